This is an optimization exercise on Yosys and OpenROAD, whose aim is small area, a short achievable clock period and few clock cycles per item, not a production implementation.
RTL that was checked went through simulation tests only; none was proved equivalent to the original.
Order is by start time. A run may have started before the one above it ended, and the first run may already hold edits.
Not every run is shown, and edits may drop behaviour that the tests do not exercise.
Only the layout flow was run in runs 8, 9, 11, 15 and 27 to 33; the RTL was not checked for function there.
No activity file was given, so power comes from the tool's default toggle rates.

[design/flow/run.sh]
#!/bin/bash
# synth_recipe.tcl (not shown) runs the flow's synth.tcl, then flattens the netlist and writes it again
# the make line also repeats each setting of config.mk as NAME=value (left out here)
make -C /OpenROAD-flow-scripts/flow DESIGN_CONFIG=/design/flow/config.mk WORK_HOME=/design/flow/orfs CLKGATE_MAP_FILE= SYNTH_SCRIPT=/design/flow/synth_recipe.tcl finish
[design/flow/config.mk]
export PLATFORM = sky130hd
export DESIGN_NAME = feistel_core
export DESIGN_NICKNAME = feistel_core
export VERILOG_FILES = /design/flow/design.v
export SDC_FILE = /design/flow/constraint.sdc
export NUM_CORES = 4
export LEC_CHECK = 0
export CAP_MARGIN = 20
export CORE_MARGIN = 2
export CORE_UTILIZATION = 40
export SLEW_MARGIN = 20
[design/flow/constraint.sdc]
create_clock -name core_clock -period 20.0 [get_ports {clk}]
set_input_delay 4.0000 -clock core_clock [delete_from_list [all_inputs] [get_ports {clk}]]
set_output_delay 4.0000 -clock core_clock [all_outputs]
set_load 0.01 [all_outputs]
[design/flow/design.v]
module feistel_core (
    input  wire         clk,
    input  wire         rst,       
    input  wire         start,     
    input  wire         alg,       
    input  wire         dir,       
    input  wire         chain,     
    input  wire         first,     
    input  wire [127:0] key,       
    input  wire [63:0]  iv,        
    input  wire [63:0]  din,       
    output wire         ready,
    output reg          done,      
    output wire [63:0]  dout       
);
    localparam [31:0] DELTA   = 32'h9e3779b9;
    localparam [31:0] SUM_END = 32'hc6ef3720;    
    reg         busy;
    reg         fin;           
    reg  [5:0]  iter_left;
    reg         alg_r, dir_r, chain_r;
    reg  [31:0] k0, k1, k2, k3;
    reg  [31:0] v0, v1, sum;
    reg  [63:0] prev;          
    reg  [63:0] last_ct;       
    reg  [63:0] dout_r;
    wire [63:0] prev_in = first ? iv : last_ct;
    wire [63:0] blk_in  = (chain && !dir) ? (din ^ prev_in) : din;
    wire [127:0] kv = {k3, k2, k1, k0};    
    wire [31:0] fae_sum = sum + DELTA;
    wire [31:0] fae_f0, fae_f1;
    wire [31:0] fae_v0  = v0 + fae_f0;
    wire [31:0] fae_v1  = v1 + fae_f1;
    feistel_fa_f u_fae0 (.v(v1),     .s(fae_sum), .ka(k0), .kb(k1), .f(fae_f0));
    feistel_fa_f u_fae1 (.v(fae_v0), .s(fae_sum), .ka(k2), .kb(k3), .f(fae_f1));
    wire [31:0] fad_f1, fad_f0;
    wire [31:0] fad_v1  = v1 - fad_f1;
    wire [31:0] fad_v0  = v0 - fad_f0;
    wire [31:0] fad_sum = sum - DELTA;
    feistel_fa_f u_fad1 (.v(v0),     .s(sum), .ka(k2), .kb(k3), .f(fad_f1));
    feistel_fa_f u_fad0 (.v(fad_v1), .s(sum), .ka(k0), .kb(k1), .f(fad_f0));
    wire [31:0] fbe_f0, fbe_f1;
    wire [31:0] fbe_v0  = v0 + fbe_f0;
    wire [31:0] fbe_sum = sum + DELTA;
    wire [31:0] fbe_v1  = v1 + fbe_f1;
    feistel_fb_f u_fbe0 (.v(v1),     .s(sum),     .kk(kv[32*sum[1:0] +: 32]),         .f(fbe_f0));
    feistel_fb_f u_fbe1 (.v(fbe_v0), .s(fbe_sum), .kk(kv[32*fbe_sum[12:11] +: 32]),   .f(fbe_f1));
    wire [31:0] fbd_f1, fbd_f0;
    wire [31:0] fbd_v1  = v1 - fbd_f1;
    wire [31:0] fbd_sum = sum - DELTA;
    wire [31:0] fbd_v0  = v0 - fbd_f0;
    feistel_fb_f u_fbd1 (.v(v0),     .s(sum),     .kk(kv[32*sum[12:11] +: 32]),       .f(fbd_f1));
    feistel_fb_f u_fbd0 (.v(fbd_v1), .s(fbd_sum), .kk(kv[32*fbd_sum[1:0] +: 32]),     .f(fbd_f0));
    reg [31:0] nv0, nv1, nsum;
    always @* begin
        case ({alg_r, dir_r})
            2'b00:   begin nv0 = fae_v0; nv1 = fae_v1; nsum = fae_sum; end
            2'b01:   begin nv0 = fad_v0; nv1 = fad_v1; nsum = fad_sum; end
            2'b10:   begin nv0 = fbe_v0; nv1 = fbe_v1; nsum = fbe_sum; end
            default: begin nv0 = fbd_v0; nv1 = fbd_v1; nsum = fbd_sum; end
        endcase
    end
    wire [63:0] blk_out = {v1[7:0], v1[15:8], v1[23:16], v1[31:24],
                           v0[7:0], v0[15:8], v0[23:16], v0[31:24]};
    wire [63:0] result  = (chain_r && dir_r) ? (blk_out ^ prev) : blk_out;
    always @(posedge clk) begin
        if (rst) begin
            busy <= 1'b0;
            fin  <= 1'b0;
            done <= 1'b0;
        end else begin
            done <= 1'b0;
            if (!busy) begin
                if (start) begin
                    busy      <= 1'b1;
                    iter_left <= 6'd32;
                end
            end else if (!fin) begin
                iter_left <= iter_left - 6'd1;
                if (iter_left == 6'd1) fin <= 1'b1;
            end else begin
                fin  <= 1'b0;
                busy <= 1'b0;
                done <= 1'b1;
            end
        end
    end
    always @(posedge clk) begin
        if (!busy) begin
            if (start) begin
                alg_r   <= alg;
                dir_r   <= dir;
                chain_r <= chain;
                k0      <= {key[7:0],    key[15:8],   key[23:16],  key[31:24]};
                k1      <= {key[39:32],  key[47:40],  key[55:48],  key[63:56]};
                k2      <= {key[71:64],  key[79:72],  key[87:80],  key[95:88]};
                k3      <= {key[103:96], key[111:104], key[119:112], key[127:120]};
                v0      <= {blk_in[7:0],   blk_in[15:8],  blk_in[23:16], blk_in[31:24]};
                v1      <= {blk_in[39:32], blk_in[47:40], blk_in[55:48], blk_in[63:56]};
                sum     <= dir ? SUM_END : 32'd0;
                prev    <= prev_in;
                if (dir) last_ct <= din;
            end
        end else if (!fin) begin
            v0  <= nv0;
            v1  <= nv1;
            sum <= nsum;
        end else begin
            dout_r <= result;
            if (!dir_r) last_ct <= result;
        end
    end
    assign ready = !busy;
    assign dout  = dout_r;
endmodule
module feistel_fa_f (
    input  wire [31:0] v, s, ka, kb,
    output wire [31:0] f
);
    assign f = ((v << 4) + ka) ^ (v + s) ^ ((v >> 5) + kb);
endmodule
module feistel_fb_f (
    input  wire [31:0] v, s, kk,
    output wire [31:0] f
);
    assign f = (((v << 4) ^ (v >> 5)) + v) ^ (s + kk);
endmodule
==> results.json, run 1 <==
{
  "yosys_register_bits": 428,
  "drc": 0,
  "synth_top_area_cell": "edfxtp_1",
  "clock_latency_ps": 750,
  "row_count": 145,
  "layout-drive-gt1-share_pct": 8.723,
  "crit_path_max_incr_delay_ps": 920,
  "postCtsSetupRepairBufs": 0,
  "overflow": 0,
  "first_iter_violations": 7304,
  "dieWidth_um": 400.6,
  "drt_wl_total_um": 313000,
  "async_flop_share_pct": 0,
  "initial_core_util_pct": 40.27,
  "syn-instance-count": 6931,
  "htreeDepth": 2,
  "port_buffers": 328,
  "drv_cap": 0,
  "critPathLaunchType": "flip-flop",
  "cts_tree": "built",
  "end_kind": "flip-flop",
  "ant_nets": 0,
  "status": "no timing/DRC/antenna violations",
  "min_period_over_period_pct": 66.48,
  "vias": 60280,
  "synth-edff-count": 425,
  "ys_types": 75,
  "cts-resized-gates": 0,
  "yosys_most_used_dff": "edfxtp_1",
  "yosysWarnings": 1,
  "post_dp_cell_area_sq_um": 70040,
  "skew_ps": 70.24,
  "critPathKind": "reg -> reg",
  "syn_to_final_growth_pct": 14.21,
  "grt_pass1_vias": 58660,
  "vias_per_cell": 6.343,
  "slew_headroom_pct": 7.478,
  "track_usage_pct": 37.54,
  "hold_path.class": "reg -> reg",
  "ioPinCount": 329,
  "dr.pass1.iters": 8,
  "final-setup-viol-count": 0,
  "fillers": 15200,
  "fin_crit_ps": 13300,
  "layout_commonest_cell": "xnor2_1",
  "finalInstanceArea_sq_um": 71850,
  "syn_nets": 8012,
  "grt_max_degree": 77,
  "drv_slew": 0,
  "cts_buffers": 57,
  "synth_area_sq_um": 62910,
  "seq_area_frac_synth_pct": 20.38,
  "avgSynthCellArea_sq_um": 9.077,
  "synthTopCellsByArea": "edfxtp_1 20%, ha_1 16%, xnor2_1 15%",
  "die_area_sq_um": 160500,
  "finalHoldViolCount": 0,
  "synth_top_area_share_pct": 20.29,
  "maxClockFrequency_mhz": 75.21,
  "final_cell_mix": "1036 x xnor2_1, 791 x ha_1, 634 x a21oi_1, 469 x a21o_1, 446 x nand2_1",
  "hold_buffers": 0,
  "path_max_fanout": 7,
  "grt_pass1_wl_um": 429800,
  "fin_nets": 8475,
  "dp_hpwl_um": 254600,
  "die_y_um": 400.6,
  "numClockSinks": 428,
  "clkSlewWorstSetupHoldPaths_ps": 60,
  "rsz0062_at_grt": "no",
  "cts_root_buf": "clkbuf_16",
  "post_drt_wl_per_cell_um": 32.94,
  "tns_ps": 0,
  "place.gp.congestion": 1.041,
  "tightestPinTransition_ps": 1373,
  "cp.arrival_ps": 13720,
  "crit_slowest_cell": "a2111oi_0",
  "antenna_found_initial": 43,
  "required_ps": 20420,
  "clockBufferDepth": 3,
  "core_sq_um": 156200
}
-- critical path, delay by kind of cell (launching register included) --
kind / cells / cell delay, ps
DFF: 1 / 510
and+or+nand+nor: 9 / 1840
xor gates and xnor gates: 6 / 1550
buffers and inverters: 2 / 290
adders and majority gates: 5 / 1780
AOI/OAI and AO/OA: 24 / 7000
-- registers in the layout, summed over array words and instances, names as in the netlist --
name	cells
fin	1
dout_r	64
iter_left	6
sum	32
v1	32
busy	1
k2	32
dir_r	1
k0	32
k1	32
alg_r	1
chain_r	1
k3	32
prev	64
last_ct	64
done	1
v0	32
-- area by class of cell --
class	instances	area (sq um)	share of cell area, %
antenna	5	12.51	0.01741
clock buffer	71	1500	2.088
clock inverter	34	276.5	0.3848
inverter	199	747.0	1.040
multi-input combinational	6159	48930	68.11
sequential	428	12830	17.85
tap	2058	2575	3.584
timing repair buffer	549	4980	6.931
-- path summary, 6_finish.rpt --
path | to | start | cells after the start | slack (ps)
hold / removal | fin | fin | 2 | 480
setup / recovery | v1[31] | sum[1] | 46 | 6700
hold reg to reg | fin | fin | 2 | 480
setup reg to reg | v1[31] | sum[1] | 46 | 6700
-- through the flow --
stage               utilization, %  instances  hold WS [ps]  setup slack [ps]
floorplan                        -       6931         439.4              4698
global placement             44.82       9390         453.9              6928
detailed placement           44.84       9391         481.6              7020
CTS                          45.98       9496         490.7              6930
global route                 45.99       9498         507.4              6194
finish                       46.00       9503         482.7              6705
-- Yosys cell counts (15+ instances only) --
master	instances
ha_1	792
a2111oi_0	21
or2_2	19
edfxtp_1	425
nor2b_1	73
a211oi_1	70
fa_1	26
xnor2_1	1044
a211o_1	19
a21boi_0	30
a21o_1	469
or3_1	32
nand3_1	102
a21oi_1	634
o31ai_1	31
nor2_1	347
mux2i_1	45
o21a_1	100
buf_1	41
nand4_1	37
a31oi_1	68
o21bai_1	91
clkbuf_1	104
and2_1	34
a31o_2	19
inv_1	198
nand2_1	447
and3_1	58
o211ai_1	57
o21ai_0	393
nor4_1	17
mux2_2	140
mux4_2	128
o22ai_1	15
xor2_1	344
xnor3_1	17
nand2b_1	154
nor3_1	90
and4_1	17
o31a_1	15
-- logic make-up after synthesis --
kind of cell             count (synthesis)  share of synthesized area (%)
AO/OA/AOI/OAI                         2163                          22.11
XOR/XNOR                              1406                          19.96
adder cells (fa/ha/maj)                818                          16.58
buffers and inverters                  344                          2.052
flip-flops                             428                          20.38
multiplexers                           313                          7.804
AND/OR/NAND/NOR                       1459                          11.12
-- layer usage --
layer | global-route usage (%) | vias to the layer above | wire [um]
met5 | 0 | - | 52
met4 | 12.18 | 8 | 11800
met3 | 11.56 | 597 | 39000
met2 | 55.76 | 3362 | 129700
met1 | 51.53 | 29610 | 132500
li1 | - | 26700 | -
Testbench counts, summed over its fixed seeds: cycles 26,120, blocks 768.
Power of run 1 is left out: the tool's default activity adds up to more than one toggle a clock period on the data nets, which glitch-free logic cannot reach.
==> run 2, diff against run 1 <==
==> design/flow/design.v (replaced) <==
module feistel_core (
    input  wire         clk,
    input  wire         rst,       
    input  wire         start,     
    input  wire         alg,       
    input  wire         dir,       
    input  wire         chain,     
    input  wire         first,     
    input  wire [127:0] key,       
    input  wire [63:0]  iv,        
    input  wire [63:0]  din,       
    output wire         ready,
    output wire         done,      
    output wire [63:0]  dout       
);
    localparam [31:0] DELTA = 32'h9e3779b9;
    function [31:0] bswap(input [31:0] x);
        bswap = {x[7:0], x[15:8], x[23:16], x[31:24]};
    endfunction
    reg         busy;
    reg         done_r;
    reg  [5:0]  h;             
    reg         alg_r, dir_r, chain_r;
    reg  [31:0] k0, k1, k2, k3;
    reg  [31:0] ta, sb;        
    reg  [63:0] prev;          
    reg  [63:0] last_ct;       
    wire        last = (h == 6'd63);
    wire [63:0] prev_in = first ? iv : last_ct;
    wire [63:0] blk_in  = (chain && !dir) ? (din ^ prev_in) : din;
    wire [31:0] in_v0   = bswap(blk_in[31:0]);
    wire [31:0] in_v1   = bswap(blk_in[63:32]);
    wire        tgt1 = h[0] ^ dir_r;
    wire [4:0]  hr   = h[5:1];
    wire [5:0]  m    = dir_r ? (6'd32 - {1'b0, hr} - {5'd0, alg_r & h[0]})
                             : ({1'b0, hr} + {5'd0, alg_r ? h[0] : 1'b1});
    wire [31:0] sum_tab [0:32];
    genvar gi;
    generate
        for (gi = 0; gi <= 32; gi = gi + 1) begin : g_tab
            assign sum_tab[gi] = gi * DELTA;
        end
    endgenerate
    wire [31:0] s    = sum_tab[m];
    wire [1:0]  kidx = alg_r ? (tgt1 ? s[12:11] : s[1:0]) : {tgt1, 1'b0};
    reg  [31:0] kx;
    always @* begin
        case (kidx)
            2'd0:    kx = k0;
            2'd1:    kx = k1;
            2'd2:    kx = k2;
            default: kx = k3;
        endcase
    end
    wire [31:0] ky = tgt1 ? k3 : k1;
    wire [31:0] a1 = ((sb << 4) ^ (alg_r ? (sb >> 5) : 32'd0)) + (alg_r ? sb : kx);
    wire [31:0] a2 = s + (alg_r ? kx : sb);
    wire [31:0] a3 = (sb >> 5) + ky;
    wire [31:0] f  = a1 ^ a2 ^ (alg_r ? 32'd0 : a3);
    wire [31:0] nb = dir_r ? (ta - f) : (ta + f);
    wire [31:0] r_v0 = dir_r ? sb : ta;
    wire [31:0] r_v1 = dir_r ? ta : sb;
    wire [63:0] blk_out = {bswap(r_v1), bswap(r_v0)};
    assign dout  = (chain_r && dir_r) ? (blk_out ^ prev) : blk_out;
    assign ready = !busy;
    assign done  = done_r;
    always @(posedge clk) begin
        if (rst) begin
            busy   <= 1'b0;
            done_r <= 1'b0;
        end else begin
            done_r <= busy && last;
            if (!busy) busy <= start;
            else if (last) busy <= 1'b0;
        end
    end
    always @(posedge clk) begin
        h <= busy ? (h + 6'd1) : 6'd0;
        if (!busy) begin
            alg_r   <= alg;
            dir_r   <= dir;
            chain_r <= chain;
            k0      <= bswap(key[31:0]);
            k1      <= bswap(key[63:32]);
            k2      <= bswap(key[95:64]);
            k3      <= bswap(key[127:96]);
            ta      <= dir ? in_v1 : in_v0;
            sb      <= dir ? in_v0 : in_v1;
            prev    <= prev_in;
        end else begin
            ta      <= sb;
            sb      <= nb;
        end
        if (!busy && start && dir)
            last_ct <= din;
        else if (busy && last && !dir_r)
            last_ct <= {bswap(nb), bswap(sb)};
    end
endmodule
==> results.json, run 2 <==
{
  "status": "no timing/DRC/antenna violations",
  "core_sq_um": 64460,
  "yosysWarnings": 1,
  "die_area_sq_um": 67240,
  "yosysMostFrequentCell": "nand2_1",
  "die_y_um": 259.3,
  "grt_pass1_wl_um": 149000,
  "critPathLaunchType": "flip-flop",
  "reg.largest.list": "last_ct (64), prev (64)",
  "vias": 24160,
  "postCtsSetupRepairBufs": 0,
  "synth_area_sq_um": 26070,
  "tns_ps": 0,
  "hold_path.class": "reg -> reg",
  "numClockSinks": 331,
  "grt_max_degree": 188,
  "critPathBufInv": 3,
  "slew_headroom_pct": 24.06,
  "ys_types": 85,
  "htreeDepth": 2,
  "avgSynthCellArea_sq_um": 8.324,
  "drt_wl_total_um": 100700,
  "min_period_over_period_pct": 63.09,
  "crit_slowest_cell": "a211oi_1",
  "drv_cap": 0,
  "cts_root_buf": "clkbuf_16",
  "grt_pass1_vias": 23290,
  "rsz0062_at_grt": "no",
  "drc": 0,
  "port_buffers": 328,
  "initial_core_util_pct": 40.44,
  "required_ps": 20500,
  "synth_top_area_share_pct": 29.83,
  "row_count": 93,
  "synth-edff-count": 259,
  "skew_ps": 41.31,
  "vias_per_cell": 5.676,
  "syn_nets": 3531,
  "final-setup-viol-count": 0,
  "finalHoldViolCount": 0,
  "end_kind": "flip-flop",
  "path_max_fanout": 135,
  "yosys_register_bits": 331,
  "cp.arrival_ps": 13120,
  "timing.critical_path.max_delay_family": "compound AO/OA/AOI/OAI gates",
  "synth_top_area_cell": "edfxtp_1",
  "ant_nets": 0,
  "synth_common_cells": "546 x nand2_1, 350 x nor2_1, 288 x a21oi_1",
  "antenna_found_initial": 4,
  "dp_hpwl_um": 78470,
  "dr.pass1.iters": 6,
  "fin_crit_ps": 12620,
  "hold_buffers": 0,
  "synthTopCellsByArea": "edfxtp_1 30%, nand2_1 7.9%, ha_1 6.3%",
  "fin_nets": 3768,
  "yosys_most_used_dff": "edfxtp_1",
  "maxClockFrequency_mhz": 79.26,
  "cp_common_cell": "ha_1",
  "clockBufferDepth": 3,
  "post_drt_wl_per_cell_um": 23.65,
  "syn_to_final_growth_pct": 20.57,
  "clkSlewWorstSetupHoldPaths_ps": 60,
  "track_usage_pct": 29.36,
  "crit_path_max_incr_delay_ps": 850,
  "dieWidth_um": 259.3,
  "fillers": 6140,
  "async_flop_share_pct": 0,
  "seq_area_frac_synth_pct": 35.36,
  "clock_latency_ps": 570,
  "place.gp.congestion": 0.9480,
  "cts_buffers": 40,
  "tightestPinTransition_ps": 1127,
  "syn-instance-count": 3132,
  "cts-resized-gates": 0,
  "first_iter_violations": 2141,
  "layout-drive-gt1-share_pct": 5.590,
  "critPathKind": "reg -> reg",
  "cts_tree": "built",
  "layout_commonest_cell": "nand2_1",
  "ioPinCount": 329,
  "drv_slew": 0,
  "overflow": 0,
  "final_cell_mix": "545 x nand2_1, 350 x nor2_1, 325 x clkdlybuf4s50_1, 288 x a21oi_1, 259 x edfxtp_1"
}
## run 2: kinds of logic after synthesis
group | synth area share [%]
fa+ha+maj | 6.642
simple gates | 19.01
mux | 5.356
flops | 35.36
buf+inv | 3.508
xor+xnor | 11.95
compound gates | 18.18
## run 2: metal layers
metal  vias to the layer above  track usage (%)  part of all wire (%)
met5                         -                0                 0.032
met3                       144            3.183                   4.7
met4                         4            8.541                   3.0
met2                       791            51.91                    50
met1                     11660            37.69                    43
li1                      11560                -                     -
## run 2: layout make-up
cell class                      count  area, sq um  area share (%)
Inverter                           75        289.0          0.9194
Clock buffer                       51         1072           3.411
Sequential cell                   331         9220           29.33
Tap cell                          855         1070           3.403
Clock inverter                     21        251.5          0.8000
Antenna cell                        2        5.005         0.01592
Multi-Input combinational cell   2563        16010           50.92
Timing Repair Buffer              358         3521           11.20
## run 2: through the flow
step	cell area, sq um	hold slack, ps	std cells	utilization, %	setup slack, ps
6_report	31440	567.5	4256	48.76	7383
5_1_grt	31440	584.4	4256	48.76	6499
4_1_cts	31420	569.3	4253	48.74	7551
3_5_place_dp	30100	555.7	4181	46.69	7603
3_3_place_gp	30100	546.4	4181	46.69	7872
2_1_floorplan	26070	488.8	3132	-	8781
## run 2: path summary, 6_finish.rpt
kind / startpoint / depth (start not counted) / slack, ps / endpoint
setup / recovery: alg_r / 43 / 7380 / sb[31]
hold / removal: last_ct[23] / 1 / 570 / prev[23]
setup reg to reg: alg_r / 43 / 7380 / sb[31]
hold reg to reg: last_ct[23] / 1 / 570 / prev[23]
Testbench counts for the RTL of run 2, summed over its fixed seeds: cycles 49,928, blocks 768.
Power of run 2 is not shown: the default activity estimate is doubtful for this run.
==> run 3, diff against run 2 <==
--- a/design/flow/design.v
+++ b/design/flow/design.v
@@ -21,2 +21,3 @@
     reg         done_r;
+    reg         ready_r;       
     reg  [5:0]  h;             
@@ -27,3 +28,2 @@
     reg  [63:0] last_ct;       
-    wire        last = (h == 6'd63);
     wire [63:0] prev_in = first ? iv : last_ct;
@@ -32,7 +32,4 @@
     wire [31:0] in_v1   = bswap(blk_in[63:32]);
-    wire        tgt1 = h[0] ^ dir_r;
-    wire [4:0]  hr   = h[5:1];
-    wire [5:0]  m    = dir_r ? (6'd32 - {1'b0, hr} - {5'd0, alg_r & h[0]})
-                             : ({1'b0, hr} + {5'd0, alg_r ? h[0] : 1'b1});
-    wire [31:0] sum_tab [0:32];
+    wire [31:0] sum_enc [0:32];
+    wire [31:0] sum_dec [0:32];
     genvar gi;
@@ -40,10 +37,33 @@
         for (gi = 0; gi <= 32; gi = gi + 1) begin : g_tab
-            assign sum_tab[gi] = gi * DELTA;
+            assign sum_enc[gi] = (gi + 1) * DELTA;
+            assign sum_dec[gi] = (32 - gi) * DELTA;
         end
     endgenerate
-    wire [31:0] s    = sum_tab[m];
-    wire [1:0]  kidx = alg_r ? (tgt1 ? s[12:11] : s[1:0]) : {tgt1, 1'b0};
+    wire [5:0]  q      = {1'b0, h[5:1]} + {5'd0, alg_r ? dir_r : h[0]};
+    wire [31:0] s_n    = dir_r ? sum_dec[q] : sum_enc[q];
+    wire        tgt1_n = ~h[0] ^ dir_r;
+    wire [1:0]  kidx_n = alg_r ? (tgt1_n ? s_n[12:11] : s_n[1:0]) : {tgt1_n, 1'b0};
+    reg  [31:0] s_r;
+    reg  [1:0]  kidx_r;
+    reg         tgt1_r;
+    reg         last_r;
+    always @(posedge clk) begin
+        if (busy) begin
+            s_r    <= s_n;
+            kidx_r <= kidx_n;
+            tgt1_r <= tgt1_n;
+            last_r <= (h == 6'd62);
+        end else begin
+            s_r    <= dir ? 32'hc6ef3720 : (alg ? 32'd0 : DELTA);
+            kidx_r <= {dir, 1'b0};
+            tgt1_r <= dir;
+            last_r <= 1'b0;
+        end
+    end
+    wire        tgt1 = tgt1_r;
+    wire        last = last_r;
+    wire [31:0] s = s_r;
     reg  [31:0] kx;
     always @* begin
-        case (kidx)
+        case (kidx_r)
             2'd0:    kx = k0;
@@ -59,3 +79,3 @@
     wire [31:0] f  = a1 ^ a2 ^ (alg_r ? 32'd0 : a3);
-    wire [31:0] nb = dir_r ? (ta - f) : (ta + f);
+    wire [31:0] nb = ta + (f ^ {32{dir_r}}) + {31'd0, dir_r};
     wire [31:0] r_v0 = dir_r ? sb : ta;
@@ -64,3 +84,3 @@
     assign dout  = (chain_r && dir_r) ? (blk_out ^ prev) : blk_out;
-    assign ready = !busy;
+    assign ready = ready_r;
     assign done  = done_r;
@@ -68,8 +88,14 @@
         if (rst) begin
-            busy   <= 1'b0;
-            done_r <= 1'b0;
+            busy    <= 1'b0;
+            ready_r <= 1'b1;
+            done_r  <= 1'b0;
         end else begin
-            done_r <= busy && last;
-            if (!busy) busy <= start;
-            else if (last) busy <= 1'b0;
+            done_r  <= busy && last;
+            if (!busy) begin
+                busy    <= start;
+                ready_r <= !start;
+            end else if (last) begin
+                busy    <= 1'b0;
+                ready_r <= 1'b1;
+            end
         end
==> results.json, run 3 <==
{
  "status": "no timing/DRC/antenna violations",
  "htreeDepth": 2,
  "synth_top_area_cell": "edfxtp_1",
  "clkSlewWorstSetupHoldPaths_ps": 60,
  "grt_pass1_wl_um": 145900,
  "cts-resized-gates": 0,
  "seq_area_frac_synth_pct": 36.77,
  "postCtsSetupRepairBufs": 0,
  "synthAdderAreaFrac_pct": 6.061,
  "ys_types": 107,
  "hold_path.class": "reg -> reg",
  "yosys_register_bits": 368,
  "dieWidth_um": 264.2,
  "yosysMostFrequentCell": "nand2_1",
  "layout-drive-gt1-share_pct": 10.06,
  "numClockSinks": 368,
  "rr_worst_depth": 24,
  "synth_xor_xnor_area_share_pct": 11.96,
  "post_drt_wl_per_cell_um": 23.60,
  "synthTopCellsByArea": "edfxtp_1 29%, dfxtp_1 8.1%, nand2_1 6.5%",
  "synth-edff-count": 259,
  "reg2reg_from": "kidx_r[0]",
  "ioPinCount": 329,
  "r2r_end": "last_ct[37]",
  "initial_core_util_pct": 40.33,
  "hold_buffers": 0,
  "syn-instance-count": 3006,
  "reg.largest.list": "last_ct (64), prev (64)",
  "die_area_sq_um": 69810,
  "maxClockFrequency_mhz": 144.2,
  "dr.pass1.iters": 6,
  "port_buffers": 328,
  "critPathBufInv": 3,
  "vias": 23760,
  "final-setup-viol-count": 0,
  "row_count": 95,
  "vias_per_cell": 5.762,
  "yosys_most_used_dff": "edfxtp_1",
  "synthMuxAreaShare_pct": 9.036,
  "synth_compound_area_share_pct": 17.29,
  "final_util_pct": 48.19,
  "end_kind": "output pin",
  "critPathKind": "reg -> out",
  "path_max_fanout": 91,
  "yosysWarnings": 1,
  "first_iter_violations": 1995,
  "die_y_um": 264.2,
  "skew_ps": 37.37,
  "finalInstanceArea_sq_um": 32360,
  "antenna_found_initial": 1,
  "synth_common_cells": "472 x nand2_1, 286 x a21oi_1, 273 x nor2_1",
  "r2r_slack_ps": 13250,
  "tightestPinTransition_ps": 1034,
  "syn_nets": 3397,
  "hp-start": "ready_r",
  "clock_latency_ps": 590,
  "cp.arrival_ps": 2940,
  "fin_crit_ps": 6937,
  "required_ps": 16000,
  "dp_hpwl_um": 73390,
  "cts_buffers": 42,
  "timing.critical_path.max_delay_family": "buffers and inverters",
  "cts_root_buf": "clkbuf_16",
  "finalHoldViolCount": 0,
  "crit_chain": "buf_4, buf_4, nor2_1, a21oi_1, clkdlybuf4s50_1",
  "grt_pass1_vias": 23570,
  "hold_path_end": "ready_r",
  "fillers": 6274,
  "drt_wl_total_um": 97290,
  "drc": 0,
  "n_antenna_cell": 0,
  "place.gp.congestion": 1.013,
  "tns_ps": 0,
  "multiInputGateArea_sq_um": 16160,
  "synth_top_area_share_pct": 28.72,
  "clockBufferDepth": 3,
  "syn_to_final_growth_pct": 19.48,
  "hold_depth": 2,
  "drv_slew": 0,
  "ant_nets": 0,
  "synth_area_sq_um": 27080,
  "final_cell_mix": "471 x nand2_1, 325 x clkdlybuf4s50_1, 286 x a21oi_1, 273 x nor2_1, 259 x edfxtp_1",
  "layout_commonest_cell": "nand2_1",
  "async_flop_share_pct": 0,
  "cp_common_cell": "buf_4",
  "synth_comb_area_leader": "compound AO/OA/AOI/OAI gates",
  "drv_cap": 0,
  "overflow": 0,
  "fin_nets": 3609,
  "crit_slowest_cell": "buf_4",
  "avgSynthCellArea_sq_um": 9.010,
  "crit_path_max_incr_delay_ps": 690,
  "cts_tree": "built",
  "track_usage_pct": 27.31,
  "slew_headroom_pct": 31.09,
  "min_period_over_period_pct": 34.69,
  "rsz0062_at_grt": "no",
  "synthSimpleGateAreaFrac_pct": 15.21,
  "register_area_sq_um": 9967,
  "grt_max_degree": 106,
  "core_sq_um": 67160,
  "critPathLaunchType": "flip-flop",
  "post_dp_cell_area_sq_um": 30960
}
## run 3: cell type report
class                      count  share of cell area [%]
multi-input combinational   2388                   49.94
clock buffer                  55                   3.588
inverter                      58                  0.6959
clock inverter                21                  0.7539
sequential                   368                   30.80
tap                          873                   3.375
timing repair buffer         360                   10.85
## run 3: worst max path at each step
stage,endpoint,start,slack [ps],cells past startpoint
floorplan,last_ct[0],dir,12220,5
global placement,last_ct[37],kidx_r[0],13280,24
detailed placement,last_ct[37],kidx_r[0],13280,24
CTS,dout[41],dir_r,13030,5
global route,last_ct[37],kidx_r[0],12730,24
finish,dout[41],dir_r,13060,5
## run 3: cells by family after synthesis
| family | count (synthesis) |
|---|---|
| AO/OA/AOI/OAI | 755 |
| XOR/XNOR | 366 |
| adder cells (fa/ha/maj) | 129 |
| buffers and inverters | 250 |
| flip-flops | 368 |
| multiplexers | 188 |
| AND/OR/NAND/NOR | 950 |
## run 3: stage by stage
step / hold WS [ps] / instances / setup WS (ps)
final: 478.4 / 4123 / 13060
after detailed placement: 454.8 / 4047 / 13280
after CTS: 474.5 / 4123 / 13030
after global placement: 453.5 / 4047 / 13280
after global routing: 499.4 / 4123 / 12730
after floorplan: 433.6 / 3006 / 12220
## run 3: worst reg2reg max path: cells and delay by family, from the launching register on
family	cells	cell delay, ps
fa+ha+maj	2	640
mux	2	950
buf+inv	1	70
simple gates	1	330
flops	1	640
compound gates	16	3360
xor+xnor	2	550
## run 3: routing by layer
layer | track usage (%) | vias to the layer above | part of all wire (%)
li1 | - | 11130 | -
met1 | 36.79 | 11430 | 43
met2 | 44.89 | 1000 | 47
met3 | 3.812 | 194 | 6.6
met4 | 9.552 | 2 | 3.5
met5 | 0 | - | 0.0072
Testbench counts for the RTL of run 3, summed over its fixed seeds: cycles 49,928, blocks 768.
Power of run 3 is not shown: the default activity estimate is doubtful for this run.
==> run 4, diff against run 3 <==
--- a/design/flow/design.v
+++ b/design/flow/design.v
@@ -45,4 +45,13 @@
     wire [1:0]  kidx_n = alg_r ? (tgt1_n ? s_n[12:11] : s_n[1:0]) : {tgt1_n, 1'b0};
+    reg  [31:0] kx_n;
+    always @* begin
+        case (kidx_n)
+            2'd0:    kx_n = k0;
+            2'd1:    kx_n = k1;
+            2'd2:    kx_n = k2;
+            default: kx_n = k3;
+        endcase
+    end
     reg  [31:0] s_r;
-    reg  [1:0]  kidx_r;
+    reg  [31:0] kx_r;
     reg         tgt1_r;
@@ -52,3 +61,3 @@
             s_r    <= s_n;
-            kidx_r <= kidx_n;
+            kx_r   <= kx_n;
             tgt1_r <= tgt1_n;
@@ -57,3 +66,3 @@
             s_r    <= dir ? 32'hc6ef3720 : (alg ? 32'd0 : DELTA);
-            kidx_r <= {dir, 1'b0};
+            kx_r   <= dir ? bswap(key[95:64]) : bswap(key[31:0]);
             tgt1_r <= dir;
@@ -65,11 +74,3 @@
     wire [31:0] s = s_r;
-    reg  [31:0] kx;
-    always @* begin
-        case (kidx_r)
-            2'd0:    kx = k0;
-            2'd1:    kx = k1;
-            2'd2:    kx = k2;
-            default: kx = k3;
-        endcase
-    end
+    wire [31:0] kx = kx_r;
     wire [31:0] ky = tgt1 ? k3 : k1;
==> results.json, run 4 <==
{
  "status": "no timing/DRC/antenna violations",
  "drc": 0,
  "synth_comb_area_leader": "compound AO/OA/AOI/OAI gates",
  "syn-instance-count": 3267,
  "clockBufferDepth": 3,
  "skew_ps": 14.44,
  "track_usage_pct": 26.16,
  "min_period_over_period_pct": 36.64,
  "dieWidth_um": 273.1,
  "synth_top_area_share_pct": 26.84,
  "postCtsSetupRepairBufs": 0,
  "final_cells": 4464,
  "tns_ps": 0,
  "vias": 25580,
  "die_area_sq_um": 74600,
  "hold_path.class": "reg -> reg",
  "path_max_fanout": 96,
  "synth_compound_area_share_pct": 21.50,
  "antenna_found_initial": 1,
  "clkSlewWorstSetupHoldPaths_ps": 60,
  "timing.critical_path.max_delay_family": "buffers and inverters",
  "die_y_um": 273.1,
  "fillers": 6920,
  "rsz0062_at_grt": "no",
  "grt_max_degree": 108,
  "finalHoldViolCount": 0,
  "numClockSinks": 398,
  "critPathBufInv": 3,
  "synthAdderAreaFrac_pct": 5.588,
  "post_drt_wl_per_cell_um": 22.52,
  "fin_nets": 3864,
  "core_sq_um": 71610,
  "drv_cap": 0,
  "syn_nets": 3657,
  "clock_latency_ps": 600,
  "cts_buffers": 48,
  "cts-resized-gates": 0,
  "setup_ws_ps": 12670,
  "rr_worst_depth": 21,
  "dp_cells": 4373,
  "cp.arrival_ps": 3330,
  "first_iter_violations": 2365,
  "htreeDepth": 2,
  "cp_common_cell": "buf_4",
  "layout-drive-gt1-share_pct": 8.936,
  "yosysWarnings": 1,
  "drv_slew": 0,
  "ys_types": 90,
  "maxClockFrequency_mhz": 136.5,
  "crit_slowest_cell": "buf_4",
  "yosys_register_bits": 398,
  "end_kind": "output pin",
  "register_area_sq_um": 10560,
  "n_antenna_cell": 0,
  "yosys_most_used_dff": "edfxtp_1",
  "async_flop_share_pct": 0,
  "grt_pass1_wl_um": 151000,
  "synth_area_sq_um": 28970,
  "dr.pass1.iters": 7,
  "avgSynthCellArea_sq_um": 8.868,
  "final_cell_mix": "447 x nand2_1, 326 x clkdlybuf4s50_1, 304 x a21oi_1, 259 x edfxtp_1, 237 x nor2_1",
  "critPathLaunchType": "flip-flop",
  "port_buffers": 328,
  "row_count": 98,
  "ioPinCount": 329,
  "multiInputGateArea_sq_um": 17190,
  "cts_root_buf": "clkbuf_16",
  "synthSimpleGateAreaFrac_pct": 15.01,
  "reg.largest.list": "last_ct (64), prev (64)",
  "crit_chain": "buf_4, buf_4, nor2_1, a21oi_1, clkdlybuf4s50_1",
  "hold_depth": 2,
  "grt_pass1_vias": 24410,
  "final-setup-viol-count": 0,
  "place.gp.congestion": 1.014,
  "layout_commonest_cell": "nand2_1",
  "synth_top_area_cell": "edfxtp_1",
  "syn_to_final_growth_pct": 19.17,
  "hold_buffers": 0,
  "dp_hpwl_um": 73940,
  "tightestPinTransition_ps": 1053,
  "final_util_pct": 48.21,
  "synth_common_cells": "449 x nand2_1, 304 x a21oi_1, 259 x edfxtp_1",
  "fin_crit_ps": 7328,
  "initial_core_util_pct": 40.46,
  "critPathKind": "reg -> out",
  "seq_area_frac_synth_pct": 36.45,
  "synthTopCellsByArea": "edfxtp_1 27%, dfxtp_1 9.6%, nand2_1 5.8%",
  "overflow": 0,
  "dpl_worst_slack_ps": 12630,
  "crit_path_max_incr_delay_ps": 780,
  "synth-edff-count": 259,
  "synth_xor_xnor_area_share_pct": 10.19,
  "synthMuxAreaShare_pct": 6.879,
  "cts_tree": "built",
  "ant_nets": 0,
  "required_ps": 16000,
  "vias_per_cell": 5.730,
  "slew_headroom_pct": 28.88,
  "yosysMostFrequentCell": "nand2_1",
  "drt_wl_total_um": 100500,
  "path_depth": 5
}
==> run 4: worst paths after layout <==
kind / from / endpoint / slack [ps]
setup reg to reg: tgt1_r / last_ct[37] / 13070
setup / recovery: dir_r / dout[39] / 12670
hold / removal: ready_r / ready_r / 460
hold reg to reg: ready_r / ready_r / 460
==> run 4: worst reg2reg max path, stage by stage (launching register included) <==
cell	delay, ps
dfxtp_1	310
buf_4	450
mux2_2	500
ha_1	240
fa_1	450
a211oi_1	300
o21ai_0	240
a21oi_1	300
o21bai_1	100
a21oi_1	260
xnor2_1	120
nor2_1	280
xnor3_1	390
ha_1	350
and3_1	190
nand2_1	90
o41ai_1	970
a31oi_1	380
o211ai_1	310
a21oi_1	110
xor2_1	180
o21ai_0	110
==> run 4: stage by stage <==
step,hold slack (ps),cell area [sq um]
after global placement,455.7,32890
after global routing,493.5,34530
after CTS,468.0,34500
after detailed placement,458.2,32890
final,456.7,34530
after floorplan,433.6,28970
==> run 4: area by class of cell <==
cell class	count	share of cell area (%)
Inverter	87	0.9676
Sequential cell	398	30.60
Timing Repair Buffer	374	10.56
Clock buffer	73	4.048
Tap cell	950	3.443
Multi-Input combinational cell	2565	49.78
Clock inverter	17	0.6016
==> run 4: logic make-up (layout without fill, tap and decap cells) <==
group / count (synthesis) / in the layout
mux: 187 / 187
flops: 398 / 398
simple gates: 973 / 973
xor+xnor: 334 / 334
fa+ha+maj: 127 / 127
compound gates: 944 / 944
buf+inv: 304 / 551
==> run 4: metal layers <==
layer  track usage, %  part of all wire (%)
met5                0                     0
met4            7.909                   3.0
met3            3.541                   7.6
met2            40.81                    44
met1            37.51                    46
Testbench counts for the RTL of run 4, summed over its fixed seeds: cycles 49,928, blocks 768.
Power of run 4 is not shown: the default activity estimate is doubtful for this run.
==> run 5, diff against run 4 <==
--- a/design/flow/design.v
+++ b/design/flow/design.v
@@ -45,13 +45,4 @@
     wire [1:0]  kidx_n = alg_r ? (tgt1_n ? s_n[12:11] : s_n[1:0]) : {tgt1_n, 1'b0};
-    reg  [31:0] kx_n;
-    always @* begin
-        case (kidx_n)
-            2'd0:    kx_n = k0;
-            2'd1:    kx_n = k1;
-            2'd2:    kx_n = k2;
-            default: kx_n = k3;
-        endcase
-    end
     reg  [31:0] s_r;
-    reg  [31:0] kx_r;
+    reg  [1:0]  kidx_r;
     reg         tgt1_r;
@@ -61,3 +52,3 @@
             s_r    <= s_n;
-            kx_r   <= kx_n;
+            kidx_r <= kidx_n;
             tgt1_r <= tgt1_n;
@@ -66,3 +57,3 @@
             s_r    <= dir ? 32'hc6ef3720 : (alg ? 32'd0 : DELTA);
-            kx_r   <= dir ? bswap(key[95:64]) : bswap(key[31:0]);
+            kidx_r <= {dir, 1'b0};
             tgt1_r <= dir;
@@ -74,3 +65,11 @@
     wire [31:0] s = s_r;
-    wire [31:0] kx = kx_r;
+    reg  [31:0] kx;
+    always @* begin
+        case (kidx_r)
+            2'd0:    kx = k0;
+            2'd1:    kx = k1;
+            2'd2:    kx = k2;
+            default: kx = k3;
+        endcase
+    end
     wire [31:0] ky = tgt1 ? k3 : k1;
==> design/flow/flow/run.sh (new file) <==
#!/bin/bash
# The standard layout, with the smallest buffer on each port in place of the
# delay buffer that buffer_ports picks by default.
bash standard.sh BUFFER_PORTS_ARGS="-buffer_cell sky130_fd_sc_hd__buf_1" finish > standard.log 2>&1
==> design/flow/standard.sh (new file) <==
#!/bin/bash
# synth_recipe.tcl (not shown) runs the flow's synth.tcl, then flattens the netlist and writes it again
# the make line also repeats each setting of config.mk as NAME=value (left out here)
make -C /OpenROAD-flow-scripts/flow DESIGN_CONFIG=/design/flow/config.mk WORK_HOME=/design/flow/orfs CLKGATE_MAP_FILE= SYNTH_SCRIPT=/design/flow/synth_recipe.tcl "${@:-finish}"
removed: design/flow/run.sh
==> results.json, run 5 <==
{
  "async_flop_share_pct": 0,
  "use_met1_pct": 33.71,
  "synth_common_cells": "472 x nand2_1, 286 x a21oi_1, 273 x nor2_1",
  "final_cell_mix": "471 x nand2_1, 325 x buf_1, 286 x a21oi_1, 273 x nor2_1, 259 x edfxtp_1",
  "end_kind": "flip-flop",
  "required_ps": 20320,
  "port_buffers": 328,
  "synth_compound_area_share_pct": 17.29,
  "fillers": 6563,
  "syn_nets": 3397,
  "status": "no timing/DRC/antenna violations",
  "ioPinCount": 329,
  "synth_top_area_cell": "edfxtp_1",
  "finalHoldViolCount": 0,
  "avgSynthCellArea_sq_um": 9.010,
  "synthSimpleGateAreaFrac_pct": 15.21,
  "clockBufferDepth": 3,
  "layout_commonest_cell": "nand2_1",
  "seq_area_frac_synth_pct": 36.77,
  "numClockSinks": 368,
  "busiest_layer": "met2",
  "vias_per_cell": 5.639,
  "initial_core_util_pct": 40.33,
  "met2_usage_pct": 40.09,
  "cts-resized-gates": 0,
  "skew_ps": 26.72,
  "critPathKind": "reg -> reg",
  "first_iter_violations": 1960,
  "dp_hpwl_um": 66000,
  "cts_root_buf": "clkbuf_16",
  "synthAdderAreaFrac_pct": 6.061,
  "die_area_sq_um": 69810,
  "synthTopCellsByArea": "edfxtp_1 29%, dfxtp_1 8.1%, nand2_1 6.5%",
  "cp.arrival_ps": 7180,
  "slew_headroom_pct": 31.22,
  "yosysMostFrequentCell": "nand2_1",
  "reg.largest.list": "last_ct (64), prev (64)",
  "drc": 0,
  "clock_latency_ps": 570,
  "grt_pass1_vias": 22170,
  "final_util_pct": 45.13,
  "drv_cap": 0,
  "synth_comb_area_leader": "compound AO/OA/AOI/OAI gates",
  "register_area_sq_um": 9967,
  "yosys_register_bits": 368,
  "yosys_most_used_dff": "edfxtp_1",
  "vias": 23240,
  "postCtsSetupRepairBufs": 0,
  "antenna_found_initial": 3,
  "path_max_fanout": 83,
  "row_count": 95,
  "cts_buffers": 43,
  "grt_max_degree": 91,
  "synth-edff-count": 259,
  "rsz0062_at_grt": "no",
  "yosysWarnings": 1,
  "synth_area_sq_um": 27080,
  "layout-drive-gt1-share_pct": 9.917,
  "drv_slew": 0,
  "min_period_over_period_pct": 34.29,
  "core_sq_um": 67160,
  "hold_slack_ps": 457.3,
  "cts_tree": "built",
  "fin_crit_ps": 6858,
  "dr.pass1.iters": 8,
  "place.gp.congestion": 0.9950,
  "maxClockFrequency_mhz": 145.8,
  "post_drt_wl_per_cell_um": 21.41,
  "tns_ps": 0,
  "ys_types": 107,
  "track_usage_pct": 24.54,
  "dieWidth_um": 264.2,
  "clkSlewWorstSetupHoldPaths_ps": 60,
  "hold_path.class": "reg -> reg",
  "die_y_um": 264.2,
  "tightestPinTransition_ps": 1030,
  "hold_buffers": 0,
  "overflow": 0,
  "fin_nets": 3606,
  "synth_top_area_share_pct": 28.72,
  "syn-instance-count": 3006,
  "synth_xor_xnor_area_share_pct": 11.96,
  "ant_nets": 0,
  "grt_pass1_wl_um": 133000,
  "grtUsageMet3_pct": 3.281,
  "syn_to_final_growth_pct": 11.90,
  "multiInputGateArea_sq_um": 16160,
  "final-setup-viol-count": 0,
  "htreeDepth": 2,
  "drt_wl_total_um": 88220,
  "critPathLaunchType": "flip-flop",
  "synthMuxAreaShare_pct": 9.036
}
-- run 5: changes by cell type after synthesis, sizes merged, moves of 23 or more --
cell and delta:
mux2i -66, mux2 +35, xor2 +30, a221oi -35, dfxtp -30, inv -29, nand2 +23, o21ai -26
and2 -33, nor2b -30, or3 -30, mux4 +32, a211oi -78, nor2 +42
-- run 5: kinds of logic after synthesis --
| kind of cell | count (synthesis) |
|---|---|
| flip-flops | 368 |
| buffers and inverters | 250 |
| AO/OA/AOI/OAI | 755 |
| multiplexers | 188 |
| adder cells (fa/ha/maj) | 129 |
| XOR/XNOR | 366 |
| AND/OR/NAND/NOR | 950 |
-- run 5: cell type report --
class,instances,share of cell area [%]
Sequential cell,368,32.89
Clock inverter,22,0.8917
Multi-Input combinational cell,2388,53.32
Timing Repair Buffer,356,4.777
Antenna cell,1,0.008257
Tap cell,873,3.604
Clock buffer,55,3.765
Inverter,58,0.7431
-- run 5: final timing paths --
check	from	to	slack [ps]	depth (start not counted)
max reg2reg	alg_r	last_ct[37]	13140	26
min	ready_r	ready_r	460	2
min reg2reg	ready_r	ready_r	460	2
max	alg_r	last_ct[37]	13140	26
-- run 5: stage by stage --
step / instance area [sq um] / worst slack (ps) / cells
after floorplan: 27080 / 12220 / 3006
after global placement: 28890 / 13280 / 4043
after detailed placement: 28890 / 13230 / 4043
after CTS: 30300 / 13220 / 4120
after global routing: 30310 / 12690 / 4121
final: 30310 / 13140 / 4121
-- run 5: critical path: stages (launching register included) --
cell and delay [ps]:
edfxtp_1 320, buf_4 420, buf_4 760, nand2_1 240
xnor2_1 190, ha_1 350, and3_1 250, o2111ai_2 140
a31oi_1 160, o41a_1 400, a31oi_1 320, o21ai_1 180
xnor2_1 250, xnor2_1 110, xnor2_1 280, ha_1 340
a21oi_1 150, o21ai_0 140, a21o_1 190, a21o_1 180
a21oi_1 150, inv_1 70, o21ai_1 170, a21boi_1 90
o21a_1 170, or3_1 330, a31o_1 220
-- run 5: per-layer routing --
| metal | vias up | wire [um] |
|---|---|---|
| met5 | - | 13 |
| met4 | 2 | 2676 |
| met3 | 176 | 6360 |
| met2 | 953 | 40560 |
| met1 | 10970 | 38610 |
| li1 | 11140 | - |
Testbench counts for the RTL of run 5, summed over its fixed seeds: cycles 49,928, blocks 768.
Power of run 5 is not shown: the default activity estimate is doubtful for this run.
==> run 6, diff against run 5 <==
==> design/flow/flow/run.sh (replaced) <==
#!/bin/bash
# The standard layout, with the smallest buffer on each port in place of the
# delay buffer that buffer_ports picks by default, and timing repair aiming
# for a shorter period than the clock's.
bash standard.sh BUFFER_PORTS_ARGS="-buffer_cell sky130_fd_sc_hd__buf_1" SETUP_SLACK_MARGIN=14 finish > standard.log 2>&1
==> results.json, run 6 <==
{
  "status": "no timing/DRC/antenna violations",
  "dp_hpwl_um": 66560,
  "yosys_most_used_dff": "edfxtp_1",
  "layout-drive-gt1-share_pct": 15.34,
  "rsz0062_at_grt": "yes",
  "cp.arrival_ps": 2030,
  "drc": 0,
  "numClockSinks": 368,
  "die_y_um": 264.2,
  "fin_nets": 3665,
  "register_area_sq_um": 9975,
  "rr_worst_depth": 26,
  "antenna_found_initial": 3,
  "required_ps": 16000,
  "syn-instance-count": 3006,
  "htreeDepth": 2,
  "cts_tree": "built",
  "synth_top_area_share_pct": 28.72,
  "fillers": 6404,
  "initial_core_util_pct": 40.33,
  "hold_path.class": "reg -> reg",
  "drv_slew": 0,
  "drv_cap": 0,
  "reg.largest.list": "last_ct (64), prev (64)",
  "synthTopCellsByArea": "edfxtp_1 29%, dfxtp_1 8.1%, nand2_1 6.5%",
  "cts_root_buf": "clkbuf_16",
  "yosysMostFrequentCell": "nand2_1",
  "clkSlewWorstSetupHoldPaths_ps": 60,
  "die_area_sq_um": 69810,
  "slew_headroom_pct": 29.89,
  "end_kind": "output pin",
  "final_cell_mix": "454 x nand2_1, 288 x buf_1, 272 x nor2_1, 259 x edfxtp_1, 247 x a21oi_1",
  "critPathLaunchType": "flip-flop",
  "hold_depth": 2,
  "cts_buffers": 43,
  "final-setup-viol-count": 0,
  "synth-edff-count": 259,
  "async_flop_share_pct": 0,
  "fin_crit_ps": 6029,
  "hp-start": "ready_r",
  "seq_area_frac_synth_pct": 36.77,
  "r2r_end": "last_ct[37]",
  "track_usage_pct": 25.56,
  "avgSynthCellArea_sq_um": 9.010,
  "final_util_pct": 47.04,
  "yosysWarnings": 1,
  "overflow": 0,
  "first_iter_violations": 2317,
  "grt_max_degree": 102,
  "syn_nets": 3397,
  "maxClockFrequency_mhz": 165.9,
  "clockBufferDepth": 3,
  "critPathKind": "reg -> out",
  "vias": 23890,
  "tightestPinTransition_ps": 1050,
  "post_drt_wl_per_cell_um": 22.60,
  "vias_per_cell": 5.711,
  "row_count": 95,
  "yosys_register_bits": 368,
  "core_sq_um": 67160,
  "port_buffers": 328,
  "layout_commonest_cell": "nand2_1",
  "grt_pass1_vias": 22360,
  "hold_path_end": "ready_r",
  "dpl_worst_slack_ps": 13190,
  "syn_to_final_growth_pct": 16.63,
  "dieWidth_um": 264.2,
  "ioPinCount": 329,
  "r2r_slack_ps": 14010,
  "reg2reg_from": "kidx_r[0]",
  "dr.pass1.iters": 6,
  "synth_common_cells": "472 x nand2_1, 286 x a21oi_1, 273 x nor2_1",
  "ant_nets": 0,
  "finalHoldViolCount": 0,
  "drt_wl_total_um": 94510,
  "setup_ws_ps": 13970,
  "synth_area_sq_um": 27080,
  "multiInputGateArea_sq_um": 16630,
  "skew_ps": 24.42,
  "path_max_fanout": 8,
  "ys_types": 107,
  "tns_ps": 0,
  "min_period_over_period_pct": 30.15,
  "grt_pass1_wl_um": 137300,
  "synth_top_area_cell": "edfxtp_1",
  "place.gp.congestion": 0.9879,
  "clock_latency_ps": 590
}
[run 6: cell counts after synthesis]
Identical to the previous run, type by type.
[run 6: how the worst max path moves through the flow]
stage / startpoint / to / slack, ps / cells past startpoint
2_1_floorplan: dir_r / dout[23] / 14020 / 6
3_3_place_gp: dir / last_ct[35] / 13270 / 6
3_5_place_dp: kidx_r[0] / last_ct[37] / 13190 / 26
4_1_cts: chain_r / dout[37] / 13920 / 6
5_1_grt: kidx_r[0] / last_ct[37] / 13750 / 26
6_report: chain_r / dout[3] / 13970 / 6
[run 6: metal layers]
layer / part of all wire [%] / track usage [%]
met1: 43 / 34.84
met5: 0.014 / 0
met4: 3.4 / 8.615
met2: 47 / 41.66
met3: 7.1 / 3.551
[run 6: worst max-delay path: stages, from the launching register on]
cell       delay (ps)
edfxtp_1          470
buf_6             200
clkbuf_16         210
nand2_1            80
xor2_1            140
a21oi_1           180
buf_1             170
[run 6: cells by family (layout without fill, tap and decap cells)]
| family | after synthesis | count (layout) | share of synthesized area [%] |
|---|---|---|---|
| AOI/OAI and AO/OA | 755 | 755 | 17.29 |
| xor gates and xnor gates | 366 | 366 | 11.96 |
| adders and majority gates | 129 | 129 | 6.061 |
| buffers and inverters | 250 | 550 | 3.677 |
| DFF | 368 | 368 | 36.77 |
| muxes | 188 | 188 | 9.036 |
| other | 0 | 3 | 0 |
| and+or+nand+nor | 950 | 950 | 15.21 |
[run 6: layout make-up]
class / count / share of cell area, %
Tap cell: 873 / 3.458
Sequential cell: 368 / 31.58
Timing Repair Buffer: 415 / 7.161
Multi-Input combinational cell: 2388 / 52.66
Inverter: 58 / 0.7130
Antenna cell: 3 / 0.02377
Clock buffer: 62 / 3.862
Clock inverter: 15 / 0.5506
[run 6: through the flow]
| step | std cells | hold slack [ps] | cell area [sq um] |
|---|---|---|---|
| finish | 4182 | 465.0 | 31590 |
| global route | 4180 | 480.7 | 31580 |
| CTS | 4156 | 462.7 | 30890 |
| detailed placement | 4045 | 453.4 | 28900 |
| global placement | 4045 | 445.3 | 28900 |
| floorplan | 3006 | 476.1 | 27120 |
[run 6: what timing repair did]
action                                  in CTS  in global routing
pin swaps                                   22                 65
hold buffers                                 0                  0
cloned                                       5                  5
setup buffers                               29                 18
resized for setup                           56                158
endpoints found under the setup margin     154                128
Power of run 6 is not shown: the default activity estimate is doubtful for this run.
==> run 7, diff against run 6 <==
--- a/design/flow/design.v
+++ b/design/flow/design.v
@@ -28,2 +28,4 @@
     reg  [63:0] last_ct;       
+    reg         out_enc;       
+    reg         out_xor;       
     wire [63:0] prev_in = first ? iv : last_ct;
@@ -32,4 +34,3 @@
     wire [31:0] in_v1   = bswap(blk_in[63:32]);
-    wire [31:0] sum_enc [0:32];
-    wire [31:0] sum_dec [0:32];
+    wire [31:0] sum_tab [0:32];
     genvar gi;
@@ -37,4 +38,3 @@
         for (gi = 0; gi <= 32; gi = gi + 1) begin : g_tab
-            assign sum_enc[gi] = (gi + 1) * DELTA;
-            assign sum_dec[gi] = (32 - gi) * DELTA;
+            assign sum_tab[gi] = gi * DELTA;
         end
@@ -42,3 +42,4 @@
     wire [5:0]  q      = {1'b0, h[5:1]} + {5'd0, alg_r ? dir_r : h[0]};
-    wire [31:0] s_n    = dir_r ? sum_dec[q] : sum_enc[q];
+    wire [5:0]  m_n    = dir_r ? (6'd32 - q) : (q + 6'd1);
+    wire [31:0] s_n    = sum_tab[m_n];
     wire        tgt1_n = ~h[0] ^ dir_r;
@@ -49,2 +50,3 @@
     reg         last_r;
+    reg         first_r;
     always @(posedge clk) begin
@@ -55,2 +57,3 @@
             last_r <= (h == 6'd62);
+            first_r <= 1'b0;
         end else begin
@@ -60,2 +63,3 @@
             last_r <= 1'b0;
+            first_r <= 1'b1;
         end
@@ -80,6 +84,6 @@
     wire [31:0] nb = ta + (f ^ {32{dir_r}}) + {31'd0, dir_r};
-    wire [31:0] r_v0 = dir_r ? sb : ta;
-    wire [31:0] r_v1 = dir_r ? ta : sb;
+    wire [31:0] r_v0 = out_enc ? ta : sb;
+    wire [31:0] r_v1 = out_enc ? sb : ta;
     wire [63:0] blk_out = {bswap(r_v1), bswap(r_v0)};
-    assign dout  = (chain_r && dir_r) ? (blk_out ^ prev) : blk_out;
+    assign dout  = out_xor ? (blk_out ^ prev) : blk_out;
     assign ready = ready_r;
@@ -115,2 +119,4 @@
             prev    <= prev_in;
+            out_enc <= !dir;
+            out_xor <= chain && dir;
         end else begin
@@ -119,6 +125,4 @@
         end
-        if (!busy && start && dir)
-            last_ct <= din;
-        else if (busy && last && !dir_r)
-            last_ct <= {bswap(nb), bswap(sb)};
+        if (busy && (dir_r ? first_r : last))
+            last_ct <= {bswap(dir_r ? ta : nb), bswap(sb)};
     end
==> design/flow/flow/run.sh (replaced) <==
#!/bin/bash
# The standard layout, with the smallest buffer on each port in place of the
# delay buffer that buffer_ports picks by default.
bash standard.sh BUFFER_PORTS_ARGS="-buffer_cell sky130_fd_sc_hd__buf_1" finish > standard.log 2>&1
==> results.json, run 7 <==
{
  "clkSlewWorstSetupHoldPaths_ps": 60,
  "drv_cap": 0,
  "yosys_most_used_dff": "edfxtp_1",
  "finalHoldViolCount": 0,
  "final-setup-viol-count": 0,
  "avgSynthCellArea_sq_um": 9.638,
  "synth-edff-count": 260,
  "yosysWarnings": 1,
  "syn_to_final_growth_pct": 13.64,
  "hold_path.class": "reg -> reg",
  "critPathKind": "reg -> reg",
  "syn-instance-count": 2662,
  "reg2reg_from": "kidx_r[0]",
  "path_depth": 25,
  "end_kind": "flip-flop",
  "synth_top_area_cell": "edfxtp_1",
  "drc": 0,
  "syn_nets": 3063,
  "busiest_layer": "met2",
  "crit_path_max_incr_delay_ps": 1100,
  "maxClockFrequency_mhz": 132.1,
  "rr_worst_depth": 25,
  "fin_crit_ps": 7568,
  "dp_hpwl_um": 62320,
  "async_flop_share_pct": 0,
  "synthTopCellsByArea": "edfxtp_1 30%, dfxtp_1 8.6%, xnor2_1 6.6%",
  "tightestPinTransition_ps": 1293,
  "use_met1_pct": 34.61,
  "die_area_sq_um": 66180,
  "synth_top_area_share_pct": 30.43,
  "post_drt_wl_per_cell_um": 21.73,
  "cts_buffers": 44,
  "grtUsageMet3_pct": 2.857,
  "path_max_fanout": 32,
  "drv_slew": 0,
  "seq_area_frac_synth_pct": 39.01,
  "critPathBufInv": 1,
  "layout-drive-gt1-share_pct": 8.614,
  "min_period_over_period_pct": 37.84,
  "ioPinCount": 329,
  "layout_commonest_cell": "nand2_1",
  "clock_latency_ps": 570,
  "overflow": 0,
  "hold_depth": 2,
  "r2r_slack_ps": 12430,
  "first_iter_violations": 1965,
  "required_ps": 20280,
  "yosys_register_bits": 370,
  "met2_usage_pct": 39.18,
  "dr.pass1.iters": 5,
  "dieWidth_um": 257.3,
  "core_sq_um": 63200,
  "htreeDepth": 2,
  "critPathLaunchType": "flip-flop",
  "place.gp.congestion": 0.9454,
  "r2r_end": "last_ct[37]",
  "hp-start": "ready_r",
  "reg.largest.list": "last_ct (64), prev (64)",
  "port_buffers": 328,
  "slew_headroom_pct": 11.55,
  "final_cell_mix": "386 x nand2_1, 325 x buf_1, 260 x edfxtp_1, 230 x a21oi_1, 202 x o21ai_0",
  "timing.critical_path.max_delay_family": "compound AO/OA/AOI/OAI gates",
  "cts_tree": "built",
  "yosysMostFrequentCell": "nand2_1",
  "cp.arrival_ps": 7850,
  "tns_ps": 0,
  "clockBufferDepth": 3,
  "ys_types": 80,
  "ant_nets": 0,
  "antenna_found_initial": 2,
  "postCtsSetupRepairBufs": 0,
  "vias": 21410,
  "vias_per_cell": 5.604,
  "rsz0062_at_grt": "no",
  "drt_wl_total_um": 83010,
  "status": "no timing/DRC/antenna violations",
  "die_y_um": 257.3,
  "hold_buffers": 0,
  "initial_core_util_pct": 40.60,
  "cts_root_buf": "clkbuf_16",
  "skew_ps": 21.12,
  "synth_area_sq_um": 25660,
  "grt_max_degree": 91,
  "fillers": 6054,
  "cts-resized-gates": 0,
  "grt_pass1_wl_um": 125800,
  "hold_path_end": "ready_r",
  "row_count": 92,
  "crit_slowest_cell": "a2111oi_0",
  "fin_nets": 3341,
  "synth_common_cells": "387 x nand2_1, 260 x edfxtp_1, 230 x a21oi_1",
  "numClockSinks": 370,
  "grt_pass1_vias": 21270,
  "track_usage_pct": 24.42
}
==> run 7: worst max-delay path by stage <==
stage               slack, ps           to  startpoint
finish                  12430  last_ct[37]   kidx_r[0]
global route            12140  last_ct[37]   kidx_r[0]
CTS                     12490  last_ct[37]   kidx_r[0]
detailed placement      12480  last_ct[37]   kidx_r[0]
global placement        12640  last_ct[37]   kidx_r[0]
floorplan                7380   last_ct[0]        busy
==> run 7: layout make-up <==
class / count / area (sq um) / area share [%]
Antenna cell: 2 / 5.005 / 0.01717
Clock buffer: 65 / 1231 / 4.223
Clock inverter: 13 / 145.1 / 0.4978
Inverter: 64 / 247.7 / 0.8498
Multi-Input combinational cell: 2101 / 14980 / 51.38
Sequential cell: 370 / 10020 / 34.35
Tap cell: 846 / 1059 / 3.631
Timing Repair Buffer: 359 / 1473 / 5.051
==> run 7: layer usage <==
layer	routed length [um]	vias up
met5	0	-
met4	2160	0
met3	4710	121
met2	37940	705
met1	38200	10380
li1	-	10210
==> run 7: kinds of logic (layout without fill, tap and decap cells) <==
kind of cell	after synthesis	count (layout)	synth area share [%]
other	0	2	0
adders and majority gates	139	139	6.886
muxes	246	246	11.64
AOI/OAI and AO/OA	666	666	15.69
and+or+nand+nor	708	708	12.09
buffers and inverters	191	501	2.809
xor gates and xnor gates	342	342	11.87
DFF	370	370	39.01
==> run 7: through the flow <==
step           utilization, %  hold slack (ps)  instances  setup WS (ps)  instance area (sq um)
2_1_floorplan               -            430.9       2662           7378                  25660
3_3_place_gp            43.94            441.8       3740          12640                  27770
3_5_place_dp            43.95            455.6       3740          12480                  27770
4_1_cts                 46.12            465.2       3818          12490                  29150
5_1_grt                 46.13            502.3       3820          12140                  29150
6_report                46.13            461.0       3820          12430                  29150
==> run 7: worst min-delay path: stages, from the launching register on <==
cell	delay [ps]
dfxtp_1	310
nand2_1	60
nand2_1	50
Testbench counts for the RTL of run 7, summed over its fixed seeds: cycles 49,928, blocks 768.
Power of run 7 is not shown: the default activity estimate is doubtful for this run.
==> run 8, diff against run 7 <==
--- a/design/flow/design.v
+++ b/design/flow/design.v
@@ -79,7 +79,10 @@
     wire [31:0] ky = tgt1 ? k3 : k1;
-    wire [31:0] a1 = ((sb << 4) ^ (alg_r ? (sb >> 5) : 32'd0)) + (alg_r ? sb : kx);
-    wire [31:0] a2 = s + (alg_r ? kx : sb);
-    wire [31:0] a3 = (sb >> 5) + ky;
+    wire [31:0] a1, a2, a3;
+    feistel_add32 u_a1 (.a((sb << 4) ^ (alg_r ? (sb >> 5) : 32'd0)), .b(alg_r ? sb : kx),
+                        .ci(1'b0), .y(a1));
+    feistel_add32 u_a2 (.a(s), .b(alg_r ? kx : sb), .ci(1'b0), .y(a2));
+    feistel_add32 u_a3 (.a(sb >> 5), .b(ky), .ci(1'b0), .y(a3));
     wire [31:0] f  = a1 ^ a2 ^ (alg_r ? 32'd0 : a3);
-    wire [31:0] nb = ta + (f ^ {32{dir_r}}) + {31'd0, dir_r};
+    wire [31:0] nb;
+    feistel_add32 u_nb (.a(ta), .b(f ^ {32{dir_r}}), .ci(dir_r), .y(nb));
     wire [31:0] r_v0 = out_enc ? ta : sb;
@@ -129 +132,60 @@
 endmodule
+module feistel_add32 (
+    input  wire [31:0] a, b,
+    input  wire        ci,
+    output wire [31:0] y
+);
+    wire [31:0] p = a ^ b;
+    wire [31:0] g0 = (a & b) | {31'd0, p[0] & ci};
+    wire [31:0] t0 = p;
+    wire [31:0] g1, t1, g2, t2, g3, t3, g4, t4, g5, t5;
+    genvar i;
+    generate
+        for (i = 0; i < 32; i = i + 1) begin : g_l1
+            if (i & 1) begin : g_c
+                assign g1[i] = g0[i] | (t0[i] & g0[i - 1]);
+                assign t1[i] = t0[i] & t0[i - 1];
+            end else begin : g_p
+                assign g1[i] = g0[i];
+                assign t1[i] = t0[i];
+            end
+        end
+        for (i = 0; i < 32; i = i + 1) begin : g_l2
+            if (i & 2) begin : g_c
+                assign g2[i] = g1[i] | (t1[i] & g1[(i & ~3) + 1]);
+                assign t2[i] = t1[i] & t1[(i & ~3) + 1];
+            end else begin : g_p
+                assign g2[i] = g1[i];
+                assign t2[i] = t1[i];
+            end
+        end
+        for (i = 0; i < 32; i = i + 1) begin : g_l3
+            if (i & 4) begin : g_c
+                assign g3[i] = g2[i] | (t2[i] & g2[(i & ~7) + 3]);
+                assign t3[i] = t2[i] & t2[(i & ~7) + 3];
+            end else begin : g_p
+                assign g3[i] = g2[i];
+                assign t3[i] = t2[i];
+            end
+        end
+        for (i = 0; i < 32; i = i + 1) begin : g_l4
+            if (i & 8) begin : g_c
+                assign g4[i] = g3[i] | (t3[i] & g3[(i & ~15) + 7]);
+                assign t4[i] = t3[i] & t3[(i & ~15) + 7];
+            end else begin : g_p
+                assign g4[i] = g3[i];
+                assign t4[i] = t3[i];
+            end
+        end
+        for (i = 0; i < 32; i = i + 1) begin : g_l5
+            if (i & 16) begin : g_c
+                assign g5[i] = g4[i] | (t4[i] & g4[15]);
+                assign t5[i] = t4[i] & t4[15];
+            end else begin : g_p
+                assign g5[i] = g4[i];
+                assign t5[i] = t4[i];
+            end
+        end
+    endgenerate
+    assign y = p ^ {g5[30:0], ci};
+endmodule
==> design/flow/flow/run.sh (replaced) <==
#!/bin/bash
# The standard layout, with the smallest buffer on each port in place of the
# delay buffer that buffer_ports picks by default, and timing repair aiming
# for a shorter period than the clock's.
bash standard.sh BUFFER_PORTS_ARGS="-buffer_cell sky130_fd_sc_hd__buf_1" SETUP_SLACK_MARGIN=14 finish > standard.log 2>&1
==> results.json, run 8 <==
{
  "crit_slowest_cell": "mux4_2",
  "critPathLaunchType": "flip-flop",
  "synth-edff-count": 260,
  "post_dp_cell_area_sq_um": 26390,
  "cts_buffers": 43,
  "rr_worst_depth": 27,
  "reg2reg_from": "kidx_r[0]",
  "slew_headroom_pct": 32.58,
  "final_cell_mix": "285 x buf_1, 260 x edfxtp_1, 255 x nand2_1, 183 x a21oi_1, 173 x xnor2_1",
  "required_ps": 20280,
  "min_period_over_period_pct": 32.41,
  "critPathBufInv": 0,
  "crit_start": "kidx_r[0]",
  "first_iter_violations": 1318,
  "hold_path.class": "reg -> reg",
  "synth_xor_xnor_area_share_pct": 12.45,
  "tightestPinTransition_ps": 1011,
  "finalHoldViolCount": 0,
  "maxClockFrequency_mhz": 154.3,
  "tns_ps": 0,
  "die_area_sq_um": 62940,
  "htreeDepth": 2,
  "timing.critical_path.max_delay_family": "compound AO/OA/AOI/OAI gates",
  "layout_commonest_cell": "buf_1",
  "drv_cap": 0,
  "synth_top_area_share_pct": 32.03,
  "yosysMostFrequentCell": "edfxtp_1",
  "hold_slack_ps": 464.4,
  "cp.arrival_ps": 6760,
  "yosys_most_used_dff": "edfxtp_1",
  "vias": 19450,
  "place.gp.congestion": 0.9383,
  "yosys_register_bits": 370,
  "synth_top_area_cell": "edfxtp_1",
  "hold_depth": 2,
  "layout-drive-gt1-share_pct": 16.05,
  "crit_path_max_incr_delay_ps": 530,
  "overflow": 0,
  "synthTopCellsByArea": "edfxtp_1 32%, dfxtp_1 9.0%, xnor2_1 6.5%",
  "cp_common_cell": "a21o_1",
  "cts_root_buf": "clkbuf_16",
  "skew_ps": 32.61,
  "drv_slew": 0,
  "post_drt_wl_per_cell_um": 21.95,
  "fin_crit_ps": 6483,
  "reg.largest.list": "last_ct (64), prev (64)",
  "drt_wl_total_um": 77510,
  "finalInstanceArea_sq_um": 29150,
  "synth_compound_area_share_pct": 12.73,
  "row_count": 90,
  "dr.pass1.iters": 5,
  "dp_cells": 3399,
  "syn_to_final_growth_pct": 19.55,
  "vias_per_cell": 5.509,
  "initial_core_util_pct": 40.39,
  "die_y_um": 250.9,
  "synthSimpleGateAreaFrac_pct": 9.577,
  "end_kind": "flip-flop",
  "grt_pass1_wl_um": 114800,
  "async_flop_share_pct": 0,
  "synth_comb_area_leader": "multiplexers",
  "final_cells": 3531,
  "clock_latency_ps": 580,
  "core_sq_um": 60360,
  "yosysWarnings": 1,
  "track_usage_pct": 23.66,
  "cts_tree": "built",
  "grt_pass1_vias": 19290,
  "status": "no timing/DRC/antenna violations",
  "drc": 0,
  "ys_types": 76,
  "path_depth": 27,
  "syn-instance-count": 2384,
  "grt_max_degree": 83,
  "fin_nets": 3117,
  "rsz0062_at_grt": "yes",
  "dp_hpwl_um": 54670,
  "ioPinCount": 329,
  "avgSynthCellArea_sq_um": 10.23,
  "port_buffers": 328,
  "synthMuxAreaShare_pct": 12.99,
  "dieWidth_um": 250.9,
  "antenna_found_initial": 3,
  "syn_nets": 2788,
  "clkSlewWorstSetupHoldPaths_ps": 60,
  "seq_area_frac_synth_pct": 41.06,
  "synth_area_sq_um": 24380,
  "path_max_fanout": 5,
  "final-setup-viol-count": 0,
  "ant_nets": 0,
  "numClockSinks": 370,
  "synth_common_cells": "260 x edfxtp_1, 258 x nand2_1, 189 x a21oi_1",
  "hp-start": "ready_r",
  "critPathKind": "reg -> reg",
  "synthAdderAreaFrac_pct": 7.853,
  "clockBufferDepth": 3
}
==> run 8: cell count changes in the layout (fill, tap and decap cells not counted), moves of 23 or more <==
cell,change
a21oi_1,-47
nand2_1,-131
a21o_1,-23
mux2i_1,-24
inv_1,+24
o21ai_0,-31
buf_1,-40
mux2i_2,+24
buf_2,+28
==> run 8: final cells by class <==
cell class,count,area [sq um]
clock buffer,57,1191
fill,5586,31210
antenna,2,5.005
timing repair buffer,406,2187
tap,782,978.4
clock inverter,22,265.3
multi-input combinational,1805,14160
inverter,87,334.1
sequential,370,10020
==> run 8: per-stage QoR <==
stage          setup slack [ps]  utilization (%)
6_report                  13520            48.29
5_1_grt                   13320            48.29
4_1_cts                   13630            47.31
3_5_place_dp              13050            43.72
3_3_place_gp              13210            43.71
2_1_floorplan             13740                -
==> run 8: kinds of logic after synthesis <==
logic type               Yosys count
multiplexers                     263
adder cells (fa/ha/maj)          141
XOR/XNOR                         340
AND/OR/NAND/NOR                  526
flip-flops                       370
buffers and inverters            209
AO/OA/AOI/OAI                    535
==> run 8: worst min-delay path, delay by kind of cell (launching register included) <==
kind | cells | cell delay [ps]
DFF | 1 | 310
and+or+nand+nor | 2 | 110
==> run 8: repair_timing <==
| item | CTS | global route |
|---|---|---|
| gates resized for setup | 87 | 110 |
| setup buffers | 29 | 12 |
| cloned | 5 | 5 |
| pin swaps | 44 | 58 |
| hold buffers | 0 | 0 |
| endpoints found under the setup margin | 134 | 81 |
==> run 8: worst paths after layout <==
check	end	slack, ps
setup / recovery	last_ct[36]	13520
hold / removal	ready_r	460
setup reg to reg	last_ct[36]	13520
hold reg to reg	ready_r	460
==> run 8: layer usage <==
layer | GRT usage, % | part of all wire, % | wire, um
met1 | 33.75 | 44 | 34380
met2 | 37.78 | 46 | 35940
met3 | 3.210 | 6.7 | 5178
met4 | 6.361 | 2.6 | 1997
met5 | 0 | 0.017 | 13
Power of run 8 is not shown: the default activity estimate is doubtful for this run.
==> run 9, diff against run 8 <==
==> design/flow/flow/run.sh (replaced) <==
#!/bin/bash
# The standard layout, with the smallest buffer on each port in place of the
# delay buffer that buffer_ports picks by default, and timing repair aiming
# for a shorter period than the clock's.
bash standard.sh BUFFER_PORTS_ARGS="-buffer_cell sky130_fd_sc_hd__buf_1" SETUP_SLACK_MARGIN=14 CTS_BUF_LIST=sky130_fd_sc_hd__clkbuf_8 finish > standard.log 2>&1
==> results.json, run 9 <==
{
  "status": "no timing/DRC/antenna violations",
  "crit_start": "kidx_r[0]",
  "dpl_worst_slack_ps": 13050,
  "hold_depth": 2,
  "place.gp.congestion": 0.9383,
  "fin_crit_ps": 6569,
  "initial_core_util_pct": 40.39,
  "cp.arrival_ps": 6910,
  "vias_per_cell": 5.468,
  "synth-edff-count": 260,
  "synthTopCellsByArea": "edfxtp_1 32%, dfxtp_1 9.0%, xnor2_1 6.5%",
  "async_flop_share_pct": 0,
  "layout_commonest_cell": "buf_1",
  "tightestPinTransition_ps": 999.7,
  "die_area_sq_um": 62940,
  "dieWidth_um": 250.9,
  "reg.largest.list": "last_ct (64), prev (64)",
  "clockBufferDepth": 3,
  "hp-start": "ready_r",
  "tns_ps": 0,
  "drv_cap": 0,
  "row_count": 90,
  "layout-drive-gt1-share_pct": 18.06,
  "grt_pass1_vias": 19570,
  "final-setup-viol-count": 0,
  "synth_common_cells": "260 x edfxtp_1, 258 x nand2_1, 189 x a21oi_1",
  "numClockSinks": 370,
  "antenna_found_initial": 2,
  "track_usage_pct": 24.11,
  "port_buffers": 328,
  "final_cell_mix": "261 x buf_1, 260 x edfxtp_1, 256 x nand2_1, 182 x a21oi_1, 175 x o21ai_0",
  "synth_top_area_cell": "edfxtp_1",
  "yosysMostFrequentCell": "edfxtp_1",
  "vias": 19580,
  "r2r_end": "last_ct[36]",
  "drt_wl_total_um": 77150,
  "ioPinCount": 329,
  "rr_worst_depth": 27,
  "yosys_most_used_dff": "edfxtp_1",
  "skew_ps": 33.97,
  "first_iter_violations": 1349,
  "setup_ws_ps": 13430,
  "cts_tree": "built",
  "grt_pass1_wl_um": 116500,
  "overflow": 0,
  "critPathKind": "reg -> reg",
  "dr.pass1.iters": 5,
  "avgSynthCellArea_sq_um": 10.23,
  "rsz0062_at_grt": "yes",
  "drv_slew": 0,
  "clock_latency_ps": 650,
  "finalHoldViolCount": 0,
  "ys_types": 76,
  "clkSlewWorstSetupHoldPaths_ps": 60,
  "reg2reg_from": "kidx_r[0]",
  "min_period_over_period_pct": 32.84,
  "critPathLaunchType": "flip-flop",
  "core_sq_um": 60360,
  "syn_nets": 2788,
  "path_max_fanout": 5,
  "post_drt_wl_per_cell_um": 21.55,
  "seq_area_frac_synth_pct": 41.06,
  "slew_headroom_pct": 33.35,
  "htreeDepth": 3,
  "yosysWarnings": 1,
  "cts_buffers": 71,
  "required_ps": 20340,
  "die_y_um": 250.9,
  "ant_nets": 0,
  "r2r_slack_ps": 13430,
  "cts_root_buf": "clkbuf_8",
  "maxClockFrequency_mhz": 152.2,
  "yosys_register_bits": 370,
  "drc": 0,
  "syn_to_final_growth_pct": 20.13,
  "fin_nets": 3144,
  "hold_path.class": "reg -> reg",
  "hold_path_end": "ready_r",
  "synth_top_area_share_pct": 32.03,
  "end_kind": "flip-flop",
  "dp_hpwl_um": 54670,
  "synth_area_sq_um": 24380,
  "grt_max_degree": 83,
  "syn-instance-count": 2384
}
==> run 9: cell counts after synthesis <==
No cell type changed its count.
==> run 9: repair_timing <==
| item | CTS | global route |
|---|---|---|
| setup buffers | 28 | 13 |
| hold buffers | 0 | 0 |
| gates resized for setup | 159 | 77 |
| cloned | 8 | 1 |
| pin swaps | 73 | 59 |
| setup endpoints to repair | 105 | 100 |
==> run 9: worst max-delay path by stage <==
stage | to | slack, ps | cells past startpoint
2_1_floorplan | last_ct[39] | 13740 | 28
3_3_place_gp | last_ct[46] | 13210 | 26
3_5_place_dp | last_ct[39] | 13050 | 26
4_1_cts | last_ct[39] | 13640 | 26
5_1_grt | last_ct[36] | 13240 | 27
6_report | last_ct[36] | 13430 | 27
==> run 9: critical path, cell delays in order (launching register included) <==
cell and delay [ps]:
dfxtp_4 410, mux4_2 530, mux2_4 290, ha_4 160
fa_2 340, a21o_1 210, a31o_4 250, o21a_4 210
a31o_4 230, a21o_1 160, a21o_1 170, a21o_1 190
a21o_1 200, fa_1 440, xor2_1 160, xnor2_1 180
xnor2_1 250, ha_2 320, o21a_1 210, o21ai_2 200
a211oi_2 100, a21bo_4 230, nand2_4 60, and3_4 190
o21ai_4 170, nand2b_1 100, xnor2_1 210, o21ai_1 90
==> run 9: cell families (layout without fill, tap and decap cells) <==
logic type               count (synthesis)  in the layout  share of synthesized area, %
AO/OA/AOI/OAI                          535            535                         12.73
XOR/XNOR                               340            340                         12.45
adder cells (fa/ha/maj)                141            141                         7.853
buffers and inverters                  209            621                         3.346
flip-flops                             370            370                         41.06
multiplexers                           263            263                         12.98
other                                    0              2                             0
AND/OR/NAND/NOR                        526            526                         9.577
==> run 9: layer usage <==
metal	up-vias	routed length, um	track usage (%)
li1	9273	-	-
met1	9503	34550	33.83
met2	684	35670	38.72
met3	114	4787	3.407
met4	2	2136	7.262
met5	-	13	0
==> run 9: per-stage QoR <==
stage	std cells	cell area, sq um	utilization (%)	hold WS, ps
finish	3580	29290	48.52	467.2
detailed placement	3399	26390	43.72	461.1
floorplan	2384	24440	-	430.9
global placement	3399	26380	43.71	442.2
CTS	3564	28720	47.57	471.6
global route	3580	29290	48.52	493.2
==> run 9: area by class of cell <==
class                   instances  area, sq um
multi-input cells            1805        14340
clock inverters                46        249.0
diodes                          2        5.005
well taps                     782        978.4
repair buffers                405         2217
flip-flops and latches        370        10020
fillers                      5631        31070
inverters                      87        334.1
clock buffers                  83         1142
Power of run 9 is not shown: the default activity estimate is doubtful for this run.
==> run 10, diff against run 9 <==
==> design/flow/design.v: back to that of run 7 <==
==> design/flow/flow/run.sh (replaced) <==
#!/bin/bash
# The standard layout, with the smallest buffer on each port in place of the
# delay buffer that buffer_ports picks by default, and timing repair aiming
# for a shorter period than the clock's.
bash standard.sh BUFFER_PORTS_ARGS="-buffer_cell sky130_fd_sc_hd__buf_1" SETUP_SLACK_MARGIN=14 finish > standard.log 2>&1
==> results.json, run 10 <==
{
  "fin_nets": 3402,
  "drt_wl_total_um": 85380,
  "yosys_most_used_dff": "edfxtp_1",
  "layout_commonest_cell": "nand2_1",
  "synth-edff-count": 260,
  "die_y_um": 257.3,
  "drv_slew": 0,
  "final_cell_mix": "381 x nand2_1, 288 x buf_1, 260 x edfxtp_1, 216 x a21oi_1, 189 x o21ai_0",
  "maxClockFrequency_mhz": 162.7,
  "timing.critical_path.max_delay_family": "compound AO/OA/AOI/OAI gates",
  "drc": 0,
  "overflow": 0,
  "synth_top_area_share_pct": 30.43,
  "finalHoldViolCount": 0,
  "track_usage_pct": 24.38,
  "hold_path.class": "reg -> reg",
  "clkSlewWorstSetupHoldPaths_ps": 60,
  "ant_nets": 0,
  "syn-instance-count": 2662,
  "htreeDepth": 2,
  "cp.arrival_ps": 6440,
  "row_count": 92,
  "cts_root_buf": "clkbuf_16",
  "cts_buffers": 43,
  "async_flop_share_pct": 0,
  "yosysMostFrequentCell": "nand2_1",
  "cts_tree": "built",
  "post_drt_wl_per_cell_um": 21.98,
  "yosysWarnings": 1,
  "place.gp.congestion": 0.9824,
  "critPathLaunchType": "flip-flop",
  "synth_area_sq_um": 25660,
  "slew_headroom_pct": 24.54,
  "synth_common_cells": "387 x nand2_1, 260 x edfxtp_1, 230 x a21oi_1",
  "grt_pass1_wl_um": 125400,
  "final-setup-viol-count": 0,
  "required_ps": 20300,
  "tns_ps": 0,
  "grt_max_degree": 100,
  "critPathBufInv": 4,
  "dpl_worst_slack_ps": 12780,
  "clock_latency_ps": 570,
  "fin_crit_ps": 6146,
  "dr.pass1.iters": 5,
  "dieWidth_um": 257.3,
  "layout-drive-gt1-share_pct": 16.45,
  "numClockSinks": 370,
  "syn_nets": 3063,
  "port_buffers": 328,
  "dp_hpwl_um": 61640,
  "final_cells": 3884,
  "skew_ps": 11.52,
  "tightestPinTransition_ps": 1132,
  "vias": 21870,
  "first_iter_violations": 2001,
  "avgSynthCellArea_sq_um": 9.638,
  "min_period_over_period_pct": 30.73,
  "drv_cap": 0,
  "grt_pass1_vias": 20980,
  "syn_to_final_growth_pct": 20.53,
  "rsz0062_at_grt": "yes",
  "path_max_fanout": 6,
  "synthTopCellsByArea": "edfxtp_1 30%, dfxtp_1 8.6%, xnor2_1 6.6%",
  "setup_ws_ps": 13850,
  "crit_slowest_cell": "or4_1",
  "antenna_found_initial": 4,
  "end_kind": "flip-flop",
  "yosys_register_bits": 370,
  "final_util_pct": 48.93,
  "reg.largest.list": "last_ct (64), prev (64)",
  "clockBufferDepth": 3,
  "ioPinCount": 329,
  "initial_core_util_pct": 40.60,
  "core_sq_um": 63200,
  "synth_top_area_cell": "edfxtp_1",
  "vias_per_cell": 5.630,
  "dp_cells": 3740,
  "die_area_sq_um": 66180,
  "critPathKind": "reg -> reg",
  "seq_area_frac_synth_pct": 39.01,
  "status": "no timing/DRC/antenna violations",
  "ys_types": 80,
  "crit_path_max_incr_delay_ps": 590
}
[run 10: final cells by class]
type,instances,area [sq um]
fillers,5845,32270
clock buffers,66,1280
inverters,64,251.5
repair inverters,1,5.005
diodes,4,10.01
repair buffers,420,2320
flip-flops and latches,370,10020
clock inverters,12,86.33
multi-input cells,2101,15890
well taps,846,1059
[run 10: kinds of logic after synthesis]
| kind of cell | after synthesis | share of synthesized area [%] |
|---|---|---|
| muxes | 246 | 11.64 |
| buffers and inverters | 191 | 2.809 |
| xor gates and xnor gates | 342 | 11.87 |
| adders and majority gates | 139 | 6.886 |
| AOI/OAI and AO/OA | 666 | 15.69 |
| and+or+nand+nor | 708 | 12.09 |
| DFF | 370 | 39.01 |
[run 10: stage by stage]
step | hold slack (ps) | instance area (sq um)
2_1_floorplan | 430.9 | 25660
3_3_place_gp | 438.3 | 27760
3_5_place_dp | 439.2 | 27780
4_1_cts | 455.8 | 29850
5_1_grt | 493.4 | 30920
6_report | 453.0 | 30920
[run 10: tightest hold or removal path: cells and delay by family (launching register included)]
family / cells / cell delay (ps)
flops: 1 / 300
simple gates: 2 / 110
[run 10: repair_timing]
action	in CTS	in global routing
hold buffers	0	0
gates resized for setup	76	208
setup buffers	26	26
setup endpoints to repair	97	79
pin swaps	35	80
cloned	4	6
[run 10: routing by layer]
| metal | part of all wire [%] | vias to the layer above | wire length, um | GRT usage [%] |
|---|---|---|---|---|
| li1 | - | 10340 | - | - |
| met1 | 45 | 10590 | 38520 | 34.44 |
| met2 | 46 | 790 | 39510 | 39.23 |
| met3 | 5.8 | 139 | 4985 | 3.251 |
| met4 | 2.8 | 2 | 2349 | 6.508 |
| met5 | 0.013 | - | 11 | 0 |
[run 10: worst paths after layout]
path | cells after the start | startpoint | end | slack, ps
setup / recovery | 25 | kidx_r[0] | last_ct[39] | 13850
hold / removal | 2 | ready_r | ready_r | 450
setup reg to reg | 25 | kidx_r[0] | last_ct[39] | 13850
hold reg to reg | 2 | ready_r | ready_r | 450
Testbench counts for the RTL of run 10, summed over its fixed seeds: cycles 49,928, blocks 768.
Power of run 10 is not shown: the default activity estimate is doubtful for this run.
==> run 11, diff against run 10 <==
--- a/design/flow/design.v
+++ b/design/flow/design.v
@@ -29,3 +29,2 @@
     reg         out_enc;       
-    reg         out_xor;       
     wire [63:0] prev_in = first ? iv : last_ct;
@@ -47,3 +46,4 @@
     reg  [31:0] s_r;
-    reg  [1:0]  kidx_r;
+    reg         sel1_k0, sel1_k2;
+    reg  [3:0]  sel2_k;
     reg         tgt1_r;
@@ -54,3 +54,5 @@
             s_r    <= s_n;
-            kidx_r <= kidx_n;
+            sel1_k0 <= !alg_r && !tgt1_n;
+            sel1_k2 <= !alg_r && tgt1_n;
+            sel2_k  <= alg_r ? (4'd1 << kidx_n) : 4'd0;
             tgt1_r <= tgt1_n;
@@ -60,3 +62,5 @@
             s_r    <= dir ? 32'hc6ef3720 : (alg ? 32'd0 : DELTA);
-            kidx_r <= {dir, 1'b0};
+            sel1_k0 <= !alg && !dir;
+            sel1_k2 <= !alg && dir;
+            sel2_k  <= alg ? (dir ? 4'b0100 : 4'b0001) : 4'd0;
             tgt1_r <= dir;
@@ -69,14 +73,8 @@
     wire [31:0] s = s_r;
-    reg  [31:0] kx;
-    always @* begin
-        case (kidx_r)
-            2'd0:    kx = k0;
-            2'd1:    kx = k1;
-            2'd2:    kx = k2;
-            default: kx = k3;
-        endcase
-    end
+    wire [31:0] b1 = ({32{sel1_k0}} & k0) | ({32{sel1_k2}} & k2) | ({32{alg_r}} & sb);
+    wire [31:0] b2 = ({32{sel2_k[0]}} & k0) | ({32{sel2_k[1]}} & k1) |
+                     ({32{sel2_k[2]}} & k2) | ({32{sel2_k[3]}} & k3) | ({32{!alg_r}} & sb);
     wire [31:0] ky = tgt1 ? k3 : k1;
-    wire [31:0] a1 = ((sb << 4) ^ (alg_r ? (sb >> 5) : 32'd0)) + (alg_r ? sb : kx);
-    wire [31:0] a2 = s + (alg_r ? kx : sb);
+    wire [31:0] a1 = ((sb << 4) ^ (alg_r ? (sb >> 5) : 32'd0)) + b1;
+    wire [31:0] a2 = s + b2;
     wire [31:0] a3 = (sb >> 5) + ky;
@@ -87,3 +85,3 @@
     wire [63:0] blk_out = {bswap(r_v1), bswap(r_v0)};
-    assign dout  = out_xor ? (blk_out ^ prev) : blk_out;
+    assign dout  = blk_out ^ prev;
     assign ready = ready_r;
@@ -108,2 +106,3 @@
         h <= busy ? (h + 6'd1) : 6'd0;
+        out_enc <= !dir_r;
         if (!busy) begin
@@ -118,5 +117,3 @@
             sb      <= dir ? in_v0 : in_v1;
-            prev    <= prev_in;
-            out_enc <= !dir;
-            out_xor <= chain && dir;
+            prev    <= (chain && dir) ? prev_in : 64'd0;
         end else begin
==> results.json, run 11 <==
{
  "core_sq_um": 61940,
  "drv_slew": 0,
  "grt_pass1_vias": 21350,
  "rr_worst_depth": 27,
  "antenna_found_initial": 1,
  "required_ps": 20320,
  "cp_common_cell": "nand2_1",
  "avgSynthCellArea_sq_um": 9.478,
  "synth_top_area_cell": "edfxtp_1",
  "dieWidth_um": 254.8,
  "clkSlewWorstSetupHoldPaths_ps": 60,
  "path_max_fanout": 8,
  "dr_wl_met3_um": 6271,
  "syn-instance-count": 2655,
  "fillers": 5878,
  "multiInputGateArea_sq_um": 14950,
  "endpoint": "last_ct[37]",
  "synth_top_area_share_pct": 30.79,
  "synth_common_cells": "315 x nand2_1, 278 x xnor2_1, 258 x edfxtp_1",
  "final-setup-viol-count": 0,
  "dp_cells": 3715,
  "die_area_sq_um": 64940,
  "grt_max_degree": 99,
  "crit_path_max_incr_delay_ps": 470,
  "critPathKind": "reg -> reg",
  "ioPinCount": 329,
  "register_area_sq_um": 10070,
  "end_kind": "flip-flop",
  "rsz0062_at_grt": "yes",
  "maxClockFrequency_mhz": 161.4,
  "drv_cap": 0,
  "syn_to_final_growth_pct": 18.14,
  "dr.max_layer_used": "met4",
  "fin_nets": 3374,
  "yosysWarnings": 1,
  "yosysMostFrequentCell": "nand2_1",
  "r2r_slack_ps": 13800,
  "critPathLaunchType": "flip-flop",
  "route.met2.wl_um": 39990,
  "htreeDepth": 2,
  "track_usage_pct": 26.23,
  "overflow": 0,
  "cts_root_buf": "clkbuf_16",
  "syn_nets": 3056,
  "ant_nets": 0,
  "vias_per_cell": 5.767,
  "path_depth": 27,
  "r2r_end": "last_ct[37]",
  "first_iter_violations": 2279,
  "yosys_most_used_dff": "edfxtp_1",
  "hold_path.class": "reg -> reg",
  "final_cells": 3845,
  "ys_types": 81,
  "fin_crit_ps": 6196,
  "dp_hpwl_um": 65810,
  "crit_start": "alg_r",
  "critPathBufInv": 4,
  "cts_tree": "built",
  "dr.pass1.iters": 9,
  "hold_buffers": 0,
  "numClockSinks": 373,
  "tns_ps": 0,
  "drt_wl_total_um": 88380,
  "cts_buffers": 42,
  "initial_core_util_pct": 40.63,
  "die_y_um": 254.8,
  "layout-drive-gt1-share_pct": 10.77,
  "synthTopCellsByArea": "edfxtp_1 31%, xnor2_1 9.7%, dfxtp_1 9.1%",
  "skew_ps": 14.44,
  "seq_area_frac_synth_pct": 39.93,
  "vias": 22170,
  "dpl_worst_slack_ps": 13200,
  "met1_length_um": 40010,
  "layout_commonest_cell": "buf_1",
  "synth_area_sq_um": 25170,
  "min_period_over_period_pct": 30.98,
  "tightestPinTransition_ps": 963.4,
  "yosys_register_bits": 373,
  "place.gp.congestion": 0.9809,
  "synth-edff-count": 258,
  "finalHoldViolCount": 0,
  "async_flop_share_pct": 0,
  "reg.largest.list": "last_ct (64), prev (64)",
  "clockBufferDepth": 3,
  "row_count": 91,
  "final_cell_mix": "326 x buf_1, 314 x nand2_1, 266 x xnor2_1, 258 x edfxtp_1, 213 x a21oi_1",
  "crit_slowest_cell": "a2111oi_2",
  "reg2reg_from": "alg_r",
  "grt_pass1_wl_um": 129400,
  "post_drt_wl_per_cell_um": 22.99,
  "timing.critical_path.max_delay_family": "compound AO/OA/AOI/OAI gates",
  "setup_ws_ps": 13800,
  "clock_latency_ps": 570,
  "final_util_pct": 48.00,
  "port_buffers": 328,
  "drc": 0,
  "slew_headroom_pct": 35.77,
  "cp.arrival_ps": 6510,
  "status": "no timing/DRC/antenna violations"
}
run 11: metrics by stage:
stage / instance area, sq um / hold slack (ps)
3_5_place_dp: 27210 / 458.0
3_3_place_gp: 27210 / 450.7
6_report: 29730 / 471.1
5_1_grt: 29730 / 504.2
4_1_cts: 29110 / 472.6
2_1_floorplan: 25180 / 430.9
run 11: cells by family after synthesis:
family                     Yosys count  synth area share, %
buffers and inverters              197                2.963
DFF                                373                39.93
AOI/OAI and AO/OA                  732                18.37
muxes                              181                7.493
and+or+nand+nor                    677                11.70
xor gates and xnor gates           354                12.43
adders and majority gates          141                7.105
run 11: what timing repair did:
action | CTS | global route
setup endpoints to repair | 61 | 30
setup buffers | 25 | 23
cloned | 2 | 1
pin swaps | 31 | 58
gates resized for setup | 55 | 84
run 11: layer usage:
metal | global-route usage [%] | vias up
met5 | 0 | -
met4 | 6.901 | 0
met3 | 3.173 | 129
met2 | 41.71 | 983
met1 | 37.74 | 10710
li1 | - | 10360
run 11: layout make-up:
| type | instances | area share, % |
|---|---|---|
| flip-flops and latches | 373 | 33.87 |
| repair buffers | 414 | 6.885 |
| inverters | 57 | 0.7449 |
| clock buffers | 62 | 4.070 |
| diodes | 1 | 0.008417 |
| clock inverters | 16 | 0.6271 |
| well taps | 837 | 3.523 |
| multi-input cells | 2085 | 50.28 |
run 11: worst min path at each step:
stage / startpoint / end / slack [ps] / cells past startpoint
after floorplan: last_r / done_r / 430 / 2
after global placement: ready_r / ready_r / 450 / 2
after detailed placement: ready_r / ready_r / 460 / 2
after CTS: ready_r / ready_r / 470 / 2
after global routing: last_r / done_r / 500 / 2
final: ready_r / ready_r / 470 / 2
run 11: worst register-to-register path, stage by stage, from the launching register on:
cell,delay [ps]
edfxtp_1,420
inv_2,80
buf_12,140
a222oi_1,330
nand2_1,220
buf_4,190
ha_1,350
nand2_1,160
a2111oi_2,470
nor2_2,120
buf_4,160
nand2_1,100
a21o_1,120
a21oi_1,70
xor2_1,190
xnor2_1,230
xnor2_1,130
ha_1,240
a211o_1,290
a21oi_2,150
and4_1,230
a211oi_2,100
or3b_1,370
a31o_1,220
a21o_1,220
a221oi_2,310
nor4b_2,80
a211o_1,240
Power of run 11 is not shown: the default activity estimate is doubtful for this run.
==> run 12, diff against run 11 <==
--- a/design/flow/design.v
+++ b/design/flow/design.v
@@ -46,4 +46,3 @@
     reg  [31:0] s_r;
-    reg         sel1_k0, sel1_k2;
-    reg  [3:0]  sel2_k;
+    reg  [1:0]  kidx_r;
     reg         tgt1_r;
@@ -54,5 +53,3 @@
             s_r    <= s_n;
-            sel1_k0 <= !alg_r && !tgt1_n;
-            sel1_k2 <= !alg_r && tgt1_n;
-            sel2_k  <= alg_r ? (4'd1 << kidx_n) : 4'd0;
+            kidx_r <= kidx_n;
             tgt1_r <= tgt1_n;
@@ -62,5 +59,3 @@
             s_r    <= dir ? 32'hc6ef3720 : (alg ? 32'd0 : DELTA);
-            sel1_k0 <= !alg && !dir;
-            sel1_k2 <= !alg && dir;
-            sel2_k  <= alg ? (dir ? 4'b0100 : 4'b0001) : 4'd0;
+            kidx_r <= {dir, 1'b0};
             tgt1_r <= dir;
@@ -73,11 +68,20 @@
     wire [31:0] s = s_r;
-    wire [31:0] b1 = ({32{sel1_k0}} & k0) | ({32{sel1_k2}} & k2) | ({32{alg_r}} & sb);
-    wire [31:0] b2 = ({32{sel2_k[0]}} & k0) | ({32{sel2_k[1]}} & k1) |
-                     ({32{sel2_k[2]}} & k2) | ({32{sel2_k[3]}} & k3) | ({32{!alg_r}} & sb);
+    reg  [31:0] kx;
+    always @* begin
+        case (kidx_r)
+            2'd0:    kx = k0;
+            2'd1:    kx = k1;
+            2'd2:    kx = k2;
+            default: kx = k3;
+        endcase
+    end
     wire [31:0] ky = tgt1 ? k3 : k1;
-    wire [31:0] a1 = ((sb << 4) ^ (alg_r ? (sb >> 5) : 32'd0)) + b1;
-    wire [31:0] a2 = s + b2;
-    wire [31:0] a3 = (sb >> 5) + ky;
+    wire [31:0] a1, a2, a3;
+    feistel_add32 u_a1 (.a((sb << 4) ^ (alg_r ? (sb >> 5) : 32'd0)), .b(alg_r ? sb : kx),
+                        .ci(1'b0), .y(a1));
+    feistel_add32 u_a2 (.a(s), .b(alg_r ? kx : sb), .ci(1'b0), .y(a2));
+    feistel_add32 u_a3 (.a(sb >> 5), .b(ky), .ci(1'b0), .y(a3));
     wire [31:0] f  = a1 ^ a2 ^ (alg_r ? 32'd0 : a3);
-    wire [31:0] nb = ta + (f ^ {32{dir_r}}) + {31'd0, dir_r};
+    wire [31:0] nb;
+    feistel_add32 u_nb (.a(ta), .b(f ^ {32{dir_r}}), .ci(dir_r), .y(nb));
     wire [31:0] r_v0 = out_enc ? ta : sb;
@@ -126 +130,60 @@
 endmodule
+module feistel_add32 (
+    input  wire [31:0] a, b,
+    input  wire        ci,
+    output wire [31:0] y
+);
+    wire [31:0] p = a ^ b;
+    wire [31:0] g0 = (a & b) | {31'd0, p[0] & ci};
+    wire [31:0] t0 = p;
+    wire [31:0] g1, t1, g2, t2, g3, t3, g4, t4, g5, t5;
+    genvar i;
+    generate
+        for (i = 0; i < 32; i = i + 1) begin : g_l1
+            if (i & 1) begin : g_c
+                assign g1[i] = g0[i] | (t0[i] & g0[i - 1]);
+                assign t1[i] = t0[i] & t0[i - 1];
+            end else begin : g_p
+                assign g1[i] = g0[i];
+                assign t1[i] = t0[i];
+            end
+        end
+        for (i = 0; i < 32; i = i + 1) begin : g_l2
+            if (i & 2) begin : g_c
+                assign g2[i] = g1[i] | (t1[i] & g1[(i & ~3) + 1]);
+                assign t2[i] = t1[i] & t1[(i & ~3) + 1];
+            end else begin : g_p
+                assign g2[i] = g1[i];
+                assign t2[i] = t1[i];
+            end
+        end
+        for (i = 0; i < 32; i = i + 1) begin : g_l3
+            if (i & 4) begin : g_c
+                assign g3[i] = g2[i] | (t2[i] & g2[(i & ~7) + 3]);
+                assign t3[i] = t2[i] & t2[(i & ~7) + 3];
+            end else begin : g_p
+                assign g3[i] = g2[i];
+                assign t3[i] = t2[i];
+            end
+        end
+        for (i = 0; i < 32; i = i + 1) begin : g_l4
+            if (i & 8) begin : g_c
+                assign g4[i] = g3[i] | (t3[i] & g3[(i & ~15) + 7]);
+                assign t4[i] = t3[i] & t3[(i & ~15) + 7];
+            end else begin : g_p
+                assign g4[i] = g3[i];
+                assign t4[i] = t3[i];
+            end
+        end
+        for (i = 0; i < 32; i = i + 1) begin : g_l5
+            if (i & 16) begin : g_c
+                assign g5[i] = g4[i] | (t4[i] & g4[15]);
+                assign t5[i] = t4[i] & t4[15];
+            end else begin : g_p
+                assign g5[i] = g4[i];
+                assign t5[i] = t4[i];
+            end
+        end
+    endgenerate
+    assign y = p ^ {g5[30:0], ci};
+endmodule
==> design/flow/flow/run.sh (replaced) <==
#!/bin/bash
# The standard layout, with the smallest buffer on each port in place of the
# delay buffer that buffer_ports picks by default, and timing repair aiming
# for a shorter period than the clock's.
bash standard.sh BUFFER_PORTS_ARGS="-buffer_cell sky130_fd_sc_hd__buf_1" SETUP_SLACK_MARGIN=15 finish > standard.log 2>&1
==> results.json, run 12 <==
{
  "status": "no timing/DRC/antenna violations",
  "finalHoldViolCount": 0,
  "layout_commonest_cell": "buf_1",
  "overflow": 0,
  "core_sq_um": 59240,
  "cts_tree": "built",
  "syn_to_final_growth_pct": 25.29,
  "maxClockFrequency_mhz": 161.0,
  "synth_top_area_cell": "edfxtp_1",
  "clkSlewWorstSetupHoldPaths_ps": 60,
  "yosysWarnings": 1,
  "required_ps": 20330,
  "tightestPinTransition_ps": 949.7,
  "multiInputGateArea_sq_um": 14850,
  "clock_latency_ps": 590,
  "r2r_end": "last_ct[41]",
  "dr.pass1.iters": 6,
  "grt_pass1_vias": 19330,
  "antenna_found_initial": 1,
  "synthTopCellsByArea": "edfxtp_1 32%, xnor2_1 9.5%, dfxtp_1 9.2%",
  "register_area_sq_um": 10010,
  "skew_ps": 24.70,
  "vias": 19730,
  "rr_worst_depth": 23,
  "seq_area_frac_synth_pct": 41.40,
  "synth_area_sq_um": 24080,
  "cts_root_buf": "clkbuf_16",
  "grt_max_degree": 91,
  "synthAdderAreaFrac_pct": 7.991,
  "final_cell_mix": "259 x buf_1, 258 x edfxtp_1, 220 x xnor2_1, 216 x nand2_1, 187 x a21oi_1",
  "critPathLaunchType": "flip-flop",
  "die_y_um": 249.4,
  "tns_ps": 0,
  "die_area_sq_um": 62180,
  "fin_crit_ps": 6210,
  "post_drt_wl_per_cell_um": 23.53,
  "hp-start": "h[0]",
  "vias_per_cell": 5.594,
  "first_iter_violations": 1838,
  "ys_types": 76,
  "critPathBufInv": 2,
  "dieWidth_um": 249.4,
  "final-setup-viol-count": 0,
  "dp_hpwl_um": 57400,
  "fin_nets": 3122,
  "ioPinCount": 329,
  "fillers": 5307,
  "synth_compound_area_share_pct": 12.97,
  "drc": 0,
  "synthMuxAreaShare_pct": 12.47,
  "crit_slowest_cell": "mux4_2",
  "ant_nets": 0,
  "hold_depth": 1,
  "syn-instance-count": 2354,
  "drv_slew": 0,
  "end_kind": "flip-flop",
  "layout-drive-gt1-share_pct": 22.08,
  "drt_wl_total_um": 83030,
  "critPathKind": "reg -> reg",
  "numClockSinks": 369,
  "drv_cap": 0,
  "hold_path.class": "reg -> reg",
  "crit_chain": "mux4_2, mux2_4, ha_4, fa_2, a211oi_2, o21bai_1, o31a_1, a21o_1, fa_1, xnor2_2, xnor2_1, xnor2_1, ha_1, nand3_2, nand2_2, a21o_1, a41o_4, a31oi_4, buf_4, inv_2, fa_2, xor2_2, mux2_4",
  "track_usage_pct": 25.45,
  "min_period_over_period_pct": 31.05,
  "synth_common_cells": "261 x xnor2_1, 258 x edfxtp_1, 237 x nand2_1",
  "synth-edff-count": 258,
  "avgSynthCellArea_sq_um": 10.23,
  "async_flop_share_pct": 0,
  "r2r_slack_ps": 13790,
  "synthSimpleGateAreaFrac_pct": 9.742,
  "path_max_fanout": 4,
  "cts_buffers": 44,
  "timing.critical_path.max_delay_family": "adder cells",
  "rsz0062_at_grt": "yes",
  "yosys_most_used_dff": "edfxtp_1",
  "htreeDepth": 2,
  "reg2reg_from": "kidx_r[0]",
  "hold_path_end": "h[0]",
  "port_buffers": 328,
  "yosys_register_bits": 369,
  "slew_headroom_pct": 36.69,
  "clockBufferDepth": 3,
  "syn_nets": 2758,
  "synth_xor_xnor_area_share_pct": 12.52,
  "initial_core_util_pct": 40.65,
  "reg.largest.list": "last_ct (64), prev (64)",
  "hold_buffers": 0,
  "crit_path_max_incr_delay_ps": 540,
  "synth_top_area_share_pct": 32.17,
  "yosysMostFrequentCell": "xnor2_1",
  "grt_pass1_wl_um": 121200,
  "place.gp.congestion": 0.9375,
  "cp.arrival_ps": 6540,
  "row_count": 89,
  "synth_comb_area_leader": "compound AO/OA/AOI/OAI gates"
}
run 12: cell types whose count changed after synthesis, sizes merged, moves of 22 or more:
cell / previous run / this run
clkbuf: 114 / 85
nand3: 39 / 10
nor2: 184 / 162
mux4: 0 / 32
a21o: 66 / 44
a222oi: 40 / 1
mux2: 59 / 104
nand2: 315 / 237
a21oi: 234 / 205
a22oi: 53 / 1
run 12: cell families (layout without fill, tap and decap cells):
family	after synthesis	count (layout)
DFF	369	369
and+or+nand+nor	534	539
muxes	247	247
buffers and inverters	184	579
xor gates and xnor gates	341	341
AOI/OAI and AO/OA	537	537
adders and majority gates	142	142
other	0	1
run 12: worst max-delay path by stage:
stage	start	to	slack [ps]	depth (start not counted)
after floorplan	kidx_r[0]	last_ct[39]	14030	27
after global placement	kidx_r[0]	last_ct[39]	13090	26
after detailed placement	kidx_r[0]	last_ct[39]	13040	26
final	kidx_r[0]	last_ct[41]	13790	23
after global routing	kidx_r[0]	last_ct[39]	13600	24
after CTS	kidx_r[0]	last_ct[39]	13930	25
run 12: per-stage QoR:
step / util, % / setup slack [ps] / instance area, sq um / instances / hold slack (ps)
after floorplan: - / 14030 / 24590 / 2354 / 430.9
after CTS: 48.90 / 13930 / 28970 / 3492 / 521.2
after global routing: 50.93 / 13600 / 30170 / 3528 / 554.4
after detailed placement: 44.41 / 13040 / 26310 / 3364 / 448.2
final: 50.93 / 13790 / 30170 / 3528 / 519.5
after global placement: 44.41 / 13090 / 26310 / 3364 / 454.0
run 12: worst reg2reg max path: cells and delay by family, from the launching register on:
family / cells / cell delay [ps]
adder cells (fa/ha/maj): 5 / 1690
AO/OA/AOI/OAI: 7 / 1670
XOR/XNOR: 4 / 760
multiplexers: 3 / 1100
flip-flops: 1 / 400
buffers and inverters: 2 / 210
AND/OR/NAND/NOR: 2 / 150
run 12: routing by layer:
metal	vias to the layer above	GRT usage, %	wire (um)
li1	9175	-	-
met1	9594	36.09	36510
met2	843	41.12	38390
met3	122	3.271	5987
met4	0	6.454	2142
met5	-	0	0
run 12: final cells by class:
class                   instances  share of cell area (%)
inverters                      65                  0.8750
repair buffers                432                   8.638
clock buffers                  51                   3.877
clock inverters                31                   1.020
flip-flops and latches        369                   33.17
well taps                     773                   3.205
diodes                          1                0.008294
multi-input cells            1806                   49.20
run 12: repair_timing:
| action | in CTS | in global routing |
|---|---|---|
| cloned | 11 | 4 |
| endpoints found under the setup margin | 207 | 147 |
| setup buffers | 35 | 31 |
| resized for setup | 188 | 173 |
| pin swaps | 73 | 98 |
Testbench counts for the RTL of run 12, summed over its fixed seeds: cycles 49,928, blocks 768.
Power of run 12 is not shown: the default activity estimate is doubtful for this run.
==> run 13, diff against run 12 <==
==> design/flow/flow/run.sh (replaced) <==
#!/bin/bash
# The standard layout, with the smallest buffer on each port in place of the
# delay buffer that buffer_ports picks by default, and timing repair aiming
# for a shorter period than the clock's.
bash standard.sh BUFFER_PORTS_ARGS="-buffer_cell sky130_fd_sc_hd__buf_1" SETUP_SLACK_MARGIN=13 finish > standard.log 2>&1
==> results.json, run 13 <==
{
  "place.gp.congestion": 0.8882,
  "synth_top_area_share_pct": 32.17,
  "dp_cells": 3362,
  "syn_nets": 2758,
  "cts_tree": "built",
  "antenna_found_initial": 2,
  "synth_common_cells": "261 x xnor2_1, 258 x edfxtp_1, 237 x nand2_1",
  "hold_buffers": 0,
  "yosysWarnings": 1,
  "register_area_sq_um": 9978,
  "hold_slack_ps": 462.6,
  "vias_per_cell": 5.495,
  "synth_xor_xnor_area_share_pct": 12.52,
  "fillers": 5582,
  "maxClockFrequency_mhz": 149.2,
  "post_drt_wl_per_cell_um": 21.66,
  "yosys_register_bits": 369,
  "rsz0062_at_grt": "no",
  "yosys_most_used_dff": "edfxtp_1",
  "vias": 18990,
  "clockBufferDepth": 3,
  "layout_commonest_cell": "buf_1",
  "ioPinCount": 329,
  "htreeDepth": 2,
  "final-setup-viol-count": 0,
  "crit_path_max_incr_delay_ps": 760,
  "tns_ps": 0,
  "initial_core_util_pct": 40.65,
  "synthMuxAreaShare_pct": 12.47,
  "crit_chain": "buf_4, mux2i_1, xnor2_1, buf_1",
  "clkSlewWorstSetupHoldPaths_ps": 60,
  "synth_compound_area_share_pct": 12.97,
  "hold_path.class": "reg -> reg",
  "timing.critical_path.max_delay_family": "buffers and inverters",
  "drc": 0,
  "seq_area_frac_synth_pct": 41.40,
  "track_usage_pct": 23.57,
  "die_y_um": 249.4,
  "numClockSinks": 369,
  "critPathLaunchType": "flip-flop",
  "drv_cap": 0,
  "synth_top_area_cell": "edfxtp_1",
  "synthSimpleGateAreaFrac_pct": 9.742,
  "critPathKind": "reg -> out",
  "syn-instance-count": 2354,
  "skew_ps": 17.86,
  "fin_nets": 3045,
  "reg.largest.list": "last_ct (64), prev (64)",
  "dr.pass1.iters": 7,
  "crit_slowest_cell": "buf_4",
  "dp_hpwl_um": 55000,
  "grt_max_degree": 114,
  "grt_pass1_wl_um": 113500,
  "syn_to_final_growth_pct": 14.79,
  "drt_wl_total_um": 74830,
  "final_util_pct": 46.66,
  "cts_buffers": 45,
  "avgSynthCellArea_sq_um": 10.23,
  "path_max_fanout": 50,
  "synth_comb_area_leader": "compound AO/OA/AOI/OAI gates",
  "dieWidth_um": 249.4,
  "status": "no timing/DRC/antenna violations",
  "layout-drive-gt1-share_pct": 10.46,
  "end_kind": "output pin",
  "fin_crit_ps": 6702,
  "yosysMostFrequentCell": "xnor2_1",
  "first_iter_violations": 1471,
  "required_ps": 16000,
  "cp.arrival_ps": 2700,
  "clock_latency_ps": 590,
  "die_area_sq_um": 62180,
  "critPathBufInv": 2,
  "final_cells": 3455,
  "port_buffers": 328,
  "cts_root_buf": "clkbuf_16",
  "finalHoldViolCount": 0,
  "ant_nets": 0,
  "async_flop_share_pct": 0,
  "row_count": 89,
  "synth_area_sq_um": 24080,
  "grt_pass1_vias": 18700,
  "synthTopCellsByArea": "edfxtp_1 32%, xnor2_1 9.5%, dfxtp_1 9.2%",
  "slew_headroom_pct": 30.62,
  "ys_types": 76,
  "tightestPinTransition_ps": 1041,
  "multiInputGateArea_sq_um": 13490,
  "final_cell_mix": "325 x buf_1, 259 x xnor2_1, 258 x edfxtp_1, 235 x nand2_1, 201 x a21oi_1",
  "min_period_over_period_pct": 33.51,
  "synth-edff-count": 258,
  "core_sq_um": 59240,
  "synthAdderAreaFrac_pct": 7.991,
  "drv_slew": 0,
  "overflow": 0
}
[run 13: changes by cell type in the layout (fill, tap and decap cells not counted), moves of 43 or more]
cell / before / now
buf_2: 62 / 0
buf_4: 70 / 27
mux2i_1: 51 / 111
buf_1: 259 / 325
o21ai_1: 59 / 11
o21ai_0: 135 / 189
[run 13: final timing paths]
check                 start  depth (start not counted)  slack [ps]          end
setup reg to reg  kidx_r[0]                         26       13340  last_ct[39]
hold reg to reg     ready_r                          2         460      ready_r
hold / removal      ready_r                          2         460      ready_r
setup / recovery    out_enc                          4       13300     dout[57]
[run 13: kinds of logic (layout without fill, tap and decap cells)]
group,count (synthesis),after routing
other cells,0,4
flops,369,369
simple gates,534,534
buf+inv,184,508
mux,247,247
xor+xnor,341,341
compound gates,537,537
fa+ha+maj,142,142
[run 13: layer usage]
layer / vias up / share of wire [%] / routed length [um] / track usage, %
met5: - / 0 / 0 / 0
li1: 9011 / - / - / -
met3: 81 / 6.3 / 4703 / 3.250
met1: 9234 / 45 / 34000 / 33.43
met2: 659 / 47 / 34980 / 38.29
met4: 0 / 1.5 / 1145 / 5.146
[run 13: through the flow]
step	setup slack (ps)	area (sq um)
4_1_cts	13020	27580
3_5_place_dp	12510	26090
6_report	13300	27640
3_3_place_gp	12650	26090
5_1_grt	13010	27640
2_1_floorplan	13050	24080
[run 13: cell type report]
class                      instances  area share, %
multi-input combinational       1801          48.80
sequential                       369          36.10
timing repair buffer             359          5.518
clock buffer                      63          4.508
tap                              773          3.499
inverter                          65         0.9098
clock inverter                    21         0.6337
antenna                            4        0.03621
[run 13: repair_timing]
action	4_1_cts	5_1_grt
cloned	1	0
setup buffers	2	2
resized for setup	6	10
pin swaps	0	1
endpoints found under the setup margin	13	10
[run 13: tightest hold or removal path: stages (launching register included)]
cell and delay (ps):
dfxtp_1 310, nand2_1 60, nand2_1 50
Power of run 13 is not shown: the default activity estimate is doubtful for this run.
==> run 14, diff against run 13 <==
==> design/flow/flow/run.sh (replaced) <==
#!/bin/bash
# The standard layout, with the smallest buffer on each port in place of the
# delay buffer that buffer_ports picks by default, timing repair aiming for a
# shorter period than the clock's, and adders left to ABC (no full/half adder
# cell extraction).
bash standard.sh ADDER_MAP_FILE= BUFFER_PORTS_ARGS="-buffer_cell sky130_fd_sc_hd__buf_1" SETUP_SLACK_MARGIN=14 finish > standard.log 2>&1
==> results.json, run 14 <==
{
  "yosys_most_used_dff": "edfxtp_1",
  "rr_worst_depth": 24,
  "antenna_found_initial": 3,
  "synth_top_area_share_pct": 30.26,
  "fin_crit_ps": 6438,
  "cts_tree": "built",
  "dr.pass1.iters": 8,
  "vias_per_cell": 5.576,
  "die_y_um": 257,
  "ioPinCount": 329,
  "syn_nets": 2926,
  "hp-start": "ready_r",
  "r2r_slack_ps": 13560,
  "fin_nets": 3243,
  "drv_slew": 0,
  "vias": 21540,
  "synthMuxAreaShare_pct": 12.12,
  "min_period_over_period_pct": 32.19,
  "slew_headroom_pct": 31.32,
  "synth-edff-count": 258,
  "synthTopCellsByArea": "edfxtp_1 30%, xnor2_1 12%, dfxtp_1 8.7%",
  "clock_latency_ps": 610,
  "synth_compound_area_share_pct": 13.38,
  "drc": 0,
  "tightestPinTransition_ps": 1030,
  "row_count": 92,
  "skew_ps": 30.12,
  "hold_path.class": "reg -> reg",
  "dieWidth_um": 257,
  "first_iter_violations": 2009,
  "drv_cap": 0,
  "tns_ps": 0,
  "overflow": 0,
  "synthAdderAreaFrac_pct": 2.346,
  "hold_path_end": "ready_r",
  "drt_wl_total_um": 84410,
  "critPathLaunchType": "flip-flop",
  "syn-instance-count": 2663,
  "initial_core_util_pct": 40.51,
  "clkSlewWorstSetupHoldPaths_ps": 70,
  "post_drt_wl_per_cell_um": 21.86,
  "grt_max_degree": 102,
  "reg.largest.list": "last_ct (64), prev (64)",
  "die_area_sq_um": 66050,
  "async_flop_share_pct": 0,
  "htreeDepth": 2,
  "yosysWarnings": 1,
  "yosysMostFrequentCell": "xnor2_1",
  "maxClockFrequency_mhz": 155.3,
  "grt_pass1_wl_um": 125800,
  "synth_top_area_cell": "edfxtp_1",
  "track_usage_pct": 24.47,
  "ys_types": 94,
  "clockBufferDepth": 3,
  "synthSimpleGateAreaFrac_pct": 12.28,
  "final_cell_mix": "336 x xnor2_1, 325 x buf_1, 258 x edfxtp_1, 250 x nand2_1, 233 x nor2_1",
  "synth_common_cells": "362 x xnor2_1, 258 x edfxtp_1, 251 x nand2_1",
  "synth_comb_area_leader": "XOR/XNOR gates",
  "grt_pass1_vias": 20880,
  "r2r_end": "last_ct[37]",
  "synth_area_sq_um": 25600,
  "end_kind": "flip-flop",
  "critPathKind": "reg -> reg",
  "path_max_fanout": 4,
  "final-setup-viol-count": 0,
  "layout_commonest_cell": "xnor2_1",
  "cts_root_buf": "clkbuf_16",
  "numClockSinks": 369,
  "cp.arrival_ps": 6770,
  "finalHoldViolCount": 0,
  "required_ps": 20330,
  "cts_buffers": 42,
  "ant_nets": 0,
  "core_sq_um": 63200,
  "seq_area_frac_synth_pct": 38.94,
  "reg2reg_from": "kidx_r[0]",
  "yosys_register_bits": 369,
  "status": "no timing/DRC/antenna violations",
  "rsz0062_at_grt": "yes",
  "avgSynthCellArea_sq_um": 9.614,
  "hold_buffers": 0,
  "hold_depth": 2,
  "dp_hpwl_um": 59550,
  "syn_to_final_growth_pct": 19.90,
  "layout-drive-gt1-share_pct": 15.40,
  "place.gp.congestion": 0.9412,
  "synth_xor_xnor_area_share_pct": 17.38,
  "port_buffers": 328
}
[run 14: changes by cell type in the layout (fill, tap and decap cells not counted), sizes merged, moves of 27 or more]
cell	before	now
a21o	44	8
mux2i	111	165
nand3	10	39
a21oi	205	178
mux2	104	70
ha	121	0
buf	355	440
xnor2	262	364
nor2	162	239
maj3	1	59
[run 14: metal layers]
| metal | GRT usage, % | vias up | wire [um] |
|---|---|---|---|
| met5 | 0 | - | 0 |
| met4 | 7.316 | 0 | 2520 |
| met3 | 3.586 | 135 | 5873 |
| met2 | 39.68 | 856 | 39000 |
| met1 | 33.81 | 10440 | 37010 |
| li1 | - | 10100 | - |
[run 14: kinds of logic (layout without fill, tap and decap cells)]
family                   count (synthesis)  after routing
flip-flops                             369            369
other                                    0              3
AO/OA/AOI/OAI                          558            558
buffers and inverters                  230            580
XOR/XNOR                               478            478
multiplexers                           264            264
AND/OR/NAND/NOR                        705            705
adder cells (fa/ha/maj)                 59             59
[run 14: repair_timing]
item / in CTS / in global routing
setup buffers: 52 / 26
gates resized for setup: 127 / 59
pin swaps: 48 / 37
setup endpoints to repair: 78 / 29
cloned: 2 / 2
[run 14: through the flow]
step	instance area, sq um	setup slack [ps]	hold WS [ps]	utilization, %	instances
after floorplan	25670	13920	406.4	-	2663
after global placement	27610	12700	443.0	43.68	3700
after detailed placement	27610	12560	457.5	43.68	3700
after CTS	30130	13620	469.1	47.68	3831
after global routing	30700	13390	493.5	48.58	3862
final	30700	13560	469.7	48.58	3862
[run 14: worst max-delay path by stage]
stage                     startpoint           to  cells after the start
after floorplan            kidx_r[0]  last_ct[37]                     23
after global placement     kidx_r[1]  last_ct[37]                     23
after detailed placement      tgt1_r  last_ct[37]                     23
after CTS                  kidx_r[0]  last_ct[37]                     23
after global routing       kidx_r[0]  last_ct[37]                     24
final                      kidx_r[0]  last_ct[37]                     24
[run 14: layout make-up]
type	count	area, sq um
diodes	3	7.507
clock buffers	54	1144
clock inverters	23	291.5
fillers	5821	32500
inverters	56	221.5
multi-input cells	2064	15550
flip-flops and latches	369	10010
well taps	846	1059
repair buffers	447	2412
[run 14: worst max-delay path: stages (launching register included)]
cell,delay (ps)
dfxtp_4,390
buf_12,140
mux4_2,540
mux2i_1,190
xor2_1,170
or2_1,290
or3_1,300
o31a_1,350
a21boi_2,280
buf_4,160
a21oi_2,50
xnor2_1,170
xnor3_2,290
maj3_2,310
maj3_2,310
maj3_2,330
o2bb2ai_4,150
o31ai_4,290
a211oi_4,110
a2111oi_4,230
o21bai_2,130
and3_4,200
maj3_2,330
mux2_4,320
xnor2_2,120
Power of run 14 is not shown: the default activity estimate is doubtful for this run.
==> run 15, diff against run 14 <==
--- a/design/flow/design.v
+++ b/design/flow/design.v
@@ -46,3 +46,12 @@
     reg  [31:0] s_r;
-    reg  [1:0]  kidx_r;
+    reg  [31:0] kx_n;
+    always @* begin
+        case (kidx_n)
+            2'd0:    kx_n = k0;
+            2'd1:    kx_n = k1;
+            2'd2:    kx_n = k2;
+            default: kx_n = k3;
+        endcase
+    end
+    reg  [31:0] kx_r;
     reg         tgt1_r;
@@ -53,3 +62,3 @@
             s_r    <= s_n;
-            kidx_r <= kidx_n;
+            kx_r   <= kx_n;
             tgt1_r <= tgt1_n;
@@ -59,3 +68,3 @@
             s_r    <= dir ? 32'hc6ef3720 : (alg ? 32'd0 : DELTA);
-            kidx_r <= {dir, 1'b0};
+            kx_r   <= dir ? bswap(key[95:64]) : bswap(key[31:0]);
             tgt1_r <= dir;
@@ -68,11 +77,3 @@
     wire [31:0] s = s_r;
-    reg  [31:0] kx;
-    always @* begin
-        case (kidx_r)
-            2'd0:    kx = k0;
-            2'd1:    kx = k1;
-            2'd2:    kx = k2;
-            default: kx = k3;
-        endcase
-    end
+    wire [31:0] kx = kx_r;
     wire [31:0] ky = tgt1 ? k3 : k1;
==> design/flow/flow/run.sh (replaced) <==
#!/bin/bash
# The standard layout, with the smallest buffer on each port in place of the
# delay buffer that buffer_ports picks by default, and timing repair aiming
# for a shorter period than the clock's.
bash standard.sh BUFFER_PORTS_ARGS="-buffer_cell sky130_fd_sc_hd__buf_1" SETUP_SLACK_MARGIN=14 finish > standard.log 2>&1
==> results.json, run 15 <==
{
  "synth_area_sq_um": 26350,
  "ys_types": 86,
  "antenna_found_initial": 1,
  "finalHoldViolCount": 0,
  "hold_path.class": "reg -> reg",
  "final_cells": 3879,
  "fillers": 6071,
  "die_area_sq_um": 67930,
  "die_y_um": 260.6,
  "htreeDepth": 2,
  "yosysMostFrequentCell": "nand2_1",
  "yosys_most_used_dff": "edfxtp_1",
  "vias": 21710,
  "maxClockFrequency_mhz": 167.0,
  "rsz0062_at_grt": "yes",
  "clock_latency_ps": 610,
  "cts_tree": "built",
  "min_period_over_period_pct": 29.93,
  "vias_per_cell": 5.596,
  "port_buffers": 328,
  "dp_hpwl_um": 60630,
  "dpl_worst_slack_ps": 12790,
  "hold_buffers": 0,
  "synth_top_area_cell": "edfxtp_1",
  "syn-instance-count": 2646,
  "overflow": 0,
  "final_cell_mix": "324 x buf_1, 276 x nand2_1, 258 x edfxtp_1, 238 x xnor2_1, 184 x o21ai_0",
  "reg.largest.list": "last_ct (64), prev (64)",
  "synthTopCellsByArea": "edfxtp_1 29%, dfxtp_1 11%, xnor2_1 8.2%",
  "r2r_end": "last_ct[39]",
  "cp.arrival_ps": 1990,
  "layout_commonest_cell": "buf_1",
  "grt_pass1_vias": 20940,
  "reg2reg_from": "tgt1_r",
  "tightestPinTransition_ps": 1048,
  "hp-start": "ready_r",
  "synth-edff-count": 258,
  "multiInputGateArea_sq_um": 15460,
  "drv_slew": 0,
  "synth_common_cells": "276 x nand2_1, 258 x edfxtp_1, 248 x xnor2_1",
  "status": "no timing/DRC/antenna violations",
  "clockBufferDepth": 3,
  "critPathKind": "reg -> out",
  "place.gp.congestion": 0.9603,
  "numClockSinks": 399,
  "grt_pass1_wl_um": 126500,
  "path_max_fanout": 13,
  "register_area_sq_um": 10580,
  "async_flop_share_pct": 0,
  "drv_cap": 0,
  "critPathLaunchType": "flip-flop",
  "skew_ps": 22.19,
  "tns_ps": 0,
  "synth_top_area_share_pct": 29.41,
  "r2r_slack_ps": 14080,
  "track_usage_pct": 24.30,
  "ioPinCount": 329,
  "post_drt_wl_per_cell_um": 22.22,
  "finalInstanceArea_sq_um": 31490,
  "avgSynthCellArea_sq_um": 9.957,
  "crit_start": "out_enc",
  "final-setup-viol-count": 0,
  "fin_nets": 3378,
  "setup_ws_ps": 14010,
  "yosysWarnings": 1,
  "row_count": 94,
  "syn_nets": 3050,
  "dp_cells": 3724,
  "endpoint": "dout[23]",
  "dieWidth_um": 260.6,
  "seq_area_frac_synth_pct": 40.12,
  "syn_to_final_growth_pct": 19.51,
  "slew_headroom_pct": 30.14,
  "ant_nets": 0,
  "drt_wl_total_um": 86180,
  "cts_root_buf": "clkbuf_16",
  "dr.pass1.iters": 7,
  "first_iter_violations": 1954,
  "drc": 0,
  "layout-drive-gt1-share_pct": 15.26,
  "core_sq_um": 65510,
  "yosys_register_bits": 399,
  "end_kind": "output pin",
  "grt_max_degree": 157,
  "required_ps": 16000,
  "rr_worst_depth": 22,
  "clkSlewWorstSetupHoldPaths_ps": 50,
  "post_dp_cell_area_sq_um": 28340,
  "initial_core_util_pct": 40.22,
  "cts_buffers": 48,
  "fin_crit_ps": 5987
}
run 15: cell types whose count changed in the layout (fill, tap and decap cells not counted), sizes merged, moves of 39 or more:
| cell | before | now |
|---|---|---|
| a21o | 8 | 47 |
| nor2 | 239 | 165 |
| a211oi | 15 | 70 |
| xnor2 | 364 | 250 |
| maj3 | 59 | 1 |
| ha | 0 | 121 |
run 15: kinds of logic (layout without fill, tap and decap cells):
group,count (synthesis),in the layout,synth area share (%)
buf+inv,228,596,3.643
compound gates,651,651,16.81
fa+ha+maj,142,142,7.304
simple gates,667,667,11.63
mux,230,230,9.185
flops,399,399,40.12
xor+xnor,329,329,11.31
other cells,0,1,0
run 15: worst min-delay path by stage:
stage / endpoint / depth (start not counted)
4_1_cts: ready_r / 2
5_1_grt: ready_r / 2
3_5_place_dp: ready_r / 2
3_3_place_gp: ready_r / 2
2_1_floorplan: done_r / 2
6_report: ready_r / 2
run 15: cell type report:
class / instances / area share [%]
well taps: 864 / 3.433
flip-flops and latches: 399 / 33.62
clock buffers: 59 / 4.077
multi-input cells: 2019 / 49.11
diodes: 1 / 0.007948
clock inverters: 31 / 1.375
inverters: 81 / 1.001
repair buffers: 425 / 7.380
run 15: per-layer routing:
layer | track usage [%] | vias up | share of wire, %
met1 | 35.27 | 10480 | 46
met5 | 0 | - | 0.015
li1 | - | 10200 | -
met4 | 6.587 | 2 | 2.4
met3 | 3.778 | 136 | 6.8
met2 | 37.49 | 887 | 44
run 15: critical path, stage by stage (launching register included):
cell       delay [ps]
dfxtp_4           490
clkbuf_16         260
mux2i_1           240
xnor2_1           180
buf_1             210
run 15: repair_timing:
| item | 4_1_cts | 5_1_grt |
|---|---|---|
| endpoints found under the setup margin | 89 | 25 |
| hold endpoints to repair | 0 | 0 |
| setup buffers | 17 | 36 |
| cloned | 7 | 4 |
| gates resized for setup | 47 | 103 |
| pin swaps | 11 | 55 |
run 15: stage by stage:
step	utilization (%)	hold WS, ps
floorplan	-	430.9
global placement	43.26	449.3
detailed placement	43.26	450.9
CTS	46.74	463.5
global route	48.06	480.8
finish	48.06	467.4
Power of run 15 is not shown: the default activity estimate is doubtful for this run.
==> run 16, diff against run 15 <==
--- a/design/flow/design.v
+++ b/design/flow/design.v
@@ -46,12 +46,3 @@
     reg  [31:0] s_r;
-    reg  [31:0] kx_n;
-    always @* begin
-        case (kidx_n)
-            2'd0:    kx_n = k0;
-            2'd1:    kx_n = k1;
-            2'd2:    kx_n = k2;
-            default: kx_n = k3;
-        endcase
-    end
-    reg  [31:0] kx_r;
+    reg  [1:0]  kidx_r;
     reg         tgt1_r;
@@ -62,3 +53,3 @@
             s_r    <= s_n;
-            kx_r   <= kx_n;
+            kidx_r <= kidx_n;
             tgt1_r <= tgt1_n;
@@ -68,3 +59,3 @@
             s_r    <= dir ? 32'hc6ef3720 : (alg ? 32'd0 : DELTA);
-            kx_r   <= dir ? bswap(key[95:64]) : bswap(key[31:0]);
+            kidx_r <= {dir, 1'b0};
             tgt1_r <= dir;
@@ -77,3 +68,11 @@
     wire [31:0] s = s_r;
-    wire [31:0] kx = kx_r;
+    reg  [31:0] kx;
+    always @* begin
+        case (kidx_r)
+            2'd0:    kx = k0;
+            2'd1:    kx = k1;
+            2'd2:    kx = k2;
+            default: kx = k3;
+        endcase
+    end
     wire [31:0] ky = tgt1 ? k3 : k1;
==> design/flow/flow/run.sh (replaced) <==
#!/bin/bash
# The standard layout, with the smallest buffer on each port in place of the
# delay buffer that buffer_ports picks by default, and timing repair aiming
# for a shorter period than the clock's.
bash standard.sh BUFFER_PORTS_ARGS="-buffer_cell sky130_fd_sc_hd__buf_1" SETUP_SLACK_MARGIN=14 RECOVER_POWER=100 finish > standard.log 2>&1
==> results.json, run 16 <==
{
  "status": "complete, but fails checks",
  "violations": "capacitance limit, slew limit",
  "finalHoldViolCount": 0,
  "antenna_found_initial": 2,
  "synth_top_area_cell": "edfxtp_1",
  "grt_pass1_wl_um": 114100,
  "skew_ps": 21.29,
  "n_antenna_cell": 0,
  "synthTopCellsByArea": "edfxtp_1 32%, xnor2_1 9.5%, dfxtp_1 9.2%",
  "synth_common_cells": "261 x xnor2_1, 258 x edfxtp_1, 237 x nand2_1",
  "layout-drive-gt1-share_pct": 11.87,
  "r2r_slack_ps": 9060,
  "crit_start": "busy",
  "vias_per_cell": 5.512,
  "syn_nets": 2758,
  "rr_worst_depth": 3,
  "die_area_sq_um": 62180,
  "ys_types": 76,
  "hold_buffers": 0,
  "syn_to_final_growth_pct": 17.03,
  "yosys_most_used_dff": "edfxtp_1",
  "min_period_over_period_pct": 54.69,
  "yosys_register_bits": 369,
  "final_cell_mix": "324 x buf_1, 258 x edfxtp_1, 255 x xnor2_1, 236 x nand2_1, 196 x a21oi_1",
  "end_kind": "flip-flop",
  "ant_nets": 0,
  "synth-edff-count": 258,
  "synth_area_sq_um": 24080,
  "cts_root_buf": "clkbuf_16",
  "yosysMostFrequentCell": "xnor2_1",
  "critPathLaunchType": "flip-flop",
  "grt_pass1_vias": 19100,
  "critPathKind": "reg -> reg",
  "final-setup-viol-count": 0,
  "seq_area_frac_synth_pct": 41.40,
  "grt_max_degree": 106,
  "clock_latency_ps": 580,
  "reg.largest.list": "last_ct (64), prev (64)",
  "dr.pass1.iters": 5,
  "place.gp.congestion": 0.8924,
  "drt_wl_total_um": 76370,
  "tns_ps": 0,
  "rsz0062_at_grt": "yes",
  "required_ps": 20140,
  "overflow": 0,
  "hp-start": "ready_r",
  "clockBufferDepth": 3,
  "post_drt_wl_per_cell_um": 21.81,
  "syn-instance-count": 2354,
  "numClockSinks": 369,
  "drv_slew": 729,
  "track_usage_pct": 23.80,
  "cts_tree": "built",
  "htreeDepth": 2,
  "cts_buffers": 45,
  "cp.arrival_ps": 11080,
  "async_flop_share_pct": 0,
  "synth_top_area_share_pct": 32.17,
  "r2r_end": "last_ct[48]",
  "drc": 0,
  "dieWidth_um": 249.4,
  "dp_hpwl_um": 54950,
  "slew_headroom_pct": -219.4,
  "ioPinCount": 329,
  "endpoint": "last_ct[48]",
  "initial_core_util_pct": 40.65,
  "core_sq_um": 59240,
  "drv_cap": 16,
  "path_max_fanout": 90,
  "avgSynthCellArea_sq_um": 10.23,
  "row_count": 89,
  "clkSlewWorstSetupHoldPaths_ps": 50,
  "vias": 19300,
  "layout_commonest_cell": "buf_1",
  "hold_path.class": "reg -> reg",
  "first_iter_violations": 1331,
  "maxClockFrequency_mhz": 91.43,
  "fin_nets": 3097,
  "port_buffers": 328,
  "yosysWarnings": 1,
  "die_y_um": 249.4,
  "reg2reg_from": "busy",
  "tightestPinTransition_ps": 4764,
  "fin_crit_ps": 10940
}
[run 16: area by class of cell]
| class | instances | area [sq um] |
|---|---|---|
| inverter | 65 | 245.2 |
| timing repair buffer | 411 | 1868 |
| tap | 773 | 967.2 |
| sequential | 369 | 9977 |
| fill | 5558 | 31060 |
| clock inverter | 15 | 200.2 |
| clock buffer | 68 | 1358 |
| multi-input combinational | 1801 | 13570 |
[run 16: cell families (layout without fill, tap and decap cells)]
family,count (synthesis),count (layout),synth area share [%]
AOI/OAI and AO/OA,537,537,12.97
adders and majority gates,142,142,7.991
muxes,247,247,12.47
and+or+nand+nor,534,534,9.742
buffers and inverters,184,559,2.904
xor gates and xnor gates,341,341,12.52
DFF,369,369,41.40
[run 16: worst max-delay path, cell delays in order (launching register included)]
cell	delay, ps
dfxtp_1	810
clkinvlp_2	3850
nor2_1	4050
clkbuf_1	1760
[run 16: layer usage]
layer / vias to the layer above / track usage [%] / share of wire (%)
li1: 9108 / - / -
met1: 9394 / 33.02 / 44
met2: 681 / 38.45 / 46
met3: 118 / 3.521 / 6.6
met4: 2 / 7.160 / 2.8
met5: - / 0 / 0.014
[run 16: through the flow]
stage,utilization [%],worst slack [ps],cell area [sq um],hold WS [ps],cells
floorplan,-,14030,24160,430.9,2354
global placement,44.11,13090,26130,449.9,3364
detailed placement,44.11,12930,26130,453.1,3364
CTS,47.65,13950,28230,463.3,3491
global route,47.57,8087,28180,478.6,3502
finish,47.57,9063,28180,460.2,3502
[run 16: repair_timing]
action                                  4_1_cts  5_1_grt
setup buffers                                42       10
endpoints found under the setup margin      101       36
endpoints found under the hold margin         0        0
gates cloned                                  2        1
resized for setup                            39       46
pin swaps                                    30       33
[run 16: worst min path at each step]
stage / endpoint / slack, ps / cells after the start
2_1_floorplan: done_r / 430 / 2
3_3_place_gp: ready_r / 450 / 2
3_5_place_dp: ready_r / 450 / 2
4_1_cts: ready_r / 460 / 2
5_1_grt: ready_r / 480 / 2
6_report: ready_r / 460 / 2
Testbench counts for the RTL of run 16, summed over its fixed seeds: cycles 49,928, blocks 768.
Power of run 16 is not shown: the default activity estimate is doubtful for this run.
==> run 17, diff against run 16 <==
==> design/flow/flow/run.sh (replaced) <==
#!/bin/bash
# The standard layout, with the smallest buffer on each port in place of the
# delay buffer that buffer_ports picks by default, and timing repair aiming
# for a shorter period than the clock's.
bash standard.sh BUFFER_PORTS_ARGS="-buffer_cell sky130_fd_sc_hd__buf_1" SETUP_SLACK_MARGIN=14 finish > standard.log 2>&1
==> results.json, run 17 <==
{
  "avgSynthCellArea_sq_um": 10.23,
  "numClockSinks": 369,
  "yosysWarnings": 1,
  "dp_hpwl_um": 54950,
  "ys_types": 76,
  "grt_pass1_vias": 19100,
  "async_flop_share_pct": 0,
  "finalHoldViolCount": 0,
  "fin_crit_ps": 6076,
  "synth_top_area_share_pct": 32.17,
  "grtUsageMet3_pct": 3.521,
  "ioPinCount": 329,
  "htreeDepth": 2,
  "track_usage_pct": 23.80,
  "vias_per_cell": 5.508,
  "synth_area_sq_um": 24080,
  "die_area_sq_um": 62180,
  "fin_nets": 3097,
  "hold_path.class": "reg -> reg",
  "drv_slew": 0,
  "critPathKind": "reg -> reg",
  "seq_area_frac_synth_pct": 41.40,
  "first_iter_violations": 1321,
  "core_sq_um": 59240,
  "met2_usage_pct": 38.45,
  "initial_core_util_pct": 40.65,
  "crit_slowest_cell": "mux4_2",
  "port_buffers": 328,
  "clkSlewWorstSetupHoldPaths_ps": 60,
  "clockBufferDepth": 3,
  "syn_nets": 2758,
  "final_cell_mix": "325 x buf_1, 258 x edfxtp_1, 254 x xnor2_1, 235 x nand2_1, 187 x a21oi_1",
  "slew_headroom_pct": 29.87,
  "layout_commonest_cell": "buf_1",
  "use_met1_pct": 33.02,
  "maxClockFrequency_mhz": 164.6,
  "hold_buffers": 0,
  "tightestPinTransition_ps": 1052,
  "antenna_found_initial": 2,
  "drc": 0,
  "row_count": 89,
  "clock_latency_ps": 580,
  "dieWidth_um": 249.4,
  "cts_root_buf": "clkbuf_16",
  "overflow": 0,
  "syn-instance-count": 2354,
  "tns_ps": 0,
  "busiest_layer": "met2",
  "rsz0062_at_grt": "yes",
  "syn_to_final_growth_pct": 18.40,
  "grt_pass1_wl_um": 114100,
  "hp-start": "ready_r",
  "drt_wl_total_um": 76460,
  "cp.arrival_ps": 6370,
  "min_period_over_period_pct": 30.38,
  "cts_buffers": 45,
  "yosysMostFrequentCell": "xnor2_1",
  "grt_max_degree": 106,
  "reg.largest.list": "last_ct (64), prev (64)",
  "synth-edff-count": 258,
  "status": "no timing/DRC/antenna violations",
  "skew_ps": 19.65,
  "path_max_fanout": 4,
  "layout-drive-gt1-share_pct": 13.78,
  "yosys_register_bits": 369,
  "ant_nets": 0,
  "vias": 19290,
  "cts_tree": "built",
  "drv_cap": 0,
  "crit_start": "kidx_r[0]",
  "die_y_um": 249.4,
  "yosys_most_used_dff": "edfxtp_1",
  "cp_common_cell": "buf_4",
  "post_drt_wl_per_cell_um": 21.83,
  "dr.pass1.iters": 5,
  "end_kind": "flip-flop",
  "synth_common_cells": "261 x xnor2_1, 258 x edfxtp_1, 237 x nand2_1",
  "final-setup-viol-count": 0,
  "synth_top_area_cell": "edfxtp_1",
  "critPathLaunchType": "flip-flop",
  "synthTopCellsByArea": "edfxtp_1 32%, xnor2_1 9.5%, dfxtp_1 9.2%",
  "n_antenna_cell": 0,
  "reg2reg_from": "kidx_r[0]",
  "place.gp.congestion": 0.8924,
  "required_ps": 20300,
  "crit_path_max_incr_delay_ps": 520
}
==> run 17: changes by cell type in the layout (fill, tap and decap cells not counted), sizes merged <==
cell,before,now
buf,381,405
clkbuf,95,72
clkdlybuf4s25,1,0
clkinvlp,1,0
inv,70,71
==> run 17: metal layers <==
metal | wire [um] | part of all wire (%)
met5 | 11 | 0.014
met1 | 34240 | 45
met4 | 2112 | 2.8
met2 | 35160 | 46
met3 | 4937 | 6.5
==> run 17: cells by family (layout without fill, tap and decap cells) <==
kind of cell	Yosys count	in the layout	synth area share (%)
flops	369	369	41.40
buf+inv	184	559	2.904
simple gates	534	534	9.742
fa+ha+maj	142	142	7.991
mux	247	247	12.47
compound gates	537	537	12.97
xor+xnor	341	341	12.52
==> run 17: what timing repair did <==
action	4_1_cts	5_1_grt
pin swaps	30	33
gates cloned	2	1
resized for setup	39	46
endpoints found under the hold margin	0	0
setup buffers	42	10
endpoints found under the setup margin	101	36
==> run 17: layout make-up <==
| type | instances | area [sq um] |
|---|---|---|
| clock buffers | 68 | 1358 |
| clock inverters | 15 | 200.2 |
| fillers | 5500 | 30730 |
| inverters | 65 | 251.5 |
| multi-input cells | 1801 | 13720 |
| flip-flops and latches | 369 | 9990 |
| well taps | 773 | 967.2 |
| repair buffers | 411 | 2031 |
==> run 17: through the flow <==
step                hold slack (ps)  instances  area, sq um  util, %  worst slack (ps)
floorplan                     430.9       2354        24160        -             14030
global placement              449.9       3364        26130    44.11             13090
detailed placement            453.1       3364        26130    44.11             12930
CTS                           463.3       3491        28230    47.65             13950
global route                  478.6       3502        28510    48.13             13660
finish                        462.2       3502        28510    48.13             13920
==> run 17: worst max-delay path: cells and delay by family (launching register included) <==
family | cells | cell delay [ps]
multiplexers | 2 | 820
AO/OA/AOI/OAI | 12 | 2180
flip-flops | 1 | 350
adder cells (fa/ha/maj) | 4 | 1160
buffers and inverters | 6 | 580
XOR/XNOR | 4 | 690
==> run 17: worst paths after layout <==
check,endpoint,slack [ps],cells after the start
min reg2reg,ready_r,460,2
max,last_ct[46],13920,28
max reg2reg,last_ct[46],13920,28
min,ready_r,460,2
Power of run 17 is not shown: the default activity estimate is doubtful for this run.
==> run 18, diff against run 17 <==
==> design/flow/flow/run.sh (replaced) <==
#!/bin/bash
# The standard layout, with the smallest buffer on each port in place of the
# delay buffer that buffer_ports picks by default, and timing repair aiming
# for a shorter period than the clock's.
bash standard.sh BUFFER_PORTS_ARGS="-buffer_cell sky130_fd_sc_hd__buf_1" SETUP_SLACK_MARGIN=14 PLACE_DENSITY=0.75 finish > standard.log 2>&1
==> results.json, run 18 <==
{
  "grt_pass1_vias": 18490,
  "drc": 0,
  "hold_buffers": 0,
  "dr.max_layer_used": "met5",
  "dp_hpwl_um": 52500,
  "tightestPinTransition_ps": 1072,
  "hold_path.class": "reg -> reg",
  "port_buffers": 328,
  "r2r_slack_ps": 13850,
  "drt_wl_total_um": 74670,
  "slew_headroom_pct": 28.53,
  "path_depth": 27,
  "clockBufferDepth": 3,
  "finalHoldViolCount": 0,
  "async_flop_share_pct": 0,
  "syn_nets": 2758,
  "reg2reg_from": "kidx_r[0]",
  "maxClockFrequency_mhz": 162.7,
  "ys_types": 76,
  "min_period_over_period_pct": 30.73,
  "synth_top_area_share_pct": 32.17,
  "yosysMostFrequentCell": "xnor2_1",
  "tns_ps": 0,
  "numClockSinks": 369,
  "avgSynthCellArea_sq_um": 10.23,
  "die_y_um": 249.4,
  "dieWidth_um": 249.4,
  "skew_ps": 22.61,
  "row_count": 89,
  "cts_buffers": 43,
  "rsz0062_at_grt": "yes",
  "overflow": 0,
  "final-setup-viol-count": 0,
  "cts_root_buf": "clkbuf_16",
  "fin_nets": 3100,
  "hold_path_end": "ready_r",
  "track_usage_pct": 22.91,
  "required_ps": 20330,
  "rr_worst_depth": 27,
  "clock_latency_ps": 590,
  "synth-edff-count": 258,
  "initial_core_util_pct": 40.65,
  "dr.pass1.iters": 6,
  "critPathLaunchType": "flip-flop",
  "synth_common_cells": "261 x xnor2_1, 258 x edfxtp_1, 237 x nand2_1",
  "grt_max_degree": 100,
  "crit_path_max_incr_delay_ps": 500,
  "synth_top_area_cell": "edfxtp_1",
  "post_drt_wl_per_cell_um": 21.29,
  "reg.largest.list": "last_ct (64), prev (64)",
  "drv_slew": 0,
  "ant_nets": 0,
  "met1_length_um": 31770,
  "yosysWarnings": 1,
  "hold_depth": 2,
  "route.met2.wl_um": 34630,
  "seq_area_frac_synth_pct": 41.40,
  "crit_slowest_cell": "mux4_2",
  "layout_commonest_cell": "buf_1",
  "drv_cap": 0,
  "synth_area_sq_um": 24080,
  "syn-instance-count": 2354,
  "syn_to_final_growth_pct": 18.49,
  "multiInputGateArea_sq_um": 13750,
  "layout-drive-gt1-share_pct": 13.91,
  "critPathKind": "reg -> reg",
  "critPathBufInv": 4,
  "fin_crit_ps": 6147,
  "end_kind": "flip-flop",
  "vias": 19390,
  "cp.arrival_ps": 6480,
  "r2r_end": "last_ct[34]",
  "fillers": 5362,
  "yosys_most_used_dff": "edfxtp_1",
  "final_cell_mix": "322 x buf_1, 258 x edfxtp_1, 254 x xnor2_1, 233 x nand2_1, 193 x a21oi_1",
  "grt_pass1_wl_um": 109700,
  "timing.critical_path.max_delay_family": "compound AO/OA/AOI/OAI gates",
  "die_area_sq_um": 62180,
  "register_area_sq_um": 9991,
  "dr_wl_met3_um": 6068,
  "core_sq_um": 59240,
  "ioPinCount": 329,
  "cts_tree": "built",
  "hp-start": "ready_r",
  "htreeDepth": 2,
  "antenna_found_initial": 4,
  "status": "no timing/DRC/antenna violations",
  "final_util_pct": 48.16,
  "yosys_register_bits": 369,
  "synthTopCellsByArea": "edfxtp_1 32%, xnor2_1 9.5%, dfxtp_1 9.2%",
  "first_iter_violations": 1740,
  "clkSlewWorstSetupHoldPaths_ps": 60,
  "vias_per_cell": 5.528,
  "path_max_fanout": 4,
  "place.gp.congestion": 0.9076
}
-- run 18: cell counts after synthesis --
Identical to the previous run, type by type.
-- run 18: cell type report --
type,count,share of cell area [%]
Clock inverter,16,0.6884
Sequential cell,369,35.01
Multi-Input combinational cell,1801,48.17
Tap cell,773,3.390
Antenna cell,3,0.02631
Timing Repair Buffer,416,7.551
Clock buffer,64,4.271
Inverter,65,0.8858
-- run 18: worst max path at each step --
stage,start,end,slack [ps]
after floorplan,tgt1_r,last_ct[41],14030
after global placement,kidx_r[1],last_ct[39],13140
after detailed placement,dir,ta[21],13060
after CTS,out_enc,dout[41],13950
after global routing,kidx_r[0],last_ct[39],13600
final,kidx_r[0],last_ct[34],13850
-- run 18: cell families (layout without fill, tap and decap cells) --
logic type / count (synthesis) / in the layout / share of synthesized area (%)
AO/OA/AOI/OAI: 537 / 537 / 12.97
adder cells (fa/ha/maj): 142 / 142 / 7.991
flip-flops: 369 / 369 / 41.40
XOR/XNOR: 341 / 341 / 12.52
multiplexers: 247 / 247 / 12.47
AND/OR/NAND/NOR: 534 / 534 / 9.742
buffers and inverters: 184 / 561 / 2.904
other: 0 / 3 / 0
-- run 18: worst reg2reg max path: stages (launching register included) --
cell	delay, ps
dfxtp_4	350
buf_12	120
mux4_2	500
mux2_4	300
ha_4	160
fa_2	340
a211oi_2	220
o21bai_1	110
o31a_1	320
buf_4	150
a21o_1	190
fa_1	470
xnor2_2	220
xnor2_2	100
ha_1	350
a21oi_1	230
nand2_2	90
a21o_1	150
a41o_2	270
a31oi_4	290
o41ai_4	130
buf_4	160
buf_6	120
a21oi_4	130
o21bai_1	120
xor2_1	190
nand2_1	80
nand2_1	50
-- run 18: repair_timing --
item	4_1_cts	5_1_grt
setup buffers	32	22
gates cloned	3	4
resized for setup	40	60
endpoints found under the setup margin	129	116
pin swaps	32	48
-- run 18: layer usage --
layer | vias up | GRT usage [%]
met1 | 9273 | 31.18
met5 | - | 0
met2 | 851 | 37.22
li1 | 9119 | -
met3 | 140 | 4.002
met4 | 4 | 7.022
-- run 18: per-stage QoR --
| stage | area [sq um] | hold slack, ps | setup WS, ps | std cells |
|---|---|---|---|---|
| floorplan | 24160 | 430.9 | 14030 | 2354 |
| global placement | 26110 | 448.7 | 13140 | 3363 |
| detailed placement | 26110 | 459.0 | 13060 | 3363 |
| CTS | 28030 | 467.6 | 13950 | 3478 |
| global route | 28530 | 492.8 | 13600 | 3505 |
| finish | 28530 | 464.7 | 13850 | 3507 |
Power of run 18 is not shown: the default activity estimate is doubtful for this run.
==> run 19, diff against run 18 <==
==> design/flow/flow/run.sh (replaced) <==
#!/bin/bash
# The standard layout, with the smallest buffer on each port in place of the
# delay buffer that buffer_ports picks by default, and timing repair aiming
# for a shorter period than the clock's.
bash standard.sh BUFFER_PORTS_ARGS="-buffer_cell sky130_fd_sc_hd__buf_1" SETUP_SLACK_MARGIN=14 CTS_CLUSTER_SIZE=30 CTS_CLUSTER_DIAMETER=80 finish > standard.log 2>&1
==> results.json, run 19 <==
{
  "reg2reg_from": "kidx_r[0]",
  "cp_common_cell": "a21oi_2",
  "synthAdderAreaFrac_pct": 7.991,
  "drc": 0,
  "numClockSinks": 369,
  "synthMuxAreaShare_pct": 12.47,
  "finalHoldViolCount": 0,
  "place.gp.congestion": 0.8924,
  "overflow": 0,
  "synth_area_sq_um": 24080,
  "end_kind": "flip-flop",
  "cp.arrival_ps": 6480,
  "first_iter_violations": 1380,
  "grt_pass1_wl_um": 113900,
  "synth_top_area_cell": "edfxtp_1",
  "drv_cap": 0,
  "layout-drive-gt1-share_pct": 13.53,
  "slew_headroom_pct": 30.47,
  "grt_pass1_vias": 18920,
  "syn_nets": 2758,
  "track_usage_pct": 23.52,
  "syn-instance-count": 2354,
  "vias_per_cell": 5.522,
  "r2r_slack_ps": 13970,
  "vias": 19160,
  "dieWidth_um": 249.4,
  "crit_path_max_incr_delay_ps": 520,
  "clockBufferDepth": 3,
  "cts_buffers": 28,
  "critPathLaunchType": "flip-flop",
  "port_buffers": 328,
  "skew_ps": 32.43,
  "hold_buffers": 0,
  "cts_tree": "built",
  "rsz0062_at_grt": "yes",
  "hold_depth": 2,
  "yosysWarnings": 1,
  "synth_common_cells": "261 x xnor2_1, 258 x edfxtp_1, 237 x nand2_1",
  "fin_nets": 3079,
  "synthTopCellsByArea": "edfxtp_1 32%, xnor2_1 9.5%, dfxtp_1 9.2%",
  "synth_comb_area_leader": "compound AO/OA/AOI/OAI gates",
  "htreeDepth": 1,
  "hold_path_end": "ready_r",
  "crit_slowest_cell": "mux4_2",
  "final_cell_mix": "325 x buf_1, 258 x edfxtp_1, 252 x xnor2_1, 235 x nand2_1, 189 x a21oi_1",
  "timing.critical_path.max_delay_family": "compound AO/OA/AOI/OAI gates",
  "ioPinCount": 329,
  "final-setup-viol-count": 0,
  "cts_root_buf": "clkbuf_16",
  "yosys_register_bits": 369,
  "die_y_um": 249.4,
  "rr_worst_depth": 26,
  "tightestPinTransition_ps": 1043,
  "dr.pass1.iters": 7,
  "ys_types": 76,
  "required_ps": 20460,
  "drt_wl_total_um": 75820,
  "hp-start": "ready_r",
  "row_count": 89,
  "tns_ps": 0,
  "maxClockFrequency_mhz": 165.9,
  "core_sq_um": 59240,
  "path_max_fanout": 4,
  "n_antenna_cell": 0,
  "synth_xor_xnor_area_share_pct": 12.52,
  "min_period_over_period_pct": 30.13,
  "die_area_sq_um": 62180,
  "avgSynthCellArea_sq_um": 10.23,
  "layout_commonest_cell": "buf_1",
  "r2r_end": "last_ct[39]",
  "antenna_found_initial": 2,
  "hold_slack_ps": 467.7,
  "post_drt_wl_per_cell_um": 21.85,
  "critPathKind": "reg -> reg",
  "synthSimpleGateAreaFrac_pct": 9.742,
  "synth_top_area_share_pct": 32.17,
  "fillers": 5562,
  "drv_slew": 0,
  "grt_max_degree": 106,
  "syn_to_final_growth_pct": 16.77,
  "reg.largest.list": "last_ct (64), prev (64)",
  "status": "no timing/DRC/antenna violations",
  "synth_compound_area_share_pct": 12.97,
  "yosysMostFrequentCell": "xnor2_1",
  "clock_latency_ps": 610,
  "hold_path.class": "reg -> reg",
  "async_flop_share_pct": 0,
  "synth-edff-count": 258,
  "initial_core_util_pct": 40.65,
  "fin_crit_ps": 6027,
  "yosys_most_used_dff": "edfxtp_1",
  "seq_area_frac_synth_pct": 41.40,
  "clkSlewWorstSetupHoldPaths_ps": 100,
  "ant_nets": 0,
  "dp_hpwl_um": 54950,
  "critPathBufInv": 1
}
run 19: how the worst max path moves through the flow:
stage | startpoint | endpoint | cells after the start
after floorplan | tgt1_r | last_ct[41] | 25
after global placement | kidx_r[0] | last_ct[39] | 28
after detailed placement | kidx_r[0] | last_ct[39] | 27
after CTS | kidx_r[0] | last_ct[39] | 26
after global routing | kidx_r[0] | last_ct[39] | 25
final | kidx_r[0] | last_ct[39] | 26
run 19: through the flow:
stage | instance area, sq um | setup WS [ps] | std cells | utilization (%)
floorplan | 24160 | 14030 | 2354 | -
global placement | 26130 | 13090 | 3364 | 44.11
detailed placement | 26130 | 12930 | 3364 | 44.11
CTS | 27780 | 13920 | 3454 | 46.90
global route | 28120 | 13700 | 3470 | 47.47
finish | 28120 | 13970 | 3470 | 47.47
run 19: worst min-delay path: stages, from the launching register on:
cell     delay [ps]
dfxtp_1         330
nand2_1          60
nand2_1          40
run 19: routing by layer:
metal | part of all wire [%] | vias to the layer above | global-route usage (%)
met4 | 1.9 | 2 | 4.699
met5 | 0.017 | - | 0
met2 | 47 | 655 | 39.24
li1 | - | 9055 | -
met3 | 5.9 | 92 | 2.487
met1 | 46 | 9358 | 33.13
run 19: kinds of logic after synthesis:
kind of cell / count (synthesis)
DFF: 369
muxes: 247
adders and majority gates: 142
buffers and inverters: 184
xor gates and xnor gates: 341
AOI/OAI and AO/OA: 537
and+or+nand+nor: 534
run 19: timing repair:
item	in CTS	in global routing
gates resized for setup	41	55
setup buffers	36	16
setup endpoints to repair	105	42
pin swaps	32	42
gates cloned	2	0
endpoints found under the hold margin	0	0
run 19: cell type report:
cell class              count  area (sq um)  area share [%]
repair buffers            410          2014           7.164
clock inverters            23         404.1           1.437
well taps                 773         967.2           3.439
inverters                  65         251.5          0.8943
multi-input cells        1801         13770           48.95
clock buffers              29         725.7           2.581
flip-flops and latches    369          9992           35.53
Power of run 19 is not shown: the default activity estimate is doubtful for this run.
==> run 20, diff against run 19 <==
--- a/design/flow/design.v
+++ b/design/flow/design.v
@@ -46,3 +46,3 @@
     reg  [31:0] s_r;
-    reg  [1:0]  kidx_r;
+    reg  [3:0]  ksel_r;
     reg         tgt1_r;
@@ -53,3 +53,3 @@
             s_r    <= s_n;
-            kidx_r <= kidx_n;
+            ksel_r <= 4'd1 << kidx_n;
             tgt1_r <= tgt1_n;
@@ -59,3 +59,3 @@
             s_r    <= dir ? 32'hc6ef3720 : (alg ? 32'd0 : DELTA);
-            kidx_r <= {dir, 1'b0};
+            ksel_r <= dir ? 4'b0100 : 4'b0001;
             tgt1_r <= dir;
@@ -68,11 +68,4 @@
     wire [31:0] s = s_r;
-    reg  [31:0] kx;
-    always @* begin
-        case (kidx_r)
-            2'd0:    kx = k0;
-            2'd1:    kx = k1;
-            2'd2:    kx = k2;
-            default: kx = k3;
-        endcase
-    end
+    wire [31:0] kx = ({32{ksel_r[0]}} & k0) | ({32{ksel_r[1]}} & k1) |
+                     ({32{ksel_r[2]}} & k2) | ({32{ksel_r[3]}} & k3);
     wire [31:0] ky = tgt1 ? k3 : k1;
==> design/flow/flow/run.sh (replaced) <==
#!/bin/bash
# The standard layout, with the smallest buffer on each port in place of the
# delay buffer that buffer_ports picks by default, and timing repair aiming
# for a shorter period than the clock's.
bash standard.sh BUFFER_PORTS_ARGS="-buffer_cell sky130_fd_sc_hd__buf_1" SETUP_SLACK_MARGIN=14.5 CTS_CLUSTER_SIZE=30 CTS_CLUSTER_DIAMETER=80 finish > standard.log 2>&1
==> results.json, run 20 <==
{
  "grt_pass1_wl_um": 117600,
  "critPathKind": "reg -> out",
  "cts_root_buf": "clkbuf_16",
  "hp-start": "ready_r",
  "fin_nets": 3173,
  "required_ps": 16000,
  "antenna_found_initial": 8,
  "yosysMostFrequentCell": "edfxtp_1",
  "skew_ps": 23.08,
  "hold_slack_ps": 472.4,
  "timing.critical_path.max_delay_family": "buffers and inverters",
  "syn-instance-count": 2445,
  "final_util_pct": 49.62,
  "tightestPinTransition_ps": 1067,
  "final_cells": 3566,
  "vias_per_cell": 5.672,
  "die_area_sq_um": 62220,
  "track_usage_pct": 24.35,
  "hold_path_end": "ready_r",
  "clock_latency_ps": 580,
  "synth_common_cells": "258 x edfxtp_1, 256 x xnor2_1, 224 x a21oi_1",
  "reg.largest.list": "last_ct (64), prev (64)",
  "layout-drive-gt1-share_pct": 17.41,
  "ys_types": 78,
  "reg2reg_from": "sb[6]",
  "r2r_slack_ps": 14210,
  "seq_area_frac_synth_pct": 41.54,
  "synth_top_area_cell": "edfxtp_1",
  "overflow": 0,
  "cts_tree": "built",
  "synthTopCellsByArea": "edfxtp_1 32%, dfxtp_1 9.4%, xnor2_1 9.3%",
  "slew_headroom_pct": 28.81,
  "cts_buffers": 25,
  "yosysWarnings": 1,
  "grtUsageMet3_pct": 4.735,
  "crit_chain": "buf_12, clkbuf_16, mux2i_1, xnor2_1, buf_2",
  "async_flop_share_pct": 0,
  "use_met1_pct": 35.50,
  "avgSynthCellArea_sq_um": 9.855,
  "layout_commonest_cell": "buf_1",
  "crit_path_max_incr_delay_ps": 430,
  "syn_nets": 2849,
  "met2_usage_pct": 36.41,
  "syn_to_final_growth_pct": 22.00,
  "ant_nets": 0,
  "port_buffers": 328,
  "drt_wl_total_um": 79630,
  "ioPinCount": 329,
  "clockBufferDepth": 3,
  "status": "no timing/DRC/antenna violations",
  "place.gp.congestion": 0.9282,
  "grt_max_degree": 98,
  "finalHoldViolCount": 0,
  "dieWidth_um": 249.4,
  "htreeDepth": 1,
  "vias": 20230,
  "dp_hpwl_um": 55870,
  "initial_core_util_pct": 40.67,
  "drv_cap": 0,
  "rsz0062_at_grt": "yes",
  "critPathBufInv": 3,
  "synth-edff-count": 258,
  "die_y_um": 249.4,
  "r2r_end": "last_ct[38]",
  "drc": 0,
  "cp.arrival_ps": 1960,
  "tns_ps": 0,
  "synth_top_area_share_pct": 32.15,
  "busiest_layer": "met2",
  "post_drt_wl_per_cell_um": 22.33,
  "rr_worst_depth": 25,
  "end_kind": "output pin",
  "final_cell_mix": "262 x buf_1, 258 x edfxtp_1, 230 x xnor2_1, 209 x a21oi_1, 205 x nand2_1",
  "yosys_register_bits": 371,
  "final-setup-viol-count": 0,
  "yosys_most_used_dff": "edfxtp_1",
  "first_iter_violations": 1597,
  "maxClockFrequency_mhz": 167.7,
  "path_max_fanout": 4,
  "dp_cells": 3427,
  "hold_path.class": "reg -> reg",
  "numClockSinks": 371,
  "grt_pass1_vias": 19650,
  "clkSlewWorstSetupHoldPaths_ps": 100,
  "core_sq_um": 59240,
  "fin_crit_ps": 5964,
  "hold_depth": 2,
  "min_period_over_period_pct": 29.82,
  "critPathLaunchType": "flip-flop",
  "dr.pass1.iters": 5,
  "row_count": 89,
  "crit_slowest_cell": "dfxtp_4",
  "synth_area_sq_um": 24100,
  "drv_slew": 0
}
[run 20: final cells by class]
class	instances	area, sq um
clock buffers	28	646.9
fillers	5438	29840
clock inverters	16	292.8
diodes	7	17.52
well taps	773	967.2
repair buffers	443	2794
multi-input cells	1888	14460
inverters	40	163.9
flip-flops and latches	371	10050
[run 20: how the worst max path moves through the flow]
stage / from / end / slack [ps] / depth (start not counted)
2_1_floorplan: first / ta[29] / 14400 / 7
3_3_place_gp: alg_r / last_ct[38] / 13290 / 26
3_5_place_dp: dir / sb[2] / 13190 / 9
4_1_cts: out_enc / dout[43] / 14080 / 4
5_1_grt: ksel_r[2] / last_ct[38] / 13940 / 31
6_report: out_enc / dout[35] / 14040 / 5
[run 20: metal layers]
metal	vias to the layer above	share of wire (%)
met2	872	44
met5	-	0
met3	93	8.2
met1	9793	46
met4	0	2.5
li1	9469	-
[run 20: repair_timing]
| item | 4_1_cts | 5_1_grt |
|---|---|---|
| resized for setup | 205 | 130 |
| endpoints found under the setup margin | 212 | 195 |
| endpoints found under the hold margin | 0 | 0 |
| cloned | 11 | 6 |
| hold buffers | 0 | 0 |
| pin swaps | 57 | 65 |
| setup buffers | 51 | 20 |
[run 20: kinds of logic (layout without fill, tap and decap cells)]
kind of cell | after synthesis | after routing | share of synthesized area, %
AOI/OAI and AO/OA | 651 | 651 | 15.98
and+or+nand+nor | 562 | 563 | 10.45
DFF | 371 | 371 | 41.54
xor gates and xnor gates | 315 | 315 | 11.72
muxes | 217 | 217 | 9.362
buffers and inverters | 187 | 527 | 2.960
adders and majority gates | 142 | 142 | 7.986
other | 0 | 7 | 0
[run 20: worst reg2reg max path, delay by kind of cell (launching register included)]
kind	cells	cell delay, ps
and+or+nand+nor	6	830
AOI/OAI and AO/OA	9	1540
DFF	1	710
adders and majority gates	3	1270
xor gates and xnor gates	4	660
buffers and inverters	3	540
[run 20: metrics by stage]
step | cell area, sq um | setup slack (ps)
floorplan | 24180 | 14400
global placement | 26020 | 13290
detailed placement | 26020 | 13190
CTS | 28410 | 14080
global route | 29400 | 13940
finish | 29400 | 14040
Testbench counts for the RTL of run 20, summed over its fixed seeds: cycles 49,928, blocks 768.
Power of run 20 is not shown: the default activity estimate is doubtful for this run.
==> run 21, diff against run 20 <==
==> design/flow/flow/run.sh (replaced) <==
#!/bin/bash
# The standard layout, with the smallest buffer on each port in place of the
# delay buffer that buffer_ports picks by default, and timing repair aiming
# for a shorter period than the clock's.
bash standard.sh BUFFER_PORTS_ARGS="-buffer_cell sky130_fd_sc_hd__buf_1" SETUP_SLACK_MARGIN=14 CTS_CLUSTER_SIZE=30 CTS_CLUSTER_DIAMETER=80 finish > standard.log 2>&1
==> results.json, run 21 <==
{
  "drv_slew": 0,
  "yosysWarnings": 1,
  "hold_path.class": "reg -> reg",
  "post_drt_wl_per_cell_um": 22.09,
  "finalInstanceArea_sq_um": 28100,
  "yosys_register_bits": 371,
  "first_iter_violations": 1537,
  "track_usage_pct": 24.27,
  "critPathBufInv": 3,
  "clock_latency_ps": 620,
  "place.gp.congestion": 0.9106,
  "cts_buffers": 28,
  "crit_slowest_cell": "dfxtp_4",
  "yosysMostFrequentCell": "edfxtp_1",
  "vias": 19810,
  "syn_to_final_growth_pct": 16.62,
  "die_y_um": 249.4,
  "fin_nets": 3141,
  "clkSlewWorstSetupHoldPaths_ps": 90,
  "htreeDepth": 1,
  "critPathKind": "reg -> out",
  "row_count": 89,
  "crit_chain": "buf_12, buf_16, mux2i_2, xnor2_1, buf_2",
  "tightestPinTransition_ps": 992.3,
  "yosys_most_used_dff": "edfxtp_1",
  "crit_path_max_incr_delay_ps": 470,
  "post_dp_cell_area_sq_um": 26010,
  "synth_common_cells": "258 x edfxtp_1, 256 x xnor2_1, 224 x a21oi_1",
  "die_area_sq_um": 62220,
  "rsz0062_at_grt": "yes",
  "hold_buffers": 0,
  "layout-drive-gt1-share_pct": 11.38,
  "grt_pass1_vias": 19270,
  "final_cells": 3534,
  "syn-instance-count": 2445,
  "synth_top_area_cell": "edfxtp_1",
  "path_max_fanout": 7,
  "min_period_over_period_pct": 30.02,
  "dp_hpwl_um": 56630,
  "ys_types": 78,
  "numClockSinks": 371,
  "fin_crit_ps": 6004,
  "vias_per_cell": 5.605,
  "final-setup-viol-count": 0,
  "drv_cap": 0,
  "seq_area_frac_synth_pct": 41.54,
  "fillers": 5588,
  "critPathLaunchType": "flip-flop",
  "overflow": 0,
  "drt_wl_total_um": 78070,
  "tns_ps": 0,
  "cts_root_buf": "clkbuf_16",
  "avgSynthCellArea_sq_um": 9.855,
  "reg.largest.list": "last_ct (64), prev (64)",
  "required_ps": 16000,
  "drc": 0,
  "dr.pass1.iters": 8,
  "initial_core_util_pct": 40.67,
  "final_cell_mix": "317 x buf_1, 258 x edfxtp_1, 249 x xnor2_1, 215 x a21oi_1, 204 x nand2_1",
  "register_area_sq_um": 10040,
  "synth-edff-count": 258,
  "finalHoldViolCount": 0,
  "antenna_found_initial": 2,
  "synthTopCellsByArea": "edfxtp_1 32%, dfxtp_1 9.4%, xnor2_1 9.3%",
  "core_sq_um": 59240,
  "ant_nets": 0,
  "timing.critical_path.max_delay_family": "buffers and inverters",
  "async_flop_share_pct": 0,
  "syn_nets": 2849,
  "slew_headroom_pct": 33.85,
  "grt_pass1_wl_um": 117700,
  "end_kind": "output pin",
  "maxClockFrequency_mhz": 166.5,
  "synth_top_area_share_pct": 32.15,
  "grt_max_degree": 110,
  "clockBufferDepth": 3,
  "port_buffers": 328,
  "layout_commonest_cell": "buf_1",
  "cp.arrival_ps": 2000,
  "cts_tree": "built",
  "skew_ps": 30.97,
  "dp_cells": 3429,
  "status": "no timing/DRC/antenna violations",
  "synth_area_sq_um": 24100,
  "multiInputGateArea_sq_um": 13720,
  "dieWidth_um": 249.4,
  "ioPinCount": 329
}
==> run 21: cell counts after synthesis <==
Identical to the previous run, type by type.
==> run 21: cell type report <==
| class | count | share of cell area [%] |
|---|---|---|
| timing repair buffer | 409 | 7.498 |
| clock buffer | 30 | 2.596 |
| antenna | 2 | 0.01781 |
| sequential | 371 | 35.72 |
| multi-input combinational | 1887 | 48.84 |
| inverter | 40 | 0.5610 |
| clock inverter | 22 | 1.322 |
| tap | 773 | 3.442 |
==> run 21: through the flow <==
stage | utilization, % | setup WS (ps) | hold slack, ps
after floorplan | - | 14030 | 430.9
after CTS | 46.35 | 13920 | 510.4
after global routing | 47.43 | 13850 | 526.8
final | 47.43 | 14000 | 508.8
after detailed placement | 43.90 | 13090 | 450.0
after global placement | 43.90 | 13200 | 453.3
==> run 21: logic make-up after synthesis <==
group	share of synthesized area, %
fa+ha+maj	7.986
xor+xnor	11.72
simple gates	10.45
mux	9.362
compound gates	15.98
flops	41.54
buf+inv	2.960
==> run 21: repair_timing <==
item	in CTS	in global routing
resized for setup	42	82
endpoints found under the setup margin	102	145
endpoints found under the hold margin	0	0
gates cloned	4	3
setup buffers	10	34
pin swaps	5	45
==> run 21: worst min-delay path, delay by kind of cell (launching register included) <==
family,cells,cell delay [ps]
AND/OR/NAND/NOR,2,130
flip-flops,1,340
==> run 21: final timing paths <==
kind | from | endpoint | slack, ps | depth (start not counted)
max reg2reg | ksel_r[2] | last_ct[39] | 14090 | 28
min reg2reg | ready_r | ready_r | 510 | 2
min | ready_r | ready_r | 510 | 2
max | out_enc | dout[48] | 14000 | 5
==> run 21: metal layers <==
metal	part of all wire (%)	up-vias	track usage (%)
met5	0	-	0
met4	2.3	0	5.783
met2	45	709	38.56
li1	-	9392	-
met3	6.9	93	2.795
met1	45	9613	35.29
Power of run 21 is not shown: the default activity estimate is doubtful for this run.
==> run 22, diff against run 21 <==
==> design/flow/flow/run.sh (replaced) <==
#!/bin/bash
# The standard layout, with the smallest buffer on each port in place of the
# delay buffer that buffer_ports picks by default, and timing repair aiming
# for a shorter period than the clock's.
bash standard.sh BUFFER_PORTS_ARGS="-buffer_cell sky130_fd_sc_hd__buf_1" SETUP_SLACK_MARGIN=14 CTS_CLUSTER_SIZE=30 CTS_CLUSTER_DIAMETER=80 CORE_UTILIZATION=55 finish > standard.log 2>&1
==> results.json, run 22 <==
{
  "cts_tree": "built",
  "reg.largest.list": "last_ct (64), prev (64)",
  "hold_depth": 2,
  "drt_wl_total_um": 74460,
  "syn-instance-count": 2445,
  "numClockSinks": 371,
  "met2_usage_pct": 47.03,
  "grt_max_degree": 90,
  "final_cells": 3327,
  "yosysWarnings": 1,
  "rsz0062_at_grt": "yes",
  "layout-drive-gt1-share_pct": 10.84,
  "ioPinCount": 329,
  "drv_slew": 0,
  "clock_latency_ps": 600,
  "cp.arrival_ps": 1980,
  "critPathKind": "reg -> out",
  "dr.pass1.iters": 6,
  "htreeDepth": 1,
  "core_sq_um": 43170,
  "reg2reg_from": "ksel_r[1]",
  "end_kind": "output pin",
  "die_y_um": 213.3,
  "first_iter_violations": 2202,
  "drc": 0,
  "layout_commonest_cell": "buf_1",
  "avgSynthCellArea_sq_um": 9.855,
  "die_area_sq_um": 45500,
  "dp_cells": 3239,
  "vias": 19970,
  "drv_cap": 0,
  "initial_core_util_pct": 55.81,
  "post_drt_wl_per_cell_um": 22.38,
  "synth_common_cells": "258 x edfxtp_1, 256 x xnor2_1, 224 x a21oi_1",
  "r2r_end": "last_ct[43]",
  "critPathLaunchType": "flip-flop",
  "clockBufferDepth": 3,
  "hp-start": "last_r",
  "maxClockFrequency_mhz": 167.1,
  "synth_area_sq_um": 24100,
  "final_cell_mix": "308 x buf_1, 258 x edfxtp_1, 247 x xnor2_1, 216 x a21oi_1, 205 x nand2_1",
  "r2r_slack_ps": 14070,
  "cts_buffers": 26,
  "place.gp.congestion": 0.9226,
  "dieWidth_um": 213.3,
  "grtUsageMet3_pct": 3.265,
  "rr_worst_depth": 24,
  "final-setup-viol-count": 0,
  "yosys_register_bits": 371,
  "synth-edff-count": 258,
  "tns_ps": 0,
  "synth_top_area_cell": "edfxtp_1",
  "row_count": 76,
  "overflow": 0,
  "clkSlewWorstSetupHoldPaths_ps": 100,
  "path_max_fanout": 7,
  "multiInputGateArea_sq_um": 13800,
  "synth_top_area_share_pct": 32.15,
  "yosys_most_used_dff": "edfxtp_1",
  "fillers": 3627,
  "register_area_sq_um": 10020,
  "ant_nets": 0,
  "syn_to_final_growth_pct": 15.30,
  "tightestPinTransition_ps": 1071,
  "vias_per_cell": 6.004,
  "min_period_over_period_pct": 29.92,
  "hold_buffers": 0,
  "ys_types": 78,
  "busiest_layer": "met1",
  "synthTopCellsByArea": "edfxtp_1 32%, dfxtp_1 9.4%, xnor2_1 9.3%",
  "fin_nets": 3123,
  "async_flop_share_pct": 0,
  "antenna_found_initial": 5,
  "track_usage_pct": 31.43,
  "status": "no timing/DRC/antenna violations",
  "finalHoldViolCount": 0,
  "hold_path.class": "reg -> reg",
  "fin_crit_ps": 5984,
  "hold_path_end": "done_r",
  "slew_headroom_pct": 28.53,
  "use_met1_pct": 49.07,
  "seq_area_frac_synth_pct": 41.54,
  "grt_pass1_wl_um": 108800,
  "skew_ps": 37.02,
  "syn_nets": 2849,
  "required_ps": 16000,
  "cts_root_buf": "clkbuf_16",
  "port_buffers": 328,
  "yosysMostFrequentCell": "edfxtp_1",
  "dp_hpwl_um": 53180,
  "grt_pass1_vias": 18540
}
==> run 22: worst max-delay path by stage <==
stage	slack, ps	startpoint	end
finish	14020	out_enc	dout[23]
detailed placement	13100	alg_r	last_ct[38]
global route	13810	ksel_r[0]	last_ct[43]
global placement	13280	alg_r	last_ct[38]
floorplan	14030	alg_r	last_ct[38]
CTS	13950	tgt1_r	last_ct[38]
==> run 22: logic make-up (layout without fill, tap and decap cells) <==
| group | Yosys count | in the layout | synth area share (%) |
|---|---|---|---|
| AOI/OAI and AO/OA | 651 | 651 | 15.98 |
| xor gates and xnor gates | 315 | 315 | 11.72 |
| adders and majority gates | 142 | 142 | 7.986 |
| buffers and inverters | 187 | 481 | 2.960 |
| DFF | 371 | 371 | 41.54 |
| muxes | 217 | 217 | 9.362 |
| other | 0 | 3 | 0 |
| and+or+nand+nor | 562 | 562 | 10.45 |
==> run 22: worst max-delay path, cell delays in order, from the launching register on <==
cell       delay [ps]
dfxtp_4           440
buf_4             180
clkbuf_16         200
mux2i_1           230
xnor2_1           180
buf_2             170
==> run 22: layout make-up <==
| class | count | area share, % |
|---|---|---|
| Antenna cell | 3 | 0.02702 |
| Clock buffer | 28 | 2.445 |
| Clock inverter | 20 | 1.392 |
| Inverter | 40 | 0.5674 |
| Multi-Input combinational cell | 1887 | 49.66 |
| Sequential cell | 371 | 36.08 |
| Tap cell | 585 | 2.635 |
| Timing Repair Buffer | 393 | 7.197 |
==> run 22: through the flow <==
step	cell area, sq um	hold slack [ps]	setup WS [ps]	utilization, %
floorplan	24100	430.9	14030	-
detailed placement	25770	448.1	13100	59.68
finish	27780	453.6	14020	64.35
CTS	27130	460.0	13950	62.84
global placement	25770	438.5	13280	59.68
global route	27780	479.3	13810	64.35
==> run 22: repair_timing <==
item	in CTS	in global routing
hold endpoints to repair	0	0
pin swaps	8	50
resized for setup	31	103
gates cloned	3	5
setup buffers	7	22
endpoints found under the setup margin	115	81
==> run 22: per-layer routing <==
metal / vias to the layer above / routed length, um
met4: 6 / 1526
li1: 9354 / -
met5: - / 37
met3: 107 / 6484
met2: 933 / 32290
met1: 9574 / 34120
Power of run 22 is not shown: the default activity estimate is doubtful for this run.
==> run 23, diff against run 22 <==
==> design/flow/flow/run.sh (replaced) <==
#!/bin/bash
# The standard layout, with the smallest buffer on each port in place of the
# delay buffer that buffer_ports picks by default, and timing repair aiming
# for a shorter period than the clock's.
bash standard.sh BUFFER_PORTS_ARGS="-buffer_cell sky130_fd_sc_hd__buf_1" SETUP_SLACK_MARGIN=14 CTS_CLUSTER_SIZE=30 CTS_CLUSTER_DIAMETER=80 ABC_AREA=1 finish > standard.log 2>&1
==> results.json, run 23 <==
{
  "antenna_found_initial": 1,
  "seq_area_frac_synth_pct": 39.61,
  "numClockSinks": 371,
  "vias": 22330,
  "reg2reg_from": "ksel_r[0]",
  "dpl_worst_slack_ps": 13180,
  "grt_pass1_wl_um": 124300,
  "maxClockFrequency_mhz": 166.6,
  "initial_core_util_pct": 40.28,
  "final_cell_mix": "760 x nand2_1, 330 x inv_1, 324 x buf_1, 258 x edfxtp_1, 251 x o21ai_0",
  "required_ps": 16000,
  "crit_path_max_incr_delay_ps": 460,
  "track_usage_pct": 24.51,
  "min_period_over_period_pct": 30.01,
  "critPathBufInv": 2,
  "hold_buffers": 0,
  "cts_buffers": 26,
  "syn-instance-count": 3146,
  "drv_cap": 0,
  "power_leakage_nw": 12.92,
  "yosysWarnings": 1,
  "core_sq_um": 62740,
  "crit_slowest_cell": "dfxtp_4",
  "yosys_register_bits": 371,
  "ir_worst_vdd_uv": 126.0,
  "cts_root_buf": "clkbuf_16",
  "drc": 0,
  "synth-edff-count": 258,
  "die_area_sq_um": 65200,
  "drt_wl_total_um": 82720,
  "grt_pass1_vias": 20450,
  "critPathKind": "reg -> out",
  "syn_to_final_growth_pct": 13.69,
  "hp-start": "ready_r",
  "cp.arrival_ps": 2000,
  "fin_nets": 3812,
  "rsz0062_at_grt": "yes",
  "post_drt_wl_per_cell_um": 19.35,
  "finalInstanceArea_sq_um": 28730,
  "end_kind": "output pin",
  "tns_ps": 0,
  "fin_crit_ps": 6001,
  "ioPinCount": 329,
  "dieWidth_um": 255.3,
  "crit_start": "out_enc",
  "syn_nets": 3550,
  "layout_commonest_cell": "nand2_1",
  "timing.critical_path.max_delay_family": "flip-flops",
  "synthTopCellsByArea": "edfxtp_1 31%, nand2_1 11%, dfxtp_1 9.0%",
  "place.gp.congestion": 0.9862,
  "layout-drive-gt1-share_pct": 5.982,
  "htreeDepth": 1,
  "drv_slew": 0,
  "yosys_most_used_dff": "edfxtp_1",
  "port_buffers": 328,
  "synth_top_area_cell": "edfxtp_1",
  "vias_per_cell": 5.223,
  "ys_types": 58,
  "clockBufferDepth": 3,
  "clkSlewWorstSetupHoldPaths_ps": 100,
  "hold_path.class": "reg -> reg",
  "post_dp_cell_area_sq_um": 27250,
  "finalHoldViolCount": 0,
  "crit_chain": "buf_12, nand2_1, o21ai_2, xor2_2, clkbuf_2",
  "skew_ps": 37.22,
  "synth_area_sq_um": 25270,
  "synth_top_area_share_pct": 30.66,
  "status": "no timing/DRC/antenna violations",
  "power_density_nw_per_um2": 179.6,
  "async_flop_share_pct": 0,
  "path_max_fanout": 31,
  "synth_common_cells": "766 x nand2_1, 333 x inv_1, 283 x o21ai_0",
  "power_w": 0.005160,
  "first_iter_violations": 1918,
  "overflow": 0,
  "cts_tree": "built",
  "die_y_um": 255.3,
  "setup_ws_ps": 14000,
  "final-setup-viol-count": 0,
  "row_count": 92,
  "avgSynthCellArea_sq_um": 8.032,
  "reg.largest.list": "last_ct (64), prev (64)",
  "slew_headroom_pct": 29.71,
  "tightestPinTransition_ps": 1054,
  "yosysMostFrequentCell": "nand2_1",
  "ant_nets": 0,
  "grt_max_degree": 99,
  "clock_latency_ps": 610,
  "dr.pass1.iters": 6,
  "dp_hpwl_um": 62410,
  "critPathLaunchType": "flip-flop"
}
run 23: tightest hold or removal path, stage by stage, from the launching register on:
cell,delay (ps)
dfxtp_1,320
nand2_1,60
nand2_1,50
run 23: logic make-up after synthesis:
logic type               Yosys count  synth area share (%)
AO/OA/AOI/OAI                    518                 11.73
XOR/XNOR                         278                 9.764
adder cells (fa/ha/maj)          141                 7.576
buffers and inverters            464                 7.051
flip-flops                       371                 39.61
multiplexers                      42                 1.664
AND/OR/NAND/NOR                 1332                 22.60
run 23: what timing repair did:
| item | 4_1_cts | 5_1_grt |
|---|---|---|
| pin swaps | 2 | 3 |
| setup buffers | 4 | 2 |
| endpoints found under the setup margin | 88 | 59 |
| resized for setup | 58 | 52 |
| cloned | 3 | 1 |
run 23: cell type report:
class                   instances  area, sq um
fillers                      6263        34010
multi-input cells            2311        13660
flip-flops and latches        371        10050
repair buffers                355         1560
inverters                     341         1299
well taps                     846         1059
clock buffers                  27        675.6
clock inverters                20        409.1
repair inverters                2        15.01
diodes                          2        5.005
run 23: path summary, 6_finish.rpt:
check | end | slack [ps] | depth (start not counted)
max | dout[39] | 14000 | 5
min | ready_r | 460 | 2
max reg2reg | last_ct[33] | 14230 | 28
min reg2reg | ready_r | 460 | 2
run 23: through the flow:
stage | hold WS [ps] | utilization, % | std cells
global placement | 435.8 | 43.43 | 4216
detailed placement | 443.5 | 43.43 | 4216
floorplan | 429.2 | - | 3146
CTS | 463.0 | 45.46 | 4270
finish | 456.7 | 45.79 | 4275
global route | 497.1 | 45.79 | 4274
run 23: metal layers:
metal,vias to the layer above,track usage (%),wire length (um)
li1,11030,-,-
met1,10330,38.37,40100
met2,889,36.20,34850
met3,80,2.808,6216
met4,0,4.526,1551
met5,-,0,0
run 23: where the power goes:
group          internal, W  switching [W]
sequential         0.00102       0.000152
clock             0.000297       0.000356
combinational      0.00124        0.00210
total              0.00256        0.00260
==> run 24, diff against run 23 <==
==> design/flow/flow/run.sh (replaced) <==
#!/bin/bash
# The standard layout, with the smallest buffer on each port in place of the
# delay buffer that buffer_ports picks by default, and timing repair aiming
# for a shorter period than the clock's.
bash standard.sh BUFFER_PORTS_ARGS="-buffer_cell sky130_fd_sc_hd__buf_1" SETUP_SLACK_MARGIN=14 CTS_CLUSTER_SIZE=30 CTS_CLUSTER_DIAMETER=80 CAP_MARGIN=5 SLEW_MARGIN=5 finish > standard.log 2>&1
==> results.json, run 24 <==
{
  "layout-drive-gt1-share_pct": 11.38,
  "overflow": 0,
  "syn_nets": 2849,
  "fin_nets": 3141,
  "port_buffers": 328,
  "slew_headroom_pct": 33.85,
  "final-setup-viol-count": 0,
  "vias": 19810,
  "first_iter_violations": 1537,
  "die_area_sq_um": 62220,
  "grt_pass1_vias": 19270,
  "ys_types": 78,
  "min_period_over_period_pct": 30.02,
  "final_cell_mix": "317 x buf_1, 258 x edfxtp_1, 249 x xnor2_1, 215 x a21oi_1, 204 x nand2_1",
  "cts_buffers": 28,
  "synth_top_area_cell": "edfxtp_1",
  "grt_max_degree": 110,
  "dr.pass1.iters": 8,
  "dp_hpwl_um": 56630,
  "avgSynthCellArea_sq_um": 9.855,
  "numClockSinks": 371,
  "final_cells": 3534,
  "clockBufferDepth": 3,
  "die_y_um": 249.4,
  "ioPinCount": 329,
  "synth_area_sq_um": 24100,
  "tns_ps": 0,
  "skew_ps": 30.97,
  "cts_tree": "built",
  "ant_nets": 0,
  "initial_core_util_pct": 40.67,
  "antenna_found_initial": 2,
  "status": "no timing/DRC/antenna violations",
  "drc": 0,
  "rr_worst_depth": 28,
  "rsz0062_at_grt": "yes",
  "setup_ws_ps": 14000,
  "async_flop_share_pct": 0,
  "reg.largest.list": "last_ct (64), prev (64)",
  "track_usage_pct": 24.27,
  "core_sq_um": 59240,
  "hold_depth": 2,
  "yosys_register_bits": 371,
  "seq_area_frac_synth_pct": 41.54,
  "drv_cap": 0,
  "required_ps": 16000,
  "yosysWarnings": 1,
  "syn_to_final_growth_pct": 16.62,
  "end_kind": "output pin",
  "path_max_fanout": 7,
  "cts_root_buf": "clkbuf_16",
  "syn-instance-count": 2445,
  "post_drt_wl_per_cell_um": 22.09,
  "yosys_most_used_dff": "edfxtp_1",
  "drt_wl_total_um": 78070,
  "place.gp.congestion": 0.9106,
  "dp_cells": 3429,
  "clock_latency_ps": 620,
  "critPathLaunchType": "flip-flop",
  "synth_common_cells": "258 x edfxtp_1, 256 x xnor2_1, 224 x a21oi_1",
  "grt_pass1_wl_um": 117700,
  "yosysMostFrequentCell": "edfxtp_1",
  "dieWidth_um": 249.4,
  "synth-edff-count": 258,
  "finalHoldViolCount": 0,
  "layout_commonest_cell": "buf_1",
  "critPathKind": "reg -> out",
  "row_count": 89,
  "synthTopCellsByArea": "edfxtp_1 32%, dfxtp_1 9.4%, xnor2_1 9.3%",
  "dpl_worst_slack_ps": 13090,
  "hold_buffers": 0,
  "htreeDepth": 1,
  "fin_crit_ps": 6004,
  "tightestPinTransition_ps": 992.3,
  "hold_path.class": "reg -> reg",
  "synth_top_area_share_pct": 32.15,
  "maxClockFrequency_mhz": 166.5,
  "drv_slew": 0,
  "clkSlewWorstSetupHoldPaths_ps": 90,
  "vias_per_cell": 5.605,
  "cp.arrival_ps": 2000
}
## run 24: cell count changes after synthesis, moves of 67 or more
cell	before	now
nand2_1	766	207
inv_1	333	37
xnor2_1	65	256
nand3_1	179	20
xor2_1	211	52
a21oi_1	96	224
mux2i_1	42	150
o21ai_0	283	182
nor3_1	82	10
mux2_2	0	67
## run 24: repair_timing
action | 4_1_cts | 5_1_grt
gates cloned | 4 | 3
pin swaps | 5 | 45
setup endpoints to repair | 102 | 145
gates resized for setup | 42 | 82
setup buffers | 10 | 34
## run 24: stage by stage
stage | cell area [sq um] | hold WS (ps) | utilization (%)
floorplan | 24100 | 430.9 | -
global placement | 26010 | 453.3 | 43.90
detailed placement | 26010 | 450.0 | 43.90
CTS | 27460 | 510.4 | 46.35
global route | 28100 | 526.8 | 47.43
finish | 28100 | 508.8 | 47.43
## run 24: path summary, 6_finish.rpt
kind	from	endpoint	slack (ps)
setup reg to reg	ksel_r[2]	last_ct[39]	14090
hold / removal	ready_r	ready_r	510
hold reg to reg	ready_r	ready_r	510
setup / recovery	out_enc	dout[48]	14000
## run 24: logic make-up (layout without fill, tap and decap cells)
family	after synthesis	count (layout)	synth area share, %
AO/OA/AOI/OAI	651	651	15.98
AND/OR/NAND/NOR	562	562	10.45
flip-flops	371	371	41.54
XOR/XNOR	315	315	11.72
multiplexers	217	217	9.362
buffers and inverters	187	501	2.960
adder cells (fa/ha/maj)	142	142	7.986
other	0	2	0
## run 24: final cells by class
type / instances / area, sq um
Antenna cell: 2 / 5.005
Clock buffer: 30 / 729.5
Clock inverter: 22 / 371.6
Fill cell: 5588 / 31140
Inverter: 40 / 157.7
Multi-Input combinational cell: 1887 / 13720
Sequential cell: 371 / 10040
Tap cell: 773 / 967.2
Timing Repair Buffer: 409 / 2107
## run 24: metal layers
metal | wire length [um] | global-route usage (%) | vias up
li1 | - | - | 9392
met1 | 35510 | 35.29 | 9613
met2 | 35370 | 38.56 | 709
met3 | 5405 | 2.795 | 93
met4 | 1782 | 5.783 | 0
met5 | 0 | 0 | -
## run 24: critical path, cell delays in order (launching register included)
cell     delay (ps)
dfxtp_4         470
buf_12          160
buf_16          150
mux2i_2         230
xnor2_1         190
buf_2           190
Power of run 24 is not shown: the default activity estimate is doubtful for this run.
==> run 25, diff against run 24 <==
==> design/flow/flow/run.sh (replaced) <==
#!/bin/bash
# The standard layout, with the smallest buffer on each port in place of the
# delay buffer that buffer_ports picks by default, and timing repair aiming
# for a shorter period than the clock's.
bash standard.sh BUFFER_PORTS_ARGS="-buffer_cell sky130_fd_sc_hd__buf_1" SETUP_SLACK_MARGIN=13.5 CTS_CLUSTER_SIZE=30 CTS_CLUSTER_DIAMETER=80 finish > standard.log 2>&1
==> results.json, run 25 <==
{
  "vias_per_cell": 5.641,
  "dr.pass1.iters": 6,
  "ys_types": 78,
  "clockBufferDepth": 3,
  "fin_crit_ps": 6314,
  "tns_ps": 0,
  "die_area_sq_um": 62220,
  "cts_root_buf": "clkbuf_16",
  "path_max_fanout": 44,
  "vias": 19650,
  "clkSlewWorstSetupHoldPaths_ps": 90,
  "drt_wl_total_um": 76060,
  "track_usage_pct": 23.77,
  "critPathKind": "reg -> out",
  "syn-instance-count": 2445,
  "post_drt_wl_per_cell_um": 21.84,
  "cts_tree": "built",
  "cts_buffers": 27,
  "final_cell_mix": "326 x buf_1, 258 x edfxtp_1, 254 x xnor2_1, 221 x a21oi_1, 205 x nand2_1",
  "drc": 0,
  "fin_nets": 3090,
  "yosysWarnings": 1,
  "path_depth": 4,
  "drv_slew": 0,
  "status": "no timing/DRC/antenna violations",
  "clock_latency_ps": 610,
  "finalHoldViolCount": 0,
  "yosysMostFrequentCell": "edfxtp_1",
  "grt_max_degree": 111,
  "critPathLaunchType": "flip-flop",
  "timing.critical_path.max_delay_family": "flip-flops",
  "final_util_pct": 46.00,
  "seq_area_frac_synth_pct": 41.54,
  "ant_nets": 0,
  "layout_commonest_cell": "buf_1",
  "crit_chain": "buf_12, mux2i_1, xnor2_1, buf_1",
  "syn_to_final_growth_pct": 13.10,
  "synthMuxAreaShare_pct": 9.362,
  "dp_hpwl_um": 56630,
  "crit_path_max_incr_delay_ps": 620,
  "hold_buffers": 0,
  "final-setup-viol-count": 0,
  "setup_ws_ps": 13690,
  "slew_headroom_pct": 32.32,
  "avgSynthCellArea_sq_um": 9.855,
  "synth_top_area_cell": "edfxtp_1",
  "required_ps": 16000,
  "port_buffers": 328,
  "hold_path.class": "reg -> reg",
  "ioPinCount": 329,
  "synth_comb_area_leader": "compound AO/OA/AOI/OAI gates",
  "rr_worst_depth": 29,
  "hold_depth": 2,
  "synthSimpleGateAreaFrac_pct": 10.45,
  "place.gp.congestion": 0.9031,
  "dpl_worst_slack_ps": 13190,
  "grt_pass1_vias": 19100,
  "row_count": 89,
  "synth-edff-count": 258,
  "tightestPinTransition_ps": 1013,
  "die_y_um": 249.4,
  "maxClockFrequency_mhz": 158.4,
  "synth_xor_xnor_area_share_pct": 11.72,
  "min_period_over_period_pct": 31.57,
  "synth_area_sq_um": 24100,
  "async_flop_share_pct": 0,
  "end_kind": "output pin",
  "synthTopCellsByArea": "edfxtp_1 32%, dfxtp_1 9.4%, xnor2_1 9.3%",
  "grt_pass1_wl_um": 115200,
  "fillers": 5667,
  "crit_slowest_cell": "dfxtp_4",
  "synth_top_area_share_pct": 32.15,
  "htreeDepth": 1,
  "layout-drive-gt1-share_pct": 7.536,
  "dieWidth_um": 249.4,
  "synth_common_cells": "258 x edfxtp_1, 256 x xnor2_1, 224 x a21oi_1",
  "initial_core_util_pct": 40.67,
  "drv_cap": 0,
  "antenna_found_initial": 2,
  "critPathBufInv": 2,
  "yosys_most_used_dff": "edfxtp_1",
  "synthAdderAreaFrac_pct": 7.986,
  "core_sq_um": 59240,
  "r2r_slack_ps": 13950,
  "yosys_register_bits": 371,
  "skew_ps": 34.30,
  "cp.arrival_ps": 2310,
  "numClockSinks": 371,
  "rsz0062_at_grt": "no",
  "reg.largest.list": "last_ct (64), prev (64)",
  "overflow": 0,
  "synth_compound_area_share_pct": 15.98,
  "syn_nets": 2849,
  "first_iter_violations": 1556
}
## run 25: cell count changes in the layout (fill, tap and decap cells not counted), sizes merged
cell,previous run,this run
bufbuf,2,0
inv,51,45
bufinv,0,1
diode,2,3
clkinv,11,16
buf,398,356
clkbuf,39,31
## run 25: cells by family after synthesis
group / Yosys count
AOI/OAI and AO/OA: 651
xor gates and xnor gates: 315
adders and majority gates: 142
buffers and inverters: 187
DFF: 371
muxes: 217
and+or+nand+nor: 562
## run 25: metrics by stage
| stage | std cells | hold WS (ps) | instance area (sq um) |
|---|---|---|---|
| 6_report | 3483 | 487.0 | 27250 |
| 5_1_grt | 3482 | 509.3 | 27250 |
| 4_1_cts | 3478 | 483.5 | 27110 |
| 3_5_place_dp | 3428 | 467.7 | 26010 |
| 3_3_place_gp | 3428 | 439.3 | 26010 |
| 2_1_floorplan | 2445 | 430.9 | 24100 |
## run 25: repair_timing
action                     4_1_cts  5_1_grt
gates cloned                     0        1
pin swaps                        0        1
gates resized for setup         10       29
setup buffers                    0        1
setup endpoints to repair       52       18
## run 25: worst register-to-register path, delay by kind of cell (launching register included)
kind / cells / cell delay [ps]
buffers and inverters: 1 / 270
adder cells (fa/ha/maj): 2 / 690
flip-flops: 1 / 420
AND/OR/NAND/NOR: 7 / 920
XOR/XNOR: 3 / 500
AO/OA/AOI/OAI: 16 / 2970
## run 25: cell type report
cell class | count | area [sq um] | area share, %
multi-input cells | 1887 | 13530 | 49.63
repair buffers | 359 | 1520 | 5.579
diodes | 3 | 7.507 | 0.02755
well taps | 773 | 967.2 | 3.549
clock buffers | 28 | 689.4 | 2.530
clock inverters | 22 | 366.6 | 1.345
inverters | 40 | 157.7 | 0.5785
flip-flops and latches | 371 | 10020 | 36.76
## run 25: metal layers
metal / wire length (um) / GRT usage, % / vias to the layer above
li1: - / - / 9292
met1: 35480 / 34.72 / 9554
met4: 1566 / 5.714 / 0
met2: 33700 / 37.30 / 705
met3: 5303 / 3.066 / 96
met5: 0 / 0 / -
## run 25: worst paths after layout
kind,startpoint,end
setup reg to reg,ksel_r[0],last_ct[39]
hold / removal,ready_r,ready_r
setup / recovery,out_enc,dout[3]
hold reg to reg,ready_r,ready_r
Power of run 25 is not shown: the default activity estimate is doubtful for this run.
==> run 26, diff against run 25 <==
==> design/flow/flow/run.sh (replaced) <==
#!/bin/bash
# The standard layout, with the smallest buffer on each port in place of the
# delay buffer that buffer_ports picks by default, and timing repair aiming
# for a shorter period than the clock's.
bash standard.sh BUFFER_PORTS_ARGS="-buffer_cell sky130_fd_sc_hd__buf_1" SETUP_SLACK_MARGIN=14.2 CTS_CLUSTER_SIZE=30 CTS_CLUSTER_DIAMETER=80 finish > standard.log 2>&1
==> results.json, run 26 <==
{
  "status": "no timing/DRC/antenna violations",
  "use_met1_pct": 35.57,
  "rr_worst_depth": 24,
  "syn-instance-count": 2445,
  "finalInstanceArea_sq_um": 29170,
  "skew_ps": 33.32,
  "busiest_layer": "met2",
  "yosysMostFrequentCell": "edfxtp_1",
  "cts_root_buf": "clkbuf_16",
  "synth_top_area_cell": "edfxtp_1",
  "syn_to_final_growth_pct": 21.05,
  "hold_path.class": "reg -> reg",
  "synth_top_area_share_pct": 32.15,
  "ys_types": 78,
  "drt_wl_total_um": 79580,
  "row_count": 89,
  "hold_buffers": 0,
  "antenna_found_initial": 5,
  "yosysWarnings": 1,
  "final_cells": 3557,
  "grt_pass1_vias": 19700,
  "cts_tree": "built",
  "r2r_slack_ps": 14080,
  "endpoint": "dout[29]",
  "synthTopCellsByArea": "edfxtp_1 32%, dfxtp_1 9.4%, xnor2_1 9.3%",
  "reg.largest.list": "last_ct (64), prev (64)",
  "clkSlewWorstSetupHoldPaths_ps": 100,
  "post_dp_cell_area_sq_um": 26030,
  "layout_commonest_cell": "buf_1",
  "synth-edff-count": 258,
  "overflow": 0,
  "yosys_most_used_dff": "edfxtp_1",
  "fin_nets": 3163,
  "tns_ps": 0,
  "syn_nets": 2849,
  "port_buffers": 328,
  "htreeDepth": 1,
  "rsz0062_at_grt": "yes",
  "first_iter_violations": 1962,
  "required_ps": 16000,
  "clock_latency_ps": 600,
  "dieWidth_um": 249.4,
  "vias": 20070,
  "dr.pass1.iters": 6,
  "crit_start": "out_enc",
  "cts_buffers": 26,
  "die_area_sq_um": 62220,
  "core_sq_um": 59240,
  "final_util_pct": 49.24,
  "ioPinCount": 329,
  "finalHoldViolCount": 0,
  "grtUsageMet3_pct": 2.691,
  "final-setup-viol-count": 0,
  "grt_max_degree": 89,
  "layout-drive-gt1-share_pct": 16.77,
  "avgSynthCellArea_sq_um": 9.855,
  "slew_headroom_pct": 32.36,
  "place.gp.congestion": 0.9201,
  "drv_cap": 0,
  "drv_slew": 0,
  "critPathLaunchType": "flip-flop",
  "critPathKind": "reg -> out",
  "yosys_register_bits": 371,
  "numClockSinks": 371,
  "reg2reg_from": "ksel_r[0]",
  "min_period_over_period_pct": 29.81,
  "track_usage_pct": 24.47,
  "vias_per_cell": 5.641,
  "drc": 0,
  "met2_usage_pct": 38.44,
  "fin_crit_ps": 5962,
  "synth_area_sq_um": 24100,
  "clockBufferDepth": 3,
  "dp_hpwl_um": 57520,
  "tightestPinTransition_ps": 1015,
  "end_kind": "output pin",
  "synth_common_cells": "258 x edfxtp_1, 256 x xnor2_1, 224 x a21oi_1",
  "cp.arrival_ps": 1960,
  "die_y_um": 249.4,
  "path_max_fanout": 6,
  "maxClockFrequency_mhz": 167.7,
  "initial_core_util_pct": 40.67,
  "seq_area_frac_synth_pct": 41.54,
  "async_flop_share_pct": 0,
  "dp_cells": 3430,
  "r2r_end": "last_ct[43]",
  "final_cell_mix": "261 x buf_1, 258 x edfxtp_1, 227 x xnor2_1, 212 x a21oi_1, 204 x nand2_1",
  "ant_nets": 0,
  "grt_pass1_wl_um": 118800,
  "post_drt_wl_per_cell_um": 22.37
}
[run 26: logic make-up (layout without fill, tap and decap cells)]
logic type / after synthesis / in the layout / synth area share (%)
AO/OA/AOI/OAI: 651 / 651 / 15.98
XOR/XNOR: 315 / 315 / 11.72
adder cells (fa/ha/maj): 142 / 142 / 7.986
buffers and inverters: 187 / 521 / 2.960
flip-flops: 371 / 371 / 41.54
multiplexers: 217 / 217 / 9.362
other: 0 / 5 / 0
AND/OR/NAND/NOR: 562 / 562 / 10.45
[run 26: worst max-delay path, stage by stage, from the launching register on]
cell     delay [ps]
dfxtp_4         460
buf_4           160
buf_12          150
mux2i_2         230
xnor2_1         180
buf_2           180
[run 26: worst min path at each step]
stage	from	endpoint	slack (ps)	cells past startpoint
2_1_floorplan	last_r	done_r	430	2
3_3_place_gp	ready_r	ready_r	450	2
3_5_place_dp	ready_r	ready_r	460	2
4_1_cts	ready_r	ready_r	470	2
5_1_grt	ready_r	ready_r	490	2
6_report	ready_r	ready_r	470	2
[run 26: layout make-up]
class                   instances  area [sq um]
inverters                      40         157.7
clock inverters                20         342.8
fillers                      5458         30070
well taps                     773         967.2
flip-flops and latches        371         10050
repair buffers                433          2492
multi-input cells            1887         14470
clock buffers                  28         679.4
diodes                          5         12.51
[run 26: through the flow]
step,hold slack [ps],setup WS [ps]
2_1_floorplan,430.9,14210
3_3_place_gp,450.2,13210
3_5_place_dp,459.4,13060
4_1_cts,473.9,14030
5_1_grt,487.1,13870
6_report,473.5,14040
[run 26: routing by layer]
layer | part of all wire (%) | wire length (um)
met1 | 46 | 36370
met2 | 45 | 35550
met3 | 6.7 | 5327
met4 | 2.9 | 2344
met5 | 0 | 0
[run 26: timing repair]
action                                 4_1_cts  5_1_grt
pin swaps                                   42       67
gates resized for setup                    163      155
gates cloned                                 6        6
endpoints found under the hold margin        0        0
setup endpoints to repair                  166      137
setup buffers                               39       23
Power of run 26 is not shown: the default activity estimate is doubtful for this run.
==> run 27, diff against run 26 <==
--- a/design/flow/design.v
+++ b/design/flow/design.v
@@ -29,3 +29,6 @@
     reg         out_enc;       
-    wire [63:0] prev_in = first ? iv : last_ct;
+    reg         out_enc1;      
+    reg         fwd_ct;        
+    wire [31:0] ct_hi   = fwd_ct ? bswap(sb) : last_ct[63:32];
+    wire [63:0] prev_in = first ? iv : {ct_hi, last_ct[31:0]};
     wire [63:0] blk_in  = (chain && !dir) ? (din ^ prev_in) : din;
@@ -79,4 +82,4 @@
     feistel_add32 u_nb (.a(ta), .b(f ^ {32{dir_r}}), .ci(dir_r), .y(nb));
-    wire [31:0] r_v0 = out_enc ? ta : sb;
-    wire [31:0] r_v1 = out_enc ? sb : ta;
+    wire [31:0] r_v0 = out_enc  ? ta : sb;
+    wire [31:0] r_v1 = out_enc1 ? sb : ta;
     wire [63:0] blk_out = {bswap(r_v1), bswap(r_v0)};
@@ -103,3 +106,5 @@
         h <= busy ? (h + 6'd1) : 6'd0;
-        out_enc <= !dir_r;
+        out_enc  <= !dir_r;
+        out_enc1 <= tgt1_r;
+        fwd_ct   <= busy && last && !dir_r;
         if (!busy) begin
@@ -120,3 +125,5 @@
         if (busy && (dir_r ? first_r : last))
-            last_ct <= {bswap(dir_r ? ta : nb), bswap(sb)};
+            last_ct[31:0]  <= bswap(sb);
+        if ((busy && dir_r && first_r) || fwd_ct)
+            last_ct[63:32] <= bswap(dir_r ? ta : sb);
     end
==> design/flow/flow/run.sh (replaced) <==
#!/bin/bash
# The standard layout, with the smallest buffer on each port in place of the
# delay buffer that buffer_ports picks by default, and timing repair aiming
# for a shorter period than the clock's.
bash standard.sh BUFFER_PORTS_ARGS="-buffer_cell sky130_fd_sc_hd__buf_1" SETUP_SLACK_MARGIN=14 CTS_CLUSTER_SIZE=30 CTS_CLUSTER_DIAMETER=80 finish > standard.log 2>&1
==> results.json, run 27 <==
{
  "reg2reg_from": "alg_r",
  "final_util_pct": 46.30,
  "cts_root_buf": "clkbuf_16",
  "tns_ps": 0,
  "tightestPinTransition_ps": 1044,
  "final-setup-viol-count": 0,
  "avgSynthCellArea_sq_um": 9.985,
  "hp-start": "ready_r",
  "ioPinCount": 329,
  "seq_area_frac_synth_pct": 40.63,
  "numClockSinks": 373,
  "yosys_most_used_dff": "edfxtp_1",
  "hold_path.class": "reg -> reg",
  "synth_top_area_cell": "edfxtp_1",
  "port_buffers": 328,
  "place.gp.congestion": 0.9520,
  "status": "no timing/DRC/antenna violations",
  "grt_max_degree": 119,
  "crit_start": "alg_r",
  "finalHoldViolCount": 0,
  "min_period_over_period_pct": 30.54,
  "yosysMostFrequentCell": "xnor2_1",
  "r2r_slack_ps": 13890,
  "cp.arrival_ps": 6630,
  "antenna_found_initial": 3,
  "drv_slew": 0,
  "reg.largest.list": "last_ct (64), prev (64)",
  "clkSlewWorstSetupHoldPaths_ps": 90,
  "fin_crit_ps": 6109,
  "yosys_register_bits": 373,
  "slew_headroom_pct": 30.37,
  "track_usage_pct": 24.70,
  "cts_tree": "built",
  "synth-edff-count": 258,
  "path_max_fanout": 16,
  "vias_per_cell": 5.726,
  "clockBufferDepth": 3,
  "grt_pass1_vias": 19350,
  "synth_top_area_share_pct": 31.32,
  "rsz0062_at_grt": "yes",
  "dieWidth_um": 252.7,
  "async_flop_share_pct": 0,
  "r2r_end": "sb[31]",
  "die_y_um": 252.7,
  "drt_wl_total_um": 83220,
  "required_ps": 20520,
  "syn_nets": 2881,
  "synth_common_cells": "272 x xnor2_1, 258 x edfxtp_1, 220 x nand2_1",
  "rr_worst_depth": 26,
  "overflow": 0,
  "drv_cap": 0,
  "hold_buffers": 0,
  "first_iter_violations": 1634,
  "die_area_sq_um": 63840,
  "critPathKind": "reg -> reg",
  "skew_ps": 26.77,
  "post_drt_wl_per_cell_um": 23.43,
  "synth_area_sq_um": 24730,
  "hold_depth": 2,
  "critPathLaunchType": "flip-flop",
  "grt_pass1_wl_um": 120700,
  "final_cell_mix": "325 x buf_1, 269 x xnor2_1, 258 x edfxtp_1, 219 x nand2_1, 173 x a21oi_1",
  "syn-instance-count": 2477,
  "layout_commonest_cell": "buf_1",
  "end_kind": "flip-flop",
  "cts_buffers": 27,
  "ant_nets": 0,
  "clock_latency_ps": 600,
  "fin_nets": 3144,
  "vias": 20340,
  "htreeDepth": 1,
  "hold_path_end": "ready_r",
  "fillers": 5772,
  "syn_to_final_growth_pct": 14.88,
  "dp_hpwl_um": 59140,
  "ys_types": 88,
  "initial_core_util_pct": 40.30,
  "synthTopCellsByArea": "edfxtp_1 31%, xnor2_1 9.6%, dfxtp_1 9.3%",
  "layout-drive-gt1-share_pct": 10.65,
  "yosysWarnings": 1,
  "core_sq_um": 61370,
  "drc": 0,
  "row_count": 91,
  "dr.pass1.iters": 6,
  "maxClockFrequency_mhz": 163.7
}
run 27: critical path, cell delays in order (launching register included):
cell and delay (ps):
edfxtp_1 470, buf_6 160, buf_12 120, buf_16 120, buf_8 150, and2_1 180, fa_2 420, a211oi_2 290
o31a_1 260, o31ai_4 140, a21oi_2 220, o21bai_2 100, a21o_1 180, a21o_1 190, a21oi_2 120, xnor3_2 470
ha_4 270, and4_1 210, a21o_1 180, a311o_1 290, a21oi_2 180, o31a_2 200, o21ai_4 80, o41a_1 430
a31oi_1 210, xnor3_1 260, a21oi_1 120
run 27: repair_timing:
item / 4_1_cts / 5_1_grt
pin swaps: 16 / 22
resized for setup: 41 / 57
setup buffers: 12 / 12
setup endpoints to repair: 80 / 39
gates cloned: 2 / 6
run 27: worst max-delay path by stage:
stage / end / slack (ps)
after CTS: sb[31] / 13940
after global placement: sb[31] / 13230
final: sb[31] / 13890
after global routing: sb[31] / 13750
after detailed placement: sb[31] / 13170
after floorplan: sb[31] / 14040
run 27: layout make-up:
cell class	instances	area, sq um	share of cell area [%]
diodes	2	5.005	0.01761
clock inverters	22	327.8	1.154
well taps	790	988.4	3.479
inverters	36	145.1	0.5108
multi-input cells	1911	14160	49.83
repair buffers	391	2027	7.134
flip-flops and latches	373	10090	35.50
clock buffers	27	675.6	2.378
run 27: cell families (layout without fill, tap and decap cells):
logic type | Yosys count | count (layout) | synth area share [%]
other | 0 | 2 | 0
AND/OR/NAND/NOR | 563 | 563 | 10.27
flip-flops | 373 | 373 | 40.63
adder cells (fa/ha/maj) | 142 | 142 | 7.781
multiplexers | 238 | 238 | 10.04
AO/OA/AOI/OAI | 643 | 643 | 16.33
XOR/XNOR | 325 | 325 | 11.79
buffers and inverters | 193 | 476 | 3.147
run 27: metrics by stage:
stage               hold WS (ps)  setup WS, ps  instances  instance area (sq um)
floorplan                  350.7         14040       2477                  24790
global placement           446.2         13230       3469                  26630
detailed placement         455.9         13170       3469                  26630
CTS                        469.8         13940       3532                  27950
global route               497.2         13750       3550                  28410
finish                     467.9         13890       3552                  28410
run 27: metal layers:
metal,GRT usage [%],wire length (um),vias to the layer above
li1,-,-,9486
met1,35.13,36630,9918
met2,40.04,38550,816
met3,2.904,6030,114
met4,5.883,1991,4
met5,0,18,-
Power of run 27 is not shown: the default activity estimate is doubtful for this run.
==> run 28, diff against run 27 <==
==> design/flow/flow/run.sh (replaced) <==
#!/bin/bash
# The standard layout, with the smallest buffer on each port in place of the
# delay buffer that buffer_ports picks by default, and timing repair aiming
# for a shorter period than the clock's.
bash standard.sh BUFFER_PORTS_ARGS="-buffer_cell sky130_fd_sc_hd__buf_1" SETUP_SLACK_MARGIN=14.5 CTS_CLUSTER_SIZE=30 CTS_CLUSTER_DIAMETER=80 finish > standard.log 2>&1
==> results.json, run 28 <==
{
  "tns_ps": 0,
  "met1_length_um": 37430,
  "layout-drive-gt1-share_pct": 18.50,
  "final-setup-viol-count": 0,
  "synth_top_area_share_pct": 31.32,
  "skew_ps": 35.01,
  "required_ps": 16000,
  "hold_path.class": "reg -> reg",
  "rsz0062_at_grt": "yes",
  "end_kind": "output pin",
  "yosysWarnings": 1,
  "critPathLaunchType": "flip-flop",
  "async_flop_share_pct": 0,
  "first_iter_violations": 1695,
  "synth_top_area_cell": "edfxtp_1",
  "synth_area_sq_um": 24730,
  "dieWidth_um": 252.7,
  "tightestPinTransition_ps": 1068,
  "vias": 20610,
  "ioPinCount": 329,
  "drv_cap": 0,
  "synth-edff-count": 258,
  "place.gp.congestion": 0.9494,
  "numClockSinks": 373,
  "drc": 0,
  "syn_to_final_growth_pct": 20.94,
  "final_cell_mix": "261 x buf_1, 258 x edfxtp_1, 243 x xnor2_1, 216 x nand2_1, 171 x o21ai_0",
  "min_period_over_period_pct": 29.77,
  "antenna_found_initial": 3,
  "vias_per_cell": 5.756,
  "clock_latency_ps": 610,
  "grt_pass1_vias": 20150,
  "cts_buffers": 26,
  "drv_slew": 0,
  "clkSlewWorstSetupHoldPaths_ps": 100,
  "dp_hpwl_um": 60140,
  "grt_max_degree": 138,
  "fin_nets": 3173,
  "yosys_most_used_dff": "edfxtp_1",
  "layout_commonest_cell": "buf_1",
  "synthTopCellsByArea": "edfxtp_1 31%, xnor2_1 9.6%, dfxtp_1 9.3%",
  "track_usage_pct": 25.93,
  "crit_slowest_cell": "dfxtp_4",
  "yosysMostFrequentCell": "xnor2_1",
  "die_area_sq_um": 63840,
  "port_buffers": 328,
  "cts_tree": "built",
  "cp.arrival_ps": 1950,
  "crit_path_max_incr_delay_ps": 440,
  "slew_headroom_pct": 28.83,
  "path_max_fanout": 8,
  "die_y_um": 252.7,
  "critPathKind": "reg -> out",
  "crit_chain": "buf_12, buf_16, mux2i_4, xnor2_2, buf_2",
  "drt_wl_total_um": 85510,
  "htreeDepth": 1,
  "route.met2.wl_um": 39910,
  "fin_crit_ps": 5954,
  "initial_core_util_pct": 40.30,
  "ant_nets": 0,
  "syn-instance-count": 2477,
  "seq_area_frac_synth_pct": 40.63,
  "synth_common_cells": "272 x xnor2_1, 258 x edfxtp_1, 220 x nand2_1",
  "clockBufferDepth": 3,
  "syn_nets": 2881,
  "core_sq_um": 61370,
  "dr.pass1.iters": 5,
  "cts_root_buf": "clkbuf_16",
  "maxClockFrequency_mhz": 168.0,
  "grt_pass1_wl_um": 126200,
  "dr_wl_met3_um": 5906,
  "post_drt_wl_per_cell_um": 23.88,
  "ys_types": 88,
  "dr.max_layer_used": "met5",
  "status": "no timing/DRC/antenna violations",
  "yosys_register_bits": 373,
  "finalHoldViolCount": 0,
  "avgSynthCellArea_sq_um": 9.985,
  "row_count": 91,
  "reg.largest.list": "last_ct (64), prev (64)",
  "overflow": 0
}
## run 28: critical path, delay by kind of cell, from the launching register on
kind | cells | cell delay, ps
xor gates and xnor gates | 1 | 150
buffers and inverters | 3 | 490
DFF | 1 | 440
muxes | 1 | 270
## run 28: final timing paths
kind                                 end  slack, ps  cells after the start     start
worst max-delay path            dout[50]      14050                      5  out_enc1
worst min-delay path             ready_r        470                      2   ready_r
worst max register to register    sb[29]      14130                     26     alg_r
worst min register to register   ready_r        470                      2   ready_r
## run 28: cell families (layout without fill, tap and decap cells)
kind of cell | after synthesis | count (layout) | share of synthesized area (%)
AOI/OAI and AO/OA | 643 | 643 | 16.33
and+or+nand+nor | 563 | 563 | 10.27
DFF | 373 | 373 | 40.63
xor gates and xnor gates | 325 | 325 | 11.79
muxes | 238 | 238 | 10.04
buffers and inverters | 193 | 505 | 3.147
adders and majority gates | 142 | 142 | 7.781
other | 0 | 2 | 0
## run 28: final cells by class
type | instances | area [sq um]
fill | 5571 | 31460
inverter | 36 | 142.6
sequential | 373 | 10100
timing repair buffer | 421 | 2486
multi-input combinational | 1911 | 15140
tap | 790 | 988.4
antenna | 2 | 5.005
clock buffer | 29 | 683.2
clock inverter | 19 | 361.6
## run 28: routing by layer
layer | GRT usage, % | up-vias
li1 | - | 9544
met1 | 36.40 | 10140
met2 | 41.85 | 809
met3 | 2.904 | 123
met4 | 8.098 | 2
met5 | 0 | -
## run 28: repair_timing
action | CTS | global route
hold buffers | 0 | 0
gates cloned | 9 | 0
pin swaps | 65 | 71
setup buffers | 31 | 19
resized for setup | 198 | 162
setup endpoints to repair | 126 | 114
## run 28: through the flow
stage                     setup slack (ps)  hold slack, ps  instances  instance area (sq um)  utilization, %
after floorplan                      14270           350.7       2477                  24830               -
after global routing                 13910           506.0       3580                  29910           48.74
after CTS                            14000           466.8       3560                  28920           47.13
final                                14050           468.0       3581                  29910           48.74
after detailed placement             12730           452.4       3472                  26670           43.46
after global placement               12930           445.1       3472                  26670           43.46
Power of run 28 is not shown: the default activity estimate is doubtful for this run.
==> run 29, diff against run 28 <==
--- a/design/flow/design.v
+++ b/design/flow/design.v
@@ -28,7 +28,3 @@
     reg  [63:0] last_ct;       
-    reg         out_enc;       
-    reg         out_enc1;      
-    reg         fwd_ct;        
-    wire [31:0] ct_hi   = fwd_ct ? bswap(sb) : last_ct[63:32];
-    wire [63:0] prev_in = first ? iv : {ct_hi, last_ct[31:0]};
+    wire [63:0] prev_in = first ? iv : last_ct;
     wire [63:0] blk_in  = (chain && !dir) ? (din ^ prev_in) : din;
@@ -52,2 +48,3 @@
     reg         last_r;
+    reg         last_dec;
     reg         first_r;
@@ -59,2 +56,3 @@
             last_r <= (h == 6'd62);
+            last_dec <= (h == 6'd62) && dir_r;
             first_r <= 1'b0;
@@ -65,2 +63,3 @@
             last_r <= 1'b0;
+            last_dec <= 1'b0;
             first_r <= 1'b1;
@@ -82,6 +81,3 @@
     feistel_add32 u_nb (.a(ta), .b(f ^ {32{dir_r}}), .ci(dir_r), .y(nb));
-    wire [31:0] r_v0 = out_enc  ? ta : sb;
-    wire [31:0] r_v1 = out_enc1 ? sb : ta;
-    wire [63:0] blk_out = {bswap(r_v1), bswap(r_v0)};
-    assign dout  = blk_out ^ prev;
+    assign dout  = {bswap(sb), bswap(ta)} ^ prev;
     assign ready = ready_r;
@@ -106,5 +102,2 @@
         h <= busy ? (h + 6'd1) : 6'd0;
-        out_enc  <= !dir_r;
-        out_enc1 <= tgt1_r;
-        fwd_ct   <= busy && last && !dir_r;
         if (!busy) begin
@@ -120,2 +113,4 @@
             prev    <= (chain && dir) ? prev_in : 64'd0;
+        end else if (last_dec) begin
+            ta      <= nb;
         end else begin
@@ -125,5 +120,3 @@
         if (busy && (dir_r ? first_r : last))
-            last_ct[31:0]  <= bswap(sb);
-        if ((busy && dir_r && first_r) || fwd_ct)
-            last_ct[63:32] <= bswap(dir_r ? ta : sb);
+            last_ct <= {bswap(dir_r ? ta : nb), bswap(sb)};
     end
==> design/flow/flow/run.sh (replaced) <==
#!/bin/bash
# The standard layout, with the smallest buffer on each port in place of the
# delay buffer that buffer_ports picks by default, and timing repair aiming
# for a shorter period than the clock's.
bash standard.sh BUFFER_PORTS_ARGS="-buffer_cell sky130_fd_sc_hd__buf_1" SETUP_SLACK_MARGIN=14 CTS_CLUSTER_SIZE=30 CTS_CLUSTER_DIAMETER=80 finish > standard.log 2>&1
==> results.json, run 29 <==
{
  "slew_headroom_pct": 25.65,
  "cts_tree": "built",
  "cts_root_buf": "clkbuf_16",
  "synth-edff-count": 290,
  "cp_common_cell": "xnor2_1",
  "dp_hpwl_um": 58090,
  "syn_nets": 2812,
  "grt_pass1_vias": 19270,
  "critPathKind": "reg -> reg",
  "die_area_sq_um": 62860,
  "synth_xor_xnor_area_share_pct": 12.49,
  "dr_wl_met3_um": 6076,
  "synthAdderAreaFrac_pct": 7.986,
  "maxClockFrequency_mhz": 168.3,
  "rr_worst_depth": 26,
  "crit_slowest_cell": "fa_2",
  "clock_latency_ps": 600,
  "fillers": 5605,
  "fin_nets": 3121,
  "synthTopCellsByArea": "edfxtp_1 36%, dfxtp_1 6.7%, xnor2_1 6.5%",
  "die_y_um": 250.7,
  "drt_wl_total_um": 81580,
  "layout_commonest_cell": "buf_1",
  "hold_depth": 2,
  "rsz0062_at_grt": "yes",
  "ant_nets": 0,
  "drc": 0,
  "synthSimpleGateAreaFrac_pct": 10.55,
  "end_kind": "flip-flop",
  "port_buffers": 328,
  "clockBufferDepth": 3,
  "first_iter_violations": 1842,
  "synthMuxAreaShare_pct": 7.837,
  "finalHoldViolCount": 0,
  "hold_buffers": 0,
  "row_count": 90,
  "place.gp.congestion": 0.9410,
  "syn-instance-count": 2408,
  "layout-drive-gt1-share_pct": 12.07,
  "avgSynthCellArea_sq_um": 10.11,
  "final-setup-viol-count": 0,
  "min_period_over_period_pct": 29.70,
  "clkSlewWorstSetupHoldPaths_ps": 100,
  "initial_core_util_pct": 40.41,
  "cts_buffers": 25,
  "hold_path.class": "reg -> reg",
  "crit_path_max_incr_delay_ps": 540,
  "critPathLaunchType": "flip-flop",
  "reg.largest.list": "last_ct (64), prev (64)",
  "yosys_most_used_dff": "edfxtp_1",
  "status": "no timing/DRC/antenna violations",
  "async_flop_share_pct": 0,
  "synth_comb_area_leader": "compound AO/OA/AOI/OAI gates",
  "syn_to_final_growth_pct": 16.13,
  "synth_area_sq_um": 24350,
  "dr.pass1.iters": 5,
  "track_usage_pct": 24.49,
  "yosysMostFrequentCell": "edfxtp_1",
  "cp.arrival_ps": 6360,
  "ys_types": 73,
  "htreeDepth": 1,
  "required_ps": 20420,
  "tns_ps": 0,
  "synth_compound_area_share_pct": 16.03,
  "ioPinCount": 329,
  "vias": 20040,
  "post_drt_wl_per_cell_um": 23.20,
  "met1_length_um": 36110,
  "numClockSinks": 371,
  "yosysWarnings": 1,
  "antenna_found_initial": 1,
  "synth_top_area_share_pct": 35.77,
  "vias_per_cell": 5.698,
  "path_max_fanout": 9,
  "dieWidth_um": 250.7,
  "overflow": 0,
  "dr.max_layer_used": "met5",
  "grt_pass1_wl_um": 118500,
  "yosys_register_bits": 371,
  "core_sq_um": 60250,
  "synth_common_cells": "290 x edfxtp_1, 207 x a21oi_1, 201 x nand2_1",
  "n_antenna_cell": 0,
  "final_cell_mix": "325 x buf_1, 290 x edfxtp_1, 197 x a21oi_1, 196 x nand2_1, 189 x nor2_1",
  "tightestPinTransition_ps": 1115,
  "drv_slew": 0,
  "fin_crit_ps": 5941,
  "route.met2.wl_um": 37170,
  "skew_ps": 27.65,
  "seq_area_frac_synth_pct": 42.43,
  "synth_top_area_cell": "edfxtp_1",
  "grt_max_degree": 92,
  "drv_cap": 0
}
==> run 29: cell count changes in the layout (fill, tap and decap cells not counted), moves of 20 or more <==
cell      previous run  this run
nor2_1             163       189
dfxtp_2             29         0
mux2i_4             41         0
edfxtp_1           258       290
mux2_2              78       100
mux2i_2             20         0
buf_1              261       325
xnor2_1            243       176
a21oi_1            167       197
o21ai_0            171       138
nand2_1            216       196
xor2_1              45       148
buf_2               64         1
xnor2_2             30         6
==> run 29: cell families (layout without fill, tap and decap cells) <==
group | Yosys count | count (layout)
and+or+nand+nor | 572 | 572
adders and majority gates | 144 | 144
DFF | 371 | 371
buffers and inverters | 172 | 499
xor gates and xnor gates | 339 | 339
muxes | 178 | 178
AOI/OAI and AO/OA | 632 | 632
==> run 29: area by class of cell <==
cell class / instances / area [sq um] / area share, %
Multi-Input combinational cell: 1865 / 13770 / 48.69
Clock buffer: 27 / 653.1 / 2.310
Clock inverter: 18 / 265.3 / 0.9381
Sequential cell: 371 / 10350 / 36.60
Timing Repair Buffer: 412 / 2097 / 7.417
Inverter: 42 / 165.2 / 0.5841
Tap cell: 782 / 978.4 / 3.460
==> run 29: stage by stage <==
stage	hold slack (ps)	std cells	setup slack (ps)	instance area [sq um]	utilization [%]
after floorplan	430.9	2408	14020	24370	-
after global placement	437.9	3420	12730	26380	43.79
after detailed placement	441.6	3420	12640	26380	43.79
after CTS	458.1	3482	14000	27650	45.90
after global routing	482.9	3517	13840	28270	46.93
final	454.0	3517	14060	28270	46.93
==> run 29: worst paths after layout <==
path / startpoint / slack, ps / end
setup reg to reg: ksel_r[0] / 14060 / sb[31]
setup / recovery: ksel_r[0] / 14060 / sb[31]
hold reg to reg: ready_r / 450 / ready_r
hold / removal: ready_r / 450 / ready_r
==> run 29: repair_timing <==
item	CTS	global route
cloned	1	6
endpoints found under the setup margin	65	52
gates resized for setup	49	67
setup buffers	16	29
pin swaps	15	46
==> run 29: worst max-delay path, delay by kind of cell (launching register included) <==
kind / cells / cell delay, ps
AO/OA/AOI/OAI: 8 / 1820
multiplexers: 2 / 470
AND/OR/NAND/NOR: 4 / 460
flip-flops: 1 / 360
buffers and inverters: 3 / 380
adder cells (fa/ha/maj): 3 / 1250
XOR/XNOR: 6 / 1040
==> run 29: routing by layer <==
layer / vias to the layer above / track usage [%]
li1: 9341 / -
met1: 9746 / 34.99
met2: 828 / 38.84
met3: 123 / 3.575
met4: 2 / 6.330
met5: - / 0
Power of run 29 is not shown: the default activity estimate is doubtful for this run.
==> run 30, diff against run 29 <==
==> design/flow/flow/run.sh (replaced) <==
#!/bin/bash
# The standard layout, with the smallest buffer on each port in place of the
# delay buffer that buffer_ports picks by default, and timing repair aiming
# for a shorter period than the clock's.
bash standard.sh BUFFER_PORTS_ARGS="-buffer_cell sky130_fd_sc_hd__buf_1" SETUP_SLACK_MARGIN=14.5 CTS_CLUSTER_SIZE=30 CTS_CLUSTER_DIAMETER=80 finish > standard.log 2>&1
==> results.json, run 30 <==
{
  "path_max_fanout": 3,
  "synth-edff-count": 290,
  "grt_max_degree": 97,
  "maxClockFrequency_mhz": 171.8,
  "synth_top_area_share_pct": 35.77,
  "fin_crit_ps": 5820,
  "yosys_register_bits": 371,
  "clkSlewWorstSetupHoldPaths_ps": 90,
  "row_count": 90,
  "initial_core_util_pct": 40.41,
  "endpoint": "last_ct[39]",
  "min_period_over_period_pct": 29.10,
  "r2r_end": "last_ct[39]",
  "crit_path_max_incr_delay_ps": 580,
  "syn_nets": 2812,
  "numClockSinks": 371,
  "dieWidth_um": 250.7,
  "crit_start": "k2[0]",
  "first_iter_violations": 1940,
  "fillers": 5497,
  "final_cells": 3588,
  "async_flop_share_pct": 0,
  "tns_ps": 0,
  "reg2reg_from": "k2[0]",
  "critPathLaunchType": "flip-flop",
  "synth_top_area_cell": "edfxtp_1",
  "cts_tree": "built",
  "final-setup-viol-count": 0,
  "finalHoldViolCount": 0,
  "yosysWarnings": 1,
  "rsz0062_at_grt": "yes",
  "fin_nets": 3186,
  "yosysMostFrequentCell": "edfxtp_1",
  "core_sq_um": 60250,
  "dp_cells": 3419,
  "die_area_sq_um": 62860,
  "syn-instance-count": 2408,
  "place.gp.congestion": 0.9482,
  "avgSynthCellArea_sq_um": 10.11,
  "vias": 20320,
  "die_y_um": 250.7,
  "drv_cap": 0,
  "dr.pass1.iters": 6,
  "track_usage_pct": 25.06,
  "port_buffers": 328,
  "antenna_found_initial": 4,
  "status": "no timing/DRC/antenna violations",
  "synthTopCellsByArea": "edfxtp_1 36%, dfxtp_1 6.7%, xnor2_1 6.5%",
  "htreeDepth": 1,
  "cts_root_buf": "clkbuf_16",
  "tightestPinTransition_ps": 1054,
  "clockBufferDepth": 3,
  "hold_path.class": "reg -> reg",
  "critPathKind": "reg -> reg",
  "skew_ps": 51.12,
  "synth_area_sq_um": 24350,
  "hold_depth": 2,
  "path_depth": 26,
  "seq_area_frac_synth_pct": 42.43,
  "final_cell_mix": "318 x buf_1, 290 x edfxtp_1, 193 x nand2_1, 193 x a21oi_1, 188 x nor2_1",
  "ioPinCount": 329,
  "post_drt_wl_per_cell_um": 22.72,
  "crit_slowest_cell": "fa_2",
  "timing.critical_path.max_delay_family": "compound AO/OA/AOI/OAI gates",
  "overflow": 0,
  "ys_types": 73,
  "required_ps": 20460,
  "synth_common_cells": "290 x edfxtp_1, 207 x a21oi_1, 201 x nand2_1",
  "drt_wl_total_um": 81540,
  "reg.largest.list": "last_ct (64), prev (64)",
  "r2r_slack_ps": 14180,
  "cp.arrival_ps": 6280,
  "drv_slew": 0,
  "layout-drive-gt1-share_pct": 16.38,
  "end_kind": "flip-flop",
  "dp_hpwl_um": 58260,
  "drc": 0,
  "hold_buffers": 0,
  "yosys_most_used_dff": "edfxtp_1",
  "clock_latency_ps": 620,
  "grt_pass1_wl_um": 121100,
  "rr_worst_depth": 26,
  "ant_nets": 0,
  "grt_pass1_vias": 19630,
  "layout_commonest_cell": "buf_1",
  "critPathBufInv": 1,
  "slew_headroom_pct": 29.74,
  "cts_buffers": 26,
  "vias_per_cell": 5.664,
  "syn_to_final_growth_pct": 20.56
}
[run 30: area by class of cell]
type	instances	area (sq um)	area share (%)
well taps	782	978.4	3.333
diodes	4	10.01	0.03410
clock buffers	28	689.4	2.349
clock inverters	20	316.6	1.078
flip-flops and latches	371	10350	35.26
repair buffers	476	2689	9.161
inverters	42	168.9	0.5755
multi-input cells	1865	14150	48.21
[run 30: kinds of logic (layout without fill, tap and decap cells)]
kind of cell	count (synthesis)	after routing	share of synthesized area, %
other	0	4	0
xor gates and xnor gates	339	339	12.49
and+or+nand+nor	572	572	10.55
muxes	178	178	7.837
AOI/OAI and AO/OA	632	632	16.03
adders and majority gates	144	144	7.986
DFF	371	371	42.43
buffers and inverters	172	566	2.683
[run 30: stage by stage]
stage	area, sq um	worst slack [ps]	hold WS [ps]	util, %
5_1_grt	29350	13880	490.1	48.71
3_3_place_gp	26440	13300	443.3	43.89
6_report	29350	14180	461.4	48.72
2_1_floorplan	24500	14460	430.9	-
4_1_cts	28700	14200	466.9	47.63
3_5_place_dp	26440	13120	451.6	43.89
[run 30: routing by layer]
layer | GRT usage, % | up-vias | part of all wire (%)
met5 | 0 | - | 0
met3 | 2.993 | 115 | 6.8
met1 | 36.07 | 9958 | 45
met4 | 6.176 | 0 | 2.4
li1 | - | 9475 | -
met2 | 40.10 | 773 | 46
[run 30: worst min-delay path by stage]
| stage | from | end | slack, ps |
|---|---|---|---|
| finish | ready_r | ready_r | 460 |
| global route | ready_r | ready_r | 490 |
| CTS | ready_r | ready_r | 470 |
| detailed placement | ready_r | ready_r | 450 |
| global placement | ready_r | ready_r | 440 |
| floorplan | last_r | done_r | 430 |
[run 30: tightest hold or removal path: stages, from the launching register on]
cell,delay [ps]
dfxtp_1,320
nand2_1,60
nand2_1,50
[run 30: timing repair]
item | in CTS | in global routing
pin swaps | 52 | 65
endpoints found under the setup margin | 118 | 83
gates resized for setup | 93 | 91
cloned | 7 | 0
setup buffers | 78 | 32
Power of run 30 is not shown: the default activity estimate is doubtful for this run.
==> run 31, diff against run 30 <==
--- a/design/flow/design.v
+++ b/design/flow/design.v
@@ -45,3 +45,12 @@
     reg  [31:0] s_r;
-    reg  [3:0]  ksel_r;
+    reg  [31:0] kx_n;
+    always @* begin
+        case (kidx_n)
+            2'd0:    kx_n = k0;
+            2'd1:    kx_n = k1;
+            2'd2:    kx_n = k2;
+            default: kx_n = k3;
+        endcase
+    end
+    reg  [31:0] kx_r;
     reg         tgt1_r;
@@ -53,3 +62,3 @@
             s_r    <= s_n;
-            ksel_r <= 4'd1 << kidx_n;
+            kx_r   <= kx_n;
             tgt1_r <= tgt1_n;
@@ -60,3 +69,3 @@
             s_r    <= dir ? 32'hc6ef3720 : (alg ? 32'd0 : DELTA);
-            ksel_r <= dir ? 4'b0100 : 4'b0001;
+            kx_r   <= dir ? bswap(key[95:64]) : bswap(key[31:0]);
             tgt1_r <= dir;
@@ -70,4 +79,3 @@
     wire [31:0] s = s_r;
-    wire [31:0] kx = ({32{ksel_r[0]}} & k0) | ({32{ksel_r[1]}} & k1) |
-                     ({32{ksel_r[2]}} & k2) | ({32{ksel_r[3]}} & k3);
+    wire [31:0] kx = kx_r;
     wire [31:0] ky = tgt1 ? k3 : k1;
==> design/flow/flow/run.sh (replaced) <==
#!/bin/bash
# The standard layout, with the smallest buffer on each port in place of the
# delay buffer that buffer_ports picks by default, and timing repair aiming
# for a shorter period than the clock's.
bash standard.sh BUFFER_PORTS_ARGS="-buffer_cell sky130_fd_sc_hd__buf_1" SETUP_SLACK_MARGIN=14 CTS_CLUSTER_SIZE=30 CTS_CLUSTER_DIAMETER=80 finish > standard.log 2>&1
==> results.json, run 31 <==
{
  "cts_tree": "built",
  "critPathLaunchType": "flip-flop",
  "syn_to_final_growth_pct": 15.23,
  "cp.arrival_ps": 6520,
  "crit_start": "alg_r",
  "vias_per_cell": 5.569,
  "drc": 0,
  "synth_compound_area_share_pct": 15.32,
  "core_sq_um": 64230,
  "multiInputGateArea_sq_um": 14530,
  "tns_ps": 0,
  "reg2reg_from": "alg_r",
  "fin_crit_ps": 6163,
  "place.gp.congestion": 0.9843,
  "ant_nets": 0,
  "drt_wl_total_um": 86570,
  "path_max_fanout": 8,
  "ys_types": 84,
  "layout-drive-gt1-share_pct": 13.02,
  "die_area_sq_um": 66870,
  "skew_ps": 77.88,
  "initial_core_util_pct": 40.37,
  "track_usage_pct": 25.09,
  "end_kind": "flip-flop",
  "yosys_most_used_dff": "edfxtp_1",
  "synth_top_area_cell": "edfxtp_1",
  "final-setup-viol-count": 0,
  "dr.pass1.iters": 6,
  "final_cell_mix": "325 x buf_1, 290 x edfxtp_1, 192 x a21oi_1, 184 x nor2_1, 178 x nand2_1",
  "rsz0062_at_grt": "yes",
  "grt_max_degree": 87,
  "htreeDepth": 1,
  "tightestPinTransition_ps": 1040,
  "hp-start": "ready_r",
  "required_ps": 20360,
  "yosysWarnings": 1,
  "first_iter_violations": 1803,
  "reg.largest.list": "last_ct (64), prev (64)",
  "min_period_over_period_pct": 30.82,
  "layout_commonest_cell": "buf_1",
  "slew_headroom_pct": 30.04,
  "numClockSinks": 399,
  "status": "no timing/DRC/antenna violations",
  "post_dp_cell_area_sq_um": 27970,
  "synthSimpleGateAreaFrac_pct": 10.04,
  "hold_path.class": "reg -> reg",
  "syn_nets": 2942,
  "cts_root_buf": "clkbuf_16",
  "register_area_sq_um": 10900,
  "synth-edff-count": 290,
  "synth_common_cells": "290 x edfxtp_1, 204 x a21oi_1, 188 x nor2_1",
  "grt_pass1_wl_um": 128500,
  "drv_slew": 0,
  "n_antenna_cell": 0,
  "cts_buffers": 25,
  "yosysMostFrequentCell": "edfxtp_1",
  "synthTopCellsByArea": "edfxtp_1 34%, dfxtp_1 8.4%, ha_1 5.8%",
  "synthAdderAreaFrac_pct": 7.383,
  "grt_pass1_vias": 20360,
  "fillers": 6113,
  "synth_area_sq_um": 25930,
  "antenna_found_initial": 0,
  "clockBufferDepth": 3,
  "yosys_register_bits": 399,
  "row_count": 93,
  "synthMuxAreaShare_pct": 9.897,
  "synth_top_area_share_pct": 33.59,
  "synth_xor_xnor_area_share_pct": 11.67,
  "dieWidth_um": 258.6,
  "clkSlewWorstSetupHoldPaths_ps": 110,
  "critPathKind": "reg -> reg",
  "syn-instance-count": 2538,
  "maxClockFrequency_mhz": 162.3,
  "die_y_um": 258.6,
  "hold_buffers": 0,
  "vias": 20710,
  "clock_latency_ps": 630,
  "overflow": 0,
  "dp_hpwl_um": 64140,
  "avgSynthCellArea_sq_um": 10.22,
  "async_flop_share_pct": 0,
  "final_util_pct": 46.52,
  "synth_comb_area_leader": "compound AO/OA/AOI/OAI gates",
  "ioPinCount": 329,
  "drv_cap": 0,
  "fin_nets": 3249,
  "seq_area_frac_synth_pct": 42.00,
  "finalInstanceArea_sq_um": 29880,
  "post_drt_wl_per_cell_um": 23.28,
  "port_buffers": 328,
  "finalHoldViolCount": 0
}
run 31: changes by cell type in the layout (fill, tap and decap cells not counted), sizes merged, moves of 28 or more:
cell	previous run	this run
and3	7	39
a211oi	32	86
dfxtp	81	109
buf	469	410
mux2i	77	136
inv	51	94
a22oi	67	0
run 31: kinds of logic (layout without fill, tap and decap cells):
logic type / after synthesis / in the layout
adder cells (fa/ha/maj): 141 / 141
multiplexers: 243 / 243
XOR/XNOR: 339 / 339
AND/OR/NAND/NOR: 567 / 567
buffers and inverters: 223 / 549
AO/OA/AOI/OAI: 626 / 626
flip-flops: 399 / 399
run 31: layout make-up:
cell class | instances | area share (%)
clock buffers | 27 | 2.119
inverters | 85 | 1.106
multi-input cells | 1916 | 48.64
repair buffers | 418 | 7.157
flip-flops and latches | 399 | 36.47
well taps | 855 | 3.580
clock inverters | 19 | 0.9296
run 31: metrics by stage:
stage	hold WS (ps)	setup slack, ps	instances
after floorplan	430.9	14020	2538
after global placement	447.3	12660	3621
after detailed placement	449.3	12490	3621
after CTS	461.6	13930	3695
after global routing	496.4	13630	3719
final	456.0	13840	3719
run 31: final timing paths:
path | to | slack [ps] | cells past startpoint
setup / recovery | sb[31] | 13840 | 26
hold / removal | ready_r | 460 | 2
setup reg to reg | sb[31] | 13840 | 26
hold reg to reg | ready_r | 460 | 2
run 31: timing repair:
action | 4_1_cts | 5_1_grt
gates resized for setup | 55 | 38
setup buffers | 23 | 23
gates cloned | 5 | 0
pin swaps | 46 | 36
setup endpoints to repair | 93 | 66
run 31: worst max-delay path, cell delays in order, from the launching register on:
cell	delay, ps
edfxtp_1	440
buf_12	180
buf_16	140
mux2_4	310
ha_4	160
fa_2	360
a211o_1	260
o211ai_1	130
a21oi_2	150
a21oi_2	170
o21ai_2	90
a21o_1	200
fa_1	460
xnor2_1	150
xnor2_1	280
xnor2_2	140
ha_1	330
and4_4	210
a211oi_2	180
o21a_1	200
o211a_4	190
nor3_4	50
o41ai_4	330
xnor2_1	190
xnor3_2	330
xor2_1	180
mux2i_1	90
run 31: layer usage:
layer	global-route usage (%)	wire length [um]	vias up
met5	0	0	-
met3	2.758	4928	105
li1	-	-	9732
met2	43.02	41940	733
met1	33.78	37480	10140
met4	6.390	2218	0
Power of run 31 is not shown: the default activity estimate is doubtful for this run.
==> run 32, diff against run 31 <==
==> design/flow/flow/run.sh (replaced) <==
#!/bin/bash
# The standard layout, with the smallest buffer on each port in place of the
# delay buffer that buffer_ports picks by default, and timing repair aiming
# for a shorter period than the clock's.
bash standard.sh BUFFER_PORTS_ARGS="-buffer_cell sky130_fd_sc_hd__buf_1" SETUP_SLACK_MARGIN=14.5 CTS_CLUSTER_SIZE=30 CTS_CLUSTER_DIAMETER=80 finish > standard.log 2>&1
==> results.json, run 32 <==
{
  "clkSlewWorstSetupHoldPaths_ps": 110,
  "drv_slew": 0,
  "r2r_end": "ta[31]",
  "slew_headroom_pct": 25.85,
  "place.gp.congestion": 0.9828,
  "core_sq_um": 64230,
  "r2r_slack_ps": 13930,
  "post_drt_wl_per_cell_um": 23.69,
  "tightestPinTransition_ps": 1104,
  "grt_pass1_vias": 20900,
  "cts_root_buf": "clkbuf_16",
  "tns_ps": 0,
  "overflow": 0,
  "syn_nets": 2942,
  "initial_core_util_pct": 40.37,
  "vias_per_cell": 5.573,
  "route.met2.wl_um": 43040,
  "crit_slowest_cell": "edfxtp_1",
  "hold_depth": 2,
  "cts_buffers": 25,
  "met1_length_um": 38870,
  "syn-instance-count": 2538,
  "dieWidth_um": 258.6,
  "skew_ps": 41.96,
  "critPathLaunchType": "flip-flop",
  "critPathKind": "reg -> reg",
  "dr_wl_met3_um": 5547,
  "htreeDepth": 1,
  "required_ps": 20520,
  "ys_types": 84,
  "final_util_pct": 48.09,
  "hold_buffers": 0,
  "synth_common_cells": "290 x edfxtp_1, 204 x a21oi_1, 188 x nor2_1",
  "fillers": 6056,
  "syn_to_final_growth_pct": 19.14,
  "layout-drive-gt1-share_pct": 17.72,
  "dr.max_layer_used": "met5",
  "cts_tree": "built",
  "grt_pass1_wl_um": 132800,
  "cp_common_cell": "xnor2_1",
  "critPathBufInv": 2,
  "drv_cap": 0,
  "finalHoldViolCount": 0,
  "crit_path_max_incr_delay_ps": 450,
  "path_max_fanout": 7,
  "min_period_over_period_pct": 30.35,
  "numClockSinks": 399,
  "end_kind": "flip-flop",
  "yosysMostFrequentCell": "edfxtp_1",
  "row_count": 93,
  "timing.critical_path.max_delay_family": "compound AO/OA/AOI/OAI gates",
  "rsz0062_at_grt": "yes",
  "grt_max_degree": 80,
  "clock_latency_ps": 620,
  "avgSynthCellArea_sq_um": 10.22,
  "fin_crit_ps": 6070,
  "final_cell_mix": "298 x buf_1, 290 x edfxtp_1, 186 x a21oi_1, 181 x nor2_1, 178 x nand2_1",
  "reg.largest.list": "last_ct (64), prev (64)",
  "final-setup-viol-count": 0,
  "rr_worst_depth": 25,
  "vias": 21160,
  "hp-start": "ready_r",
  "synth_area_sq_um": 25930,
  "cp.arrival_ps": 6590,
  "yosysWarnings": 1,
  "yosys_most_used_dff": "edfxtp_1",
  "reg2reg_from": "alg_r",
  "drc": 0,
  "yosys_register_bits": 399,
  "die_y_um": 258.6,
  "hold_path.class": "reg -> reg",
  "crit_start": "alg_r",
  "dr.pass1.iters": 5,
  "synth_top_area_cell": "edfxtp_1",
  "clockBufferDepth": 3,
  "first_iter_violations": 1871,
  "dp_hpwl_um": 64980,
  "hold_path_end": "ready_r",
  "async_flop_share_pct": 0,
  "drt_wl_total_um": 89940,
  "seq_area_frac_synth_pct": 42.00,
  "layout_commonest_cell": "buf_1",
  "fin_nets": 3327,
  "maxClockFrequency_mhz": 164.7,
  "port_buffers": 328,
  "ant_nets": 0,
  "die_area_sq_um": 66870,
  "status": "no timing/DRC/antenna violations",
  "synth_top_area_share_pct": 33.59,
  "ioPinCount": 329,
  "synthTopCellsByArea": "edfxtp_1 34%, dfxtp_1 8.4%, ha_1 5.8%",
  "track_usage_pct": 26.09,
  "antenna_found_initial": 3,
  "synth-edff-count": 290
}
## run 32: changes by cell type in the layout (fill, tap and decap cells not counted), sizes merged
cell      previous run  this run
clkinv               8         9
bufbuf               5         3
bufinv               1         2
buf                410       483
clkinvlp             1         2
inv                 94        91
diode                0         1
clkbuf              30        36
## run 32: worst min-delay path: cells and delay by family (launching register included)
kind	cells	cell delay [ps]
AND/OR/NAND/NOR	2	100
flip-flops	1	320
## run 32: worst max path at each step
stage	to	slack, ps	cells after the start
floorplan	sb[31]	14220	26
global placement	last_ct[39]	13210	24
detailed placement	last_ct[39]	13140	24
CTS	sb[31]	13960	25
global route	sb[31]	13660	24
finish	ta[31]	13930	25
## run 32: cells by family after synthesis
family,count (synthesis),share of synthesized area [%]
compound gates,626,15.32
xor+xnor,339,11.67
fa+ha+maj,141,7.383
buf+inv,223,3.687
flops,399,42.00
mux,243,9.897
simple gates,567,10.04
## run 32: layout make-up
class | count | area, sq um | share of cell area, %
Multi-Input combinational cell | 1916 | 14790 | 47.87
Tap cell | 855 | 1070 | 3.463
Inverter | 85 | 331.6 | 1.073
Timing Repair Buffer | 496 | 2821 | 9.133
Clock inverter | 19 | 345.3 | 1.118
Sequential cell | 399 | 10910 | 35.30
Clock buffer | 26 | 629.4 | 2.037
Antenna cell | 1 | 2.502 | 0.008100
## run 32: routing by layer
metal | vias up | global-route usage, %
met5 | - | 0
met4 | 2 | 6.888
met3 | 112 | 2.514
met2 | 744 | 44.04
met1 | 10440 | 35.86
li1 | 9868 | -
## run 32: per-stage QoR
step           hold slack (ps)  worst slack [ps]  instance area, sq um  instances
6_report                 458.9             13930                 30890       3797
3_3_place_gp             440.7             13210                 28020       3622
5_1_grt                  499.6             13660                 30890       3796
2_1_floorplan            430.9             14220                 26070       2538
3_5_place_dp             450.5             13140                 28020       3622
4_1_cts                  464.0             13960                 30380       3772
## run 32: what timing repair did
action | 4_1_cts | 5_1_grt
setup buffers | 102 | 24
pin swaps | 60 | 47
resized for setup | 119 | 77
gates cloned | 3 | 0
endpoints found under the setup margin | 172 | 139
Power of run 32 is not shown: the default activity estimate is doubtful for this run.
==> run 33, diff against run 32 <==
==> design/flow/design.v (replaced) <==
module feistel_core (
    input  wire         clk,
    input  wire         rst,       
    input  wire         start,     
    input  wire         alg,       
    input  wire         dir,       
    input  wire         chain,     
    input  wire         first,     
    input  wire [127:0] key,       
    input  wire [63:0]  iv,        
    input  wire [63:0]  din,       
    output wire         ready,
    output wire         done,      
    output wire [63:0]  dout       
);
    localparam [31:0] DELTA = 32'h9e3779b9;
    function [31:0] bswap(input [31:0] x);
        bswap = {x[7:0], x[15:8], x[23:16], x[31:24]};
    endfunction
    reg         busy;
    reg         done_r;
    reg         ready_r;       
    reg  [5:0]  h;             
    reg         alg_r, dir_r, chain_r;
    reg  [31:0] k0, k1, k2, k3;
    reg  [31:0] ta, sb;        
    reg  [63:0] prev;          
    reg  [63:0] last_ct;       
    reg         out_enc;       
    wire [63:0] prev_in = first ? iv : last_ct;
    wire [63:0] blk_in  = (chain && !dir) ? (din ^ prev_in) : din;
    wire [31:0] in_v0   = bswap(blk_in[31:0]);
    wire [31:0] in_v1   = bswap(blk_in[63:32]);
    wire [31:0] sum_tab [0:32];
    genvar gi;
    generate
        for (gi = 0; gi <= 32; gi = gi + 1) begin : g_tab
            assign sum_tab[gi] = gi * DELTA;
        end
    endgenerate
    wire [5:0]  q      = {1'b0, h[5:1]} + {5'd0, alg_r ? dir_r : h[0]};
    wire [5:0]  m_n    = dir_r ? (6'd32 - q) : (q + 6'd1);
    wire [31:0] s_n    = sum_tab[m_n];
    wire        tgt1_n = ~h[0] ^ dir_r;
    wire [1:0]  kidx_n = alg_r ? (tgt1_n ? s_n[12:11] : s_n[1:0]) : {tgt1_n, 1'b0};
    reg  [31:0] s_r;
    reg  [3:0]  ksel_r;
    reg         tgt1_r;
    reg         last_r;
    reg         first_r;
    always @(posedge clk) begin
        if (busy) begin
            s_r    <= s_n;
            ksel_r <= 4'd1 << kidx_n;
            tgt1_r <= tgt1_n;
            last_r <= (h == 6'd62);
            first_r <= 1'b0;
        end else begin
            s_r    <= dir ? 32'hc6ef3720 : (alg ? 32'd0 : DELTA);
            ksel_r <= dir ? 4'b0100 : 4'b0001;
            tgt1_r <= dir;
            last_r <= 1'b0;
            first_r <= 1'b1;
        end
    end
    wire        tgt1 = tgt1_r;
    wire        last = last_r;
    wire [31:0] s = s_r;
    wire [31:0] kx = ({32{ksel_r[0]}} & k0) | ({32{ksel_r[1]}} & k1) |
                     ({32{ksel_r[2]}} & k2) | ({32{ksel_r[3]}} & k3);
    wire [31:0] ky = tgt1 ? k3 : k1;
    wire [31:0] a1 = ((sb << 4) ^ (alg_r ? (sb >> 5) : 32'd0)) + (alg_r ? sb : kx);
    wire [31:0] a2 = s + (alg_r ? kx : sb);
    wire [31:0] a3 = (sb >> 5) + ky;
    wire [31:0] f  = a1 ^ a2 ^ (alg_r ? 32'd0 : a3);
    wire [31:0] nb = ta + (f ^ {32{dir_r}}) + {31'd0, dir_r};
    wire [31:0] r_v0 = out_enc ? ta : sb;
    wire [31:0] r_v1 = out_enc ? sb : ta;
    wire [63:0] blk_out = {bswap(r_v1), bswap(r_v0)};
    assign dout  = blk_out ^ prev;
    assign ready = ready_r;
    assign done  = done_r;
    always @(posedge clk) begin
        if (rst) begin
            busy    <= 1'b0;
            ready_r <= 1'b1;
            done_r  <= 1'b0;
        end else begin
            done_r  <= busy && last;
            if (!busy) begin
                busy    <= start;
                ready_r <= !start;
            end else if (last) begin
                busy    <= 1'b0;
                ready_r <= 1'b1;
            end
        end
    end
    always @(posedge clk) begin
        h <= busy ? (h + 6'd1) : 6'd0;
        out_enc <= !dir_r;
        if (!busy) begin
            alg_r   <= alg;
            dir_r   <= dir;
            chain_r <= chain;
            k0      <= bswap(key[31:0]);
            k1      <= bswap(key[63:32]);
            k2      <= bswap(key[95:64]);
            k3      <= bswap(key[127:96]);
            ta      <= dir ? in_v1 : in_v0;
            sb      <= dir ? in_v0 : in_v1;
            prev    <= (chain && dir) ? prev_in : 64'd0;
        end else begin
            ta      <= sb;
            sb      <= nb;
        end
        if (busy && (dir_r ? first_r : last))
            last_ct <= {bswap(dir_r ? ta : nb), bswap(sb)};
    end
endmodule
==> design/flow/flow/run.sh (replaced) <==
#!/bin/bash
# The standard layout, with the smallest buffer on each port in place of the
# delay buffer that buffer_ports picks by default, and timing repair aiming
# for a shorter period than the clock's.
bash standard.sh BUFFER_PORTS_ARGS="-buffer_cell sky130_fd_sc_hd__buf_1" SETUP_SLACK_MARGIN=14 CTS_CLUSTER_SIZE=30 CTS_CLUSTER_DIAMETER=80 finish > standard.log 2>&1
==> results.json, run 33 <==
{
  "async_flop_share_pct": 0,
  "dp_hpwl_um": 61400,
  "hold_path.class": "reg -> reg",
  "post_drt_wl_per_cell_um": 21.89,
  "dr.pass1.iters": 6,
  "synth_top_area_cell": "edfxtp_1",
  "layout-drive-gt1-share_pct": 9.558,
  "synth_common_cells": "258 x edfxtp_1, 257 x xnor2_1, 251 x a21oi_1",
  "syn_nets": 3066,
  "yosys_register_bits": 371,
  "min_period_over_period_pct": 30.17,
  "cts_tree": "built",
  "synth-edff-count": 258,
  "skew_ps": 26.83,
  "cp.arrival_ps": 2030,
  "synthTopCellsByArea": "edfxtp_1 31%, dfxtp_1 9.0%, xnor2_1 8.9%",
  "crit_path_max_incr_delay_ps": 430,
  "htreeDepth": 1,
  "place.gp.congestion": 0.9290,
  "clock_latency_ps": 590,
  "grt_pass1_vias": 20400,
  "fillers": 5996,
  "finalHoldViolCount": 0,
  "overflow": 0,
  "path_max_fanout": 12,
  "ys_types": 76,
  "syn-instance-count": 2665,
  "yosysMostFrequentCell": "edfxtp_1",
  "fin_nets": 3322,
  "cts_root_buf": "clkbuf_16",
  "syn_to_final_growth_pct": 14.28,
  "synth_top_area_share_pct": 30.70,
  "critPathKind": "reg -> out",
  "status": "no timing/DRC/antenna violations",
  "grt_pass1_wl_um": 121900,
  "fin_crit_ps": 6034,
  "ant_nets": 0,
  "end_kind": "output pin",
  "yosys_most_used_dff": "edfxtp_1",
  "drt_wl_total_um": 82940,
  "die_area_sq_um": 65110,
  "tns_ps": 0,
  "maxClockFrequency_mhz": 165.7,
  "clockBufferDepth": 3,
  "critPathBufInv": 3,
  "crit_slowest_cell": "dfxtp_4",
  "core_sq_um": 62740,
  "grt_max_degree": 113,
  "vias": 21500,
  "reg.largest.list": "last_ct (64), prev (64)",
  "layout_commonest_cell": "buf_1",
  "antenna_found_initial": 6,
  "synth_area_sq_um": 25230,
  "track_usage_pct": 24.48,
  "vias_per_cell": 5.674,
  "ioPinCount": 329,
  "final-setup-viol-count": 0,
  "tightestPinTransition_ps": 1029,
  "required_ps": 16000,
  "drc": 0,
  "slew_headroom_pct": 31.40,
  "drv_cap": 0,
  "row_count": 92,
  "die_y_um": 255.2,
  "final_cell_mix": "316 x buf_1, 258 x edfxtp_1, 251 x xnor2_1, 245 x a21oi_1, 238 x nand2_1",
  "initial_core_util_pct": 40.22,
  "dieWidth_um": 255.2,
  "drv_slew": 0,
  "yosysWarnings": 1,
  "rsz0062_at_grt": "yes",
  "cts_buffers": 25,
  "critPathLaunchType": "flip-flop",
  "seq_area_frac_synth_pct": 39.67,
  "port_buffers": 328,
  "avgSynthCellArea_sq_um": 9.469,
  "clkSlewWorstSetupHoldPaths_ps": 90,
  "crit_chain": "buf_4, buf_16, mux2i_2, xnor2_1, buf_1",
  "timing.critical_path.max_delay_family": "buffers and inverters",
  "hold_buffers": 0,
  "first_iter_violations": 1847,
  "numClockSinks": 371
}
run 33: per-layer routing:
| metal | share of wire, % | global-route usage [%] | up-vias |
|---|---|---|---|
| met4 | 2.5 | 6.182 | 6 |
| met5 | 0.042 | 0 | - |
| met1 | 46 | 35.08 | 10330 |
| met3 | 6.9 | 3.824 | 125 |
| met2 | 45 | 38.49 | 780 |
| li1 | - | - | 10260 |
run 33: repair_timing:
item                       in CTS  in global routing
resized for setup              29                 85
setup buffers                   2                 14
setup endpoints to repair      76                 73
pin swaps                       0                 21
gates cloned                    4                  1
run 33: cells by family after synthesis:
logic type               Yosys count  synth area share (%)
AO/OA/AOI/OAI                    781                 18.52
XOR/XNOR                         325                 11.42
adder cells (fa/ha/maj)          138                 6.962
buffers and inverters            182                 2.742
flip-flops                       371                 39.67
multiplexers                     216                 8.945
AND/OR/NAND/NOR                  652                 11.74
run 33: layout make-up:
class	instances	area [sq um]	share of cell area, %
clock buffer	26	629.4	2.182
sequential	371	10040	34.81
tap	846	1059	3.670
clock inverter	20	266.5	0.9241
inverter	35	138.9	0.4816
timing repair buffer	376	1809	6.274
multi-input combinational	2112	14890	51.63
antenna	3	7.507	0.02603
run 33: final timing paths:
kind / from / to / slack (ps) / depth (start not counted)
worst max-delay path: out_enc / dout[39] / 13970 / 5
worst min-delay path: ready_r / ready_r / 470 / 2
worst max register to register: alg_r / last_ct[39] / 14170 / 23
worst min register to register: ready_r / ready_r / 470 / 2
run 33: worst min-delay path: stages, from the launching register on:
cell	delay (ps)
dfxtp_1	320
nand2_1	60
nand2_1	50
run 33: metrics by stage:
stage | worst slack, ps | util [%] | area [sq um] | hold WS (ps) | cells
after global routing | 13930 | 45.97 | 28840 | 499.1 | 3788
after global placement | 13280 | 43.38 | 27220 | 447.3 | 3719
after CTS | 13950 | 45.20 | 28350 | 464.4 | 3771
after detailed placement | 13100 | 43.38 | 27220 | 448.6 | 3719
after floorplan | 14090 | - | 25240 | 430.9 | 2665
final | 13970 | 45.97 | 28840 | 465.1 | 3789
Power of run 33 is not shown: the default activity estimate is doubtful for this run.

==> what the ideal ports hide <==
In the flow no input, the clock included, has a driving cell. The finished layouts below were timed again as built, in two steps. Step 1: set_driving_cell puts a clkbuf_16 on clk and a buf_2 on each other input, an assumption about the parent block. Step 2 moves the port delays by t, midway between the first and last clock arrival at a register: inputs arrive t later, outputs are due t later. That takes back most of the time a late clock gives input paths. a / b / c = ideal ports / drivers / drivers and shift; a / b = the first two.
run	t, ns	setup WS [ns]	hold slack, ns	worst register clock-pin slew, ns	pins driven straight from the clock port
run 1	0.799	6.705 / 6.705 / 6.705	0.483 / 0.483 / 0.483	0.09 / 0.09	1
run 2	0.619	7.383 / 7.383 / 7.383	0.567 / 0.567 / 0.567	0.06 / 0.06	1
run 3	0.640	13.063 / 12.996 / 13.250	0.478 / 0.478 / 0.478	0.07 / 0.07	1
run 4	0.657	12.672 / 12.604 / 13.072	0.457 / 0.457 / 0.457	0.06 / 0.06	1
run 5	0.617	13.142 / 13.142 / 13.142	0.457 / 0.457 / 0.457	0.06 / 0.06	1
run 6	0.641	13.971 / 13.904 / 13.494	0.465 / 0.465 / 0.465	0.07 / 0.07	1
run 7	0.629	12.432 / 12.432 / 12.432	0.461 / 0.461 / 0.461	0.06 / 0.06	1
run 8	0.627	13.517 / 13.517 / 13.517	0.464 / 0.464 / 0.464	0.06 / 0.06	1
run 9	0.693	13.431 / 13.431 / 13.431	0.467 / 0.467 / 0.467	0.07 / 0.07	1
run 10	0.626	13.854 / 13.854 / 13.620	0.453 / 0.453 / 0.453	0.06 / 0.06	1
run 11	0.627	13.804 / 13.804 / 13.587	0.471 / 0.471 / 0.471	0.06 / 0.06	1
run 12	0.647	13.790 / 13.790 / 13.790	0.519 / 0.519 / 0.519	0.07 / 0.07	1
run 13	0.641	13.298 / 13.239 / 13.338	0.463 / 0.463 / 0.463	0.06 / 0.06	1
run 14	0.653	13.562 / 13.562 / 13.562	0.470 / 0.470 / 0.470	0.07 / 0.07	1
run 15	0.660	14.013 / 13.949 / 13.808	0.467 / 0.467 / 0.467	0.06 / 0.06	1
run 16	0.632	9.063 / 9.063 / 9.063	0.460 / 0.460 / 0.460	0.07 / 0.07	1
run 17	0.631	13.924 / 13.924 / 13.478	0.462 / 0.462 / 0.462	0.07 / 0.07	1
run 18	0.639	13.853 / 13.853 / 13.573	0.465 / 0.465 / 0.465	0.07 / 0.07	1
run 19	0.655	13.973 / 13.973 / 13.470	0.468 / 0.468 / 0.468	0.11 / 0.11	1
run 20	0.632	14.036 / 13.973 / 14.070	0.472 / 0.472 / 0.472	0.11 / 0.11	1
run 21	0.655	13.996 / 13.940 / 13.607	0.509 / 0.509 / 0.509	0.10 / 0.10	1
run 22	0.639	14.016 / 13.961 / 13.631	0.454 / 0.454 / 0.454	0.12 / 0.12	1
run 23	0.657	13.999 / 13.935 / 13.642	0.457 / 0.457 / 0.457	0.11 / 0.11	1
run 24	0.655	13.996 / 13.940 / 13.607	0.509 / 0.509 / 0.509	0.10 / 0.10	1
run 25	0.649	13.686 / 13.631 / 13.515	0.487 / 0.487 / 0.487	0.10 / 0.10	1
run 26	0.641	14.038 / 13.982 / 13.694	0.474 / 0.474 / 0.474	0.11 / 0.11	1
run 27	0.653	13.891 / 13.891 / 13.451	0.468 / 0.468 / 0.468	0.11 / 0.11	1
run 28	0.649	14.046 / 13.993 / 13.911	0.468 / 0.468 / 0.468	0.11 / 0.11	1
run 29	0.646	14.059 / 14.059 / 13.578	0.454 / 0.454 / 0.454	0.11 / 0.11	1
run 30	0.653	14.180 / 14.180 / 13.968	0.461 / 0.461 / 0.461	0.11 / 0.11	1
run 31	0.662	13.837 / 13.837 / 13.692	0.456 / 0.456 / 0.456	0.12 / 0.12	1
run 32	0.663	13.930 / 13.930 / 13.781	0.459 / 0.459 / 0.459	0.12 / 0.12	1
run 33	0.643	13.966 / 13.905 / 13.666	0.465 / 0.465 / 0.465	0.11 / 0.11	1
For run 19, which loses most, drivers alone change the setup slack by 0.000 ns; drivers and shift together by -0.503 ns.
